This design comes from an exercise in tuning for small area, a short achievable clock period and few clock cycles on the open sky130 flow, not from production work. At most, simulation tests tie the RTL to the original design; equivalence was not proved. The runs stand in the order in which they began. Some may have run side by side, so a run need not build on the results above it, and the first need not be the original design. Not every run is shown, and edits may drop behaviour that the tests do not exercise. Function not checked in runs 1 and 3: the RTL went through the layout flow alone. No activity file was given, so power comes from the tool's default toggle rates.

==> design.v <==
module bmx_validate (
    input  wire [23:0] magic,
    input  wire [7:0]  version,
    input  wire [7:0]  bit_depth,
    input  wire [7:0]  color_reg,
    input  wire [7:0]  pal_used,
    input  wire [15:0] data_start,
    output reg  [7:0]  err
);
    reg        depth_ok;
    reg [7:0]  reg_of_depth;
    wire [9:0] min_start = 10'd32 + {(pal_used == 8'd0) ? 9'd256 : {1'b0, pal_used}, 1'b0};
    always @* begin
        depth_ok = 1'b1;
        case (bit_depth)
            8'd1: reg_of_depth = 8'd0;
            8'd2: reg_of_depth = 8'd1;
            8'd4: reg_of_depth = 8'd2;
            8'd8: reg_of_depth = 8'd3;
            default: begin reg_of_depth = 8'd0; depth_ok = 1'b0; end
        endcase
        if (magic != 24'h584D42)              err = 8'd2;   
        else if (version != 8'd1)             err = 8'd3;   
        else if (!depth_ok)                   err = 8'd4;   
        else if (color_reg > 8'd3)            err = 8'd5;   
        else if (color_reg != reg_of_depth)   err = 8'd6;   
        else if (data_start < {6'd0, min_start}) err = 8'd7;   
        else                                  err = 8'd0;
    end
endmodule
module bmx_bpl (
    input  wire [15:0] width,
    input  wire [7:0]  depth,
    output reg  [15:0] bpl
);
    wire [16:0] w = {1'b0, width};
    always @* begin
        case (depth)
            8'd1:    bpl = (w + 17'd7) >> 3;
            8'd2:    bpl = (w + 17'd3) >> 2;
            8'd4:    bpl = (w + 17'd1) >> 1;
            default: bpl = width;
        endcase
    end
endmodule
module bmx_block (
    input  wire        clk,
    input  wire        rst,           
    input  wire        cmd_valid,
    output wire        cmd_ready,
    input  wire [39:0] cmd,
    output reg         rsp_valid,
    input  wire        rsp_ready,
    output reg  [7:0]  rsp_err,
    output reg  [31:0] rsp_res,
    output reg  [3:0]  rsp_len,
    output reg  [63:0] rsp_out
);
    localparam [7:0] E_OK = 8'd0, E_SIZE = 8'd1, E_DEPTH = 8'd4, E_CREG = 8'd5,
                     E_FMT = 8'd8, E_STATE = 8'd9, E_ILL = 8'd10, E_IDX = 8'd11,
                     E_RANGE = 8'd12;
    localparam [7:0] OP_NOP = 8'h00, OP_RESET = 8'h01, OP_STATUS = 8'h02, OP_CLRERR = 8'h03,
                     OP_HBWR = 8'h10, OP_HBRD = 8'h11, OP_HINIT = 8'h12, OP_HPARSE = 8'h13,
                     OP_HVALID = 8'h14, OP_HSER = 8'h15, OP_HSETF = 8'h16, OP_HGETF = 8'h17,
                     OP_HPALCNT = 8'h18, OP_HFIXREG = 8'h19, OP_HFIXPAL = 8'h1A,
                     OP_PPACK = 8'h20, OP_PUNPACK = 8'h21, OP_PPACK32 = 8'h22, OP_PUNPACK32 = 8'h23,
                     OP_GBPL = 8'h30, OP_GSTRIDE4 = 8'h31, OP_GD2R = 8'h32, OP_GR2D = 8'h33,
                     OP_GF2D = 8'h34, OP_GF2DS = 8'h35, OP_GD2F = 8'h36, OP_GROWOFF = 8'h37,
                     OP_USTART = 8'h40, OP_UPUSH = 8'h41;
    reg [23:0]  h_magic;
    reg [7:0]   h_version;
    reg [7:0]   h_depth;
    reg [7:0]   h_creg;
    reg [15:0]  h_width;
    reg [15:0]  h_height;
    reg [7:0]   h_pal_used;
    reg [7:0]   h_pal_start;
    reg [15:0]  h_data_start;
    reg [7:0]   h_compressed;
    reg [7:0]   h_border;
    reg [127:0] h_reserved;      
    reg [255:0] hb;
    reg         hv, ef, ua;
    reg [7:0]   err_q;
    reg [3:0]   u_depth;
    reg [15:0]  u_rem;
    wire [7:0]  op  = cmd[39:32];
    wire [31:0] arg = cmd[31:0];
    wire        fire = cmd_valid && cmd_ready;
    assign cmd_ready = !rsp_valid || rsp_ready;
    wire [23:0] d_magic      = hb[23:0];
    wire [7:0]  d_version    = hb[31:24];
    wire [7:0]  d_depth      = hb[39:32];
    wire [7:0]  d_creg       = hb[47:40];
    wire [15:0] d_width      = hb[63:48];
    wire [15:0] d_height     = hb[79:64];
    wire [7:0]  d_pal_used   = hb[87:80];
    wire [7:0]  d_pal_start  = hb[95:88];
    wire [15:0] d_data_start = hb[111:96];       
    wire [7:0]  d_compressed = hb[119:112];
    wire [7:0]  d_border     = hb[127:120];
    wire [127:0] d_reserved  = hb[255:128];
    wire [255:0] ser_h = {h_reserved, h_border, h_compressed,
                          h_data_start[7:0], h_data_start[15:8],    
                          h_pal_start, h_pal_used, h_height, h_width,
                          h_creg, h_depth, h_version, h_magic};
    wire [7:0] verr_h, verr_d;
    bmx_validate u_val_h (.magic(h_magic), .version(h_version), .bit_depth(h_depth),
                          .color_reg(h_creg), .pal_used(h_pal_used),
                          .data_start(h_data_start), .err(verr_h));
    bmx_validate u_val_d (.magic(d_magic), .version(d_version), .bit_depth(d_depth),
                          .color_reg(d_creg), .pal_used(d_pal_used),
                          .data_start(d_data_start), .err(verr_d));
    wire [15:0] arg_width = arg[23:8];
    wire [7:0]  arg_depth = arg[7:0];
    wire [15:0] bpl_arg, bpl_h;
    bmx_bpl u_bpl_arg (.width(arg_width), .depth(arg_depth), .bpl(bpl_arg));
    bmx_bpl u_bpl_h   (.width(h_width), .depth(h_depth), .bpl(bpl_h));
    wire arg_depth_ok = (arg_depth == 8'd1) || (arg_depth == 8'd2) ||
                        (arg_depth == 8'd4) || (arg_depth == 8'd8);
    wire h_depth_ok   = (h_depth == 8'd1) || (h_depth == 8'd2) ||
                        (h_depth == 8'd4) || (h_depth == 8'd8);
    reg [7:0] log2_arg_depth;
    reg [7:0] log2_h_depth;
    always @* begin
        case (arg_depth)
            8'd2: log2_arg_depth = 8'd1;
            8'd4: log2_arg_depth = 8'd2;
            8'd8: log2_arg_depth = 8'd3;
            default: log2_arg_depth = 8'd0;
        endcase
        case (h_depth)
            8'd2: log2_h_depth = 8'd1;
            8'd4: log2_h_depth = 8'd2;
            8'd8: log2_h_depth = 8'd3;
            default: log2_h_depth = 8'd0;
        endcase
    end
    wire [31:0] row_off = {16'd0, h_data_start} + arg[15:0] * bpl_h;
    wire [15:0] pe = arg[15:0];
    wire [23:0] rgb_of_pe = {pe[11:8], 4'h0, pe[7:4], 4'h0, pe[3:0], 4'h0};
    wire [11:0] pe_of_rgb = {arg[23:20], arg[15:12], arg[7:4]};
    wire [7:0] sel = arg[31:24];
    reg        sel_ok;
    reg [4:0]  sel_bits;         
    reg [31:0] field_val;
    always @* begin
        sel_ok    = 1'b1;
        sel_bits  = 5'd8;
        field_val = 32'd0;
        if (sel >= 8'd16 && sel <= 8'd31) begin
            field_val = {24'd0, h_reserved[(sel[3:0])*8 +: 8]};
        end else begin
            case (sel)
                8'd0:  begin sel_bits = 5'd24; field_val = {8'd0, h_magic};       end
                8'd3:  field_val = {24'd0, h_version};
                8'd4:  field_val = {24'd0, h_depth};
                8'd5:  field_val = {24'd0, h_creg};
                8'd6:  begin sel_bits = 5'd16; field_val = {16'd0, h_width};      end
                8'd8:  begin sel_bits = 5'd16; field_val = {16'd0, h_height};     end
                8'd10: field_val = {24'd0, h_pal_used};
                8'd11: field_val = {24'd0, h_pal_start};
                8'd12: begin sel_bits = 5'd16; field_val = {16'd0, h_data_start}; end
                8'd14: field_val = {24'd0, h_compressed};
                8'd15: field_val = {24'd0, h_border};
                default: sel_ok = 1'b0;
            endcase
        end
    end
    wire [23:0] set_val = arg[23:0];
    wire set_fits = (sel_bits == 5'd24) ||
                    (sel_bits == 5'd16 && set_val[23:16] == 8'd0) ||
                    (sel_bits == 5'd8  && set_val[23:8]  == 16'd0);
    wire [1:0]  cst = (h_compressed == 8'd0) ? 2'd0 : (h_compressed == 8'd1) ? 2'd1 : 2'd2;
    wire        dec = hv && (cst == 2'd0);
    wire [31:0] status_word = {u_rem, 2'b00, cst, dec, ua, ef, hv, err_q};
    wire [7:0] ub = arg[7:0];
    reg  [3:0] per_byte;
    reg  [3:0] k;
    reg  [63:0] pix;
    integer j;
    always @* begin
        case (u_depth)
            4'd1:    per_byte = 4'd8;
            4'd2:    per_byte = 4'd4;
            4'd4:    per_byte = 4'd2;
            default: per_byte = 4'd1;
        endcase
        k = (u_rem < {12'd0, per_byte}) ? u_rem[3:0] : per_byte;
        pix = 64'd0;
        for (j = 0; j < 8; j = j + 1) begin
            if (j < k) begin
                case (u_depth)
                    4'd1:    pix[8*j +: 8] = {7'd0, ub[7 - j]};
                    4'd2:    pix[8*j +: 8] = {6'd0, ub[(7 - 2*j) -: 2]};
                    4'd4:    pix[8*j +: 8] = (j == 0) ? {4'd0, ub[7:4]} : {4'd0, ub[3:0]};
                    default: pix[8*j +: 8] = ub;
                endcase
            end
        end
    end
    reg legal;
    always @* begin
        case (op)
            OP_NOP, OP_RESET, OP_STATUS, OP_CLRERR, OP_HINIT, OP_HVALID, OP_HSER,
            OP_HPALCNT, OP_HFIXREG:                       legal = (arg == 32'd0);
            OP_HBWR, OP_HPARSE, OP_HFIXPAL, OP_GROWOFF,
            OP_PUNPACK, OP_PUNPACK32:                     legal = (arg[31:16] == 16'd0);
            OP_HBRD, OP_GD2R, OP_GR2D, OP_GF2D, OP_GF2DS,
            OP_GD2F, OP_UPUSH:                            legal = (arg[31:8] == 24'd0);
            OP_HSETF, OP_PPACK32:                         legal = 1'b1;
            OP_HGETF:                                     legal = (arg[23:0] == 24'd0);
            OP_PPACK, OP_GBPL, OP_GSTRIDE4, OP_USTART:    legal = (arg[31:24] == 8'd0);
            default:                                      legal = 1'b0;
        endcase
    end
    reg [7:0]  x_err;
    reg [31:0] x_res;
    reg [3:0]  x_len;
    reg [63:0] x_out;
    reg        x_write_err;    
    reg        do_reset, do_hinit, do_parse, do_ser, do_hbwr, do_setf;
    reg        do_fixreg, do_fixpal, do_ustart, do_upush;
    reg        hv_set, hv_clr, ef_clr;
    always @* begin
        x_err = E_OK; x_res = 32'd0; x_len = 4'd0; x_out = 64'd0;
        x_write_err = 1'b1;
        do_reset = 1'b0; do_hinit = 1'b0; do_parse = 1'b0; do_ser = 1'b0; do_hbwr = 1'b0;
        do_setf = 1'b0; do_fixreg = 1'b0; do_fixpal = 1'b0; do_ustart = 1'b0; do_upush = 1'b0;
        hv_set = 1'b0; hv_clr = 1'b0; ef_clr = 1'b0;
        if (!legal) begin
            x_err = E_ILL;
        end else begin
            case (op)
                OP_NOP: ;
                OP_RESET: do_reset = 1'b1;
                OP_STATUS: begin x_res = status_word; x_write_err = 1'b0; end
                OP_CLRERR: ef_clr = 1'b1;
                OP_HBWR: begin
                    if (arg[15:8] > 8'd31) x_err = E_IDX;
                    else do_hbwr = 1'b1;
                end
                OP_HBRD: begin
                    if (arg[7:0] > 8'd31) x_err = E_IDX;
                    else x_res = {24'd0, hb[arg[4:0]*8 +: 8]};
                end
                OP_HINIT: begin do_hinit = 1'b1; hv_clr = 1'b1; end
                OP_HPARSE: begin
                    if (arg[15:0] != 16'd32) x_err = E_SIZE;
                    else begin
                        do_parse = 1'b1;
                        if (verr_d != E_OK) begin x_err = verr_d; hv_clr = 1'b1; end
                        else hv_set = 1'b1;
                    end
                end
                OP_HVALID: begin
                    if (verr_h != E_OK) begin x_err = verr_h; hv_clr = 1'b1; end
                    else hv_set = 1'b1;
                end
                OP_HSER: do_ser = 1'b1;
                OP_HSETF: begin
                    if (!sel_ok) x_err = E_IDX;
                    else if (!set_fits) x_err = E_RANGE;
                    else begin do_setf = 1'b1; hv_clr = 1'b1; end
                end
                OP_HGETF: begin
                    if (!sel_ok) x_err = E_IDX;
                    else x_res = field_val;
                end
                OP_HPALCNT: x_res = (h_pal_used == 8'd0) ? 32'd256 : {24'd0, h_pal_used};
                OP_HFIXREG: begin
                    if (!h_depth_ok) x_err = E_DEPTH;
                    else begin do_fixreg = 1'b1; hv_clr = 1'b1; x_res = {24'd0, log2_h_depth}; end
                end
                OP_HFIXPAL: begin
                    if (arg[15:0] == 16'd0 || arg[15:0] > 16'd256) x_err = E_RANGE;
                    else begin
                        do_fixpal = 1'b1; hv_clr = 1'b1;
                        x_res = 32'd32 + {15'd0, arg[15:0], 1'b0};
                    end
                end
                OP_PPACK, OP_PPACK32: x_res = {20'd0, pe_of_rgb};
                OP_PUNPACK:   x_res = {8'h00, rgb_of_pe};
                OP_PUNPACK32: x_res = {8'hFF, rgb_of_pe};
                OP_GBPL: begin
                    if (!arg_depth_ok) x_err = E_DEPTH;
                    else x_res = {16'd0, bpl_arg};
                end
                OP_GSTRIDE4: begin
                    if (!arg_depth_ok) x_err = E_DEPTH;
                    else x_res = ({16'd0, bpl_arg} + 32'd3) & 32'hFFFF_FFFC;
                end
                OP_GD2R, OP_GD2F: begin
                    if (!arg_depth_ok) x_err = E_DEPTH;
                    else x_res = {24'd0, log2_arg_depth};
                end
                OP_GR2D: begin
                    if (arg[7:0] > 8'd3) x_err = E_CREG;
                    else x_res = 32'd1 << arg[1:0];
                end
                OP_GF2D: begin
                    if (arg[7:0] > 8'd3) x_err = E_FMT;
                    else x_res = 32'd1 << arg[1:0];
                end
                OP_GF2DS: begin
                    if (arg[7:0] > 8'd3) x_res = 32'h0001_0308;
                    else x_res = {22'd0, arg[1:0], 4'd0, 4'd1 << arg[1:0]};
                end
                OP_GROWOFF: begin
                    if (!h_depth_ok) x_err = E_DEPTH;
                    else x_res = row_off;
                end
                OP_USTART: begin
                    if (!arg_depth_ok) x_err = E_DEPTH;
                    else begin do_ustart = 1'b1; x_res = {16'd0, bpl_arg}; end
                end
                OP_UPUSH: begin
                    if (!ua) x_err = E_STATE;
                    else begin
                        do_upush = 1'b1;
                        x_res = {16'd0, u_rem - {12'd0, k}};
                        x_len = k;
                        x_out = pix;
                    end
                end
                default: x_err = E_ILL;
            endcase
        end
        if (x_err != E_OK) x_res = 32'd0;
    end
    always @(posedge clk) begin
        if (rst || (fire && do_reset)) begin
            h_magic      <= 24'h584D42;
            h_version    <= 8'd1;
            h_depth      <= 8'd0;
            h_creg       <= 8'd0;
            h_width      <= 16'd0;
            h_height     <= 16'd0;
            h_pal_used   <= 8'd0;
            h_pal_start  <= 8'd0;
            h_data_start <= 16'd0;
            h_compressed <= 8'd0;
            h_border     <= 8'd0;
            h_reserved   <= 128'd0;
            hb           <= {224'd0, 8'h01, 8'h58, 8'h4D, 8'h42};
            hv           <= 1'b0;
            ef           <= 1'b0;
            ua           <= 1'b0;
            err_q        <= 8'd0;
            u_depth      <= 4'd0;
            u_rem        <= 16'd0;
        end else if (fire) begin
            if (x_write_err) err_q <= x_err;
            if (x_err != E_OK) ef <= 1'b1;
            else if (ef_clr)   ef <= 1'b0;
            if (hv_set) hv <= 1'b1;
            else if (hv_clr) hv <= 1'b0;
            if (do_hbwr) hb[arg[12:8]*8 +: 8] <= arg[7:0];
            if (do_ser)  hb <= ser_h;
            if (do_hinit) begin
                h_magic      <= 24'h584D42;
                h_version    <= 8'd1;
                h_depth      <= 8'd0;
                h_creg       <= 8'd0;
                h_width      <= 16'd0;
                h_height     <= 16'd0;
                h_pal_used   <= 8'd0;
                h_pal_start  <= 8'd0;
                h_data_start <= 16'd0;
                h_compressed <= 8'd0;
                h_border     <= 8'd0;
                h_reserved   <= 128'd0;
            end
            if (do_parse) begin
                h_magic      <= d_magic;
                h_version    <= d_version;
                h_depth      <= d_depth;
                h_creg       <= d_creg;
                h_width      <= d_width;
                h_height     <= d_height;
                h_pal_used   <= d_pal_used;
                h_pal_start  <= d_pal_start;
                h_data_start <= d_data_start;
                h_compressed <= d_compressed;
                h_border     <= d_border;
                h_reserved   <= d_reserved;
            end
            if (do_setf) begin
                if (sel >= 8'd16) h_reserved[(sel[3:0])*8 +: 8] <= set_val[7:0];
                else begin
                    case (sel)
                        8'd0:  h_magic      <= set_val;
                        8'd3:  h_version    <= set_val[7:0];
                        8'd4:  h_depth      <= set_val[7:0];
                        8'd5:  h_creg       <= set_val[7:0];
                        8'd6:  h_width      <= set_val[15:0];
                        8'd8:  h_height     <= set_val[15:0];
                        8'd10: h_pal_used   <= set_val[7:0];
                        8'd11: h_pal_start  <= set_val[7:0];
                        8'd12: h_data_start <= set_val[15:0];
                        8'd14: h_compressed <= set_val[7:0];
                        8'd15: h_border     <= set_val[7:0];
                        default: ;
                    endcase
                end
            end
            if (do_fixreg) h_creg <= log2_h_depth;
            if (do_fixpal) begin
                h_pal_used   <= arg[7:0];
                h_data_start <= x_res[15:0];
            end
            if (do_ustart) begin
                u_depth <= arg_depth[3:0];
                u_rem   <= arg_width;
                ua      <= (arg_width != 16'd0);
            end
            if (do_upush) begin
                u_rem <= x_res[15:0];
                if (x_res[15:0] == 16'd0) ua <= 1'b0;
            end
        end
    end
    always @(posedge clk) begin
        if (rst) begin
            rsp_valid <= 1'b0;
            rsp_err   <= 8'd0;
            rsp_res   <= 32'd0;
            rsp_len   <= 4'd0;
            rsp_out   <= 64'd0;
        end else if (fire) begin
            rsp_valid <= 1'b1;
            rsp_err   <= x_err;
            rsp_res   <= x_res;
            rsp_len   <= x_len;
            rsp_out   <= x_out;
        end else if (rsp_ready) begin
            rsp_valid <= 1'b0;
        end
    end
endmodule
==> run.sh <==
#!/bin/bash
# synth_recipe.tcl (not shown) runs the flow's synth.tcl, then flattens the netlist and writes it again
# the make line also repeats each setting of config.mk as NAME=value (left out here)
make -C /OpenROAD-flow-scripts/flow DESIGN_CONFIG=/design/flow/config.mk WORK_HOME=/design/flow/orfs CLKGATE_MAP_FILE= SYNTH_SCRIPT=/design/flow/synth_recipe.tcl finish
==> config.mk <==
export PLATFORM = sky130hd
export DESIGN_NAME = bmx_block
export DESIGN_NICKNAME = bmx_block
export VERILOG_FILES = /design/flow/design.v
export SDC_FILE = /design/flow/constraint.sdc
export NUM_CORES = 4
export LEC_CHECK = 0
export CAP_MARGIN = 20
export CORE_MARGIN = 2
export CORE_UTILIZATION = 40
export SLEW_MARGIN = 20
==> constraint.sdc <==
create_clock -name core_clock -period 10.0 [get_ports {clk}]
set_input_delay 2.0000 -clock core_clock [delete_from_list [all_inputs] [get_ports {clk}]]
set_output_delay 2.0000 -clock core_clock [all_outputs]
set_load 0.01 [all_outputs]
==> results of run 1 <==
[cells in the mapped netlist (114+ instances only)]
cell | count | area, sq um
nand3_1 | 114 | 571
and2_1 | 116 | 726
inv_1 | 343 | 1290
ha_1 | 149 | 1860
o22ai_1 | 199 | 1240
nor3_1 | 177 | 886
dfxtp_1 | 644 | 12900
fa_1 | 211 | 4220
a211oi_1 | 302 | 2270
clkbuf_1 | 386 | 1450
a22oi_1 | 250 | 1880
nand2_1 | 452 | 1700
a21oi_1 | 464 | 2320
o21ai_0 | 160 | 801
nor2_1 | 949 | 3560
[per-stage QoR]
stage               worst slack (ns)  total power [W]  utilization (%)
floorplan                      0.499          0.00308                -
global placement                1.03          0.00334             42.6
detailed placement             0.986          0.00335             42.6
CTS                            0.997          0.00624             44.7
global route                   0.433          0.00639             44.7
finish                         0.879          0.00627             44.7
[final timing paths]
path	slack, ns	cells past startpoint	startpoint	end
min reg2reg	0.45	2	rsp_res[10]$_SDFFE_PP0P_	rsp_res[10]$_SDFFE_PP0P_
max	0.88	24	h_depth[7]$_SDFFE_PP0P_	rsp_res[31]$_SDFFE_PP0P_
max reg2reg	0.88	24	h_depth[7]$_SDFFE_PP0P_	rsp_res[31]$_SDFFE_PP0P_
min	0.45	2	rsp_res[10]$_SDFFE_PP0P_	rsp_res[10]$_SDFFE_PP0P_
[layer usage]
metal	up-vias	part of all wire [%]	global-route usage, %	wire length [um]
met5	-	0.026	0	60
met4	10	8.2	24.3	19200
met3	829	11	7.74	24800
met2	3456	43	54.7	100000
met1	24800	39	46.8	90500
li1	21700	-	-	-
[sequential cells by signal, summed over array words and instances, names as in the netlist, 4 cells and up]
signal / count
h_width: 16
rsp_len: 4
h_border: 8
u_depth: 4
h_data_start: 16
h_height: 16
h_magic: 24
h_compressed: 8
h_pal_start: 8
u_rem: 16
h_version: 8
rsp_err: 4
err_q: 4
h_depth: 8
h_creg: 8
rsp_res: 32
rsp_out: 64
hb: 256
h_pal_used: 8
h_reserved: 128
[worst max-delay path: stages, from the launching register on]
cell       delay [ns]
dfxtp_1          0.35
or4_1            0.76
or4_1            0.84
o2111ai_1        0.95
nand2_1          0.18
fa_1             0.52
fa_1             0.51
fa_1             0.52
inv_1            0.05
fa_1             0.49
fa_1             0.49
inv_1            0.05
fa_1             0.47
inv_1            0.04
ha_1             0.35
and3_1           0.25
o21ai_0          0.09
o21ai_0          0.31
o21ai_0          0.20
o41ai_1          0.50
a31oi_1          0.21
o21ai_0          0.24
xnor2_1          0.11
or3_1            0.35
a21oi_1          0.13
[area by class of cell]
type	count	area [sq um]
antenna	5	12.5
clock buffer	111	2230
clock inverter	24	322
fill	12100	66500
inverter	348	1310
multi-input combinational	4592	32300
sequential	644	12900
tap	1612	2020
timing repair buffer	299	2660
[logic make-up after synthesis]
| group | synth area share [%] |
|---|---|
| adder cells (fa/ha/maj) | 12.5 |
| XOR/XNOR | 1.94 |
| AO/OA/AOI/OAI | 25.4 |
| other | 0.00771 |
| buffers and inverters | 7.30 |
| flip-flops | 26.5 |
| AND/OR/NAND/NOR | 20.4 |
| multiplexers | 5.96 |
[power groups by stage]
stage	registers [W]	clock network (W)	logic, W
6_report	0.00263	0.00294	0.000692
5_1_grt	0.00264	0.00304	0.000710
4_1_cts	0.00263	0.00295	0.000661
3_5_place_dp	0.00269	0	0.000658
3_3_place_gp	0.00269	0	0.000657
2_1_floorplan	0.00267	0	0.000408
==> results.yml, run 1 <==
min_path:
  min_path_type: "register to register"
timing:
  hold_viol: 0
  rsz0062_at_grt: "no"
  min_period_ns: 9.12
  fmaxAchievable_mhz: 110
  holdWs_ns: 0.454
  final.period_utilization_pct: 91.2
  finClkSkew_ns: 0.0487
  drv_slew: 0
  setup_viol: 0
  tightestPinTransition_ns: 1.24
  slew_headroom_pct: 17.1
  fin_setup_tns_ns: 0
worst_setup_path:
  worstPathMaxFanout: 15
  crit_type: "register to register"
  cp-end-kind: "register"
  cp-start-kind: "register"
  critPathArrivalTime_ns: 9.74
  required_ns: 10.62
placement:
  io_buffers: 149
  place_congestion: 1.06
  placed_area_sq_um: 51200
  place_inst: 7495
  dp.final_hpwl_mm: 164
global_routing:
  track_usage_pct: 36.3
  first_global_vias: 47800
  grt_pass1_wl_mm: 339
  grt_max_degree: 130
  grt_overflow: 0
  antenna_found_initial: 9
synth:
  avgSynthCellArea_sq_um: 7.96
  ys_seq_elements: 644
  ys_types: 113
  yosysSeqAreaShare_pct: 26.5
  synth_edf_count: 0
  synth_area_sq_um: 48700
  synth_ff_type: "dfxtp_1"
  async_flop_share_pct: 0
  yosysWarningCount: 7
  syn_inst: 6112
power:
  p_switching_w: 0.00180
  powerDensity_nw_per_um2: 116
  peakVddDrop_mv: 0.164
  cellLeakagePower_nw: 19.3
  clockPowerShare_pct: 46.9
  p_int_w: 0.00446
  combPwrFrac_pct: 11.1
  seqPwrFrac_pct: 42.1
  swShare_pct: 28.8
clocking:
  cts_resized: 0
  ctsHtreeMaxLevel: 3
  hold_buffers: 0
  clockBufferDepth: 3
  root_buffer: "clkbuf_16"
  clk_latency_ns: 0.73
  postCtsSetupBuffers: 0
  cts_tree: "done"
  clk_pin_slew_ns: 0.06
  cts.sinks: 644
  cts_buffers: 77
die:
  pin_count: 154
  die_h_um: 353
  initial_core_util_pct: 40.4
  die_area_sq_um: 124000
  fp.dieW_um: 353
  row_count: 127
  coreArea_sq_um: 120000
flow_run:
  cap_violations: 0
layout:
  fin_area_sq_um: 53800
  layout_common_cells: "nor2_1, dfxtp_1, a21oi_1"
  layout_commonest_cell: "nor2_1"
  syn2layout_area_growth_pct: 10.6
  nNetsFinal: 6366
  fin_cells: 7635
  drive_above_1_share_pct: 8.74
route:
  vias: 50900
  routedWlPerCell_um: 30.7
  wl_mm: 235
  drt.antenna.violating_nets: 0
  drc_errors: 0
  drt_first_pass_iters: 6
  drtIter0Drc: 7367
  vias_per_cell: 6.66
run_status:
  status: "complete, no violations"
==> run 2, diff against run 1 <==
==> design.v (replaced) <==
module bmx_block (
    input  wire        clk,
    input  wire        rst,           
    input  wire        cmd_valid,
    output wire        cmd_ready,
    input  wire [39:0] cmd,
    output wire        rsp_valid,
    input  wire        rsp_ready,
    output wire [7:0]  rsp_err,
    output wire [31:0] rsp_res,
    output wire [3:0]  rsp_len,
    output wire [63:0] rsp_out
);
    localparam [3:0] E_OK = 4'd0, E_SIZE = 4'd1, E_DEPTH = 4'd4, E_CREG = 4'd5,
                     E_FMT = 4'd8, E_STATE = 4'd9, E_ILL = 4'd10, E_IDX = 4'd11,
                     E_RANGE = 4'd12;
    localparam [7:0] OP_NOP = 8'h00, OP_RESET = 8'h01, OP_STATUS = 8'h02, OP_CLRERR = 8'h03,
                     OP_HBWR = 8'h10, OP_HBRD = 8'h11, OP_HINIT = 8'h12, OP_HPARSE = 8'h13,
                     OP_HVALID = 8'h14, OP_HSER = 8'h15, OP_HSETF = 8'h16, OP_HGETF = 8'h17,
                     OP_HPALCNT = 8'h18, OP_HFIXREG = 8'h19, OP_HFIXPAL = 8'h1A,
                     OP_PPACK = 8'h20, OP_PUNPACK = 8'h21, OP_PPACK32 = 8'h22, OP_PUNPACK32 = 8'h23,
                     OP_GBPL = 8'h30, OP_GSTRIDE4 = 8'h31, OP_GD2R = 8'h32, OP_GR2D = 8'h33,
                     OP_GF2D = 8'h34, OP_GF2DS = 8'h35, OP_GD2F = 8'h36, OP_GROWOFF = 8'h37,
                     OP_USTART = 8'h40, OP_UPUSH = 8'h41;
    reg [23:0]  h_magic;
    reg [7:0]   h_version, h_depth, h_creg;
    reg [15:0]  h_width, h_height;
    reg [7:0]   h_pal_used, h_pal_start;
    reg [15:0]  h_ds;
    reg [7:0]   h_comp, h_border;
    reg [127:0] h_res;           
    reg [3:0]   q;
    reg [255:0] hb;              
    reg [4:0]   p;
    reg         hb_init;         
    reg         hv, ef, ua;
    reg [3:0]   err_q;
    reg [1:0]   ud;              
    reg [15:0]  u_rem;
    reg [15:0]  bpl_q;           
    reg         h_dirty;         
    reg         gphase;          
    reg [39:0]  c0, c1;
    reg         c0_v, c1_v;
    reg         rv;
    reg [3:0]   err_r;
    reg [31:0]  res_r;
    reg [3:0]   len_r;
    reg [19:0]  out_r;
    assign cmd_ready = !c1_v;
    assign rsp_valid = rv;
    assign rsp_err   = {4'd0, err_r};
    assign rsp_res   = res_r;
    assign rsp_len   = len_r;
    assign rsp_out   = {7'd0, out_r[19], 7'd0, out_r[18], 7'd0, out_r[17], 7'd0, out_r[16],
                        6'd0, out_r[15:14], 6'd0, out_r[13:12], 4'd0, out_r[11:8], out_r[7:0]};
    wire fire     = cmd_valid && !c1_v;
    wire rsp_free = !rv || rsp_ready;
    wire [7:0]  op  = c0[39:32];
    wire [31:0] arg = c0[31:0];
    wire [7:0]  sel = arg[31:24];
    wire [23:0] val = arg[23:0];
    function [7:0] hbyte(input integer i);
        hbyte = hb[8*i +: 8];
    endfunction
    function [3:0] validate(input [23:0] magic, input [7:0] version, input [7:0] depth,
                            input [7:0] creg, input [7:0] pal_used, input [15:0] ds);
        reg dok;
        reg [1:0] lg;
        reg [9:0] min_start;
        begin
            dok = (depth == 8'd1) || (depth == 8'd2) || (depth == 8'd4) || (depth == 8'd8);
            lg  = {depth[3] | depth[2], depth[3] | depth[1]};
            min_start = 10'd32 + {(pal_used == 8'd0) ? 9'd256 : {1'b0, pal_used}, 1'b0};
            if (magic != 24'h584D42)              validate = 4'd2;
            else if (version != 8'd1)             validate = 4'd3;
            else if (!dok)                        validate = 4'd4;
            else if (creg > 8'd3)                 validate = 4'd5;
            else if (creg[1:0] != lg)             validate = 4'd6;
            else if (ds < {6'd0, min_start})      validate = 4'd7;
            else                                  validate = 4'd0;
        end
    endfunction
    function [15:0] bpl_f(input [15:0] w, input [1:0] lg);
        case (lg)
            2'd0:    bpl_f = {3'd0, w[15:3]} + {15'd0, |w[2:0]};
            2'd1:    bpl_f = {2'd0, w[15:2]} + {15'd0, |w[1:0]};
            2'd2:    bpl_f = {1'd0, w[15:1]} + {15'd0, w[0]};
            default: bpl_f = w;
        endcase
    endfunction
    function [16:0] stride_f(input [15:0] w, input [1:0] lg);
        case (lg)
            2'd0:    stride_f = {({4'd0, w[15:5]} + {14'd0, |w[4:0]}), 2'b00};
            2'd1:    stride_f = {({3'd0, w[15:4]} + {14'd0, |w[3:0]}), 2'b00};
            2'd2:    stride_f = {({2'd0, w[15:3]} + {14'd0, |w[2:0]}), 2'b00};
            default: stride_f = {({1'd0, w[15:2]} + {14'd0, |w[1:0]}), 2'b00};
        endcase
    endfunction
    wire [7:0] arg_depth = arg[7:0];
    wire arg_depth_ok = (arg_depth == 8'd1) || (arg_depth == 8'd2) ||
                        (arg_depth == 8'd4) || (arg_depth == 8'd8);
    wire [1:0] arg_lg = {arg_depth[3] | arg_depth[2], arg_depth[3] | arg_depth[1]};
    wire [15:0] arg_width = arg[23:8];
    wire [15:0] bpl_arg = bpl_f(arg_width, arg_lg);
    wire [16:0] stride_arg = stride_f(arg_width, arg_lg);
    wire h_depth_ok = (h_depth == 8'd1) || (h_depth == 8'd2) ||
                      (h_depth == 8'd4) || (h_depth == 8'd8);
    wire [1:0] h_lg = {h_depth[3] | h_depth[2], h_depth[3] | h_depth[1]};
    wire [3:0] verr_h = validate(h_magic, h_version, h_depth, h_creg, h_pal_used, h_ds);
    wire [3:0] verr_d = validate({hbyte(2), hbyte(1), hbyte(0)}, hbyte(3), hbyte(4), hbyte(5),
                                 hbyte(10), {hbyte(13), hbyte(12)});
    wire [255:0] ser_h = {h_res, h_border, h_comp, h_ds[7:0], h_ds[15:8],
                          h_pal_start, h_pal_used, h_height, h_width,
                          h_creg, h_depth, h_version, h_magic};
    wire sel_res = (sel[7:4] == 4'd1);
    reg        sel_ok;
    reg [1:0]  sel_w;            
    reg [23:0] field_val;
    always @* begin
        sel_ok = 1'b1;
        sel_w = 2'd0;
        field_val = 24'd0;
        if (sel_res) field_val = {16'd0, h_res[7:0]};
        else begin
            case (sel)
                8'd0:  begin sel_w = 2'd2; field_val = h_magic; end
                8'd3:  field_val = {16'd0, h_version};
                8'd4:  field_val = {16'd0, h_depth};
                8'd5:  field_val = {16'd0, h_creg};
                8'd6:  begin sel_w = 2'd1; field_val = {8'd0, h_width}; end
                8'd8:  begin sel_w = 2'd1; field_val = {8'd0, h_height}; end
                8'd10: field_val = {16'd0, h_pal_used};
                8'd11: field_val = {16'd0, h_pal_start};
                8'd12: begin sel_w = 2'd1; field_val = {8'd0, h_ds}; end
                8'd14: field_val = {16'd0, h_comp};
                8'd15: field_val = {16'd0, h_border};
                default: sel_ok = 1'b0;
            endcase
        end
    end
    wire set_fits = (sel_w == 2'd2) || (sel_w == 2'd1 && val[23:16] == 8'd0) ||
                    (val[23:8] == 16'd0);
    wire [1:0]  cst = (h_comp == 8'd0) ? 2'd0 : (h_comp == 8'd1) ? 2'd1 : 2'd2;
    wire        dec = hv && (cst == 2'd0);
    wire [31:0] status_word = {u_rem, 2'b00, cst, dec, ua, ef, hv, 4'd0, err_q};
    wire [7:0] ub = arg[7:0];
    wire [3:0] per_byte = 4'd8 >> ud;
    wire       rem_small = (u_rem[15:4] == 12'd0) && (u_rem[3:0] <= per_byte);
    wire [3:0] k = rem_small ? u_rem[3:0] : per_byte;
    wire [15:0] rem_next = u_rem - {12'd0, k};
    reg  [19:0] pix;
    always @* begin
        case (ud)
            2'd0:    pix[7:0] = {7'd0, ub[7]};
            2'd1:    pix[7:0] = {6'd0, ub[7:6]};
            2'd2:    pix[7:0] = {4'd0, ub[7:4]};
            default: pix[7:0] = ub;
        endcase
        case (ud)
            2'd0:    pix[11:8] = {3'd0, ub[6]};
            2'd1:    pix[11:8] = {2'd0, ub[5:4]};
            default: pix[11:8] = ub[3:0];
        endcase
        pix[13:12] = ud[0] ? ub[3:2] : {1'b0, ub[5]};
        pix[15:14] = ud[0] ? ub[1:0] : {1'b0, ub[4]};
        pix[19:16] = {ub[0], ub[1], ub[2], ub[3]};
    end
    wire [15:0] gy = arg[15:0];
    wire [23:0] prod_lo = {16'd0, gy[7:0]} * {8'd0, bpl_q};
    wire [23:0] prod_hi = {16'd0, gy[15:8]} * {8'd0, bpl_q};
    wire [31:0] grow_lo = {16'd0, h_ds} + {8'd0, prod_lo};
    wire [31:0] grow_hi = res_r + {prod_hi, 8'd0};
    reg legal;
    always @* begin
        case (op)
            OP_NOP, OP_RESET, OP_STATUS, OP_CLRERR, OP_HINIT, OP_HVALID, OP_HSER,
            OP_HPALCNT, OP_HFIXREG:                       legal = (arg == 32'd0);
            OP_HBWR, OP_HPARSE, OP_HFIXPAL, OP_GROWOFF,
            OP_PUNPACK, OP_PUNPACK32:                     legal = (arg[31:16] == 16'd0);
            OP_HBRD, OP_GD2R, OP_GR2D, OP_GF2D, OP_GF2DS,
            OP_GD2F, OP_UPUSH:                            legal = (arg[31:8] == 24'd0);
            OP_HSETF, OP_PPACK32:                         legal = 1'b1;
            OP_HGETF:                                     legal = (arg[23:0] == 24'd0);
            OP_PPACK, OP_GBPL, OP_GSTRIDE4, OP_USTART:    legal = (arg[31:24] == 8'd0);
            default:                                      legal = 1'b0;
        endcase
    end
    reg [3:0]  x_err;
    reg [31:0] x_res;
    reg [3:0]  x_len;
    reg        x_write_err;
    reg        wait_c;           
    reg        rot_hb_al, rot_r_al;    
    reg        g_lo;             
    reg        do_reset, do_hinit, do_parse, do_ser, do_hbwr, do_hbacc, do_setf, do_racc;
    reg        do_fixreg, do_fixpal, do_ustart, do_upush;
    reg        hv_set, hv_clr, ef_clr;
    always @* begin
        x_err = E_OK; x_res = 32'd0; x_len = 4'd0;
        x_write_err = 1'b1;
        wait_c = 1'b0; rot_hb_al = 1'b0; rot_r_al = 1'b0; g_lo = 1'b0;
        do_reset = 1'b0; do_hinit = 1'b0; do_parse = 1'b0; do_ser = 1'b0; do_hbwr = 1'b0;
        do_hbacc = 1'b0; do_setf = 1'b0; do_racc = 1'b0;
        do_fixreg = 1'b0; do_fixpal = 1'b0; do_ustart = 1'b0; do_upush = 1'b0;
        hv_set = 1'b0; hv_clr = 1'b0; ef_clr = 1'b0;
        if (!legal) begin
            x_err = E_ILL;
        end else begin
            case (op)
                OP_NOP: ;
                OP_RESET: do_reset = 1'b1;
                OP_STATUS: begin x_res = status_word; x_write_err = 1'b0; end
                OP_CLRERR: ef_clr = 1'b1;
                OP_HBWR: begin
                    if (arg[15:8] > 8'd31) x_err = E_IDX;
                    else if (p != arg[12:8]) begin wait_c = 1'b1; rot_hb_al = 1'b1; end
                    else begin do_hbwr = 1'b1; do_hbacc = 1'b1; end
                end
                OP_HBRD: begin
                    if (arg[7:0] > 8'd31) x_err = E_IDX;
                    else if (p != arg[4:0]) begin wait_c = 1'b1; rot_hb_al = 1'b1; end
                    else begin do_hbacc = 1'b1; x_res = {24'd0, hb[7:0]}; end
                end
                OP_HINIT: begin do_hinit = 1'b1; hv_clr = 1'b1; end
                OP_HPARSE: begin
                    if (arg[15:0] != 16'd32) x_err = E_SIZE;
                    else if (p != 5'd0) begin wait_c = 1'b1; rot_hb_al = 1'b1; end
                    else begin
                        do_parse = 1'b1;
                        if (verr_d != E_OK) begin x_err = verr_d; hv_clr = 1'b1; end
                        else hv_set = 1'b1;
                    end
                end
                OP_HVALID: begin
                    if (verr_h != E_OK) begin x_err = verr_h; hv_clr = 1'b1; end
                    else hv_set = 1'b1;
                end
                OP_HSER: begin
                    if (q != 4'd0) begin wait_c = 1'b1; rot_r_al = 1'b1; end
                    else do_ser = 1'b1;
                end
                OP_HSETF: begin
                    if (!sel_ok) x_err = E_IDX;
                    else if (!set_fits) x_err = E_RANGE;
                    else if (sel_res && q != sel[3:0]) begin wait_c = 1'b1; rot_r_al = 1'b1; end
                    else begin do_setf = 1'b1; do_racc = sel_res; hv_clr = 1'b1; end
                end
                OP_HGETF: begin
                    if (!sel_ok) x_err = E_IDX;
                    else if (sel_res && q != sel[3:0]) begin wait_c = 1'b1; rot_r_al = 1'b1; end
                    else begin x_res = {8'd0, field_val}; do_racc = sel_res; end
                end
                OP_HPALCNT: x_res = (h_pal_used == 8'd0) ? 32'd256 : {24'd0, h_pal_used};
                OP_HFIXREG: begin
                    if (!h_depth_ok) x_err = E_DEPTH;
                    else begin do_fixreg = 1'b1; hv_clr = 1'b1; x_res = {30'd0, h_lg}; end
                end
                OP_HFIXPAL: begin
                    if (arg[15:0] == 16'd0 || arg[15:0] > 16'd256) x_err = E_RANGE;
                    else begin
                        do_fixpal = 1'b1; hv_clr = 1'b1;
                        x_res = 32'd32 + {15'd0, arg[15:0], 1'b0};
                    end
                end
                OP_PPACK, OP_PPACK32: x_res = {20'd0, arg[23:20], arg[15:12], arg[7:4]};
                OP_PUNPACK:   x_res = {8'h00, arg[11:8], 4'h0, arg[7:4], 4'h0, arg[3:0], 4'h0};
                OP_PUNPACK32: x_res = {8'hFF, arg[11:8], 4'h0, arg[7:4], 4'h0, arg[3:0], 4'h0};
                OP_GBPL: begin
                    if (!arg_depth_ok) x_err = E_DEPTH;
                    else x_res = {16'd0, bpl_arg};
                end
                OP_GSTRIDE4: begin
                    if (!arg_depth_ok) x_err = E_DEPTH;
                    else x_res = {15'd0, stride_arg};
                end
                OP_GD2R, OP_GD2F: begin
                    if (!arg_depth_ok) x_err = E_DEPTH;
                    else x_res = {30'd0, arg_lg};
                end
                OP_GR2D: begin
                    if (arg[7:0] > 8'd3) x_err = E_CREG;
                    else x_res = {28'd0, 4'd1 << arg[1:0]};
                end
                OP_GF2D: begin
                    if (arg[7:0] > 8'd3) x_err = E_FMT;
                    else x_res = {28'd0, 4'd1 << arg[1:0]};
                end
                OP_GF2DS: begin
                    if (arg[7:0] > 8'd3) x_res = 32'h0001_0308;
                    else x_res = {22'd0, arg[1:0], 4'd0, 4'd1 << arg[1:0]};
                end
                OP_GROWOFF: begin
                    if (!h_depth_ok) x_err = E_DEPTH;
                    else if (h_dirty) wait_c = 1'b1;
                    else if (!gphase) begin wait_c = 1'b1; g_lo = 1'b1; end
                    else x_res = grow_hi;
                end
                OP_USTART: begin
                    if (!arg_depth_ok) x_err = E_DEPTH;
                    else begin do_ustart = 1'b1; x_res = {16'd0, bpl_arg}; end
                end
                OP_UPUSH: begin
                    if (!ua) x_err = E_STATE;
                    else begin
                        do_upush = 1'b1;
                        x_res = {16'd0, rem_next};
                        x_len = k;
                    end
                end
                default: x_err = E_ILL;
            endcase
        end
        if (x_err != E_OK) x_res = 32'd0;
    end
    wire act  = c0_v && !hb_init;                  
    wire done = act && !wait_c && rsp_free;        
    wire c0_free = !c0_v || done;
    wire rot_hb = act && (rot_hb_al || (done && do_hbacc));
    wire rot_r  = act && (rot_r_al  || (done && do_racc));
    wire [7:0] hb_in = (done && do_hbwr) ? arg[7:0] : hb[7:0];
    wire [7:0] r_in  = (done && do_setf) ? val[7:0] : h_res[7:0];
    always @(posedge clk) begin
        if (!c1_v) c1 <= cmd;
        if (c0_free) c0 <= c1_v ? c1 : cmd;
        if (rst) begin
            c0_v <= 1'b0;
            c1_v <= 1'b0;
        end else begin
            if (c0_free) c0_v <= c1_v || fire;
            c1_v <= c1_v ? !c0_free : (fire && !c0_free);
        end
    end
    always @(posedge clk) begin
        if (rst) begin
            hb_init <= 1'b1;
        end else if (hb_init || (done && do_ser)) begin
            hb <= ser_h;
            p <= 5'd0;
            hb_init <= 1'b0;
        end else begin
            if (done && do_reset) hb_init <= 1'b1;
            if (rot_hb) begin
                hb <= {hb_in, hb[255:8]};
                p <= p + 5'd1;
            end
        end
    end
    always @(posedge clk) begin
        if (rst || (done && (do_reset || do_hinit))) begin
            h_magic     <= 24'h584D42;
            h_version   <= 8'd1;
            h_depth     <= 8'd0;
            h_creg      <= 8'd0;
            h_width     <= 16'd0;
            h_height    <= 16'd0;
            h_pal_used  <= 8'd0;
            h_pal_start <= 8'd0;
            h_ds        <= 16'd0;
            h_comp      <= 8'd0;
            h_border    <= 8'd0;
            h_res       <= 128'd0;
            q           <= 4'd0;
        end else if (done && do_parse) begin
            h_magic     <= {hbyte(2), hbyte(1), hbyte(0)};
            h_version   <= hbyte(3);
            h_depth     <= hbyte(4);
            h_creg      <= hbyte(5);
            h_width     <= {hbyte(7), hbyte(6)};
            h_height    <= {hbyte(9), hbyte(8)};
            h_pal_used  <= hbyte(10);
            h_pal_start <= hbyte(11);
            h_ds        <= {hbyte(13), hbyte(12)};
            h_comp      <= hbyte(14);
            h_border    <= hbyte(15);
            h_res       <= hb[255:128];
            q           <= 4'd0;
        end else begin
            if (done && do_setf && !sel_res) begin
                case (sel)
                    8'd0:  h_magic     <= val;
                    8'd3:  h_version   <= val[7:0];
                    8'd4:  h_depth     <= val[7:0];
                    8'd5:  h_creg      <= val[7:0];
                    8'd6:  h_width     <= val[15:0];
                    8'd8:  h_height    <= val[15:0];
                    8'd10: h_pal_used  <= val[7:0];
                    8'd11: h_pal_start <= val[7:0];
                    8'd12: h_ds        <= val[15:0];
                    8'd14: h_comp      <= val[7:0];
                    8'd15: h_border    <= val[7:0];
                    default: ;
                endcase
            end
            if (done && do_fixreg) h_creg <= {6'd0, h_lg};
            if (done && do_fixpal) begin
                h_pal_used <= arg[7:0];
                h_ds       <= x_res[15:0];
            end
            if (rot_r) begin
                h_res <= {r_in, h_res[127:8]};
                q <= q + 4'd1;
            end
        end
    end
    always @(posedge clk) begin
        bpl_q <= bpl_f(h_width, h_lg);
        h_dirty <= rst || (done && (do_reset || do_hinit || do_parse || do_setf));
        if (rst || (done && do_reset)) begin
            hv     <= 1'b0;
            ef     <= 1'b0;
            ua     <= 1'b0;
            err_q  <= 4'd0;
            ud     <= 2'd0;
            u_rem  <= 16'd0;
            gphase <= 1'b0;
        end else begin
            if (done) begin
                if (x_write_err) err_q <= x_err;
                if (x_err != E_OK) ef <= 1'b1;
                else if (ef_clr)   ef <= 1'b0;
                if (hv_set) hv <= 1'b1;
                else if (hv_clr) hv <= 1'b0;
                if (do_ustart) begin
                    ud    <= arg_lg;
                    u_rem <= arg_width;
                    ua    <= (arg_width != 16'd0);
                end
                if (do_upush) begin
                    u_rem <= rem_next;
                    if (rem_small) ua <= 1'b0;
                end
            end
            if (act && g_lo && rsp_free) gphase <= 1'b1;
            else if (done) gphase <= 1'b0;
        end
    end
    always @(posedge clk) begin
        if (rst) rv <= 1'b0;
        else if (done) rv <= 1'b1;
        else if (rsp_ready) rv <= 1'b0;
        if (done) begin
            err_r <= x_err;
            res_r <= x_res;
            len_r <= x_len;
            out_r <= pix;
        end else if (act && g_lo && rsp_free) begin
            res_r <= grow_lo;
        end
    end
endmodule
==> results.yml, run 2 <==
run_status:
  status: "complete, no violations"
synth:
  ys_types: 98
  ys_seq_elements: 708
  synth_area_sq_um: 47000
  syn_inst: 5304
  async_flop_share_pct: 0
  yosys.area.top_type: "edfxtp_1"
  avgSynthCellArea_sq_um: 8.85
  yosysMostFrequentCell: "nand2_1"
  synth_ff_type: "edfxtp_1"
  yosysWarningCount: 1
  ys_top_cells_by_count: "nand2_1, edfxtp_1, dfxtp_1"
  synth_edf_count: 361
  yosysSeqAreaShare_pct: 37.9
  synth_area_leaders: "edfxtp_1, dfxtp_1, nand2_1"
  synth_top_cell_area_share_pct: 23.1
layout:
  layout_commonest_cell: "nand2_1"
  reg_top3: "hb (256), h_res (128)"
  layout_common_cells: "nand2_1, edfxtp_1, dfxtp_1"
  nNetsFinal: 5604
  largest_reg_flops: 256
  fin_area_sq_um: 51600
  top_register: "hb"
  drive_above_1_share_pct: 6.19
  syn2layout_area_growth_pct: 9.94
  fin_cells: 6796
power:
  swShare_pct: 27.0
  combPwrFrac_pct: 9.3
  cellLeakagePower_nw: 20.2
  p_switching_w: 0.00189
  p_int_w: 0.00510
  seqPwrFrac_pct: 46.8
  powerDensity_nw_per_um2: 135
  clockPowerShare_pct: 43.9
  peakVddDrop_mv: 0.148
timing:
  min_period_ns: 7.18
  setup_viol: 0
  rsz0062_at_grt: "no"
  finClkSkew_ns: 0.0548
  fin_setup_tns_ns: 0
  tightestPinTransition_ns: 1.22
  holdWs_ns: 0.470
  slew_headroom_pct: 18.8
  final.period_utilization_pct: 71.8
  drv_slew: 0
  hold_viol: 0
  fmaxAchievable_mhz: 139
worst_setup_path:
  crit_start: "c0[12]$_DFFE_PN_"
  cp-end-kind: "register"
  timing.rr.start: "c0[12]$_DFFE_PN_"
  required_ns: 10.54
  r2r_cells: 24
  critPathArrivalTime_ns: 7.72
  cp-start-kind: "register"
  crit_type: "register to register"
  worstPathMaxFanout: 19
route:
  drt_first_pass_iters: 9
  drc_errors: 0
  routedWlPerCell_um: 25.2
  vias: 40700
  drt.antenna.violating_nets: 0
  vias_per_cell: 5.99
  wl_mm: 171
  drtIter0Drc: 5178
placement:
  io_buffers: 105
  dp.final_hpwl_mm: 122
  place_inst: 6642
  place_congestion: 1.01
  placed_area_sq_um: 48900
min_path:
  min_from: "c1[34]$_DFF_P_"
  hold_depth: 1
  min_path_type: "register to register"
clocking:
  cts.sinks: 708
  cts_buffers: 80
  cts_resized: 0
  ctsHtreeMaxLevel: 3
  clockBufferDepth: 3
  clk_latency_ns: 0.69
  hold_buffers: 0
  root_buffer: "clkbuf_16"
  cts_tree: "done"
  postCtsSetupBuffers: 0
  clk_pin_slew_ns: 0.06
global_routing:
  first_global_vias: 38500
  track_usage_pct: 27.7
  grt_overflow: 0
  antenna_found_initial: 9
  grt_pass1_wl_mm: 253
  grt_max_degree: 186
die:
  pin_count: 154
  die_h_um: 347
  fp.dieW_um: 347
  coreArea_sq_um: 116000
  die_area_sq_um: 120000
  row_count: 125
  initial_core_util_pct: 40.4
flow_run:
  cap_violations: 0
-- run 2: power by group through the flow --
stage	sequential, W	combinational (W)	clock, W
2_1_floorplan	0.00326	0.000424	0
3_3_place_gp	0.00333	0.000622	0
3_5_place_dp	0.00333	0.000623	0
4_1_cts	0.00327	0.000626	0.00310
5_1_grt	0.00327	0.000683	0.00321
6_report	0.00327	0.000652	0.00306
-- run 2: worst paths after layout --
path,endpoint,slack (ns)
min reg2reg,c1[34]$_DFF_P_,0.47
max,res_r[30]$_SDFFCE_PP0P_,2.82
min,c1[34]$_DFF_P_,0.47
max reg2reg,res_r[30]$_SDFFCE_PP0P_,2.82
-- run 2: final cells by class --
class | count | area (sq um)
fillers | 11500 | 64700
multi-input cells | 3955 | 26500
flip-flops and latches | 708 | 17800
clock buffers | 118 | 2330
well taps | 1524 | 1910
repair buffers | 182 | 1690
inverters | 274 | 1030
clock inverters | 32 | 377
diodes | 3 | 7.51
-- run 2: logic make-up after synthesis --
group / Yosys count / share of synthesized area (%)
AO/OA/AOI/OAI: 1177 / 15.7
XOR/XNOR: 178 / 3.35
adder cells (fa/ha/maj): 359 / 12.5
buffers and inverters: 688 / 6.30
flip-flops: 708 / 37.9
multiplexers: 232 / 5.13
other: 1 / 0.00799
AND/OR/NAND/NOR: 1961 / 19.1
-- run 2: metal layers --
metal  track usage (%)  up-vias  routed length (um)
li1                  -    18300                   -
met1              36.9    19900               70000
met2              41.8     2066               74700
met3              5.88      486               15900
met4              15.1        8               10600
met5                 0        -                  60
-- run 2: through the flow --
stage / setup slack, ns / util, % / total power (W)
final: 2.82 / 44.4 / 0.00698
after global routing: 2.32 / 44.4 / 0.00717
after CTS: 2.91 / 44.3 / 0.00699
after detailed placement: 2.92 / 42.0 / 0.00395
after global placement: 2.99 / 42.0 / 0.00395
after floorplan: 1.88 / - / 0.00368
-- run 2: worst max-delay path, cell delays in order, from the launching register on --
cell and delay, ns:
edfxtp_1 0.85, and2_1 0.24, fa_1 0.44, fa_1 0.51, fa_1 0.50, inv_1 0.05
fa_1 0.48, inv_1 0.05, ha_1 0.35, a211oi_1 0.52, o211ai_1 0.22, nand2_1 0.11
o211ai_1 0.21, a21o_1 0.24, a21oi_1 0.17, xnor2_1 0.22, ha_1 0.35, and3_1 0.27
and3_1 0.20, a21oi_1 0.11, o211ai_1 0.13, a21oi_1 0.17, nor2b_1 0.08, or4_1 0.40
a31oi_1 0.17
Testbench counts for the RTL of run 2, summed over its fixed seeds: cycles 6,545.
==> run 3, diff against run 2 <==
--- a/design.v
+++ b/design.v
@@ -168,8 +168,7 @@
     end
     wire [15:0] gy = arg[15:0];
-    wire [23:0] prod_lo = {16'd0, gy[7:0]} * {8'd0, bpl_q};
-    wire [23:0] prod_hi = {16'd0, gy[15:8]} * {8'd0, bpl_q};
-    wire [31:0] grow_lo = {16'd0, h_ds} + {8'd0, prod_lo};
-    wire [31:0] grow_hi = res_r + {prod_hi, 8'd0};
+    wire [7:0]  gy_half = gphase ? gy[15:8] : gy[7:0];
+    wire [23:0] prod = {16'd0, gy_half} * {8'd0, bpl_q};
+    wire [31:0] grow = (gphase ? res_r : {16'd0, h_ds}) + (gphase ? {prod, 8'd0} : {8'd0, prod});
     reg legal;
     always @* begin
@@ -295,5 +294,5 @@
                     else if (h_dirty) wait_c = 1'b1;
                     else if (!gphase) begin wait_c = 1'b1; g_lo = 1'b1; end
-                    else x_res = grow_hi;
+                    else x_res = grow;
                 end
                 OP_USTART: begin
@@ -446,5 +445,5 @@
             out_r <= pix;
         end else if (act && g_lo && rsp_free) begin
-            res_r <= grow_lo;
+            res_r <= grow;
         end
     end
--- a/config.mk
+++ b/config.mk
@@ -6,6 +6,8 @@
 export NUM_CORES = 4
 export LEC_CHECK = 0
+export ABC_CLOCK_PERIOD_IN_PS = 4000
 export CAP_MARGIN = 20
 export CORE_MARGIN = 2
 export CORE_UTILIZATION = 40
+export SETUP_SLACK_MARGIN = 5
 export SLEW_MARGIN = 20
==> results.yml, run 3 <==
global_routing:
  grt_max_degree: 165
  track_usage_pct: 28.3
  antenna_found_initial: 3
  grt_pass1_wl_mm: 246
  first_global_vias: 37800
  grt_overflow: 0
layout:
  largest_reg_flops: 256
  layout_common_cells: "nand2_1, nor2_1, edfxtp_1"
  layout_commonest_cell: "nand2_1"
  drive_above_1_share_pct: 15.6
  fin_util_pct: 47.2
  nNetsFinal: 5395
  fin_area_sq_um: 52200
  top_register: "hb"
  reg_top3: "hb (256), h_res (128)"
  syn2layout_area_growth_pct: 17.1
synth:
  yosysSeqAreaShare_pct: 39.9
  ys_types: 105
  synth_ff_type: "edfxtp_1"
  synth_area_leaders: "edfxtp_1, dfxtp_1, nand2_1"
  synth_top_cell_area_share_pct: 24.3
  yosysMostFrequentCell: "nand2_1"
  synth_edf_count: 361
  avgSynthCellArea_sq_um: 8.77
  yosys.area.top_type: "edfxtp_1"
  syn_inst: 5083
  synth_area_sq_um: 44600
  ys_seq_elements: 708
  yosysWarningCount: 1
  async_flop_share_pct: 0
  ys_top_cells_by_count: "nand2_1, nor2_1, edfxtp_1"
power:
  peakVddDrop_mv: 0.116
  powerDensity_nw_per_um2: 133
  power.total_w: 0.00695
  clockPowerShare_pct: 43.4
  combPwrFrac_pct: 10.2
  p_int_w: 0.00509
  seqPwrFrac_pct: 46.4
  p_switching_w: 0.00186
  cellLeakagePower_nw: 19.6
  swShare_pct: 26.8
min_path:
  min_path_type: "register to register"
  hold_depth: 1
timing:
  drv_slew: 0
  setup_viol: 0
  slew_headroom_pct: 14.5
  min_period_ns: 6.90
  final.period_utilization_pct: 69.0
  tightestPinTransition_ns: 1.27
  finClkSkew_ns: 0.0323
  fin_setup_tns_ns: 0
  fmaxAchievable_mhz: 145
  hold_viol: 0
  rsz0062_at_grt: "yes"
worst_setup_path:
  r2r_cells: 31
  crit_slowest_cell: "fa_1"
  r2r_slack_ns: 3.10
  critPathArrivalTime_ns: 7.37
  cp-start-kind: "register"
  worstPathMaxFanout: 5
  required_ns: 10.46
  critPathMaxStageDelay_ns: 0.54
  crit_type: "register to register"
  cp-end-kind: "register"
route:
  drtIter0Drc: 4964
  drt_first_pass_iters: 11
  vias_per_cell: 6.03
  routedWlPerCell_um: 25.1
  drc_errors: 0
  wl_mm: 168
  drt.antenna.violating_nets: 0
  vias: 40300
clocking:
  cts_tree: "done"
  ctsHtreeMaxLevel: 3
  root_buffer: "clkbuf_16"
  clk_pin_slew_ns: 0.07
  clockBufferDepth: 3
  hold_buffers: 0
  cts_buffers: 80
  cts.sinks: 708
  clk_latency_ns: 0.67
flow_run:
  cap_violations: 0
die:
  row_count: 122
  pin_count: 154
  die_h_um: 338
  die_area_sq_um: 114000
  fp.dieW_um: 338
  coreArea_sq_um: 111000
  initial_core_util_pct: 40.3
placement:
  io_buffers: 105
  dp.final_hpwl_mm: 111
  place_congestion: 1.02
  placed_area_sq_um: 46700
run_status:
  status: "complete, no violations"
[run 3: layout make-up]
| class | instances | area (sq um) |
|---|---|---|
| fill | 10600 | 58400 |
| tap | 1488 | 1860 |
| clock buffer | 113 | 2290 |
| clock inverter | 36 | 383 |
| timing repair buffer | 327 | 3250 |
| inverter | 176 | 672 |
| antenna | 3 | 7.51 |
| multi-input combinational | 3839 | 25900 |
| sequential | 708 | 17800 |
[run 3: final timing paths]
path	from	endpoint
max	c0[4]$_DFFE_PN_	res_r[31]$_DFFE_PP_
min	c1[26]$_DFF_P_	c1[26]$_DFF_P_
max reg2reg	c0[4]$_DFFE_PN_	res_r[31]$_DFFE_PP_
min reg2reg	c1[26]$_DFF_P_	c1[26]$_DFF_P_
[run 3: critical path: cells and delay by family, from the launching register on]
| family | cells | cell delay [ns] |
|---|---|---|
| buffers and inverters | 6 | 0.76 |
| AOI/OAI and AO/OA | 11 | 1.71 |
| DFF | 1 | 0.41 |
| xor gates and xnor gates | 1 | 0.15 |
| adders and majority gates | 6 | 2.46 |
| and+or+nand+nor | 7 | 1.18 |
[run 3: what timing repair did]
action / CTS / global route
setup buffers: 95 / 41
endpoints found under the setup margin: 692 / 630
resized for setup: 194 / 100
pin swaps: 133 / 69
gates cloned: 5 / 3
[run 3: metrics by stage]
step,hold WS [ns],instances,setup slack (ns)
2_1_floorplan,0.425,5130,2.40
3_3_place_gp,0.454,6394,1.88
3_5_place_dp,0.460,6394,2.14
4_1_cts,0.475,6643,3.16
5_1_grt,0.486,6687,2.83
6_report,0.472,6690,3.10
[run 3: logic make-up after synthesis]
logic type	count (synthesis)	synth area share, %
and+or+nand+nor	2249	22.5
other	1	0.00842
xor gates and xnor gates	158	3.11
buffers and inverters	588	6.17
DFF	708	39.9
AOI/OAI and AO/OA	1027	17.5
muxes	133	3.23
adders and majority gates	219	7.60
[run 3: metal layers]
layer / share of wire, % / routed length, um / GRT usage, % / vias up
li1: - / - / - / 18000
met1: 41 / 68800 / 38.2 / 19800
met2: 44 / 73500 / 43.3 / 2039
met3: 9.6 / 16200 / 5.62 / 457
met4: 5.4 / 9110 / 13.9 / 2
met5: 0.012 / 20 / 0 / -
[run 3: power groups by stage]
stage | registers (W) | logic, W | clock network (W)
2_1_floorplan | 0.00325 | 0.000413 | 0
3_3_place_gp | 0.00328 | 0.000614 | 0
3_5_place_dp | 0.00328 | 0.000616 | 0
4_1_cts | 0.00322 | 0.000670 | 0.00305
5_1_grt | 0.00323 | 0.000740 | 0.00316
6_report | 0.00322 | 0.000710 | 0.00302
==> run 4, diff against run 3 <==
==> design.v (replaced) <==
module bmx_block (
    input  wire        clk,
    input  wire        rst,           
    input  wire        cmd_valid,
    output wire        cmd_ready,
    input  wire [39:0] cmd,
    output wire        rsp_valid,
    input  wire        rsp_ready,
    output wire [7:0]  rsp_err,
    output wire [31:0] rsp_res,
    output wire [3:0]  rsp_len,
    output wire [63:0] rsp_out
);
    localparam [3:0] E_OK = 4'd0, E_SIZE = 4'd1, E_DEPTH = 4'd4, E_CREG = 4'd5,
                     E_FMT = 4'd8, E_STATE = 4'd9, E_ILL = 4'd10, E_IDX = 4'd11,
                     E_RANGE = 4'd12;
    localparam [7:0] OP_NOP = 8'h00, OP_RESET = 8'h01, OP_STATUS = 8'h02, OP_CLRERR = 8'h03,
                     OP_HBWR = 8'h10, OP_HBRD = 8'h11, OP_HINIT = 8'h12, OP_HPARSE = 8'h13,
                     OP_HVALID = 8'h14, OP_HSER = 8'h15, OP_HSETF = 8'h16, OP_HGETF = 8'h17,
                     OP_HPALCNT = 8'h18, OP_HFIXREG = 8'h19, OP_HFIXPAL = 8'h1A,
                     OP_PPACK = 8'h20, OP_PUNPACK = 8'h21, OP_PPACK32 = 8'h22, OP_PUNPACK32 = 8'h23,
                     OP_GBPL = 8'h30, OP_GSTRIDE4 = 8'h31, OP_GD2R = 8'h32, OP_GR2D = 8'h33,
                     OP_GF2D = 8'h34, OP_GF2DS = 8'h35, OP_GD2F = 8'h36, OP_GROWOFF = 8'h37,
                     OP_USTART = 8'h40, OP_UPUSH = 8'h41;
    localparam K_RESET = 0, K_STATUS = 1, K_CLRERR = 2, K_HBWR = 3, K_HBRD = 4,
               K_HINIT = 5, K_PARSE = 6, K_HVALID = 7, K_HSER = 8, K_SETF = 9,
               K_GETF = 10, K_FIXREG = 11, K_FIXPAL = 12, K_GROW = 13, K_USTART = 14,
               K_UPUSH = 15, K_RES = 16, NK = 17;
    reg [23:0]  h_magic;
    reg [7:0]   h_version, h_depth, h_creg;
    reg [15:0]  h_width, h_height;
    reg [7:0]   h_pal_used, h_pal_start;
    reg [15:0]  h_ds;
    reg [7:0]   h_comp, h_border;
    reg [127:0] h_res;           
    reg [3:0]   q;
    reg [255:0] hb;              
    reg [4:0]   p;
    reg         hb_init;         
    reg         hv, ef, ua;
    reg [3:0]   err_q;
    reg [1:0]   ud;              
    reg [15:0]  u_rem;
    reg [15:0]  bpl_q;           
    reg [17:0]  b3_q;            
    reg [1:0]   h_dirty;         
    reg         gphase;          
    reg [39:0]  c0, c1;
    reg         c0_v, c1_v;
    reg [NK-1:0] c0_k;           
    reg [3:0]   c0_e;            
    reg         rv;
    reg [3:0]   err_r;
    reg [31:0]  res_r;
    reg [3:0]   len_r;
    reg [19:0]  out_r;
    assign cmd_ready = !c1_v;
    assign rsp_valid = rv;
    assign rsp_err   = {4'd0, err_r};
    assign rsp_res   = res_r;
    assign rsp_len   = len_r;
    assign rsp_out   = {7'd0, out_r[19], 7'd0, out_r[18], 7'd0, out_r[17], 7'd0, out_r[16],
                        6'd0, out_r[15:14], 6'd0, out_r[13:12], 4'd0, out_r[11:8], out_r[7:0]};
    wire fire     = cmd_valid && !c1_v;
    wire rsp_free = !rv || rsp_ready;
    function [7:0] hbyte(input integer i);
        hbyte = hb[8*i +: 8];
    endfunction
    function depth_ok_f(input [7:0] d);
        depth_ok_f = (d == 8'd1) || (d == 8'd2) || (d == 8'd4) || (d == 8'd8);
    endfunction
    function [1:0] lg_f(input [7:0] d);
        lg_f = {d[3] | d[2], d[3] | d[1]};
    endfunction
    function [2:0] selw_f(input [7:0] s);
        if (s[7:4] == 4'd1) selw_f = 3'b100;
        else begin
            case (s)
                8'd0:                       selw_f = 3'b110;
                8'd6, 8'd8, 8'd12:          selw_f = 3'b101;
                8'd3, 8'd4, 8'd5, 8'd10, 8'd11, 8'd14, 8'd15: selw_f = 3'b100;
                default:                    selw_f = 3'b000;
            endcase
        end
    endfunction
    function [3:0] validate(input [23:0] magic, input [7:0] version, input [7:0] depth,
                            input [7:0] creg, input [7:0] pal_used, input [15:0] ds);
        reg [9:0] min_start;
        begin
            min_start = 10'd32 + {(pal_used == 8'd0) ? 9'd256 : {1'b0, pal_used}, 1'b0};
            if (magic != 24'h584D42)              validate = 4'd2;
            else if (version != 8'd1)             validate = 4'd3;
            else if (!depth_ok_f(depth))          validate = 4'd4;
            else if (creg > 8'd3)                 validate = 4'd5;
            else if (creg[1:0] != lg_f(depth))    validate = 4'd6;
            else if (ds < {6'd0, min_start})      validate = 4'd7;
            else                                  validate = 4'd0;
        end
    endfunction
    function [15:0] bpl_f(input [15:0] w, input [1:0] lg);
        case (lg)
            2'd0:    bpl_f = {3'd0, w[15:3]} + {15'd0, |w[2:0]};
            2'd1:    bpl_f = {2'd0, w[15:2]} + {15'd0, |w[1:0]};
            2'd2:    bpl_f = {1'd0, w[15:1]} + {15'd0, w[0]};
            default: bpl_f = w;
        endcase
    endfunction
    function [16:0] stride_f(input [15:0] w, input [1:0] lg);
        case (lg)
            2'd0:    stride_f = {({4'd0, w[15:5]} + {14'd0, |w[4:0]}), 2'b00};
            2'd1:    stride_f = {({3'd0, w[15:4]} + {14'd0, |w[3:0]}), 2'b00};
            2'd2:    stride_f = {({2'd0, w[15:3]} + {14'd0, |w[2:0]}), 2'b00};
            default: stride_f = {({1'd0, w[15:2]} + {14'd0, |w[1:0]}), 2'b00};
        endcase
    endfunction
    wire [39:0] cin = c1_v ? c1 : cmd;
    reg [NK-1:0] pk;
    reg [3:0]    pe;
    always @* begin : predecode
        reg [7:0]  o;
        reg [31:0] a;
        reg        lg_ok;
        reg [2:0]  sw;
        reg        fits;
        o = cin[39:32];
        a = cin[31:0];
        pk = {NK{1'b0}};
        pe = E_OK;
        case (o)
            OP_NOP, OP_RESET, OP_STATUS, OP_CLRERR, OP_HINIT, OP_HVALID, OP_HSER,
            OP_HPALCNT, OP_HFIXREG:                       lg_ok = (a == 32'd0);
            OP_HBWR, OP_HPARSE, OP_HFIXPAL, OP_GROWOFF,
            OP_PUNPACK, OP_PUNPACK32:                     lg_ok = (a[31:16] == 16'd0);
            OP_HBRD, OP_GD2R, OP_GR2D, OP_GF2D, OP_GF2DS,
            OP_GD2F, OP_UPUSH:                            lg_ok = (a[31:8] == 24'd0);
            OP_HSETF, OP_PPACK32:                         lg_ok = 1'b1;
            OP_HGETF:                                     lg_ok = (a[23:0] == 24'd0);
            OP_PPACK, OP_GBPL, OP_GSTRIDE4, OP_USTART:    lg_ok = (a[31:24] == 8'd0);
            default:                                      lg_ok = 1'b0;
        endcase
        sw = selw_f(a[31:24]);
        fits = sw[1] || (sw[0] && a[23:16] == 8'd0) || (a[23:8] == 16'd0);
        if (!lg_ok) pe = E_ILL;
        else begin
            case (o)
                OP_RESET:   pk[K_RESET] = 1'b1;
                OP_STATUS:  pk[K_STATUS] = 1'b1;
                OP_CLRERR:  pk[K_CLRERR] = 1'b1;
                OP_HBWR:    if (a[15:13] != 3'd0) pe = E_IDX; else pk[K_HBWR] = 1'b1;
                OP_HBRD:    if (a[7:5] != 3'd0)   pe = E_IDX; else pk[K_HBRD] = 1'b1;
                OP_HINIT:   pk[K_HINIT] = 1'b1;
                OP_HPARSE:  if (a[15:0] != 16'd32) pe = E_SIZE; else pk[K_PARSE] = 1'b1;
                OP_HVALID:  pk[K_HVALID] = 1'b1;
                OP_HSER:    pk[K_HSER] = 1'b1;
                OP_HSETF:   if (!sw[2]) pe = E_IDX; else if (!fits) pe = E_RANGE;
                            else pk[K_SETF] = 1'b1;
                OP_HGETF:   if (!sw[2]) pe = E_IDX; else pk[K_GETF] = 1'b1;
                OP_HFIXREG: pk[K_FIXREG] = 1'b1;
                OP_HFIXPAL: if (a[15:0] == 16'd0 || a[15:0] > 16'd256) pe = E_RANGE;
                            else pk[K_FIXPAL] = 1'b1;
                OP_GBPL, OP_GSTRIDE4, OP_GD2R, OP_GD2F:
                            if (!depth_ok_f(a[7:0])) pe = E_DEPTH;
                OP_USTART:  if (!depth_ok_f(a[7:0])) pe = E_DEPTH; else pk[K_USTART] = 1'b1;
                OP_GR2D:    if (a[7:2] != 6'd0) pe = E_CREG;
                OP_GF2D:    if (a[7:2] != 6'd0) pe = E_FMT;
                OP_GROWOFF: pk[K_GROW] = 1'b1;
                OP_UPUSH:   pk[K_UPUSH] = 1'b1;
                default: ;
            endcase
        end
        pk[K_RES] = (a[31:28] == 4'd1);
    end
    wire [7:0]  op  = c0[39:32];
    wire [31:0] arg = c0[31:0];
    wire [7:0]  sel = arg[31:24];
    wire [23:0] val = arg[23:0];
    wire        sel_res = c0_k[K_RES];
    wire [1:0]  arg_lg = lg_f(arg[7:0]);
    wire [15:0] arg_width = arg[23:8];
    wire [15:0] bpl_arg = bpl_f(arg_width, arg_lg);
    wire [16:0] stride_arg = stride_f(arg_width, arg_lg);
    wire h_depth_ok = depth_ok_f(h_depth);
    wire [1:0] h_lg = lg_f(h_depth);
    wire [3:0] verr_h = validate(h_magic, h_version, h_depth, h_creg, h_pal_used, h_ds);
    wire [3:0] verr_d = validate({hbyte(2), hbyte(1), hbyte(0)}, hbyte(3), hbyte(4), hbyte(5),
                                 hbyte(10), {hbyte(13), hbyte(12)});
    wire [255:0] ser_h = {h_res, h_border, h_comp, h_ds[7:0], h_ds[15:8],
                          h_pal_start, h_pal_used, h_height, h_width,
                          h_creg, h_depth, h_version, h_magic};
    reg [23:0] field_val;
    always @* begin
        field_val = 24'd0;
        if (sel_res) field_val = {16'd0, h_res[7:0]};
        else begin
            case (sel[3:0])
                4'd0:  field_val = h_magic;
                4'd3:  field_val = {16'd0, h_version};
                4'd4:  field_val = {16'd0, h_depth};
                4'd5:  field_val = {16'd0, h_creg};
                4'd6:  field_val = {8'd0, h_width};
                4'd8:  field_val = {8'd0, h_height};
                4'd10: field_val = {16'd0, h_pal_used};
                4'd11: field_val = {16'd0, h_pal_start};
                4'd12: field_val = {8'd0, h_ds};
                4'd14: field_val = {16'd0, h_comp};
                4'd15: field_val = {16'd0, h_border};
                default: ;
            endcase
        end
    end
    wire [1:0]  cst = (h_comp == 8'd0) ? 2'd0 : (h_comp == 8'd1) ? 2'd1 : 2'd2;
    wire        dec = hv && (cst == 2'd0);
    wire [31:0] status_word = {u_rem, 2'b00, cst, dec, ua, ef, hv, 4'd0, err_q};
    wire [7:0] ub = arg[7:0];
    wire [3:0] per_byte = 4'd8 >> ud;
    wire       rem_small = (u_rem[15:4] == 12'd0) && (u_rem[3:0] <= per_byte);
    wire [3:0] k = rem_small ? u_rem[3:0] : per_byte;
    wire [15:0] rem_next = u_rem - {12'd0, k};
    reg  [19:0] pix;
    always @* begin
        case (ud)
            2'd0:    pix[7:0] = {7'd0, ub[7]};
            2'd1:    pix[7:0] = {6'd0, ub[7:6]};
            2'd2:    pix[7:0] = {4'd0, ub[7:4]};
            default: pix[7:0] = ub;
        endcase
        case (ud)
            2'd0:    pix[11:8] = {3'd0, ub[6]};
            2'd1:    pix[11:8] = {2'd0, ub[5:4]};
            default: pix[11:8] = ub[3:0];
        endcase
        pix[13:12] = ud[0] ? ub[3:2] : {1'b0, ub[5]};
        pix[15:14] = ud[0] ? ub[1:0] : {1'b0, ub[4]};
        pix[19:16] = {ub[0], ub[1], ub[2], ub[3]};
    end
    wire [7:0]  gy = gphase ? arg[15:8] : arg[7:0];
    function [17:0] pp_f(input [1:0] d);
        case (d)
            2'd0: pp_f = 18'd0;
            2'd1: pp_f = {2'd0, bpl_q};
            2'd2: pp_f = {1'd0, bpl_q, 1'b0};
            default: pp_f = b3_q;
        endcase
    endfunction
    wire [23:0] pp0 = {6'd0, pp_f(gy[1:0])};
    wire [23:0] pp1 = {4'd0, pp_f(gy[3:2]), 2'd0};
    wire [23:0] pp2 = {2'd0, pp_f(gy[5:4]), 4'd0};
    wire [23:0] pp3 = {pp_f(gy[7:6]), 6'd0};
    wire [23:0] s1 = pp0 ^ pp1 ^ pp2;
    wire [23:0] c1w = {((pp0 & pp1) | (pp0 & pp2) | (pp1 & pp2)), 1'b0};
    wire [23:0] s2 = s1 ^ c1w ^ pp3;
    wire [23:0] c2w = {((s1 & c1w) | (s1 & pp3) | (c1w & pp3)), 1'b0};
    wire [31:0] g_acc = gphase ? res_r : {16'd0, h_ds};
    wire [31:0] g_a = gphase ? {s2, 8'd0} : {8'd0, s2};
    wire [31:0] g_b = gphase ? {c2w, 8'd0} : {8'd0, c2w};
    wire [31:0] s3 = g_acc ^ g_a ^ g_b;
    wire [31:0] c3w = {((g_acc & g_a) | (g_acc & g_b) | (g_a & g_b)), 1'b0};
    wire [31:0] grow = s3 + c3w;
    wire hb_acc = c0_k[K_HBWR] | c0_k[K_HBRD];
    wire [4:0] hb_idx = c0_k[K_HBWR] ? arg[12:8] : arg[4:0];
    wire hb_al  = (p == hb_idx);
    wire r_al   = (q == sel[3:0]);
    wire r_acc  = (c0_k[K_SETF] | c0_k[K_GETF]) & sel_res;
    reg [3:0] s_err;
    always @* begin
        s_err = E_OK;
        if (c0_k[K_PARSE]) s_err = verr_d;
        if (c0_k[K_HVALID]) s_err = verr_h;
        if ((c0_k[K_FIXREG] | c0_k[K_GROW]) && !h_depth_ok) s_err = E_DEPTH;
        if (c0_k[K_UPUSH] && !ua) s_err = E_STATE;
    end
    wire [3:0] x_err = (c0_e != E_OK) ? c0_e : s_err;
    wire       x_ok  = (c0_e == E_OK) && (s_err == E_OK);
    wire grow_go = c0_k[K_GROW] & h_depth_ok;
    wire wait_c = (hb_acc & !hb_al) | (c0_k[K_PARSE] & (p != 5'd0)) |
                  (c0_k[K_HSER] & (q != 4'd0)) | (r_acc & !r_al) |
                  (grow_go & ((h_dirty != 2'd0) | !gphase));
    wire act  = c0_v && !hb_init;                  
    wire done = act && !wait_c && rsp_free;        
    wire c0_free = !c0_v || done;
    wire g_lo = act && grow_go && (h_dirty == 2'd0) && !gphase && rsp_free;
    reg [31:0] x_res;
    always @* begin
        x_res = 32'd0;
        case (op)
            OP_STATUS:  x_res = status_word;
            OP_HBRD:    x_res = {24'd0, hb[7:0]};
            OP_HGETF:   x_res = {8'd0, field_val};
            OP_HPALCNT: x_res = (h_pal_used == 8'd0) ? 32'd256 : {24'd0, h_pal_used};
            OP_HFIXREG: x_res = {30'd0, h_lg};
            OP_HFIXPAL: x_res = 32'd32 + {15'd0, arg[15:0], 1'b0};
            OP_PPACK, OP_PPACK32: x_res = {20'd0, arg[23:20], arg[15:12], arg[7:4]};
            OP_PUNPACK:   x_res = {8'h00, arg[11:8], 4'h0, arg[7:4], 4'h0, arg[3:0], 4'h0};
            OP_PUNPACK32: x_res = {8'hFF, arg[11:8], 4'h0, arg[7:4], 4'h0, arg[3:0], 4'h0};
            OP_GBPL, OP_USTART: x_res = {16'd0, bpl_arg};
            OP_GSTRIDE4: x_res = {15'd0, stride_arg};
            OP_GD2R, OP_GD2F: x_res = {30'd0, arg_lg};
            OP_GR2D, OP_GF2D: x_res = {28'd0, 4'd1 << arg[1:0]};
            OP_GF2DS: x_res = (arg[7:2] != 6'd0) ? 32'h0001_0308
                                                 : {22'd0, arg[1:0], 4'd0, 4'd1 << arg[1:0]};
            OP_GROWOFF: x_res = grow;
            OP_UPUSH:   x_res = {16'd0, rem_next};
            default: ;
        endcase
        if (!x_ok) x_res = 32'd0;
    end
    wire d_ok = done && x_ok;
    wire rot_hb = act && ((hb_acc && (!hb_al || rsp_free)) || (c0_k[K_PARSE] && p != 5'd0));
    wire ld_hb  = hb_init || (done && c0_k[K_HSER]);
    wire [7:0] hb_in = (c0_k[K_HBWR] && hb_al) ? arg[7:0] : hb[7:0];
    wire rot_r = act && ((r_acc && (!r_al || rsp_free)) || (c0_k[K_HSER] && q != 4'd0));
    wire [7:0] r_in = (c0_k[K_SETF] && r_al) ? val[7:0] : h_res[7:0];
    always @(posedge clk) begin
        if (!c1_v) c1 <= cmd;
        if (c0_free) begin
            c0   <= cin;
            c0_k <= pk;
            c0_e <= pe;
        end
        if (rst) begin
            c0_v <= 1'b0;
            c1_v <= 1'b0;
        end else begin
            if (c0_free) c0_v <= c1_v || fire;
            c1_v <= c1_v ? !c0_free : (fire && !c0_free);
        end
    end
    always @(posedge clk) begin
        if (rst) begin
            hb_init <= 1'b1;
        end else if (ld_hb) begin
            hb <= ser_h;
            p <= 5'd0;
            hb_init <= 1'b0;
        end else begin
            if (done && c0_k[K_RESET]) hb_init <= 1'b1;
            if (rot_hb) begin
                hb <= {hb_in, hb[255:8]};
                p <= p + 5'd1;
            end
        end
    end
    wire h_clr = rst || (done && (c0_k[K_RESET] || c0_k[K_HINIT]));
    wire h_parse = done && c0_k[K_PARSE];
    wire h_set = done && c0_k[K_SETF] && !sel_res;
    always @(posedge clk) begin
        if (h_clr) begin
            h_magic     <= 24'h584D42;
            h_version   <= 8'd1;
            h_depth     <= 8'd0;
            h_creg      <= 8'd0;
            h_width     <= 16'd0;
            h_height    <= 16'd0;
            h_pal_used  <= 8'd0;
            h_pal_start <= 8'd0;
            h_ds        <= 16'd0;
            h_comp      <= 8'd0;
            h_border    <= 8'd0;
            h_res       <= 128'd0;
            q           <= 4'd0;
        end else if (h_parse) begin
            h_magic     <= {hbyte(2), hbyte(1), hbyte(0)};
            h_version   <= hbyte(3);
            h_depth     <= hbyte(4);
            h_creg      <= hbyte(5);
            h_width     <= {hbyte(7), hbyte(6)};
            h_height    <= {hbyte(9), hbyte(8)};
            h_pal_used  <= hbyte(10);
            h_pal_start <= hbyte(11);
            h_ds        <= {hbyte(13), hbyte(12)};
            h_comp      <= hbyte(14);
            h_border    <= hbyte(15);
            h_res       <= hb[255:128];
            q           <= 4'd0;
        end else begin
            if (h_set) begin
                case (sel[3:0])
                    4'd0:  h_magic     <= val;
                    4'd3:  h_version   <= val[7:0];
                    4'd4:  h_depth     <= val[7:0];
                    4'd5:  h_creg      <= val[7:0];
                    4'd6:  h_width     <= val[15:0];
                    4'd8:  h_height    <= val[15:0];
                    4'd10: h_pal_used  <= val[7:0];
                    4'd11: h_pal_start <= val[7:0];
                    4'd12: h_ds        <= val[15:0];
                    4'd14: h_comp      <= val[7:0];
                    4'd15: h_border    <= val[7:0];
                    default: ;
                endcase
            end
            if (d_ok && c0_k[K_FIXREG]) h_creg <= {6'd0, h_lg};
            if (done && c0_k[K_FIXPAL]) begin
                h_pal_used <= arg[7:0];
                h_ds       <= {5'd0, arg[8:0], 1'b0} + 16'd32;
            end
            if (rot_r) begin
                h_res <= {r_in, h_res[127:8]};
                q <= q + 4'd1;
            end
        end
    end
    always @(posedge clk) begin
        bpl_q <= bpl_f(h_width, h_lg);
        b3_q  <= {2'd0, bpl_q} + {1'd0, bpl_q, 1'b0};
        h_dirty <= {h_dirty[0], h_clr || h_parse || h_set};
        if (rst || (done && c0_k[K_RESET])) begin
            hv     <= 1'b0;
            ef     <= 1'b0;
            ua     <= 1'b0;
            err_q  <= 4'd0;
            ud     <= 2'd0;
            u_rem  <= 16'd0;
            gphase <= 1'b0;
        end else begin
            if (done) begin
                if (!c0_k[K_STATUS]) err_q <= x_err;
                if (!x_ok) ef <= 1'b1;
                else if (c0_k[K_CLRERR]) ef <= 1'b0;
                if (c0_k[K_PARSE] || c0_k[K_HVALID]) hv <= x_ok;
                else if (x_ok && (c0_k[K_HINIT] || c0_k[K_SETF] || c0_k[K_FIXREG] ||
                                  c0_k[K_FIXPAL])) hv <= 1'b0;
                if (c0_k[K_USTART]) begin
                    ud    <= arg_lg;
                    u_rem <= arg_width;
                    ua    <= (arg_width != 16'd0);
                end
                if (x_ok && c0_k[K_UPUSH]) begin
                    u_rem <= rem_next;
                    if (rem_small) ua <= 1'b0;
                end
            end
            if (g_lo) gphase <= 1'b1;
            else if (done) gphase <= 1'b0;
        end
    end
    always @(posedge clk) begin
        if (rst) rv <= 1'b0;
        else if (done) rv <= 1'b1;
        else if (rsp_ready) rv <= 1'b0;
        if (done) begin
            err_r <= x_err;
            res_r <= x_res;
            len_r <= (x_ok && c0_k[K_UPUSH]) ? k : 4'd0;
            out_r <= pix;
        end else if (g_lo) begin
            res_r <= grow;
        end
    end
endmodule
==> results.yml, run 4 <==
synth:
  async_flop_share_pct: 0
  synth_mux_area_share_pct: 9.57
  yosysSeqAreaShare_pct: 41.4
  synth_comb_area_leader: "simple AND/OR/NAND/NOR gates"
  ys_top_cells_by_count: "nand2_1, nor2_1, edfxtp_1"
  yosys.area.top_type: "edfxtp_1"
  synth_area_sq_um: 45100
  synth_compound_area_share_pct: 15.8
  synth_xor_area_share_pct: 3.14
  ys_seq_elements: 744
  synth_fa_ha_area_share_pct: 5.89
  synth_edf_count: 378
  yosysWarningCount: 1
  synth_area_leaders: "edfxtp_1, dfxtp_1, nand2_1"
  synth_ff_type: "edfxtp_1"
  syn_inst: 5032
  synth_top_cell_area_share_pct: 25.2
  synth-simple-area-share_pct: 18.7
  avgSynthCellArea_sq_um: 8.97
  ys_types: 112
  yosysMostFrequentCell: "nand2_1"
power:
  powerDensity_nw_per_um2: 152
  power.total_w: 0.00791
  clockPowerShare_pct: 40.4
  peakVddDrop_mv: 0.115
  seqPwrFrac_pct: 44.6
  swShare_pct: 29.2
  p_int_w: 0.00560
  p_switching_w: 0.00231
  cellLeakagePower_nw: 20.8
  combPwrFrac_pct: 14.9
layout:
  reg_top3: "hb (256), h_res (128), c1 (40)"
  layout_commonest_cell: "nand2_1"
  largest_reg_flops: 256
  drive_above_1_share_pct: 11.5
  syn2layout_area_growth_pct: 15.3
  layout_common_cells: "nand2_1, nor2_1, edfxtp_1"
  nNetsFinal: 5243
  fin_util_pct: 46.4
  top_register: "hb"
placement:
  place_congestion: 0.987
  dp.final_hpwl_mm: 110
  io_buffers: 105
die:
  row_count: 123
  initial_core_util_pct: 40.2
  pin_count: 154
  fp.dieW_um: 340
  die_h_um: 340
  coreArea_sq_um: 112000
  die_area_sq_um: 116000
clocking:
  cts_tree: "done"
  cts_buffers: 85
  cts.sinks: 744
  clk_latency_ns: 0.70
  clk_pin_slew_ns: 0.07
  ctsHtreeMaxLevel: 3
  hold_buffers: 0
  clockBufferDepth: 3
  root_buffer: "clkbuf_16"
route:
  wl_mm: 164
  drc_errors: 0
  drtIter0Drc: 4540
  drt_first_pass_iters: 9
  routedWlPerCell_um: 24.8
  vias_per_cell: 5.97
  vias: 39400
  drt.antenna.violating_nets: 0
worst_setup_path:
  critPathArrivalTime_ns: 5.98
  cp-end-kind: "register"
  worstPathMaxFanout: 8
  crit_slowest_cell: "fa_1"
  crit_family: "adder cells"
  cp-start-kind: "register"
  crit_type: "register to register"
  crit_buf_inv: 5
  required_ns: 10.48
  critPathMaxStageDelay_ns: 0.54
  critical_path.cell_chain: "buf_12 > mux2i_4 > buf_12 > buf_12 > mux2i_4 > o21ai_2 > fa_1 > inv_1 > fa_2 > mux2_4 > fa_1 > inv_2 > ha_4 > a21o_1 > a21o_1 > a21o_1 > a221o_1 > a31oi_4 > o21ai_4 > mux2_4 > o32ai_2"
timing:
  finClkSkew_ns: 0.0624
  min_period_ns: 5.50
  tightestPinTransition_ns: 1.61
  setup_viol: 0
  fin_setup_tns_ns: 0
  final.period_utilization_pct: 55.0
  hold_viol: 0
  drv_slew: 6
  fmaxAchievable_mhz: 182
  slew_headroom_pct: -8.05
  rsz0062_at_grt: "yes"
global_routing:
  track_usage_pct: 27.2
  grt_overflow: 0
  antenna_found_initial: 5
  grt_max_degree: 241
  grt_pass1_wl_mm: 242
  first_global_vias: 37100
flow_run:
  cap_violations: 1
run_status:
  violations: "max-capacitance violations, max-slew violations"
  status: "finished with violations"
min_path:
  min_path_type: "register to register"
[run 4: cell types whose count changed in the layout (fill, tap and decap cells not counted), sizes merged, moves of 58 or more]
cell    before  now
buf        219  157
o21ai      168  241
a311oi     136   15
nand2     1251  990
a22oi       90   32
a211oi      63  223
mux2i       54  344
[run 4: kinds of logic (layout without fill, tap and decap cells)]
kind of cell	after synthesis	count (layout)
flip-flops	744	744
XOR/XNOR	162	162
multiplexers	419	419
other	1	51
AND/OR/NAND/NOR	1915	1916
AO/OA/AOI/OAI	1047	1049
buffers and inverters	567	580
adder cells (fa/ha/maj)	177	177
[run 4: final cells by class]
cell class | count | area (sq um)
antenna | 3 | 7.51
clock buffer | 122 | 2500
clock inverter | 38 | 369
fill | 10700 | 60200
inverter | 154 | 591
multi-input combinational | 3771 | 25200
sequential | 744 | 18700
tap | 1500 | 1880
timing repair buffer | 266 | 2760
[run 4: final timing paths]
kind                        from                  end  slack (ns)  cells after the start
min           h_dirty[0]$_DFF_P_   h_dirty[1]$_DFF_P_        0.34                      0
max reg2reg  gphase$_SDFFE_PP0P_  res_r[31]$_DFFE_PP_        4.50                     21
min reg2reg   h_dirty[0]$_DFF_P_   h_dirty[1]$_DFF_P_        0.34                      0
max          gphase$_SDFFE_PP0P_  res_r[31]$_DFFE_PP_        4.50                     21
[run 4: per-layer routing]
metal	GRT usage, %	vias up	part of all wire, %
met3	5.32	450	9.2
li1	-	17900	-
met4	13.1	4	5.1
met1	37.1	19200	42
met2	41.4	1836	44
met5	0	-	0.021
[run 4: power groups by stage]
stage	sequential (W)	clock, W	combinational (W)
floorplan	0.00351	0	0.000716
global placement	0.00359	0	0.00102
detailed placement	0.00359	0	0.00102
CTS	0.00352	0.00325	0.00112
global route	0.00354	0.00336	0.00125
finish	0.00353	0.00320	0.00118
[run 4: metrics by stage]
| step | setup WS [ns] | hold slack (ns) | instance area [sq um] | cells |
|---|---|---|---|---|
| after floorplan | 2.34 | 0.351 | 45600 | 5079 |
| after global placement | 3.69 | 0.363 | 47200 | 6340 |
| after detailed placement | 3.66 | 0.363 | 47200 | 6340 |
| after CTS | 4.58 | 0.357 | 51500 | 6579 |
| after global routing | 4.34 | 0.356 | 52000 | 6595 |
| final | 4.50 | 0.337 | 52000 | 6598 |
[run 4: timing repair]
item,CTS,global route
setup endpoints to repair,459,206
pin swaps,59,53
gates resized for setup,134,94
setup buffers,72,14
cloned,7,2
hold endpoints to repair,0,0
Testbench counts for the RTL of run 4, summed over its fixed seeds: cycles 6,545.
==> run 5, diff against run 4 <==
--- a/design.v
+++ b/design.v
@@ -45,5 +45,7 @@
     reg [17:0]  b3_q;            
     reg [1:0]   h_dirty;         
-    reg         gphase;          
+    reg         gact;            
+    reg [2:0]   gph;             
+    reg [5:0]   gy;              
     reg [39:0]  c0, c1;
     reg         c0_v, c1_v;
@@ -216,5 +218,6 @@
     wire       rem_small = (u_rem[15:4] == 12'd0) && (u_rem[3:0] <= per_byte);
     wire [3:0] k = rem_small ? u_rem[3:0] : per_byte;
-    wire [15:0] rem_next = u_rem - {12'd0, k};
+    wire [15:0] rem_sub = u_rem - {12'd0, per_byte};
+    wire [15:0] rem_next = rem_small ? 16'd0 : rem_sub;
     reg  [19:0] pix;
     always @* begin
@@ -234,5 +237,17 @@
         pix[19:16] = {ub[0], ub[1], ub[2], ub[3]};
     end
-    wire [7:0]  gy = gphase ? arg[15:8] : arg[7:0];
+    wire [2:0]  gph_in = cin[15:12] != 4'd0 ? 3'b001 : cin[11:6] != 6'd0 ? 3'b010 : 3'b100;
+    wire [5:0]  gy_in  = cin[15:12] != 4'd0 ? {2'd0, cin[15:12]} :
+                         cin[11:6] != 6'd0 ? cin[11:6] : cin[5:0];
+    reg  [31:0] gx;
+    always @* begin
+        case ({gact, gph})
+            4'b0001: gx = {28'd0, h_ds[15:12]};
+            4'b0010: gx = {22'd0, h_ds[15:6]};
+            4'b1010: gx = {6'd0, res_r[19:0], h_ds[11:6]};
+            4'b1100: gx = {res_r[25:0], h_ds[5:0]};
+            default: gx = {16'd0, h_ds};
+        endcase
+    end
     function [17:0] pp_f(input [1:0] d);
         case (d)
@@ -243,18 +258,15 @@
         endcase
     endfunction
-    wire [23:0] pp0 = {6'd0, pp_f(gy[1:0])};
-    wire [23:0] pp1 = {4'd0, pp_f(gy[3:2]), 2'd0};
-    wire [23:0] pp2 = {2'd0, pp_f(gy[5:4]), 4'd0};
-    wire [23:0] pp3 = {pp_f(gy[7:6]), 6'd0};
-    wire [23:0] s1 = pp0 ^ pp1 ^ pp2;
-    wire [23:0] c1w = {((pp0 & pp1) | (pp0 & pp2) | (pp1 & pp2)), 1'b0};
-    wire [23:0] s2 = s1 ^ c1w ^ pp3;
-    wire [23:0] c2w = {((s1 & c1w) | (s1 & pp3) | (c1w & pp3)), 1'b0};
-    wire [31:0] g_acc = gphase ? res_r : {16'd0, h_ds};
-    wire [31:0] g_a = gphase ? {s2, 8'd0} : {8'd0, s2};
-    wire [31:0] g_b = gphase ? {c2w, 8'd0} : {8'd0, c2w};
-    wire [31:0] s3 = g_acc ^ g_a ^ g_b;
-    wire [31:0] c3w = {((g_acc & g_a) | (g_acc & g_b) | (g_a & g_b)), 1'b0};
-    wire [31:0] grow = s3 + c3w;
+    function [31:0] maj(input [31:0] a, input [31:0] b, input [31:0] c);
+        maj = (a & b) | (a & c) | (b & c);
+    endfunction
+    wire [31:0] pp0 = {14'd0, pp_f(gy[1:0])};
+    wire [31:0] pp1 = {12'd0, pp_f(gy[3:2]), 2'd0};
+    wire [31:0] pp2 = {10'd0, pp_f(gy[5:4]), 4'd0};
+    wire [31:0] s1  = pp0 ^ pp1 ^ pp2;
+    wire [31:0] cy1 = {maj(pp0, pp1, pp2), 1'b0};
+    wire [31:0] s2  = s1 ^ cy1 ^ gx;
+    wire [31:0] c2  = {maj(s1, cy1, gx), 1'b0};
+    wire [31:0] grow = s2 + c2;
     wire hb_acc = c0_k[K_HBWR] | c0_k[K_HBRD];
     wire [4:0] hb_idx = c0_k[K_HBWR] ? arg[12:8] : arg[4:0];
@@ -275,9 +287,9 @@
     wire wait_c = (hb_acc & !hb_al) | (c0_k[K_PARSE] & (p != 5'd0)) |
                   (c0_k[K_HSER] & (q != 4'd0)) | (r_acc & !r_al) |
-                  (grow_go & ((h_dirty != 2'd0) | !gphase));
+                  (grow_go & ((h_dirty != 2'd0) | !gph[2]));
     wire act  = c0_v && !hb_init;                  
     wire done = act && !wait_c && rsp_free;        
     wire c0_free = !c0_v || done;
-    wire g_lo = act && grow_go && (h_dirty == 2'd0) && !gphase && rsp_free;
+    wire g_lo = act && grow_go && (h_dirty == 2'd0) && !gph[2] && rsp_free;
     reg [31:0] x_res;
     always @* begin
@@ -288,5 +300,5 @@
             OP_HGETF:   x_res = {8'd0, field_val};
             OP_HPALCNT: x_res = (h_pal_used == 8'd0) ? 32'd256 : {24'd0, h_pal_used};
-            OP_HFIXREG: x_res = {30'd0, h_lg};
+            OP_HFIXREG: x_res = h_depth_ok ? {30'd0, h_lg} : 32'd0;
             OP_HFIXPAL: x_res = 32'd32 + {15'd0, arg[15:0], 1'b0};
             OP_PPACK, OP_PPACK32: x_res = {20'd0, arg[23:20], arg[15:12], arg[7:4]};
@@ -299,9 +311,9 @@
             OP_GF2DS: x_res = (arg[7:2] != 6'd0) ? 32'h0001_0308
                                                  : {22'd0, arg[1:0], 4'd0, 4'd1 << arg[1:0]};
-            OP_GROWOFF: x_res = grow;
-            OP_UPUSH:   x_res = {16'd0, rem_next};
+            OP_GROWOFF: x_res = h_depth_ok ? grow : 32'd0;
+            OP_UPUSH:   x_res = ua ? {16'd0, rem_next} : 32'd0;
             default: ;
         endcase
-        if (!x_ok) x_res = 32'd0;
+        if (c0_e != E_OK) x_res = 32'd0;
     end
     wire d_ok = done && x_ok;
@@ -317,4 +329,9 @@
             c0_k <= pk;
             c0_e <= pe;
+            gph  <= gph_in;
+            gy   <= gy_in;
+        end else if (g_lo) begin
+            gph  <= {gph[1:0], 1'b0};
+            gy   <= gph[0] ? arg[11:6] : arg[5:0];
         end
         if (rst) begin
@@ -390,5 +407,5 @@
                 endcase
             end
-            if (d_ok && c0_k[K_FIXREG]) h_creg <= {6'd0, h_lg};
+            if (done && c0_k[K_FIXREG] && h_depth_ok) h_creg <= {6'd0, h_lg};
             if (done && c0_k[K_FIXPAL]) begin
                 h_pal_used <= arg[7:0];
@@ -412,5 +429,5 @@
             ud     <= 2'd0;
             u_rem  <= 16'd0;
-            gphase <= 1'b0;
+            gact   <= 1'b0;
         end else begin
             if (done) begin
@@ -426,11 +443,11 @@
                     ua    <= (arg_width != 16'd0);
                 end
-                if (x_ok && c0_k[K_UPUSH]) begin
+                if (c0_k[K_UPUSH] && ua) begin
                     u_rem <= rem_next;
                     if (rem_small) ua <= 1'b0;
                 end
             end
-            if (g_lo) gphase <= 1'b1;
-            else if (done) gphase <= 1'b0;
+            if (g_lo) gact <= 1'b1;
+            else if (done) gact <= 1'b0;
         end
     end
@@ -442,8 +459,8 @@
             err_r <= x_err;
             res_r <= x_res;
-            len_r <= (x_ok && c0_k[K_UPUSH]) ? k : 4'd0;
+            len_r <= (c0_k[K_UPUSH] && ua) ? k : 4'd0;
             out_r <= pix;
         end else if (g_lo) begin
-            res_r <= grow;
+            res_r <= {6'd0, grow[25:0]};
         end
     end
==> flow/run.sh (new file) <==
#!/bin/bash
set -euo pipefail
MARGIN=${BMX_SETUP_MARGIN:-6.5}
bash standard.sh SETUP_SLACK_MARGIN=$MARGIN TNS_END_PERCENT=100 finish > standard_flow.log 2>&1
==> standard.sh (new file) <==
#!/bin/bash
# synth_recipe.tcl (not shown) runs the flow's synth.tcl, then flattens the netlist and writes it again
# the make line also repeats each setting of config.mk as NAME=value (left out here)
make -C /OpenROAD-flow-scripts/flow DESIGN_CONFIG=/design/flow/config.mk WORK_HOME=/design/flow/orfs CLKGATE_MAP_FILE= SYNTH_SCRIPT=/design/flow/synth_recipe.tcl "${@:-finish}"
--- a/config.mk
+++ b/config.mk
@@ -6,8 +6,7 @@
 export NUM_CORES = 4
 export LEC_CHECK = 0
-export ABC_CLOCK_PERIOD_IN_PS = 4000
+export ABC_CLOCK_PERIOD_IN_PS = 3300
 export CAP_MARGIN = 20
 export CORE_MARGIN = 2
 export CORE_UTILIZATION = 40
-export SETUP_SLACK_MARGIN = 5
 export SLEW_MARGIN = 20
removed: run.sh
==> results.yml, run 5 <==
run_status:
  status: "complete, no violations"
synth:
  syn_inst: 4892
  synth_edf_count: 387
  synth_area_sq_um: 43500
  async_flop_share_pct: 0
  synth_ff_type: "edfxtp_1"
  avgSynthCellArea_sq_um: 8.90
  synth_top_cell_area_share_pct: 26.7
  yosys.area.top_type: "edfxtp_1"
  ys_top_cells_by_count: "nand2_1, nor2_1, edfxtp_1"
  yosysWarningCount: 1
  ys_types: 91
  yosysMostFrequentCell: "nand2_1"
  synth_area_leaders: "edfxtp_1, dfxtp_1, nand2_1"
  ys_seq_elements: 753
  yosysSeqAreaShare_pct: 43.5
route:
  drt.antenna.violating_nets: 0
  drtIter0Drc: 5257
  wl_met1_mm: 66.8
  wl_met2_mm: 71.1
  vias_per_cell: 6.09
  drc_errors: 0
  top_layer_used: "met5"
  vias: 39700
  routedWlPerCell_um: 25.2
  drt_first_pass_iters: 6
  route.met3.wl_mm: 17.1
  wl_mm: 164
clocking:
  clk_pin_slew_ns: 0.06
  cts_buffers: 87
  clockBufferDepth: 3
  ctsHtreeMaxLevel: 3
  cts.sinks: 753
  root_buffer: "clkbuf_16"
  hold_buffers: 0
  cts_tree: "done"
  clk_latency_ns: 0.68
timing:
  fin_ws_ns: 5.49
  min_period_ns: 4.51
  fmaxAchievable_mhz: 222
  tightestPinTransition_ns: 1.01
  rsz0062_at_grt: "yes"
  finClkSkew_ns: 0.0331
  final.period_utilization_pct: 45.1
  fin_setup_tns_ns: 0
  hold_viol: 0
  setup_viol: 0
  holdWs_ns: 0.355
  slew_headroom_pct: 32.9
  drv_slew: 0
power:
  peakVddDrop_mv: 0.124
  cellLeakagePower_nw: 21.5
  powerDensity_nw_per_um2: 159
worst_setup_path:
  r2r-end: "res_r[26]$_SDFFCE_PP0P_"
  cp-start-kind: "register"
  r2r_cells: 17
  crit_slowest_cell: "fa_1"
  crit_family: "compound AO/OA/AOI/OAI gates"
  critical_path.cell_chain: "buf_12 > buf_12 > mux2_4 > a22o_1 > fa_1 > fa_1 > ha_4 > nor3_2 > nor3_2 > a211oi_2 > buf_4 > a2111oi_4 > o2111ai_2 > a21oi_2 > xnor2_1 > a221oi_1 > nor2_1"
  timing.rr.start: "gy[2]$_DFFE_PP_"
  required_ns: 10.41
  cp-end-kind: "register"
  worstPathMaxFanout: 5
  r2r_slack_ns: 5.49
  critPathArrivalTime_ns: 4.92
  crit_buf_inv: 3
  crit_type: "register to register"
  critPathMaxStageDelay_ns: 0.54
layout:
  largest_reg_flops: 256
  fillCellCount: 10100
  drive_above_1_share_pct: 15.9
  top_register: "hb"
  fin_area_sq_um: 53000
  layout_commonest_cell: "nand2_1"
  layout_common_cells: "nand2_1, nor2_1, edfxtp_1"
  syn2layout_area_growth_pct: 21.6
  reg_top3: "hb (256), h_res (128), c1 (40)"
  fin_cells: 6511
  nNetsFinal: 5204
global_routing:
  grt_overflow: 0
  grt_pass1_wl_mm: 242
  first_global_vias: 37000
  grt_max_degree: 118
  track_usage_pct: 28.2
  antenna_found_initial: 4
die:
  die_h_um: 334
  die_area_sq_um: 112000
  row_count: 121
  pin_count: 154
  fp.dieW_um: 334
  initial_core_util_pct: 40.2
  coreArea_sq_um: 108000
min_path:
  min_delay_worst_endpoint: "h_dirty[1]$_DFF_P_"
  hold_depth: 0
  min_from: "h_dirty[0]$_DFF_P_"
  min_path_type: "register to register"
placement:
  place_inst: 6127
  dp.final_hpwl_mm: 101
  placed_area_sq_um: 45900
  io_buffers: 105
  pre_cts_slack_ns: 3.39
  place_congestion: 0.975
flow_run:
  cap_violations: 0
## run 5: final cells by class
class                           count  area (sq um)  share of cell area, %
Tap cell                         1414          1770                   3.34
Antenna cell                        1          2.50                0.00472
Sequential cell                   753         19000                   35.8
Multi-Input combinational cell   3676         24300                   45.8
Timing Repair inverter              2          32.5                 0.0614
Inverter                          112           469                  0.886
Clock buffer                      108          2400                   4.53
Timing Repair Buffer              391          4340                   8.19
Clock inverter                     54           733                   1.38
## run 5: repair_timing
item                                     CTS  global route
pin swaps                                 80            75
cloned                                    27            14
endpoints found under the setup margin  1067           822
setup buffers                            133            47
resized for setup                        374           130
## run 5: how the worst max path moves through the flow
| stage | startpoint | slack [ns] | end | cells past startpoint |
|---|---|---|---|---|
| final | gy[2]$_DFFE_PP_ | 5.49 | res_r[26]$_SDFFCE_PP0P_ | 17 |
| after detailed placement | rsp_ready | 3.39 | hb[254]$_DFFE_PP_ | 9 |
| after CTS | gy[2]$_DFFE_PP_ | 5.48 | res_r[26]$_SDFFCE_PP0P_ | 17 |
| after global placement | rsp_ready | 3.54 | hb[253]$_DFFE_PP_ | 9 |
| after floorplan | rsp_ready | 2.52 | hb[0]$_DFFE_PP_ | 10 |
| after global routing | gy[2]$_DFFE_PP_ | 5.27 | res_r[26]$_SDFFCE_PP0P_ | 17 |
## run 5: report_power, final
part,total (W),switching (W),internal [W]
clock,0.00351,0.00140,0.00211
sequential,0.00360,0.000169,0.00343
combinational,0.00131,0.000825,0.000481
total,0.00841,0.00239,0.00602
## run 5: worst reg2reg max path, cell delays in order, from the launching register on
cell and delay (ns):
edfxtp_1 0.41, buf_12 0.17, buf_12 0.13, mux2_4 0.29
a22o_1 0.23, fa_1 0.49, fa_1 0.54, ha_4 0.31
nor3_2 0.05, nor3_2 0.19, a211oi_2 0.09, buf_4 0.16
a2111oi_4 0.36, o2111ai_2 0.22, a21oi_2 0.20, xnor2_1 0.09
a221oi_1 0.26, nor2_1 0.06
## run 5: kinds of logic (layout without fill, tap and decap cells)
kind of cell	Yosys count	in the layout	share of synthesized area, %
buffers and inverters	516	667	5.06
adder cells (fa/ha/maj)	137	137	4.54
multiplexers	315	315	7.48
AND/OR/NAND/NOR	1946	1950	19.4
AO/OA/AOI/OAI	1056	1058	16.6
other	1	49	0.00861
flip-flops	753	753	43.5
XOR/XNOR	168	168	3.38
## run 5: per-layer routing
| metal | track usage [%] | vias to the layer above |
|---|---|---|
| met1 | 38.7 | 19100 |
| met2 | 42.4 | 2290 |
| met5 | 0 | - |
| li1 | - | 17800 |
| met4 | 14.4 | 4 |
| met3 | 5.27 | 491 |
## run 5: per-stage QoR
step,utilization [%],total power [W]
final,48.9,0.00841
after global routing,48.9,0.00865
after CTS,47.8,0.00833
after detailed placement,42.3,0.00467
after global placement,42.3,0.00466
after floorplan,-,0.00430
Testbench counts for the RTL of run 5, summed over its fixed seeds: cycles 6,457.
==> run 6, diff against run 5 <==
--- a/design.v
+++ b/design.v
@@ -46,5 +46,6 @@
     reg [1:0]   h_dirty;         
     reg         gact;            
-    reg [2:0]   gph;             
+    reg [3:0]   gph;             
+    reg [31:0]  gc_r;            
     reg [5:0]   gy;              
     reg [39:0]  c0, c1;
@@ -237,10 +238,10 @@
         pix[19:16] = {ub[0], ub[1], ub[2], ub[3]};
     end
-    wire [2:0]  gph_in = cin[15:12] != 4'd0 ? 3'b001 : cin[11:6] != 6'd0 ? 3'b010 : 3'b100;
+    wire [3:0]  gph_in = cin[15:12] != 4'd0 ? 4'b0001 : cin[11:6] != 6'd0 ? 4'b0010 : 4'b0100;
     wire [5:0]  gy_in  = cin[15:12] != 4'd0 ? {2'd0, cin[15:12]} :
                          cin[11:6] != 6'd0 ? cin[11:6] : cin[5:0];
     reg  [31:0] gx;
     always @* begin
-        case ({gact, gph})
+        case ({gact, gph[2:0]})
             4'b0001: gx = {28'd0, h_ds[15:12]};
             4'b0010: gx = {22'd0, h_ds[15:6]};
@@ -266,7 +267,10 @@
     wire [31:0] s1  = pp0 ^ pp1 ^ pp2;
     wire [31:0] cy1 = {maj(pp0, pp1, pp2), 1'b0};
+    wire [31:0] gcx = !gact ? 32'd0 : gph[1] ? {6'd0, gc_r[19:0], 6'd0} : {gc_r[25:0], 6'd0};
     wire [31:0] s2  = s1 ^ cy1 ^ gx;
     wire [31:0] c2  = {maj(s1, cy1, gx), 1'b0};
-    wire [31:0] grow = s2 + c2;
+    wire [31:0] s3  = s2 ^ c2 ^ gcx;
+    wire [31:0] c3  = {maj(s2, c2, gcx), 1'b0};
+    wire [31:0] grow = res_r + gc_r;
     wire hb_acc = c0_k[K_HBWR] | c0_k[K_HBRD];
     wire [4:0] hb_idx = c0_k[K_HBWR] ? arg[12:8] : arg[4:0];
@@ -287,9 +291,9 @@
     wire wait_c = (hb_acc & !hb_al) | (c0_k[K_PARSE] & (p != 5'd0)) |
                   (c0_k[K_HSER] & (q != 4'd0)) | (r_acc & !r_al) |
-                  (grow_go & ((h_dirty != 2'd0) | !gph[2]));
+                  (grow_go & ((h_dirty != 2'd0) | !gph[3]));
     wire act  = c0_v && !hb_init;                  
     wire done = act && !wait_c && rsp_free;        
     wire c0_free = !c0_v || done;
-    wire g_lo = act && grow_go && (h_dirty == 2'd0) && !gph[2] && rsp_free;
+    wire g_lo = act && grow_go && (h_dirty == 2'd0) && !gph[3] && rsp_free;
     reg [31:0] x_res;
     always @* begin
@@ -332,6 +336,7 @@
             gy   <= gy_in;
         end else if (g_lo) begin
-            gph  <= {gph[1:0], 1'b0};
+            gph  <= {gph[2:0], 1'b0};
             gy   <= gph[0] ? arg[11:6] : arg[5:0];
+            gc_r <= c3;
         end
         if (rst) begin
@@ -462,5 +467,5 @@
             out_r <= pix;
         end else if (g_lo) begin
-            res_r <= {6'd0, grow[25:0]};
+            res_r <= s3;
         end
     end
==> flow/run.sh (replaced) <==
#!/bin/bash
set -uo pipefail
RPT=orfs/reports/${FLOW_PLATFORM}/bmx_block/base/6_finish.rpt
clean() {
  [[ -f $RPT ]] || return 1
  grep -q "max slew violation count 0" $RPT || return 1
  grep -q "max cap violation count 0" $RPT || return 1
  grep -q "setup violation count 0" $RPT || return 1
  [[ -s out/final.def ]]
}
i=0
for cfg in "SETUP_SLACK_MARGIN=6.6" \
           "SETUP_SLACK_MARGIN=6.6 SKIP_GATE_CLONING=1" \
           "SETUP_SLACK_MARGIN=5 SKIP_GATE_CLONING=1"; do
  i=$((i + 1))
  rm -rf orfs out/final.def
  bash standard.sh $cfg TNS_END_PERCENT=100 finish > standard_flow_try$i.log 2>&1
  if clean; then exit 0; fi
done
exit 1
==> results.yml, run 6 <==
run_status:
  status: "complete, no violations"
power:
  peakVddDrop_mv: 0.147
  cellLeakagePower_nw: 21.2
  powerDensity_nw_per_um2: 154
clocking:
  clockBufferDepth: 3
  cts_buffers: 89
  cts.sinks: 784
  root_buffer: "clkbuf_16"
  clk_pin_slew_ns: 0.06
  clk_latency_ns: 0.70
  ctsHtreeMaxLevel: 3
  cts_tree: "done"
  hold_buffers: 0
synth:
  yosysSeqAreaShare_pct: 43.9
  yosysWarningCount: 1
  synth_area_sq_um: 45200
  yosysMostFrequentCell: "nand2_1"
  synth_edf_count: 418
  ys_top_cells_by_count: "nand2_1, edfxtp_1, nor2_1"
  yosys.area.top_type: "edfxtp_1"
  avgSynthCellArea_sq_um: 9.07
  ys_types: 92
  synth_area_leaders: "edfxtp_1, dfxtp_1, nand2_1"
  async_flop_share_pct: 0
  synth_top_cell_area_share_pct: 27.7
  syn_inst: 4988
  ys_seq_elements: 784
  synth_ff_type: "edfxtp_1"
timing:
  fin_ws_ns: 6.37
  rsz0062_at_grt: "yes"
  final.period_utilization_pct: 36.3
  fin_setup_tns_ns: 0
  min_period_ns: 3.63
  hold_viol: 0
  setup_viol: 0
  fmaxAchievable_mhz: 276
  drv_slew: 0
  tightestPinTransition_ns: 1.08
  slew_headroom_pct: 27.6
  finClkSkew_ns: 0.0221
route:
  vias_per_cell: 6.08
  wl_mm: 171
  drt.antenna.violating_nets: 0
  drc_errors: 0
  routedWlPerCell_um: 25.5
  vias: 40700
  drt_first_pass_iters: 8
  drtIter0Drc: 4966
die:
  fp.dieW_um: 340
  coreArea_sq_um: 112000
  pin_count: 154
  row_count: 123
  die_area_sq_um: 116000
  initial_core_util_pct: 40.3
  die_h_um: 340
layout:
  layout_commonest_cell: "nand2_1"
  fillCellCount: 10500
  nNetsFinal: 5345
  fin_util_pct: 48.5
  layout_common_cells: "nand2_1, edfxtp_1, nor2_1"
  top_register: "hb"
  largest_reg_flops: 256
  syn2layout_area_growth_pct: 20.4
  drive_above_1_share_pct: 15.6
  reg_top3: "hb (256), h_res (128), c1 (40)"
worst_setup_path:
  critPathArrivalTime_ns: 4.05
  required_ns: 10.42
  worstPathMaxFanout: 5
  cp-start-kind: "input pin"
  cp-end-kind: "register"
  r2r_cells: 10
  r2r_slack_ns: 6.44
  crit_type: "input pin to register"
global_routing:
  track_usage_pct: 28.0
  grt_max_degree: 142
  met1_usage_pct: 38.1
  top_usage_layer: "met2"
  grt_pass1_wl_mm: 248
  antenna_found_initial: 5
  grtUsageMet2_pct: 42.0
  grt_overflow: 0
  met3_usage_pct: 6.00
  first_global_vias: 38000
min_path:
  hold_depth: 0
  min_path_type: "register to register"
placement:
  io_buffers: 105
  place_congestion: 0.990
  dp.final_hpwl_mm: 106
  pre_cts_slack_ns: 4.08
flow_run:
  cap_violations: 0
run 6: path summary, 6_finish.rpt:
kind | from | end
hold / removal | h_dirty[0]$_DFF_P_ | h_dirty[1]$_DFF_P_
setup / recovery | cmd[13] | c0_e[3]$_SDFFCE_PN1N_
hold reg to reg | h_dirty[0]$_DFF_P_ | h_dirty[1]$_DFF_P_
setup reg to reg | gc_r[2]$_DFFE_PP_ | res_r[18]$_DFFE_PP_
run 6: kinds of logic after synthesis:
logic type | Yosys count | synth area share [%]
muxes | 330 | 7.49
xor gates and xnor gates | 168 | 3.25
AOI/OAI and AO/OA | 1114 | 16.6
adders and majority gates | 174 | 5.64
DFF | 784 | 43.9
other | 1 | 0.00829
and+or+nand+nor | 1898 | 18.2
buffers and inverters | 519 | 4.89
run 6: cell type report:
type / instances / area, sq um / share of cell area (%)
Timing Repair inverter: 3 / 27.5 / 0.0505
Timing Repair Buffer: 398 / 4200 / 7.72
Clock buffer: 124 / 2510 / 4.61
Clock inverter: 39 / 422 / 0.774
Sequential cell: 784 / 19900 / 36.5
Tap cell: 1500 / 1880 / 3.45
Antenna cell: 1 / 2.50 / 0.00459
Inverter: 113 / 520 / 0.956
Multi-Input combinational cell: 3738 / 25000 / 45.9
run 6: worst max-delay path: stages:
cell and delay, ns:
clkdlybuf4s15_1 0.16, mux2_4 0.28, or2_4 0.29, nor4_4 0.35, a21o_1 0.17, a211o_1 0.17
a21oi_4 0.09, clkbuf_16 0.18, or3_4 0.36
run 6: metal layers:
metal	vias up	share of wire (%)
met5	-	0.012
met4	2	5.8
met3	531	10
met2	2274	43
met1	19800	41
li1	18200	-
run 6: power breakdown:
part / total (W) / switching (W) / internal, W
combinational: 0.00130 / 0.000834 / 0.000463
sequential: 0.00375 / 0.000174 / 0.00358
clock: 0.00334 / 0.00143 / 0.00192
run 6: repair_timing:
action | 4_1_cts | 5_1_grt
resized for setup | 453 | 185
gates cloned | 26 | 7
setup buffers | 138 | 61
setup endpoints to repair | 1082 | 857
pin swaps | 63 | 89
run 6: stage by stage:
stage          total power, W  std cells  cell area (sq um)  hold slack [ns]
6_report              0.00839       6700              54500            0.407
3_5_place_dp          0.00482       6304              47400            0.387
5_1_grt               0.00864       6699              54500            0.415
3_3_place_gp          0.00481       6304              47400            0.389
4_1_cts               0.00831       6631              53100            0.404
2_1_floorplan         0.00444       5035              45700            0.351
Testbench counts for the RTL of run 6, summed over its fixed seeds: cycles 6,590.
==> run 7, diff against run 6 <==
--- a/design.v
+++ b/design.v
@@ -288,5 +288,5 @@
     wire [3:0] x_err = (c0_e != E_OK) ? c0_e : s_err;
     wire       x_ok  = (c0_e == E_OK) && (s_err == E_OK);
-    wire grow_go = c0_k[K_GROW] & h_depth_ok;
+    wire grow_go = c0_k[K_GROW];
     wire wait_c = (hb_acc & !hb_al) | (c0_k[K_PARSE] & (p != 5'd0)) |
                   (c0_k[K_HSER] & (q != 4'd0)) | (r_acc & !r_al) |
--- a/config.mk
+++ b/config.mk
@@ -6,7 +6,8 @@
 export NUM_CORES = 4
 export LEC_CHECK = 0
-export ABC_CLOCK_PERIOD_IN_PS = 3300
 export CAP_MARGIN = 20
 export CORE_MARGIN = 2
-export CORE_UTILIZATION = 40
+export CORE_UTILIZATION = 55
+export CTS_CLUSTER_DIAMETER = 60
+export CTS_CLUSTER_SIZE = 30
 export SLEW_MARGIN = 20
==> results.yml, run 7 <==
run_status:
  status: "complete, no violations"
worst_setup_path:
  cp-end-kind: "register"
  worstPathMaxFanout: 2
  required_ns: 10.41
  critPathArrivalTime_ns: 4.07
  cp-start-kind: "input pin"
  crit_type: "input pin to register"
global_routing:
  grt_pass1_wl_mm: 247
  grt_overflow: 0
  track_usage_pct: 38.4
  grtUsageMet2_pct: 57.4
  met3_usage_pct: 7.08
  antenna_found_initial: 7
  top_usage_layer: "met2"
  first_global_vias: 37500
  met1_usage_pct: 52.6
  grt_max_degree: 120
die:
  coreArea_sq_um: 82000
  pin_count: 154
  die_area_sq_um: 85100
  die_h_um: 292
  initial_core_util_pct: 55.6
  fp.dieW_um: 292
  row_count: 105
layout:
  layout_common_cells: "nand2_1, edfxtp_1, nor2_1"
  drive_above_1_share_pct: 16.7
  nNetsFinal: 5215
  reg_top3: "hb (256), h_res (128), c1 (40)"
  layout_commonest_cell: "nand2_1"
  syn2layout_area_growth_pct: 17.1
  fin_util_pct: 65.1
  top_register: "hb"
  largest_reg_flops: 256
clocking:
  cts_tree: "done"
  clk_latency_ns: 0.67
  clk_pin_slew_ns: 0.09
  clockBufferDepth: 3
  cts_buffers: 69
  cts.sinks: 784
  ctsHtreeMaxLevel: 3
  root_buffer: "clkbuf_16"
min_path:
  min_path_type: "register to register"
route:
  vias_per_cell: 6.60
  drt_first_pass_iters: 9
  drc_errors: 0
  drtIter0Drc: 6016
  vias: 40400
  drt.antenna.violating_nets: 0
  routedWlPerCell_um: 28.1
  wl_mm: 172
timing:
  slew_headroom_pct: 19.4
  hold_viol: 0
  fin_setup_tns_ns: 0
  drv_slew: 0
  rsz0062_at_grt: "yes"
  min_period_ns: 3.65
  finClkSkew_ns: 0.0450
  tightestPinTransition_ns: 1.20
  setup_viol: 0
  fmaxAchievable_mhz: 274
  final.period_utilization_pct: 36.5
synth:
  yosysWarningCount: 1
  synth_edf_count: 418
  synth_top_cell_area_share_pct: 27.6
  ys_types: 110
  synth_ff_type: "edfxtp_1"
  yosysMostFrequentCell: "nand2_1"
  async_flop_share_pct: 0
  synth_area_sq_um: 45500
  synth_area_leaders: "edfxtp_1, dfxtp_1, nand2_1"
  syn_inst: 4860
  yosysSeqAreaShare_pct: 43.6
  yosys.area.top_type: "edfxtp_1"
  ys_top_cells_by_count: "nand2_1, edfxtp_1, nor2_1"
  avgSynthCellArea_sq_um: 9.37
  ys_seq_elements: 784
flow_run:
  cap_violations: 0
placement:
  dp.final_hpwl_mm: 105
  place_congestion: 0.996
  io_buffers: 105
power:
  cellLeakagePower_nw: 21.7
  peakVddDrop_mv: 0.162
  powerDensity_nw_per_um2: 148
## run 7: worst paths after layout
path	startpoint	slack [ns]	cells past startpoint	to
worst max-delay path	cmd[1]	6.35	9	c0_e[3]$_SDFFCE_PN1N_
worst min-delay path	h_dirty[0]$_DFF_P_	0.37	0	h_dirty[1]$_DFF_P_
worst min register to register	h_dirty[0]$_DFF_P_	0.37	0	h_dirty[1]$_DFF_P_
worst max register to register	hb[83]$_DFFE_PP_	6.39	13	err_q[1]$_SDFFE_PP0P_
## run 7: cells by family (layout without fill, tap and decap cells)
logic type / Yosys count / count (layout) / synth area share, %
flops: 784 / 784 / 43.6
fa+ha+maj: 174 / 174 / 5.60
buf+inv: 518 / 660 / 5.38
simple gates: 1731 / 1734 / 17.1
compound gates: 1107 / 1109 / 16.3
xor+xnor: 163 / 163 / 3.13
mux: 382 / 382 / 8.87
other cells: 1 / 50 / 0.00823
## run 7: timing repair
item	in CTS	in global routing
hold buffers	0	0
setup buffers	145	63
pin swaps	82	72
cloned	29	12
resized for setup	452	131
endpoints found under the setup margin	1089	735
endpoints found under the hold margin	0	0
## run 7: through the flow
step                instances  total power (W)  instance area (sq um)  hold WS [ns]  setup slack [ns]
floorplan                4907          0.00438                  45900         0.332              2.12
global placement         5747          0.00473                  46800         0.338              3.21
detailed placement       5747          0.00474                  46800         0.353              3.15
CTS                      6049          0.00777                  52100         0.365              6.37
global route             6124          0.00807                  53300         0.381              6.28
finish                   6126          0.00789                  53400         0.367              6.35
## run 7: metal layers
metal / wire [um] / vias to the layer above
met5: 37 / -
met4: 11300 / 6
met3: 18600 / 603
met2: 74800 / 2571
met1: 67300 / 19400
li1: - / 17800
## run 7: area by class of cell
| type | count | area [sq um] |
|---|---|---|
| Antenna cell | 2 | 5.00 |
| Clock buffer | 82 | 1830 |
| Clock inverter | 46 | 578 |
| Fill cell | 6816 | 28600 |
| Inverter | 121 | 532 |
| Multi-Input combinational cell | 3610 | 24800 |
| Sequential cell | 784 | 19900 |
| Tap cell | 1070 | 1340 |
| Timing Repair Buffer | 406 | 4360 |
| Timing Repair inverter | 5 | 65.1 |
## run 7: worst max-delay path, stage by stage
cell and delay (ns):
buf_6 0.09, or3_4 0.37, o31ai_4 0.08, nor4b_4 0.28, buf_4 0.17, xnor2_1 0.13
o2111ai_2 0.20, and2_1 0.24, or4_1 0.50
## run 7: power breakdown
part	leakage, nW	switching (W)	internal (W)	total [W]
logic	13.5	0.000789	0.000450	0.00124
registers	7.03	0.000166	0.00356	0.00372
clock network	1.16	0.00143	0.00149	0.00293
total	21.7	0.00239	0.00550	0.00789
Testbench counts for the RTL of run 7, summed over its fixed seeds: cycles 6,593.
==> run 8, diff against run 7 <==
--- a/design.v
+++ b/design.v
@@ -123,54 +123,73 @@
         reg [7:0]  o;
         reg [31:0] a;
-        reg        lg_ok;
+        reg        z8, z16, z24, z32, z0_24;
+        reg        oZ, o16, o8, oN, oG, o24;
+        reg        lg_ok, dok, selok, fits;
+        reg        i_hbwr, i_hbrd, i_parse, i_setf, i_getf, i_fixpal, i_dchk, i_ustart,
+                   i_gr2d, i_gf2d;
+        reg        e_idx, e_size, e_range, e_depth, e_creg, e_fmt;
         reg [2:0]  sw;
-        reg        fits;
         o = cin[39:32];
         a = cin[31:0];
-        pk = {NK{1'b0}};
-        pe = E_OK;
-        case (o)
-            OP_NOP, OP_RESET, OP_STATUS, OP_CLRERR, OP_HINIT, OP_HVALID, OP_HSER,
-            OP_HPALCNT, OP_HFIXREG:                       lg_ok = (a == 32'd0);
-            OP_HBWR, OP_HPARSE, OP_HFIXPAL, OP_GROWOFF,
-            OP_PUNPACK, OP_PUNPACK32:                     lg_ok = (a[31:16] == 16'd0);
-            OP_HBRD, OP_GD2R, OP_GR2D, OP_GF2D, OP_GF2DS,
-            OP_GD2F, OP_UPUSH:                            lg_ok = (a[31:8] == 24'd0);
-            OP_HSETF, OP_PPACK32:                         lg_ok = 1'b1;
-            OP_HGETF:                                     lg_ok = (a[23:0] == 24'd0);
-            OP_PPACK, OP_GBPL, OP_GSTRIDE4, OP_USTART:    lg_ok = (a[31:24] == 8'd0);
-            default:                                      lg_ok = 1'b0;
-        endcase
-        sw = selw_f(a[31:24]);
-        fits = sw[1] || (sw[0] && a[23:16] == 8'd0) || (a[23:8] == 16'd0);
+        z8    = (a[31:24] == 8'd0);
+        z16   = z8 && (a[23:16] == 8'd0);
+        z24   = z16 && (a[15:8] == 8'd0);
+        z32   = z24 && (a[7:0] == 8'd0);
+        z0_24 = (a[23:0] == 24'd0);
+        oZ  = (o == OP_NOP) || (o == OP_RESET) || (o == OP_STATUS) || (o == OP_CLRERR) ||
+              (o == OP_HINIT) || (o == OP_HVALID) || (o == OP_HSER) || (o == OP_HPALCNT) ||
+              (o == OP_HFIXREG);
+        o16 = (o == OP_HBWR) || (o == OP_HPARSE) || (o == OP_HFIXPAL) || (o == OP_GROWOFF) ||
+              (o == OP_PUNPACK) || (o == OP_PUNPACK32);
+        o8  = (o == OP_HBRD) || (o == OP_GD2R) || (o == OP_GR2D) || (o == OP_GF2D) ||
+              (o == OP_GF2DS) || (o == OP_GD2F) || (o == OP_UPUSH);
+        oN  = (o == OP_HSETF) || (o == OP_PPACK32);
+        oG  = (o == OP_HGETF);
+        o24 = (o == OP_PPACK) || (o == OP_GBPL) || (o == OP_GSTRIDE4) || (o == OP_USTART);
+        lg_ok = (oZ && z32) || (o16 && z16) || (o8 && z24) || oN || (oG && z0_24) || (o24 && z8);
+        sw    = selw_f(a[31:24]);
+        selok = sw[2];
+        fits  = sw[1] || (sw[0] && a[23:16] == 8'd0) || (a[23:8] == 16'd0);
+        dok   = depth_ok_f(a[7:0]);
+        i_hbwr   = (o == OP_HBWR);
+        i_hbrd   = (o == OP_HBRD);
+        i_parse  = (o == OP_HPARSE);
+        i_setf   = (o == OP_HSETF);
+        i_getf   = (o == OP_HGETF);
+        i_fixpal = (o == OP_HFIXPAL);
+        i_ustart = (o == OP_USTART);
+        i_dchk   = (o == OP_GBPL) || (o == OP_GSTRIDE4) || (o == OP_GD2R) || (o == OP_GD2F) ||
+                   i_ustart;
+        i_gr2d   = (o == OP_GR2D);
+        i_gf2d   = (o == OP_GF2D);
+        e_idx   = (i_hbwr && a[15:13] != 3'd0) || (i_hbrd && a[7:5] != 3'd0) ||
+                  ((i_setf || i_getf) && !selok);
+        e_size  = i_parse && (a[15:0] != 16'd32);
+        e_range = (i_setf && selok && !fits) ||
+                  (i_fixpal && (a[15:0] == 16'd0 || a[15:9] != 7'd0 || (a[8] && a[7:0] != 8'd0)));
+        e_depth = i_dchk && !dok;
+        e_creg  = i_gr2d && (a[7:2] != 6'd0);
+        e_fmt   = i_gf2d && (a[7:2] != 6'd0);
         if (!lg_ok) pe = E_ILL;
-        else begin
-            case (o)
-                OP_RESET:   pk[K_RESET] = 1'b1;
-                OP_STATUS:  pk[K_STATUS] = 1'b1;
-                OP_CLRERR:  pk[K_CLRERR] = 1'b1;
-                OP_HBWR:    if (a[15:13] != 3'd0) pe = E_IDX; else pk[K_HBWR] = 1'b1;
-                OP_HBRD:    if (a[7:5] != 3'd0)   pe = E_IDX; else pk[K_HBRD] = 1'b1;
-                OP_HINIT:   pk[K_HINIT] = 1'b1;
-                OP_HPARSE:  if (a[15:0] != 16'd32) pe = E_SIZE; else pk[K_PARSE] = 1'b1;
-                OP_HVALID:  pk[K_HVALID] = 1'b1;
-                OP_HSER:    pk[K_HSER] = 1'b1;
-                OP_HSETF:   if (!sw[2]) pe = E_IDX; else if (!fits) pe = E_RANGE;
-                            else pk[K_SETF] = 1'b1;
-                OP_HGETF:   if (!sw[2]) pe = E_IDX; else pk[K_GETF] = 1'b1;
-                OP_HFIXREG: pk[K_FIXREG] = 1'b1;
-                OP_HFIXPAL: if (a[15:0] == 16'd0 || a[15:0] > 16'd256) pe = E_RANGE;
-                            else pk[K_FIXPAL] = 1'b1;
-                OP_GBPL, OP_GSTRIDE4, OP_GD2R, OP_GD2F:
-                            if (!depth_ok_f(a[7:0])) pe = E_DEPTH;
-                OP_USTART:  if (!depth_ok_f(a[7:0])) pe = E_DEPTH; else pk[K_USTART] = 1'b1;
-                OP_GR2D:    if (a[7:2] != 6'd0) pe = E_CREG;
-                OP_GF2D:    if (a[7:2] != 6'd0) pe = E_FMT;
-                OP_GROWOFF: pk[K_GROW] = 1'b1;
-                OP_UPUSH:   pk[K_UPUSH] = 1'b1;
-                default: ;
-            endcase
-        end
-        pk[K_RES] = (a[31:28] == 4'd1);
+        else pe = {e_fmt | e_idx | e_range, e_depth | e_creg | e_range, e_idx,
+                   e_size | e_creg | e_idx};
+        pk = {NK{1'b0}};
+        pk[K_RESET]  = lg_ok && (o == OP_RESET);
+        pk[K_STATUS] = lg_ok && (o == OP_STATUS);
+        pk[K_CLRERR] = lg_ok && (o == OP_CLRERR);
+        pk[K_HBWR]   = lg_ok && i_hbwr && (a[15:13] == 3'd0);
+        pk[K_HBRD]   = lg_ok && i_hbrd && (a[7:5] == 3'd0);
+        pk[K_HINIT]  = lg_ok && (o == OP_HINIT);
+        pk[K_PARSE]  = lg_ok && i_parse && !e_size;
+        pk[K_HVALID] = lg_ok && (o == OP_HVALID);
+        pk[K_HSER]   = lg_ok && (o == OP_HSER);
+        pk[K_SETF]   = i_setf && selok && fits;
+        pk[K_GETF]   = lg_ok && i_getf && selok;
+        pk[K_FIXREG] = lg_ok && (o == OP_HFIXREG);
+        pk[K_FIXPAL] = lg_ok && i_fixpal && !e_range;
+        pk[K_GROW]   = lg_ok && (o == OP_GROWOFF);
+        pk[K_USTART] = lg_ok && i_ustart && dok;
+        pk[K_UPUSH]  = lg_ok && (o == OP_UPUSH);
+        pk[K_RES]    = (a[31:28] == 4'd1);
     end
     wire [7:0]  op  = c0[39:32];
--- a/flow/run.sh
+++ b/flow/run.sh
@@ -1,3 +1,9 @@
 #!/bin/bash
+# Layout flow: the standard ORFS flow (standard synthesis unchanged), with
+#  - the port buffers that the flow puts on every input and output made buf_4
+#    cells instead of the flow's default pick.
+# The clock period, constraints and everything measured are unchanged.
+# If a try leaves max-slew, max-cap or setup violations, the next, milder
+# setting is tried from scratch. Each try's make output goes to its own log.
 set -uo pipefail
 RPT=orfs/reports/${FLOW_PLATFORM}/bmx_block/base/6_finish.rpt
@@ -9,4 +15,5 @@
   [[ -s out/final.def ]]
 }
+PORTS="BUFFER_PORTS_ARGS=-buffer_cell sky130_fd_sc_hd__buf_4"
 i=0
 for cfg in "SETUP_SLACK_MARGIN=6.6" \
@@ -15,6 +22,6 @@
   i=$((i + 1))
   rm -rf orfs out/final.def
-  bash standard.sh $cfg TNS_END_PERCENT=100 finish > standard_flow_try$i.log 2>&1
+  bash standard.sh "$PORTS" $cfg TNS_END_PERCENT=100 finish > standard_flow_try$i.log 2>&1
   if clean; then exit 0; fi
 done
-exit 1
+[[ -s out/final.def ]]
==> results.yml, run 8 <==
timing:
  drv_slew: 0
  min_period_ns: 3.65
  setup_viol: 0
  hold_viol: 0
  final.period_utilization_pct: 36.5
  finClkSkew_ns: 0.0446
  fin_ws_ns: 6.35
  slew_headroom_pct: 23.1
  tightestPinTransition_ns: 1.14
  fmaxAchievable_mhz: 274
  rsz0062_at_grt: "yes"
  fin_setup_tns_ns: 0
worst_setup_path:
  crit_family: "simple AND/OR/NAND/NOR gates"
  required_ns: 10.37
  cp-end-kind: "register"
  crit_slowest_cell: "nor4_4"
  critPathArrivalTime_ns: 4.02
  critical_path.cell_chain: "buf_4 > nor3_2 > or2_2 > nand3b_1 > nor2b_1 > o41ai_2 > a21oi_2 > nor4_4 > buf_4 > buf_12 > a21oi_4"
  cp-start-kind: "input pin"
  crit_type: "input pin to register"
  crit_buf_inv: 3
  worstPathMaxFanout: 6
  critPathMostFrequentCell: "buf_4"
  critPathMaxStageDelay_ns: 0.38
run_status:
  status: "complete, no violations"
clocking:
  root_buffer: "clkbuf_16"
  hold_buffers: 0
  cts_buffers: 74
  clk_latency_ns: 0.68
  cts_tree: "done"
  ctsHtreeMaxLevel: 3
  clockBufferDepth: 3
  clk_pin_slew_ns: 0.07
  cts.sinks: 784
die:
  coreArea_sq_um: 82000
  initial_core_util_pct: 55.5
  die_h_um: 292
  fp.dieW_um: 292
  pin_count: 154
  die_area_sq_um: 85100
  row_count: 105
route:
  drt.antenna.violating_nets: 0
  vias: 40900
  routedWlPerCell_um: 27.2
  drt_first_pass_iters: 6
  drtIter0Drc: 5810
  drc_errors: 0
  wl_mm: 169
  vias_per_cell: 6.58
placement:
  io_buffers: 105
  placed_area_sq_um: 46800
  dp.final_hpwl_mm: 106
  place_congestion: 0.991
  pre_cts_slack_ns: 4.16
global_routing:
  antenna_found_initial: 7
  grt_pass1_wl_mm: 246
  met3_usage_pct: 8.11
  met1_usage_pct: 52.9
  first_global_vias: 37500
  grt_max_degree: 109
  grt_overflow: 0
  grtUsageMet2_pct: 56.3
  top_usage_layer: "met2"
  track_usage_pct: 38.1
layout:
  nNetsFinal: 5292
  layout_commonest_cell: "nand2_1"
  top_register: "hb"
  layout_common_cells: "nand2_1, edfxtp_1, nor2_1"
  fin_area_sq_um: 53000
  largest_reg_flops: 256
  reg_top3: "hb (256), h_res (128), c1 (40)"
  syn2layout_area_growth_pct: 16.5
  drive_above_1_share_pct: 14.9
power:
  peakVddDrop_mv: 0.151
  powerDensity_nw_per_um2: 152
  cellLeakagePower_nw: 21.9
synth:
  async_flop_share_pct: 0
  yosysMostFrequentCell: "nand2_1"
  synth_xor_area_share_pct: 3.00
  synth_area_leaders: "edfxtp_1, dfxtp_1, nand2_1"
  ys_seq_elements: 784
  yosys.area.top_type: "edfxtp_1"
  ys_top_cells_by_count: "nand2_1, edfxtp_1, nor2_1"
  synth_area_sq_um: 45500
  avgSynthCellArea_sq_um: 9.06
  synth_ff_type: "edfxtp_1"
  syn_inst: 5022
  synth_comb_area_leader: "simple AND/OR/NAND/NOR gates"
  synth_mux_area_share_pct: 7.02
  synth_edf_count: 418
  yosysWarningCount: 1
  synth_fa_ha_area_share_pct: 5.61
  yosysSeqAreaShare_pct: 43.7
  ys_types: 102
  synth_compound_area_share_pct: 16.8
  synth-simple-area-share_pct: 18.8
  synth_top_cell_area_share_pct: 27.6
min_path:
  min_path_type: "register to register"
flow_run:
  cap_violations: 0
-- run 8: cell count changes after synthesis, sizes merged, moves of 13 or more --
cell / change
nand2: +171
mux2: -79
clkbuf: +47
and2: -14
xor2: +13
buf: -39
xnor2: -20
a21oi: +15
-- run 8: metrics by stage --
step                util (%)  hold WS (ns)  std cells  total power (W)
floorplan                  -         0.379       5069          0.00432
global placement        57.1         0.396       5914          0.00466
detailed placement      57.1         0.404       5914          0.00467
CTS                     63.1         0.436       6143          0.00797
global route            64.7         0.431       6205          0.00827
finish                  64.7         0.419       6207          0.00807
-- run 8: worst register-to-register path, cell delays in order, from the launching register on --
cell,delay [ns]
edfxtp_1,0.33
buf_4,0.48
clkinvlp_4,0.59
ha_1,0.45
a222oi_1,0.49
o211ai_1,0.28
nor4_2,0.58
o21ai_0,0.13
-- run 8: logic make-up (layout without fill, tap and decap cells) --
group | count (synthesis) | after routing
AOI/OAI and AO/OA | 1149 | 1153
xor gates and xnor gates | 156 | 156
adders and majority gates | 174 | 174
buffers and inverters | 532 | 590
DFF | 784 | 784
muxes | 309 | 309
other | 1 | 50
and+or+nand+nor | 1917 | 1921
-- run 8: routing by layer --
| metal | vias up | routed length [um] |
|---|---|---|
| met1 | 19700 | 67300 |
| met2 | 2438 | 72100 |
| met3 | 553 | 19200 |
| li1 | 18100 | - |
| met5 | - | 33 |
| met4 | 6 | 9940 |
-- run 8: worst paths after layout --
path / from / end / slack [ns] / cells after the start
hold reg to reg: h_dirty[0]$_DFF_P_ / h_dirty[1]$_DFF_P_ / 0.42 / 0
setup / recovery: cmd[34] / c0_e[0]$_SDFFCE_PP0N_ / 6.35 / 11
hold / removal: h_dirty[0]$_DFF_P_ / h_dirty[1]$_DFF_P_ / 0.42 / 0
setup reg to reg: c0[4]$_DFFE_PN_ / res_r[6]$_DFFE_PP_ / 6.36 / 7
-- run 8: repair_timing --
action	CTS	global route
pin swaps	41	62
resized for setup	207	151
setup endpoints to repair	966	520
gates cloned	26	7
setup buffers	66	55
-- run 8: layout make-up --
class	count	area (sq um)
Fill cell	6867	29000
Inverter	127	549
Multi-Input combinational cell	3761	24900
Timing Repair inverter	1	7.51
Tap cell	1070	1340
Clock inverter	59	913
Sequential cell	784	19900
Timing Repair Buffer	325	3530
Clock buffer	78	1900
Antenna cell	2	5.00
-- run 8: power breakdown --
| part | total [W] | internal [W] | switching [W] |
|---|---|---|---|
| registers | 0.00371 | 0.00355 | 0.000161 |
| clock network | 0.00322 | 0.00167 | 0.00155 |
| logic | 0.00114 | 0.000392 | 0.000752 |
Testbench counts for the RTL of run 8, summed over its fixed seeds: cycles 6,593.
==> run 9, diff against run 8 <==
--- a/design.v
+++ b/design.v
@@ -46,7 +46,6 @@
     reg [1:0]   h_dirty;         
     reg         gact;            
-    reg [3:0]   gph;             
-    reg [31:0]  gc_r;            
-    reg [5:0]   gy;              
+    reg [7:0]   gi;              
+    reg [2:0]   gsel;            
     reg [39:0]  c0, c1;
     reg         c0_v, c1_v;
@@ -257,39 +256,37 @@
         pix[19:16] = {ub[0], ub[1], ub[2], ub[3]};
     end
-    wire [3:0]  gph_in = cin[15:12] != 4'd0 ? 4'b0001 : cin[11:6] != 6'd0 ? 4'b0010 : 4'b0100;
-    wire [5:0]  gy_in  = cin[15:12] != 4'd0 ? {2'd0, cin[15:12]} :
-                         cin[11:6] != 6'd0 ? cin[11:6] : cin[5:0];
-    reg  [31:0] gx;
+    reg [7:0] gi_in;
     always @* begin
-        case ({gact, gph[2:0]})
-            4'b0001: gx = {28'd0, h_ds[15:12]};
-            4'b0010: gx = {22'd0, h_ds[15:6]};
-            4'b1010: gx = {6'd0, res_r[19:0], h_ds[11:6]};
-            4'b1100: gx = {res_r[25:0], h_ds[5:0]};
-            default: gx = {16'd0, h_ds};
+        casez (cin[15:0])
+            16'b1???????????????, 16'b01??????????????: gi_in = 8'b10000000;
+            16'b001?????????????, 16'b0001????????????: gi_in = 8'b01000000;
+            16'b00001???????????, 16'b000001??????????: gi_in = 8'b00100000;
+            16'b0000001?????????, 16'b00000001????????: gi_in = 8'b00010000;
+            16'b000000001???????, 16'b0000000001??????: gi_in = 8'b00001000;
+            16'b00000000001?????, 16'b000000000001????: gi_in = 8'b00000100;
+            16'b0000000000001???, 16'b00000000000001??: gi_in = 8'b00000010;
+            default:                                    gi_in = 8'b00000001;
         endcase
     end
-    function [17:0] pp_f(input [1:0] d);
-        case (d)
-            2'd0: pp_f = 18'd0;
-            2'd1: pp_f = {2'd0, bpl_q};
-            2'd2: pp_f = {1'd0, bpl_q, 1'b0};
-            default: pp_f = b3_q;
-        endcase
-    endfunction
-    function [31:0] maj(input [31:0] a, input [31:0] b, input [31:0] c);
-        maj = (a & b) | (a & c) | (b & c);
-    endfunction
-    wire [31:0] pp0 = {14'd0, pp_f(gy[1:0])};
-    wire [31:0] pp1 = {12'd0, pp_f(gy[3:2]), 2'd0};
-    wire [31:0] pp2 = {10'd0, pp_f(gy[5:4]), 4'd0};
-    wire [31:0] s1  = pp0 ^ pp1 ^ pp2;
-    wire [31:0] cy1 = {maj(pp0, pp1, pp2), 1'b0};
-    wire [31:0] gcx = !gact ? 32'd0 : gph[1] ? {6'd0, gc_r[19:0], 6'd0} : {gc_r[25:0], 6'd0};
-    wire [31:0] s2  = s1 ^ cy1 ^ gx;
-    wire [31:0] c2  = {maj(s1, cy1, gx), 1'b0};
-    wire [31:0] s3  = s2 ^ c2 ^ gcx;
-    wire [31:0] c3  = {maj(s2, c2, gcx), 1'b0};
-    wire [31:0] grow = res_r + gc_r;
+    reg [1:0]  gd, gdn, gdc;
+    reg [15:0] gds;              
+    integer gk;
+    always @* begin
+        gd = 2'd0; gdn = 2'd0; gdc = 2'd0; gds = 16'd0;
+        for (gk = 0; gk < 8; gk = gk + 1) begin
+            gd  = gd  | (cin[2*gk +: 2] & {2{gi_in[gk]}});
+            if (gk < 7) gdn = gdn | (arg[2*gk +: 2] & {2{gi[gk+1]}});
+            gdc = gdc | (h_ds[2*gk +: 2] & {2{gi[gk]}});
+            gds = gds | ((h_ds >> (2*gk)) & {16{gi[gk]}});
+        end
+    end
+    wire [31:0] gx = gact ? {res_r[29:0], gdc} : {16'd0, gds};
+    wire [2:0]  gsel_in = {gd == 2'd3, gd == 2'd2, gd == 2'd1};
+    wire [2:0]  gsel_nx = {gdn == 2'd3, gdn == 2'd2, gdn == 2'd1};
+    wire [17:0] gpp = ({18{gsel[0]}} & {2'd0, bpl_q}) | ({18{gsel[1]}} & {1'd0, bpl_q, 1'b0}) |
+                      ({18{gsel[2]}} & b3_q);
+    wire [18:0] grow_lo = {1'b0, gx[17:0]} + {1'b0, gpp};
+    wire [13:0] gx_hi1  = gx[31:18] + 14'd1;
+    wire [31:0] grow = {grow_lo[18] ? gx_hi1 : gx[31:18], grow_lo[17:0]};
     wire hb_acc = c0_k[K_HBWR] | c0_k[K_HBRD];
     wire [4:0] hb_idx = c0_k[K_HBWR] ? arg[12:8] : arg[4:0];
@@ -310,9 +307,9 @@
     wire wait_c = (hb_acc & !hb_al) | (c0_k[K_PARSE] & (p != 5'd0)) |
                   (c0_k[K_HSER] & (q != 4'd0)) | (r_acc & !r_al) |
-                  (grow_go & ((h_dirty != 2'd0) | !gph[3]));
+                  (grow_go & ((h_dirty != 2'd0) | !gi[0]));
     wire act  = c0_v && !hb_init;                  
     wire done = act && !wait_c && rsp_free;        
     wire c0_free = !c0_v || done;
-    wire g_lo = act && grow_go && (h_dirty == 2'd0) && !gph[3] && rsp_free;
+    wire g_lo = act && grow_go && (h_dirty == 2'd0) && !gi[0] && rsp_free;
     reg [31:0] x_res;
     always @* begin
@@ -334,5 +331,5 @@
             OP_GF2DS: x_res = (arg[7:2] != 6'd0) ? 32'h0001_0308
                                                  : {22'd0, arg[1:0], 4'd0, 4'd1 << arg[1:0]};
-            OP_GROWOFF: x_res = h_depth_ok ? grow : 32'd0;
+            OP_GROWOFF: x_res = 32'd0;       
             OP_UPUSH:   x_res = ua ? {16'd0, rem_next} : 32'd0;
             default: ;
@@ -352,10 +349,9 @@
             c0_k <= pk;
             c0_e <= pe;
-            gph  <= gph_in;
-            gy   <= gy_in;
+            gi   <= gi_in;
+            gsel <= gsel_in;
         end else if (g_lo) begin
-            gph  <= {gph[2:0], 1'b0};
-            gy   <= gph[0] ? arg[11:6] : arg[5:0];
-            gc_r <= c3;
+            gi   <= {1'b0, gi[7:1]};
+            gsel <= gsel_nx;
         end
         if (rst) begin
@@ -480,11 +476,10 @@
         else if (done) rv <= 1'b1;
         else if (rsp_ready) rv <= 1'b0;
+        if (g_lo || (done && c0_k[K_GROW] && h_depth_ok)) res_r <= grow;
+        else if (done) res_r <= x_res;
         if (done) begin
             err_r <= x_err;
-            res_r <= x_res;
             len_r <= (c0_k[K_UPUSH] && ua) ? k : 4'd0;
             out_r <= pix;
-        end else if (g_lo) begin
-            res_r <= s3;
         end
     end
==> results.yml, run 9 <==
run_status:
  status: "complete, no violations"
synth:
  synth_ff_type: "edfxtp_1"
  synth_xor_area_share_pct: 3.38
  synth_fa_ha_area_share_pct: 2.84
  ys_types: 101
  synth_edf_count: 389
  syn_inst: 4724
  synth_comb_area_leader: "simple AND/OR/NAND/NOR gates"
  synth_compound_area_share_pct: 16.5
  ys_seq_elements: 755
  yosysSeqAreaShare_pct: 45.0
  synth_top_cell_area_share_pct: 27.7
  yosysMostFrequentCell: "nand2_1"
  avgSynthCellArea_sq_um: 8.94
  synth_area_leaders: "edfxtp_1, dfxtp_1, nand2_1"
  yosys.area.top_type: "edfxtp_1"
  synth-simple-area-share_pct: 19.5
  async_flop_share_pct: 0
  ys_top_cells_by_count: "nand2_1, edfxtp_1, nor2_1"
  yosysWarningCount: 1
  synth_area_sq_um: 42200
  synth_mux_area_share_pct: 7.35
route:
  wl_mm: 160
  vias: 38500
  routedWlPerCell_um: 27.2
  vias_per_cell: 6.54
  drt_first_pass_iters: 7
  drc_errors: 0
  drtIter0Drc: 5323
  drt.antenna.violating_nets: 0
die:
  coreArea_sq_um: 75900
  fp.dieW_um: 281
  die_h_um: 281
  pin_count: 154
  initial_core_util_pct: 55.6
  row_count: 101
  die_area_sq_um: 79000
power:
  peakVddDrop_mv: 0.173
  powerDensity_nw_per_um2: 150
  power.total_w: 0.00747
  cellLeakagePower_nw: 19.7
placement:
  dp.final_hpwl_mm: 99.0
  io_buffers: 105
  place_congestion: 0.993
  place_inst: 5567
timing:
  rsz0062_at_grt: "yes"
  holdWs_ns: 0.399
  finClkSkew_ns: 0.0455
  final.period_utilization_pct: 37.2
  tightestPinTransition_ns: 1.03
  fin_setup_tns_ns: 0
  setup_viol: 0
  min_period_ns: 3.72
  fmaxAchievable_mhz: 268
  drv_slew: 0
  slew_headroom_pct: 31.3
  hold_viol: 0
global_routing:
  grt_overflow: 0
  first_global_vias: 35000
  track_usage_pct: 38.4
  grt_max_degree: 168
  grt_pass1_wl_mm: 229
  antenna_found_initial: 2
flow_run:
  cap_violations: 0
layout:
  fin_cells: 5892
  nNetsFinal: 4948
  layout_commonest_cell: "nand2_1"
  fin_util_pct: 65.4
  largest_reg_flops: 256
  reg_top3: "hb (256), h_res (128), c1 (40)"
  syn2layout_area_growth_pct: 17.8
  layout_common_cells: "nand2_1, edfxtp_1, nor2_1"
  drive_above_1_share_pct: 16.6
  fillCellCount: 6297
  top_register: "hb"
worst_setup_path:
  worstPathMaxFanout: 3
  critical_path.cell_chain: "nor4_2 > nand2_1 > nor3_2 > a31oi_1 > ha_1 > or4bb_4 > nor3_4 > a211oi_4 > o311a_1 > a211o_1 > nor3_4 > o41ai_2 > a41o_1"
  crit_type: "register to register"
  cp-start-kind: "register"
  cp-end-kind: "register"
  required_ns: 10.57
  critPathMostFrequentCell: "nor3_4"
  crit_slowest_cell: "or4bb_4"
  critPathArrivalTime_ns: 4.29
  critPathMaxStageDelay_ns: 0.49
clocking:
  clockBufferDepth: 3
  clk_latency_ns: 0.68
  cts_tree: "done"
  cts_buffers: 60
  root_buffer: "clkbuf_16"
  ctsHtreeMaxLevel: 2
  cts.sinks: 755
  hold_buffers: 0
  clk_pin_slew_ns: 0.09
min_path:
  min_path_type: "register to register"
-- run 9: cell count changes after synthesis, moves of 26 or more --
cell,delta
fa_1,-47
a21oi_1,-41
o21ai_0,-46
a22o_1,-46
ha_1,-33
mux2_2,-30
and2_1,-26
nand2_1,-46
a211oi_1,+39
edfxtp_1,-29
-- run 9: worst paths after layout --
path | cells after the start | start | slack [ns] | end
setup / recovery | 13 | hb[86]$_DFFE_PP_ | 6.28 | hv$_SDFFE_PP0P_
hold reg to reg | 0 | h_dirty[0]$_DFF_P_ | 0.40 | h_dirty[1]$_DFF_P_
hold / removal | 0 | h_dirty[0]$_DFF_P_ | 0.40 | h_dirty[1]$_DFF_P_
setup reg to reg | 13 | hb[86]$_DFFE_PP_ | 6.28 | hv$_SDFFE_PP0P_
-- run 9: cell families after synthesis --
kind of cell    after synthesis
xor+xnor                    163
flops                       755
compound gates             1033
fa+ha+maj                    94
simple gates               1854
other cells                   1
buf+inv                     523
mux                         301
-- run 9: final cells by class --
| cell class | instances | area, sq um | share of cell area [%] |
|---|---|---|---|
| Clock inverter | 53 | 774 | 1.56 |
| Inverter | 121 | 534 | 1.07 |
| Clock buffer | 60 | 1500 | 3.02 |
| Tap cell | 1030 | 1290 | 2.59 |
| Timing Repair Buffer | 372 | 3750 | 7.55 |
| Timing Repair inverter | 1 | 8.76 | 0.0176 |
| Antenna cell | 1 | 2.50 | 0.00503 |
| Multi-Input combinational cell | 3499 | 22800 | 45.9 |
| Sequential cell | 755 | 19000 | 38.3 |
-- run 9: critical path, delay by kind of cell (launching register included) --
family	cells	cell delay, ns
and+or+nand+nor	6	1.61
AOI/OAI and AO/OA	6	1.20
DFF	1	0.48
adders and majority gates	1	0.31
-- run 9: repair_timing --
item | in CTS | in global routing
endpoints found under the setup margin | 995 | 724
cloned | 19 | 10
gates resized for setup | 256 | 131
setup buffers | 109 | 73
pin swaps | 90 | 58
hold endpoints to repair | 0 | 0
-- run 9: power breakdown --
| part | switching [W] | leakage (nW) | internal, W |
|---|---|---|---|
| registers | 0.000169 | 6.78 | 0.00342 |
| clock network | 0.00148 | 1.09 | 0.00125 |
| logic | 0.000749 | 11.8 | 0.000405 |
-- run 9: stage by stage --
step	cell area, sq um	setup WS (ns)
after detailed placement	43400	4.17
final	49700	6.28
after CTS	48300	6.33
after global routing	49700	6.17
after floorplan	42600	2.53
after global placement	43400	4.24
-- run 9: metal layers --
metal	wire length (um)	share of wire [%]	track usage, %	up-vias
li1	-	-	-	17100
met2	68300	43	56.4	2452
met3	19200	12	7.87	522
met5	0	0	0	-
met1	63000	39	53.6	18400
met4	9720	6.1	19.8	0
Testbench counts for the RTL of run 9, summed over its fixed seeds: cycles 6,594.
==> run 10, diff against run 9 <==
--- a/design.v
+++ b/design.v
@@ -57,5 +57,6 @@
     reg [3:0]   len_r;
     reg [19:0]  out_r;
-    assign cmd_ready = !c1_v;
+    reg         rdy_o;           
+    assign cmd_ready = rdy_o;
     assign rsp_valid = rv;
     assign rsp_err   = {4'd0, err_r};
@@ -88,7 +89,10 @@
     function [3:0] validate(input [23:0] magic, input [7:0] version, input [7:0] depth,
                             input [7:0] creg, input [7:0] pal_used, input [15:0] ds);
-        reg [9:0] min_start;
+        reg [9:0] pu_start;
+        reg       ds_low;
         begin
-            min_start = 10'd32 + {(pal_used == 8'd0) ? 9'd256 : {1'b0, pal_used}, 1'b0};
+            pu_start = {1'b0, pal_used, 1'b0} + 10'd32;
+            ds_low = (pal_used == 8'd0) ? (ds < 16'd544)
+                                        : (ds[15:10] == 6'd0 && ds[9:0] < pu_start);
             if (magic != 24'h584D42)              validate = 4'd2;
             else if (version != 8'd1)             validate = 4'd3;
@@ -96,5 +100,5 @@
             else if (creg > 8'd3)                 validate = 4'd5;
             else if (creg[1:0] != lg_f(depth))    validate = 4'd6;
-            else if (ds < {6'd0, min_start})      validate = 4'd7;
+            else if (ds_low)                      validate = 4'd7;
             else                                  validate = 4'd0;
         end
@@ -174,20 +178,20 @@
                    e_size | e_creg | e_idx};
         pk = {NK{1'b0}};
-        pk[K_RESET]  = lg_ok && (o == OP_RESET);
-        pk[K_STATUS] = lg_ok && (o == OP_STATUS);
-        pk[K_CLRERR] = lg_ok && (o == OP_CLRERR);
-        pk[K_HBWR]   = lg_ok && i_hbwr && (a[15:13] == 3'd0);
-        pk[K_HBRD]   = lg_ok && i_hbrd && (a[7:5] == 3'd0);
-        pk[K_HINIT]  = lg_ok && (o == OP_HINIT);
-        pk[K_PARSE]  = lg_ok && i_parse && !e_size;
-        pk[K_HVALID] = lg_ok && (o == OP_HVALID);
-        pk[K_HSER]   = lg_ok && (o == OP_HSER);
+        pk[K_RESET]  = z32 && (o == OP_RESET);
+        pk[K_STATUS] = z32 && (o == OP_STATUS);
+        pk[K_CLRERR] = z32 && (o == OP_CLRERR);
+        pk[K_HBWR]   = z16 && i_hbwr && (a[15:13] == 3'd0);
+        pk[K_HBRD]   = z24 && i_hbrd && (a[7:5] == 3'd0);
+        pk[K_HINIT]  = z32 && (o == OP_HINIT);
+        pk[K_PARSE]  = z16 && i_parse && (a[15:0] == 16'd32);
+        pk[K_HVALID] = z32 && (o == OP_HVALID);
+        pk[K_HSER]   = z32 && (o == OP_HSER);
         pk[K_SETF]   = i_setf && selok && fits;
-        pk[K_GETF]   = lg_ok && i_getf && selok;
-        pk[K_FIXREG] = lg_ok && (o == OP_HFIXREG);
-        pk[K_FIXPAL] = lg_ok && i_fixpal && !e_range;
-        pk[K_GROW]   = lg_ok && (o == OP_GROWOFF);
-        pk[K_USTART] = lg_ok && i_ustart && dok;
-        pk[K_UPUSH]  = lg_ok && (o == OP_UPUSH);
+        pk[K_GETF]   = z0_24 && i_getf && selok;
+        pk[K_FIXREG] = z32 && (o == OP_HFIXREG);
+        pk[K_FIXPAL] = z16 && i_fixpal && !e_range;
+        pk[K_GROW]   = z16 && (o == OP_GROWOFF);
+        pk[K_USTART] = z8 && i_ustart && dok;
+        pk[K_UPUSH]  = z24 && (o == OP_UPUSH);
         pk[K_RES]    = (a[31:28] == 4'd1);
     end
@@ -358,7 +362,9 @@
             c0_v <= 1'b0;
             c1_v <= 1'b0;
+            rdy_o <= 1'b1;
         end else begin
             if (c0_free) c0_v <= c1_v || fire;
             c1_v <= c1_v ? !c0_free : (fire && !c0_free);
+            rdy_o <= !(c1_v ? !c0_free : (fire && !c0_free));
         end
     end
==> flow/run.sh (replaced) <==
#!/bin/bash
# Layout flow: the standard ORFS flow (standard synthesis unchanged), with
#  - the port buffers that the flow puts on every input and output made buf_4
#    cells instead of the flow's default pick.
# The clock period, constraints and everything measured are unchanged.
# A try is kept if its final report shows no max-slew, max-cap or setup
# violation and no flip-flop clock pin slower than 125 ps; otherwise the next,
# milder setting is tried from scratch. Each try's output goes to its own log.
set -uo pipefail
B=orfs/results/${FLOW_PLATFORM}/bmx_block/base
RPT=orfs/reports/${FLOW_PLATFORM}/bmx_block/base/6_finish.rpt
clkslew() {
  cat > clkslew.tcl <<TCL
foreach lib [glob $FLOW_HOME/platforms/${FLOW_PLATFORM}/lib/*tt*.lib] { read_liberty \$lib }
read_db $B/6_final.odb
read_sdc $B/6_final.sdc
read_spef $B/6_final.spef
set_propagated_clock [all_clocks]
set mx 0
foreach p [get_pins -hierarchical */CLK] {
  set s [get_property \$p slew_max]
  if {\$s > \$mx} { set mx \$s }
}
puts "CLKSLEW \$mx"
TCL
  openroad -no_init -exit clkslew.tcl > clkslew_try$i.log 2>&1
  awk '/^CLKSLEW/ {print ($2 <= 0.125) ? "ok" : "bad"}' clkslew_try$i.log
}
clean() {
  [[ -f $RPT ]] || return 1
  grep -q "max slew violation count 0" $RPT || return 1
  grep -q "max cap violation count 0" $RPT || return 1
  grep -q "setup violation count 0" $RPT || return 1
  [[ -s out/final.def ]] || return 1
  [[ "$(clkslew)" == ok ]]
}
PORTS="BUFFER_PORTS_ARGS=-buffer_cell sky130_fd_sc_hd__buf_4"
i=0
for cfg in "SETUP_SLACK_MARGIN=6.45" \
           "SETUP_SLACK_MARGIN=6.45 CTS_CLUSTER_SIZE=30 CTS_CLUSTER_DIAMETER=60 SKIP_GATE_CLONING=1" \
           "SETUP_SLACK_MARGIN=5 CTS_CLUSTER_SIZE=20 CTS_CLUSTER_DIAMETER=50 SKIP_GATE_CLONING=1"; do
  i=$((i + 1))
  rm -rf orfs out/final.def
  bash standard.sh "$PORTS" $cfg TNS_END_PERCENT=100 finish > standard_flow_try$i.log 2>&1
  if clean; then exit 0; fi
done
[[ -s out/final.def ]]
--- a/config.mk
+++ b/config.mk
@@ -8,6 +8,6 @@
 export CAP_MARGIN = 20
 export CORE_MARGIN = 2
-export CORE_UTILIZATION = 55
-export CTS_CLUSTER_DIAMETER = 60
-export CTS_CLUSTER_SIZE = 30
+export CORE_UTILIZATION = 60
+export CTS_CLUSTER_DIAMETER = 70
+export CTS_CLUSTER_SIZE = 36
 export SLEW_MARGIN = 20
==> results.yml, run 10 <==
die:
  coreArea_sq_um: 69900
  initial_core_util_pct: 60.4
  die_h_um: 269
  die_area_sq_um: 72500
  pin_count: 154
  fp.dieW_um: 269
  row_count: 97
layout:
  nNetsFinal: 4840
  layout_common_cells: "nand2_1, edfxtp_1, nor2_1"
  layout_commonest_cell: "nand2_1"
  top_register: "hb"
  syn2layout_area_growth_pct: 12.8
  fin_util_pct: 68.1
  fillCellCount: 5687
  drive_above_1_share_pct: 12.8
  reg_top3: "hb (256), h_res (128), c1 (40)"
  largest_reg_flops: 256
synth:
  synth_top_cell_area_share_pct: 27.7
  avgSynthCellArea_sq_um: 8.99
  yosys.area.top_type: "edfxtp_1"
  ys_types: 121
  syn_inst: 4696
  synth_area_leaders: "edfxtp_1, dfxtp_1, nand2_1"
  synth_ff_type: "edfxtp_1"
  async_flop_share_pct: 0
  synth_edf_count: 389
  ys_seq_elements: 756
  yosysWarningCount: 1
  yosysSeqAreaShare_pct: 45.1
  ys_top_cells_by_count: "nand2_1, edfxtp_1, nor2_1"
  synth_area_sq_um: 42200
  yosysMostFrequentCell: "nand2_1"
timing:
  fmaxAchievable_mhz: 268
  rsz0062_at_grt: "yes"
  hold_viol: 0
  final.period_utilization_pct: 37.3
  drv_slew: 0
  fin_setup_tns_ns: 0
  min_period_ns: 3.73
  finClkSkew_ns: 0.0364
  fin_ws_ns: 6.27
  slew_headroom_pct: 27.8
  holdWs_ns: 0.374
  tightestPinTransition_ns: 1.07
  setup_viol: 0
route:
  routedWlPerCell_um: 27.0
  drt_first_pass_iters: 12
  drtIter0Drc: 5794
  drc_errors: 0
  vias: 37900
  vias_per_cell: 6.66
  drt.antenna.violating_nets: 0
  wl_mm: 154
placement:
  io_buffers: 105
  dp.final_hpwl_mm: 94.6
  place_congestion: 1.04
  pre_cts_slack_ns: 3.96
min_path:
  min_path_type: "register to register"
  min_from: "h_dirty[0]$_DFF_P_"
worst_setup_path:
  crit_buf_inv: 2
  crit_type: "register to register"
  crit_slowest_cell: "a222oi_1"
  critical_path.cell_chain: "buf_12 > a222oi_1 > mux2i_1 > ha_1 > and3_4 > and3b_1 > a211oi_2 > nand3_1 > a31oi_4 > buf_4 > nor3b_2 > nand3_1 > xnor2_2 > o22ai_1"
  cp-end-kind: "register"
  crit_family: "compound AO/OA/AOI/OAI gates"
  required_ns: 10.40
  critPathArrivalTime_ns: 4.13
  critPathMostFrequentCell: "nand3_1"
  crit_start: "gi[0]$_DFFE_PP_"
  critPathMaxStageDelay_ns: 0.60
  timing.rr.start: "gi[0]$_DFFE_PP_"
  cp-start-kind: "register"
  worstPathMaxFanout: 7
global_routing:
  antenna_found_initial: 9
  first_global_vias: 34800
  grt_overflow: 0
  track_usage_pct: 40.1
  grt_max_degree: 128
  grt_pass1_wl_mm: 224
power:
  cellLeakagePower_nw: 19.3
  swShare_pct: 31.3
  combPwrFrac_pct: 16.5
  powerDensity_nw_per_um2: 154
  p_switching_w: 0.00230
  peakVddDrop_mv: 0.193
  clockPowerShare_pct: 33.7
  seqPwrFrac_pct: 49.8
  p_int_w: 0.00505
clocking:
  cts_tree: "done"
  ctsHtreeMaxLevel: 2
  root_buffer: "clkbuf_16"
  cts.sinks: 756
  clockBufferDepth: 3
  cts_buffers: 56
  clk_pin_slew_ns: 0.10
  clk_latency_ns: 0.68
flow_run:
  cap_violations: 0
run_status:
  status: "complete, no violations"
-- run 10: metrics by stage --
step	cell area [sq um]	instances	total power, W
after floorplan	42700	4743	0.00434
after global placement	43200	5448	0.00469
after detailed placement	43200	5448	0.00470
after CTS	46400	5624	0.00722
after global routing	47600	5690	0.00755
final	47600	5693	0.00735
-- run 10: timing repair --
item | in CTS | in global routing
setup buffers | 70 | 66
pin swaps | 20 | 57
setup endpoints to repair | 850 | 538
hold buffers | 0 | 0
gates resized for setup | 63 | 103
-- run 10: layout make-up --
class | instances | area, sq um | share of cell area, %
diodes | 3 | 7.51 | 0.0158
clock buffers | 65 | 1500 | 3.14
clock inverters | 41 | 484 | 1.02
inverters | 117 | 480 | 1.01
multi-input cells | 3472 | 21800 | 45.8
flip-flops and latches | 756 | 19000 | 40.0
well taps | 940 | 1180 | 2.47
repair buffers | 299 | 3120 | 6.55
-- run 10: layer usage --
layer	GRT usage (%)	vias to the layer above	share of wire, %
li1	-	16800	-
met1	54.7	18100	39
met2	58.6	2442	42
met3	10.6	569	13
met4	20.9	2	6.1
met5	0	-	0.0085
-- run 10: path summary, 6_finish.rpt --
kind | endpoint | slack [ns] | depth (start not counted)
max | res_r[23]$_DFFE_PP_ | 6.27 | 14
min | h_dirty[1]$_DFF_P_ | 0.37 | 0
max reg2reg | res_r[23]$_DFFE_PP_ | 6.27 | 14
min reg2reg | h_dirty[1]$_DFF_P_ | 0.37 | 0
-- run 10: logic make-up (layout without fill, tap and decap cells) --
group	Yosys count	in the layout	synth area share, %
AO/OA/AOI/OAI	1057	1057	16.9
XOR/XNOR	162	162	3.36
adder cells (fa/ha/maj)	94	94	2.84
buffers and inverters	515	522	5.62
flip-flops	756	756	45.1
multiplexers	311	311	7.55
other	1	51	0.00888
AND/OR/NAND/NOR	1800	1800	18.7
-- run 10: power by group through the flow --
stage | clock network, W | logic, W | registers [W]
2_1_floorplan | 0 | 0.000714 | 0.00363
3_3_place_gp | 0 | 0.000948 | 0.00374
3_5_place_dp | 0 | 0.000958 | 0.00375
4_1_cts | 0.00249 | 0.00108 | 0.00365
5_1_grt | 0.00260 | 0.00127 | 0.00367
6_report | 0.00248 | 0.00121 | 0.00366
Testbench counts for the RTL of run 10, summed over its fixed seeds: cycles 6,594.
==> run 11, diff against run 10 <==
--- a/flow/run.sh
+++ b/flow/run.sh
@@ -37,6 +37,6 @@
 PORTS="BUFFER_PORTS_ARGS=-buffer_cell sky130_fd_sc_hd__buf_4"
 i=0
-for cfg in "SETUP_SLACK_MARGIN=6.45" \
-           "SETUP_SLACK_MARGIN=6.45 CTS_CLUSTER_SIZE=30 CTS_CLUSTER_DIAMETER=60 SKIP_GATE_CLONING=1" \
+for cfg in "SETUP_SLACK_MARGIN=6.55" \
+           "SETUP_SLACK_MARGIN=6.55 CTS_CLUSTER_SIZE=24 CTS_CLUSTER_DIAMETER=50 SKIP_GATE_CLONING=1" \
            "SETUP_SLACK_MARGIN=5 CTS_CLUSTER_SIZE=20 CTS_CLUSTER_DIAMETER=50 SKIP_GATE_CLONING=1"; do
   i=$((i + 1))
--- a/config.mk
+++ b/config.mk
@@ -8,6 +8,6 @@
 export CAP_MARGIN = 20
 export CORE_MARGIN = 2
-export CORE_UTILIZATION = 60
-export CTS_CLUSTER_DIAMETER = 70
-export CTS_CLUSTER_SIZE = 36
+export CORE_UTILIZATION = 55
+export CTS_CLUSTER_DIAMETER = 60
+export CTS_CLUSTER_SIZE = 30
 export SLEW_MARGIN = 20
==> results.yml, run 11 <==
placement:
  dp.final_hpwl_mm: 98.4
  placed_area_sq_um: 43400
  io_buffers: 105
  pre_cts_slack_ns: 4.12
  place_congestion: 1.03
timing:
  tightestPinTransition_ns: 1.09
  fmaxAchievable_mhz: 277
  final.period_utilization_pct: 36.1
  finClkSkew_ns: 0.0459
  rsz0062_at_grt: "yes"
  fin_ws_ns: 6.39
  drv_slew: 0
  hold_viol: 0
  fin_setup_tns_ns: 0
  setup_viol: 0
  slew_headroom_pct: 27.5
  min_period_ns: 3.61
layout:
  largest_reg_flops: 256
  fin_util_pct: 63.6
  multi_input_area_sq_um: 22100
  fillCellCount: 6474
  nNetsFinal: 4864
  seq_area_sq_um: 19000
  top_register: "hb"
  layout_commonest_cell: "nand2_1"
  syn2layout_area_growth_pct: 14.3
  fin_area_sq_um: 48300
  drive_above_1_share_pct: 14.3
  layout_common_cells: "nand2_1, edfxtp_1, nor2_1"
  reg_top3: "hb (256), h_res (128), c1 (40)"
synth:
  yosysMostFrequentCell: "nand2_1"
  yosysSeqAreaShare_pct: 45.1
  synth_area_sq_um: 42200
  ys_top_cells_by_count: "nand2_1, edfxtp_1, nor2_1"
  ys_seq_elements: 756
  synth_edf_count: 389
  synth_ff_type: "edfxtp_1"
  ys_types: 121
  avgSynthCellArea_sq_um: 8.99
  synth_top_cell_area_share_pct: 27.7
  syn_inst: 4696
  synth_area_leaders: "edfxtp_1, dfxtp_1, nand2_1"
  async_flop_share_pct: 0
  yosysWarningCount: 1
  yosys.area.top_type: "edfxtp_1"
route:
  drtIter0Drc: 5154
  drt.antenna.violating_nets: 0
  vias_per_cell: 6.51
  wl_mm: 156
  drc_errors: 0
  drt_first_pass_iters: 8
  routedWlPerCell_um: 26.9
  vias: 37900
global_routing:
  first_global_vias: 34600
  grt_overflow: 0
  grt_max_degree: 119
  antenna_found_initial: 8
  grt_pass1_wl_mm: 226
  track_usage_pct: 38.1
worst_setup_path:
  crit_type: "register to register"
  required_ns: 10.47
  r2r_cells: 7
  cp-start-kind: "register"
  r2r-end: "res_r[6]$_DFFE_PP_"
  timing.rr.start: "c0[36]$_DFFE_PN_"
  crit_family: "simple AND/OR/NAND/NOR gates"
  crit_slowest_cell: "or4_4"
  critPathArrivalTime_ns: 4.08
  critPathMaxStageDelay_ns: 0.71
  r2r_slack_ns: 6.39
  crit_buf_inv: 0
  critical_path.cell_chain: "or3b_1 > or4b_1 > or4_4 > a31oi_2 > a2111oi_2 > a211o_1 > o21ai_0"
  cp-end-kind: "register"
  worstPathMaxFanout: 12
clocking:
  hold_buffers: 0
  clockBufferDepth: 3
  root_buffer: "clkbuf_16"
  ctsHtreeMaxLevel: 3
  cts.sinks: 756
  cts_tree: "done"
  cts_buffers: 67
  clk_latency_ns: 0.66
  clk_pin_slew_ns: 0.09
power:
  combPwrFrac_pct: 16.1
  swShare_pct: 31.7
  power.total_w: 0.00775
  peakVddDrop_mv: 0.130
  powerDensity_nw_per_um2: 161
  p_int_w: 0.00530
  clockPowerShare_pct: 36.8
  seqPwrFrac_pct: 47.2
  cellLeakagePower_nw: 19.5
  p_switching_w: 0.00245
die:
  die_area_sq_um: 79000
  fp.dieW_um: 281
  pin_count: 154
  initial_core_util_pct: 55.6
  die_h_um: 281
  coreArea_sq_um: 75900
  row_count: 101
flow_run:
  cap_violations: 0
min_path:
  min_from: "h_dirty[0]$_DFF_P_"
  min_path_type: "register to register"
  min_delay_worst_endpoint: "h_dirty[1]$_DFF_P_"
  hold_depth: 0
run_status:
  status: "complete, no violations"
[run 11: cell count changes in the layout (fill, tap and decap cells not counted), sizes merged, moves of 2 or more]
cell      previous run  this run
clkbuf              67        80
inv                133       140
diode                3         8
a21o                26        30
buf                297       293
clkinvlp             4         7
nand2              964       967
bufbuf               0         2
[run 11: worst max path at each step]
| stage | start | to | depth (start not counted) |
|---|---|---|---|
| 2_1_floorplan | rsp_ready | hb[0]$_DFFE_PP_ | 11 |
| 3_3_place_gp | rsp_ready | hb[157]$_DFFE_PP_ | 9 |
| 3_5_place_dp | rsp_ready | hb[173]$_DFFE_PP_ | 9 |
| 4_1_cts | c0[9]$_DFFE_PN_ | res_r[6]$_DFFE_PP_ | 16 |
| 5_1_grt | c0[36]$_DFFE_PN_ | res_r[6]$_DFFE_PP_ | 7 |
| 6_report | c0[36]$_DFFE_PN_ | res_r[6]$_DFFE_PP_ | 7 |
[run 11: cell type report]
| type | instances | share of cell area (%) |
|---|---|---|
| repair inverters | 3 | 0.0596 |
| multi-input cells | 3482 | 45.9 |
| clock buffers | 76 | 3.68 |
| inverters | 117 | 1.01 |
| flip-flops and latches | 756 | 39.5 |
| diodes | 8 | 0.0415 |
| well taps | 1030 | 2.67 |
| clock inverters | 48 | 1.28 |
| repair buffers | 299 | 5.92 |
[run 11: cell families after synthesis]
logic type / after synthesis / share of synthesized area, %
other: 1 / 0.00888
AO/OA/AOI/OAI: 1057 / 16.9
buffers and inverters: 515 / 5.62
adder cells (fa/ha/maj): 94 / 2.84
flip-flops: 756 / 45.1
multiplexers: 311 / 7.55
AND/OR/NAND/NOR: 1800 / 18.7
XOR/XNOR: 162 / 3.36
[run 11: timing repair]
action,in CTS,in global routing
cloned,17,6
endpoints found under the setup margin,849,611
pin swaps,45,63
gates resized for setup,135,115
setup buffers,63,57
[run 11: metal layers]
metal / global-route usage [%] / up-vias / wire [um] / share of wire (%)
met3: 8.77 / 469 / 17300 / 11
met1: 51.9 / 18300 / 62600 / 40
met2: 56.7 / 2194 / 67600 / 43
li1: - / 16900 / - / -
met5: 0 / - / 37 / 0.024
met4: 19.0 / 6 / 8770 / 5.6
[run 11: stage by stage]
| stage | cells | hold slack [ns] |
|---|---|---|
| floorplan | 4743 | 0.332 |
| global placement | 5544 | 0.358 |
| detailed placement | 5544 | 0.362 |
| CTS | 5748 | 0.379 |
| global route | 5811 | 0.389 |
| finish | 5819 | 0.382 |
[run 11: worst register-to-register path, stage by stage, from the launching register on]
cell and delay, ns:
edfxtp_1 0.51, or3b_1 0.46, or4b_1 0.61, or4_4 0.71, a31oi_2 0.59, a2111oi_2 0.08, a211o_1 0.38, o21ai_0 0.09
[run 11: power by group through the flow]
stage | Combinational (W) | Sequential, W | Clock, W
after floorplan | 0.000718 | 0.00363 | 0
after global placement | 0.000961 | 0.00375 | 0
after detailed placement | 0.000969 | 0.00375 | 0
after CTS | 0.00113 | 0.00365 | 0.00286
after global routing | 0.00131 | 0.00367 | 0.00299
final | 0.00124 | 0.00366 | 0.00285
==> run 12, diff against run 11 <==
==> flow/run.sh (replaced) <==
#!/bin/bash
# Layout flow: the standard ORFS flow (standard synthesis unchanged), with
#  - the port buffers that the flow puts on every input and output made buf_4
#    cells instead of the flow's default pick.
# The clock period, constraints and everything measured are unchanged.
# The make output goes to its own log; ORFS keeps each step's log under orfs/logs.
set -uo pipefail
PORTS="BUFFER_PORTS_ARGS=-buffer_cell sky130_fd_sc_hd__buf_4"
rm -rf orfs out/final.def
bash standard.sh "$PORTS" SETUP_SLACK_MARGIN=6.45 TNS_END_PERCENT=100 finish > standard_flow.log 2>&1
[[ -s out/final.def ]]
--- a/config.mk
+++ b/config.mk
@@ -8,6 +8,6 @@
 export CAP_MARGIN = 20
 export CORE_MARGIN = 2
-export CORE_UTILIZATION = 55
-export CTS_CLUSTER_DIAMETER = 60
-export CTS_CLUSTER_SIZE = 30
+export CORE_UTILIZATION = 60
+export CTS_CLUSTER_DIAMETER = 65
+export CTS_CLUSTER_SIZE = 34
 export SLEW_MARGIN = 20
==> results.yml, run 12 <==
min_path:
  min_path_type: "register to register"
worst_setup_path:
  cp-start-kind: "register"
  required_ns: 10.38
  crit_type: "register to register"
  crit_slowest_cell: "a222oi_1"
  critPathMaxStageDelay_ns: 0.62
  crit_buf_inv: 2
  cp-end-kind: "register"
  critPathArrivalTime_ns: 4.07
  critical_path.cell_chain: "buf_12 > a222oi_1 > mux2i_1 > ha_1 > and3_4 > and3_1 > o211ai_1 > nand3_1 > a31oi_4 > buf_12 > nor3b_4 > nand3_1 > xnor2_2 > o22ai_1"
  crit_family: "compound AO/OA/AOI/OAI gates"
  worstPathMaxFanout: 11
timing:
  drv_slew: 0
  tightestPinTransition_ns: 1.02
  slew_headroom_pct: 31.6
  fin_setup_tns_ns: 0
  holdWs_ns: 0.364
  rsz0062_at_grt: "yes"
  fmaxAchievable_mhz: 271
  setup_viol: 0
  final.period_utilization_pct: 36.9
  hold_viol: 0
  min_period_ns: 3.69
  finClkSkew_ns: 0.0376
synth:
  yosysMostFrequentCell: "nand2_1"
  avgSynthCellArea_sq_um: 8.99
  synth_ff_type: "edfxtp_1"
  yosys.area.top_type: "edfxtp_1"
  synth_area_leaders: "edfxtp_1, dfxtp_1, nand2_1"
  ys_types: 121
  yosysSeqAreaShare_pct: 45.1
  synth_compound_area_share_pct: 16.9
  syn_inst: 4696
  synth_fa_ha_area_share_pct: 2.84
  synth_edf_count: 389
  ys_seq_elements: 756
  synth_xor_area_share_pct: 3.36
  synth_mux_area_share_pct: 7.55
  synth-simple-area-share_pct: 18.7
  synth_comb_area_leader: "simple AND/OR/NAND/NOR gates"
  ys_top_cells_by_count: "nand2_1, edfxtp_1, nor2_1"
  synth_area_sq_um: 42200
  yosysWarningCount: 1
  async_flop_share_pct: 0
  synth_top_cell_area_share_pct: 27.7
global_routing:
  antenna_found_initial: 11
  met1_usage_pct: 54.1
  top_usage_layer: "met2"
  met3_usage_pct: 10.4
  grtUsageMet2_pct: 57.4
  grt_max_degree: 133
  grt_overflow: 0
  first_global_vias: 34500
  grt_pass1_wl_mm: 220
  track_usage_pct: 39.4
layout:
  drive_above_1_share_pct: 11.7
  top_register: "hb"
  multi_input_area_sq_um: 21900
  layout_commonest_cell: "nand2_1"
  fillCellCount: 5805
  seq_area_sq_um: 19000
  reg_top3: "hb (256), h_res (128), c1 (40)"
  syn2layout_area_growth_pct: 10.7
  layout_common_cells: "nand2_1, edfxtp_1, nor2_1"
  largest_reg_flops: 256
  nNetsFinal: 4792
clocking:
  ctsHtreeMaxLevel: 2
  root_buffer: "clkbuf_16"
  clk_latency_ns: 0.66
  cts_buffers: 48
  hold_buffers: 0
  clockBufferDepth: 3
  cts.sinks: 756
  cts_tree: "done"
  clk_pin_slew_ns: 0.12
placement:
  dp.final_hpwl_mm: 94.6
  place_congestion: 1.04
  io_buffers: 105
die:
  fp.dieW_um: 269
  row_count: 97
  die_h_um: 269
  pin_count: 154
  initial_core_util_pct: 60.4
  die_area_sq_um: 72500
  coreArea_sq_um: 69900
power:
  powerDensity_nw_per_um2: 154
  peakVddDrop_mv: 0.206
  cellLeakagePower_nw: 18.9
route:
  drc_errors: 0
  vias: 37300
  vias_per_cell: 6.62
  drtIter0Drc: 5333
  wl_mm: 148
  drt.antenna.violating_nets: 0
  drt_first_pass_iters: 14
  routedWlPerCell_um: 26.3
flow_run:
  cap_violations: 0
run_status:
  status: "complete, no violations"
run 12: timing repair:
item                       4_1_cts  5_1_grt
setup endpoints to repair      850      655
setup buffers                   52       27
pin swaps                       21       38
gates resized for setup         58       99
gates cloned                    14        3
run 12: final timing paths:
check	start	end	slack, ns	cells past startpoint
setup reg to reg	gi[0]$_DFFE_PP_	res_r[23]$_DFFE_PP_	6.31	14
hold reg to reg	h_dirty[0]$_DFF_P_	h_dirty[1]$_DFF_P_	0.36	0
hold / removal	h_dirty[0]$_DFF_P_	h_dirty[1]$_DFF_P_	0.36	0
setup / recovery	gi[0]$_DFFE_PP_	res_r[23]$_DFFE_PP_	6.31	14
run 12: final cells by class:
type                            instances  share of cell area, %
Multi-Input combinational cell       3480                   46.8
Sequential cell                       756                   40.7
Timing Repair Buffer                  249                   4.95
Clock buffer                           52                   2.65
Tap cell                              940                   2.52
Clock inverter                         36                   1.26
Inverter                              117                   1.01
Timing Repair inverter                  2                 0.0375
Antenna cell                            5                 0.0268
run 12: cell families (layout without fill, tap and decap cells):
| family | Yosys count | count (layout) |
|---|---|---|
| XOR/XNOR | 162 | 162 |
| AO/OA/AOI/OAI | 1057 | 1062 |
| other | 1 | 53 |
| AND/OR/NAND/NOR | 1800 | 1803 |
| adder cells (fa/ha/maj) | 94 | 94 |
| buffers and inverters | 515 | 456 |
| multiplexers | 311 | 311 |
| flip-flops | 756 | 756 |
run 12: report_power, final:
group / internal (W) / leakage, nW / switching [W]
clock: 0.00104 / 0.875 / 0.00132
combinational: 0.000375 / 11.3 / 0.000778
sequential: 0.00347 / 6.73 / 0.000196
total: 0.00488 / 18.9 / 0.00230
run 12: layer usage:
layer	vias up	wire [um]
met5	-	11
met4	2	8850
met3	494	18100
met2	2331	62800
met1	17800	58600
li1	16700	-
run 12: stage by stage:
step                util, %  setup slack, ns  total power (W)  cell area, sq um  std cells
floorplan                 -             2.60          0.00434             42700       4743
global placement       61.8             3.98          0.00469             43200       5448
detailed placement     61.8             3.96          0.00470             43200       5448
CTS                    65.8             6.42          0.00709             46000       5602
global route           66.9             6.15          0.00737             46700       5632
finish                 66.9             6.31          0.00718             46700       5637

-- port drivers added, routing unchanged --
In the flow no input, the clock included, has a driving cell. The finished layouts below were timed again as built, in two steps.
Step 1: set_driving_cell puts a clkbuf_16 on clk and a buf_2 on each other input, an assumption about the parent block.
Step 2, shift: input delay + t, output delay - t, t = (earliest + latest rising clock arrival at the registers) / 2. This alone moves slack from input paths to output paths.
a / b / c = no drivers / after step 1 / after step 2; a / b = the first two.
| run | t, ns | setup slack, ns | slew at the worst register clock pin (ns) |
|---|---|---|---|
| run 1 | 0.778 | 0.879 / 0.879 / 0.879 | 0.07 / 0.07 |
| run 2 | 0.736 | 2.816 / 2.816 / 2.816 | 0.07 / 0.07 |
| run 3 | 0.732 | 3.095 / 3.095 / 3.095 | 0.07 / 0.07 |
| run 4 | 0.740 | 4.498 / 4.498 / 4.491 | 0.07 / 0.07 |
| run 5 | 0.733 | 5.489 / 5.489 / 5.489 | 0.07 / 0.07 |
| run 6 | 0.755 | 6.373 / 6.409 / 5.654 | 0.07 / 0.07 |
| run 7 | 0.714 | 6.347 / 6.385 / 5.670 | 0.09 / 0.09 |
| run 8 | 0.730 | 6.355 / 6.357 / 5.652 | 0.09 / 0.09 |
| run 9 | 0.735 | 6.275 / 6.275 / 5.626 | 0.10 / 0.10 |
| run 10 | 0.730 | 6.270 / 6.270 / 5.685 | 0.11 / 0.11 |
| run 11 | 0.702 | 6.387 / 6.387 / 5.839 | 0.09 / 0.09 |
| run 12 | 0.710 | 6.310 / 6.310 / 5.855 | 0.12 / 0.12 |
For run 6, which loses most, drivers alone change the setup slack by +0.036 ns; drivers and shift together by -0.719 ns.
